This design comes from an exercise in tuning for small area, a short achievable clock period and few clock cycles on the open sky130 flow, not from production work. At most, simulation tests tie the RTL to the original design; equivalence was not proved. Runs are listed by start time; runs that overlapped did not see each other's results, and the first one shown may already differ from the original design. Not every run is shown, and edits may drop behaviour that the tests do not exercise. The RTL of runs 3 to 5, 7 and 8 was laid out without a check of its function. No activity file was given, so power comes from the tool's default toggle rates.

File: flow/run.sh
#!/bin/bash
# synth_recipe.tcl (not shown) runs the flow's synth.tcl, then flattens the netlist and writes it again
# the make line also repeats each setting of config.mk as NAME=value (left out here)
make -C /OpenROAD-flow-scripts/flow DESIGN_CONFIG=/design/flow/config.mk WORK_HOME=/design/flow/orfs CLKGATE_MAP_FILE= SYNTH_SCRIPT=/design/flow/synth_recipe.tcl finish
File: flow/design.v
module sha256_core (
    input  wire         clk,
    input  wire         rst,         
    input  wire         start,
    input  wire [13:0]  len,         
    output wire         ready,
    input  wire         in_valid,
    input  wire [31:0]  in_data,
    output wire         in_ready,
    output reg          done,
    output wire [255:0] digest
);
    localparam [1:0] S_IDLE  = 2'd0,
                     S_LOAD  = 2'd1,
                     S_ROUND = 2'd2,
                     S_FINAL = 2'd3;
    reg [1:0]  state;
    reg [13:0] msg_len;
    reg [8:0]  blk;         
    reg [8:0]  last_blk;    
    reg [3:0]  widx;        
    reg [5:0]  rnd;         
    reg [31:0] H0, H1, H2, H3, H4, H5, H6, H7;
    reg [31:0] a, b, c, d, e, f, g, h;
    reg [31:0] w [0:15];    
    reg [31:0] k_t;         
    always @(*) begin
        case (rnd)
            6'd0:  k_t = 32'h428a2f98; 6'd1:  k_t = 32'h71374491;
            6'd2:  k_t = 32'hb5c0fbcf; 6'd3:  k_t = 32'he9b5dba5;
            6'd4:  k_t = 32'h3956c25b; 6'd5:  k_t = 32'h59f111f1;
            6'd6:  k_t = 32'h923f82a4; 6'd7:  k_t = 32'hab1c5ed5;
            6'd8:  k_t = 32'hd807aa98; 6'd9:  k_t = 32'h12835b01;
            6'd10: k_t = 32'h243185be; 6'd11: k_t = 32'h550c7dc3;
            6'd12: k_t = 32'h72be5d74; 6'd13: k_t = 32'h80deb1fe;
            6'd14: k_t = 32'h9bdc06a7; 6'd15: k_t = 32'hc19bf174;
            6'd16: k_t = 32'he49b69c1; 6'd17: k_t = 32'hefbe4786;
            6'd18: k_t = 32'h0fc19dc6; 6'd19: k_t = 32'h240ca1cc;
            6'd20: k_t = 32'h2de92c6f; 6'd21: k_t = 32'h4a7484aa;
            6'd22: k_t = 32'h5cb0a9dc; 6'd23: k_t = 32'h76f988da;
            6'd24: k_t = 32'h983e5152; 6'd25: k_t = 32'ha831c66d;
            6'd26: k_t = 32'hb00327c8; 6'd27: k_t = 32'hbf597fc7;
            6'd28: k_t = 32'hc6e00bf3; 6'd29: k_t = 32'hd5a79147;
            6'd30: k_t = 32'h06ca6351; 6'd31: k_t = 32'h14292967;
            6'd32: k_t = 32'h27b70a85; 6'd33: k_t = 32'h2e1b2138;
            6'd34: k_t = 32'h4d2c6dfc; 6'd35: k_t = 32'h53380d13;
            6'd36: k_t = 32'h650a7354; 6'd37: k_t = 32'h766a0abb;
            6'd38: k_t = 32'h81c2c92e; 6'd39: k_t = 32'h92722c85;
            6'd40: k_t = 32'ha2bfe8a1; 6'd41: k_t = 32'ha81a664b;
            6'd42: k_t = 32'hc24b8b70; 6'd43: k_t = 32'hc76c51a3;
            6'd44: k_t = 32'hd192e819; 6'd45: k_t = 32'hd6990624;
            6'd46: k_t = 32'hf40e3585; 6'd47: k_t = 32'h106aa070;
            6'd48: k_t = 32'h19a4c116; 6'd49: k_t = 32'h1e376c08;
            6'd50: k_t = 32'h2748774c; 6'd51: k_t = 32'h34b0bcb5;
            6'd52: k_t = 32'h391c0cb3; 6'd53: k_t = 32'h4ed8aa4a;
            6'd54: k_t = 32'h5b9cca4f; 6'd55: k_t = 32'h682e6ff3;
            6'd56: k_t = 32'h748f82ee; 6'd57: k_t = 32'h78a5636f;
            6'd58: k_t = 32'h84c87814; 6'd59: k_t = 32'h8cc70208;
            6'd60: k_t = 32'h90befffa; 6'd61: k_t = 32'ha4506ceb;
            6'd62: k_t = 32'hbef9a3f7; default: k_t = 32'hc67178f2;
        endcase
    end
    wire [12:0] gw       = {blk, widx};           
    wire [11:0] nfull    = msg_len[13:2];         
    wire [1:0]  rem      = msg_len[1:0];          
    wire        is_full  = (gw < {1'b0, nfull});
    wire        is_part  = (gw == {1'b0, nfull});
    wire        need_in  = is_full || (is_part && (rem != 2'd0));
    reg [31:0] pad_word;
    always @(*) begin
        if (is_full) begin
            pad_word = in_data;
        end else if (is_part) begin
            case (rem)
                2'd0: pad_word = 32'h80000000;
                2'd1: pad_word = {in_data[31:24], 24'h800000};
                2'd2: pad_word = {in_data[31:16], 16'h8000};
                default: pad_word = {in_data[31:8], 8'h80};
        endcase
        end else if ((blk == last_blk) && (widx == 4'd15)) begin
            pad_word = {15'd0, msg_len, 3'b000};    
        end else begin
            pad_word = 32'h00000000;
        end
    end
    wire load_adv = (state == S_LOAD) && (!need_in || in_valid);
    assign ready    = (state == S_IDLE);
    assign in_ready = (state == S_LOAD) && need_in;
    assign digest   = {H0, H1, H2, H3, H4, H5, H6, H7};
    wire [31:0] S1  = {e[5:0], e[31:6]} ^ {e[10:0], e[31:11]} ^ {e[24:0], e[31:25]};
    wire [31:0] ch  = (e & f) ^ (~e & g);
    wire [31:0] S0  = {a[1:0], a[31:2]} ^ {a[12:0], a[31:13]} ^ {a[21:0], a[31:22]};
    wire [31:0] maj = (a & b) ^ (a & c) ^ (b & c);
    wire [31:0] t1  = h + S1 + ch + k_t + w[0];
    wire [31:0] t2  = S0 + maj;
    wire [31:0] s0w   = {w[1][6:0], w[1][31:7]} ^ {w[1][17:0], w[1][31:18]} ^ (w[1] >> 3);
    wire [31:0] s1w   = {w[14][16:0], w[14][31:17]} ^ {w[14][18:0], w[14][31:19]} ^ (w[14] >> 10);
    wire [31:0] w_new = s1w + w[9] + s0w + w[0];
    integer i;
    always @(posedge clk) begin
        if (rst) begin
            state <= S_IDLE;
            done  <= 1'b0;
        end else begin
            done <= 1'b0;
            case (state)
                S_IDLE: begin
                    if (start) begin
                        msg_len  <= len;
                        last_blk <= ({1'b0, len} + 15'd8) >> 6;
                        blk      <= 9'd0;
                        widx     <= 4'd0;
                        H0 <= 32'h6a09e667; H1 <= 32'hbb67ae85;
                        H2 <= 32'h3c6ef372; H3 <= 32'ha54ff53a;
                        H4 <= 32'h510e527f; H5 <= 32'h9b05688c;
                        H6 <= 32'h1f83d9ab; H7 <= 32'h5be0cd19;
                        state <= S_LOAD;
                    end
                end
                S_LOAD: begin
                    if (load_adv) begin
                        for (i = 0; i < 15; i = i + 1)
                            w[i] <= w[i+1];
                        w[15] <= pad_word;
                        widx  <= widx + 4'd1;
                        if (widx == 4'd15) begin
                            a <= H0; b <= H1; c <= H2; d <= H3;
                            e <= H4; f <= H5; g <= H6; h <= H7;
                            rnd   <= 6'd0;
                            state <= S_ROUND;
                        end
                    end
                end
                S_ROUND: begin
                    h <= g; g <= f; f <= e; e <= d + t1;
                    d <= c; c <= b; b <= a; a <= t1 + t2;
                    for (i = 0; i < 15; i = i + 1)
                        w[i] <= w[i+1];
                    w[15] <= w_new;
                    rnd <= rnd + 6'd1;
                    if (rnd == 6'd63)
                        state <= S_FINAL;
                end
                default: begin  
                    H0 <= H0 + a; H1 <= H1 + b; H2 <= H2 + c; H3 <= H3 + d;
                    H4 <= H4 + e; H5 <= H5 + f; H6 <= H6 + g; H7 <= H7 + h;
                    if (blk == last_blk) begin
                        done  <= 1'b1;
                        state <= S_IDLE;
                    end else begin
                        blk   <= blk + 9'd1;
                        state <= S_LOAD;
                    end
                end
        endcase
        end
    end
endmodule
File: flow/constraint.sdc
create_clock -name core_clock -period 10.0 [get_ports {clk}]
set_input_delay 2.0000 -clock core_clock [delete_from_list [all_inputs] [get_ports {clk}]]
set_output_delay 2.0000 -clock core_clock [all_outputs]
set_load 0.01 [all_outputs]
File: flow/config.mk
export PLATFORM = sky130hd
export DESIGN_NAME = sha256_core
export DESIGN_NICKNAME = sha256_core
export VERILOG_FILES = /design/flow/design.v
export SDC_FILE = /design/flow/constraint.sdc
export NUM_CORES = 4
export LEC_CHECK = 0
export CAP_MARGIN = 20
export CORE_MARGIN = 2
export CORE_UTILIZATION = 40
export SLEW_MARGIN = 20
==> results of run 1 <==
==> cell families (layout without fill, tap and decap cells) <==
group                      Yosys count  after routing  share of synthesized area, %
muxes                              288            288                          4.90
xor gates and xnor gates           582            582                          7.75
DFF                               1101           1101                          49.5
other                                0              4                             0
buffers and inverters              496            882                          2.89
adders and majority gates          625            625                          14.0
and+or+nand+nor                   1139           1139                          8.47
AOI/OAI and AO/OA                 1273           1273                          12.6
==> registers in the layout, summed over array words and instances, names as in the netlist, 14 cells and up <==
signal   count
f           32
c           32
g           32
d           32
a           32
w          512
e           32
H3          32
k_t         32
H4          32
H0          32
H5          32
H7          32
b           32
H2          32
H6          32
h           32
msg_len     14
H1          32
==> worst paths after layout <==
kind,startpoint,endpoint,cells past startpoint
max,e[27],a[30],30
min,w[11][9],w[10][9],0
max reg2reg,e[27],a[30],30
min reg2reg,w[11][9],w[10][9],0
==> worst max-delay path: cells and delay by family (launching register included) <==
family,cells,cell delay (ns)
compound gates,11,2.66
xor+xnor,4,1.01
fa+ha+maj,6,2.60
buf+inv,2,0.10
flops,1,0.56
mux,1,0.26
simple gates,6,1.06
==> cell type report <==
class | count | area share [%]
inverter | 304 | 1.54
tap | 2189 | 3.61
antenna | 4 | 0.0132
timing repair buffer | 349 | 4.56
multi-input combinational | 3907 | 41.7
sequential | 1101 | 43.1
clock buffer | 148 | 4.12
clock inverter | 81 | 1.38
==> cells in the mapped netlist (14+ instances only) <==
library cell	n
mux2i_1	19
o21ai_0	262
o31ai_1	28
buf_1	14
and3_1	43
fa_1	195
nor3_1	82
buf_2	22
a21o_1	180
or2_2	19
nand2b_1	178
maj3_1	23
and2_1	17
nor2_1	326
ha_1	407
a221oi_1	19
nor4_1	15
a211oi_1	57
nor2b_1	69
xnor2_1	414
o21a_1	49
nand4_1	20
o21bai_1	68
a21oi_1	329
mux2_2	267
inv_1	300
o211ai_1	33
or3_1	32
a211o_1	15
clkbuf_1	153
o22ai_1	17
nand3_1	66
xor2_1	166
a31oi_1	45
nand2_1	239
edfxtp_1	1066
dfxtp_1	35
==> metrics by stage <==
step | instance area, µm² | util [%]
global placement | 71700 | 43.5
finish | 75900 | 46.1
CTS | 75900 | 46.1
floorplan | 66200 | -
detailed placement | 71700 | 43.5
global route | 75900 | 46.1
==> per-layer routing <==
layer	vias up	GRT usage (%)	wire, µm
li1	20805	-	-
met1	23113	33.7	90500
met2	1859	38.8	97000
met3	352	3.76	14500
met4	4	8.73	8150
met5	-	0	25
==> impl_metrics.env, run 1 <==
export IMPL_cts_root_buf="clkbuf_16"
export IMPL_finClkSkew_ns=0.0463
export IMPL_cp_common_cell="fa_1"
export IMPL_drcViolationCount=0
export IMPL_nFillCells=14868
export IMPL_final_cell_mix="edfxtp_1 (1066), xnor2_1 (414), ha_1 (405)"
export IMPL_netlist_instances=5504
export IMPL_yosys_register_bits=1101
export IMPL_maxCapViolCount=0
export IMPL_syn_nets=6156
export IMPL_period_minus_slack_ns=8.53
export IMPL_cp_required_ns=10.51
export IMPL_whs_ns=0.391
export IMPL_io_pins=309
export IMPL_num_vias=46133
export IMPL_fmax_ghz=0.117
export IMPL_grt_start_max_net_pins=176
export IMPL_cts_resized=0
export IMPL_r2r_slack_ns=1.47
export IMPL_cts_hold_buf=0
export IMPL_setup_ws_ns=1.47
export IMPL_routed_via_density=5.71
export IMPL_cts_tree="done"
export IMPL_synth_distinct_cells=90
export IMPL_grt_overflow=0
export IMPL_yosysSeqAreaShare_pct=49.5
export IMPL_worstHoldPathType="register to register"
export IMPL_synth_area_leader_cell="edfxtp_1"
export IMPL_drtPass1Iterations=6
export IMPL_relSlewSlack_pct=21.1
export IMPL_core_area_um2=165000
export IMPL_cp_slowest_cell="edfxtp_1"
export IMPL_setup_viol=0
export IMPL_start_util_pct=40.2
export IMPL_cts_setup_buffers=0
export IMPL_grt_pass1_vias=44196
export IMPL_fin_cells=8083
export IMPL_cts_max_path_buffers=3
export IMPL_final_nets=6436
export IMPL_synth_flop_cell="edfxtp_1"
export IMPL_status="complete, no violations"
export IMPL_clkTransAtPathRegs_ns=0.07
export IMPL_die_height_um=411
export IMPL_synth_warnings=2
export IMPL_h_tree_depth=3
export IMPL_synth_async_reset_ratio_pct=0
export IMPL_drive_gt1_share_pct=9.25
export IMPL_clk_latency_ns=0.78
export IMPL_cts_sinks=1101
export IMPL_setup_tns_ns=0
export IMPL_multiInputGateArea_um2=31600
export IMPL_seqCellArea_um2=32700
export IMPL_synth_edf_count=1066
export IMPL_rsz0062_at_grt="no"
export IMPL_die_width_um=411
export IMPL_arrival_ns=9.04
export IMPL_synth_area_um2=66100
export IMPL_wl_per_cell_um=26.0
export IMPL_portBuffers=308
export IMPL_netlist_top_cells_area="edfxtp_1 (48%), ha_1 (7.7%), fa_1 (5.9%), xnor2_1 (5.5%), mux2_2 (4.5%)"
export IMPL_syn_area_per_cell_um2=12.0
export IMPL_cts_buffers=121
export IMPL_antenna_found_initial=13
export IMPL_synth_top_cell_area_share_pct=48.4
export IMPL_totalWireLength_um=210000
export IMPL_drt_iter0_drc=4838
export IMPL_end_kind="register"
export IMPL_gp_congestion=0.936
export IMPL_placedCellCount=7850
export IMPL_critPathLaunchType="register"
export IMPL_post_route_period_util_pct=85.3
export IMPL_ant_nets=0
export IMPL_final_common_cell="edfxtp_1"
export IMPL_slowest_delay_ns=0.56
export IMPL_critPathKind="register to register"
export IMPL_worstMarginPinSlew_ns=1.17
export IMPL_critical_path_max_fanout=6
export IMPL_drv_slew=0
export IMPL_hold_violations=0
export IMPL_syn_to_final_growth_pct=14.7
export IMPL_grt_pass1_wl_um=303000
export IMPL_hpwlAfterDp_um=158000
export IMPL_grt_use_total_pct=24.4
export IMPL_place_ws_ns=1.62
export IMPL_die_area_um2=169000
export IMPL_fp_row_count=149
Testbench counts, summed over its fixed seeds: cycles 63,410.
Power of run 1 is left out: the tool's default activity adds up to more than one toggle a clock period on the data nets, which glitch-free logic cannot reach.
==> run 2: changes to the inputs <==
==> flow/design.v (replaced) <==
module sha256_core (
    input  wire         clk,
    input  wire         rst,         
    input  wire         start,
    input  wire [13:0]  len,         
    output wire         ready,
    input  wire         in_valid,
    input  wire [31:0]  in_data,
    output wire         in_ready,
    output reg          done,
    output wire [255:0] digest
);
    reg [1:0]  ph;           
    reg        run, fin;     
    reg [5:0]  kt;           
    reg        cur_first;    
    reg        cur_last;     
    reg        nf;           
    reg [31:0] a, b, c, d, e, f, g, p;
    reg [31:0] w [0:15];
    reg [31:0] ra [0:3];     
    reg [31:0] re [0:3];     
    reg        busy;         
    reg        loading;      
    reg        pend;         
    reg        pend_first, pend_last;
    reg [13:0] mlen;
    reg [8:0]  blk, lastblk;
    reg        bfirst, blast;
    reg [12:0] hw_left;      
    reg        hw_nz, hw_one;
    reg [1:0]  rem;
    reg        p80;          
    reg [3:0]  j;            
    reg [3:0]  dsl;          
    reg [3:0]  sc;           
    integer i;
    reg [31:0] k_t;
    always @(*) begin
        case (kt)
            6'd0:  k_t = 32'h428a2f98; 6'd1:  k_t = 32'h71374491;
            6'd2:  k_t = 32'hb5c0fbcf; 6'd3:  k_t = 32'he9b5dba5;
            6'd4:  k_t = 32'h3956c25b; 6'd5:  k_t = 32'h59f111f1;
            6'd6:  k_t = 32'h923f82a4; 6'd7:  k_t = 32'hab1c5ed5;
            6'd8:  k_t = 32'hd807aa98; 6'd9:  k_t = 32'h12835b01;
            6'd10: k_t = 32'h243185be; 6'd11: k_t = 32'h550c7dc3;
            6'd12: k_t = 32'h72be5d74; 6'd13: k_t = 32'h80deb1fe;
            6'd14: k_t = 32'h9bdc06a7; 6'd15: k_t = 32'hc19bf174;
            6'd16: k_t = 32'he49b69c1; 6'd17: k_t = 32'hefbe4786;
            6'd18: k_t = 32'h0fc19dc6; 6'd19: k_t = 32'h240ca1cc;
            6'd20: k_t = 32'h2de92c6f; 6'd21: k_t = 32'h4a7484aa;
            6'd22: k_t = 32'h5cb0a9dc; 6'd23: k_t = 32'h76f988da;
            6'd24: k_t = 32'h983e5152; 6'd25: k_t = 32'ha831c66d;
            6'd26: k_t = 32'hb00327c8; 6'd27: k_t = 32'hbf597fc7;
            6'd28: k_t = 32'hc6e00bf3; 6'd29: k_t = 32'hd5a79147;
            6'd30: k_t = 32'h06ca6351; 6'd31: k_t = 32'h14292967;
            6'd32: k_t = 32'h27b70a85; 6'd33: k_t = 32'h2e1b2138;
            6'd34: k_t = 32'h4d2c6dfc; 6'd35: k_t = 32'h53380d13;
            6'd36: k_t = 32'h650a7354; 6'd37: k_t = 32'h766a0abb;
            6'd38: k_t = 32'h81c2c92e; 6'd39: k_t = 32'h92722c85;
            6'd40: k_t = 32'ha2bfe8a1; 6'd41: k_t = 32'ha81a664b;
            6'd42: k_t = 32'hc24b8b70; 6'd43: k_t = 32'hc76c51a3;
            6'd44: k_t = 32'hd192e819; 6'd45: k_t = 32'hd6990624;
            6'd46: k_t = 32'hf40e3585; 6'd47: k_t = 32'h106aa070;
            6'd48: k_t = 32'h19a4c116; 6'd49: k_t = 32'h1e376c08;
            6'd50: k_t = 32'h2748774c; 6'd51: k_t = 32'h34b0bcb5;
            6'd52: k_t = 32'h391c0cb3; 6'd53: k_t = 32'h4ed8aa4a;
            6'd54: k_t = 32'h5b9cca4f; 6'd55: k_t = 32'h682e6ff3;
            6'd56: k_t = 32'h748f82ee; 6'd57: k_t = 32'h78a5636f;
            6'd58: k_t = 32'h84c87814; 6'd59: k_t = 32'h8cc70208;
            6'd60: k_t = 32'h90befffa; 6'd61: k_t = 32'ha4506ceb;
            6'd62: k_t = 32'hbef9a3f7; default: k_t = 32'hc67178f2;
        endcase
    end
    reg [31:0] iva, ive, ive_n;
    always @(*) begin
        case (ph)
            2'd0: begin iva = 32'ha54ff53a; ive = 32'h5be0cd19; ive_n = 32'h1f83d9ab; end
            2'd1: begin iva = 32'h3c6ef372; ive = 32'h1f83d9ab; ive_n = 32'h9b05688c; end
            2'd2: begin iva = 32'hbb67ae85; ive = 32'h9b05688c; ive_n = 32'h510e527f; end
            default: begin iva = 32'h6a09e667; ive = 32'h510e527f; ive_n = 32'h5be0cd19; end
        endcase
    end
    wire acc      = start && !busy;
    wire aligned  = (dsl == 4'd0);
    wire load_wr  = loading && aligned && (!hw_nz || in_valid);
    wire blk_done = load_wr && (j == 4'd15);
    wire ld_ok    = !run || (kt == 6'd0) || (kt >= 6'd52);
    wire ld_go    = (ph == 2'd3) && (busy || acc) && !loading && !pend && ld_ok;
    assign ready    = !busy;
    assign in_ready = loading && aligned && hw_nz;
    wire part = hw_one && (rem != 2'd0);
    reg [31:0] pmask, pconst;
    always @(*) begin
        pmask  = 32'h00000000;
        pconst = 32'h00000000;
        if (hw_nz) begin
            if (part) begin
                case (rem)
                    2'd1:    begin pmask = 32'hff000000; pconst = 32'h00800000; end
                    2'd2:    begin pmask = 32'hffff0000; pconst = 32'h00008000; end
                    default: begin pmask = 32'hffffff00; pconst = 32'h00000080; end
                endcase
            end else begin
                pmask = 32'hffffffff;
            end
        end else if (!p80) begin
            pconst = 32'h80000000;
        end else if ((j == 4'd15) && blast) begin
            pconst = {15'd0, mlen, 3'b000};
        end
    end
    wire [31:0] pw = (in_data & pmask) | pconst;
    wire eng_can = (fin && (ph == 2'd3)) || (!run && !fin);
    wire go      = eng_can && (sc == 4'd15) && (pend || blk_done);
    wire fprep   = (run && (kt == 6'd0)) || (fin && (ph != 2'd3));
    wire [31:0] S1  = {e[5:0], e[31:6]} ^ {e[10:0], e[31:11]} ^ {e[24:0], e[31:25]};
    wire [31:0] ch  = (e & f) ^ (~e & g);
    wire [31:0] S0  = {a[1:0], a[31:2]} ^ {a[12:0], a[31:13]} ^ {a[21:0], a[31:22]};
    wire [31:0] maj = (a & b) ^ (a & c) ^ (b & c);
    wire [31:0] t1  = p + S1 + ch;
    wire [31:0] e_new = d + t1;
    wire [31:0] a_new = t1 + S0 + maj;
    wire [31:0] s0w   = {w[1][6:0], w[1][31:7]} ^ {w[1][17:0], w[1][31:18]} ^ (w[1] >> 3);
    wire [31:0] s1w   = {w[14][16:0], w[14][31:17]} ^ {w[14][18:0], w[14][31:19]} ^ (w[14] >> 10);
    wire [31:0] w_new = s1w + w[9] + s0w + w[0];
    wire [31:0] hsel_e = cur_first ? ive_n : re[1];
    wire [31:0] p_sum  = g + (fprep ? hsel_e : k_t) + (fprep ? 32'd0 : w[1]);
    wire [31:0] p_nxt  = (run || fin && (ph != 2'd3) || go) ? p_sum : g;
    wire [31:0] hsel_a = fin ? (cur_first ? iva : ra[0]) : 32'd0;
    wire [31:0] sum_a  = hsel_a + d;
    assign digest = {ra[3], ra[2], ra[1], ra[0], re[3], re[2], re[1], re[0]};
    always @(posedge clk) begin
        a <= run ? a_new : (nf ? iva : sum_a);
        e <= run ? e_new : (nf ? ive : p);
        b <= a; c <= b; d <= c;
        f <= e; g <= f;
        p <= p_nxt;
        for (i = 0; i < 15; i = i + 1)
            w[i] <= w[i+1];
        w[15] <= load_wr ? pw : (run ? w_new : w[0]);
        for (i = 0; i < 3; i = i + 1) begin
            ra[i] <= ra[i+1];
            re[i] <= re[i+1];
        end
        ra[3] <= fin ? sum_a : ra[0];
        re[3] <= fin ? p : re[0];
        if (acc) begin
            mlen    <= len;
            hw_left <= ({1'b0, len} + 15'd3) >> 2;
            hw_nz   <= (len != 14'd0);
            hw_one  <= (len != 14'd0) && (len <= 14'd4);
            rem     <= len[1:0];
            p80     <= 1'b0;
            blk     <= 9'd0;
            bfirst  <= 1'b1;
            lastblk <= ({1'b0, len} + 15'd8) >> 6;
            blast   <= (len < 14'd56);
        end else if (load_wr) begin
            if (hw_nz) begin
                hw_left <= hw_left - 13'd1;
                hw_nz   <= (hw_left != 13'd1);
                hw_one  <= (hw_left == 13'd2);
                if (part) p80 <= 1'b1;
            end else begin
                p80 <= 1'b1;
            end
            if (j == 4'd15) begin
                blk    <= blk + 9'd1;
                bfirst <= 1'b0;
                blast  <= ((blk + 9'd1) == lastblk);
            end
        end
        if (blk_done) begin
            pend_first <= bfirst;
            pend_last  <= blast;
        end
        if (ld_go) begin
            j   <= 4'd0;
            dsl <= 4'd0;
        end else if (loading) begin
            if (load_wr) j <= j + 4'd1;
            else         dsl <= dsl + 4'd1;
        end
        if (go) begin
            cur_first <= pend ? pend_first : bfirst;
            cur_last  <= pend ? pend_last  : blast;
        end
        if (rst) begin
            ph      <= 2'd0;
            sc      <= 4'd0;
            run     <= 1'b0;
            fin     <= 1'b0;
            kt      <= 6'd0;
            nf      <= 1'b1;
            done    <= 1'b0;
            busy    <= 1'b0;
            loading <= 1'b0;
            pend    <= 1'b0;
        end else begin
            ph   <= ph + 2'd1;
            sc   <= ld_go ? 4'd0 : sc + 4'd1;
            done <= fin && (ph == 2'd3) && cur_last;
            if (go) begin
                run <= 1'b1;
                fin <= 1'b0;
                kt  <= 6'd1;
            end else if (run) begin
                if (kt == 6'd0) begin
                    run <= 1'b0;
                    fin <= 1'b1;
                    nf  <= cur_last;
                end else begin
                    kt <= kt + 6'd1;
                end
            end else if (fin && (ph == 2'd3)) begin
                fin <= 1'b0;
            end
            if (acc)
                busy <= 1'b1;
            else if (blk_done && blast)
                busy <= 1'b0;
            if (ld_go)
                loading <= 1'b1;
            else if (blk_done)
                loading <= 1'b0;
            if (blk_done && !go)
                pend <= 1'b1;
            else if (go)
                pend <= 1'b0;
        end
    end
endmodule
==> run 2 against run 1 <==
Compared with the run above: die area fell by 29%; routed wire length fell by 27%; synthesized cell count fell by 19%; global-route usage rose by 0.77 points; via count fell by 27%; critical endpoint is now a[30]; largest cell class unchanged; sequential cell count rose by 4; maximum frequency rose by 20%; critical path type unchanged; sequential share of layout area fell by 2.5 points; worst hold slack got worse by 0.083 ns; first-iteration DRC count fell by 50%; core utilization rose by 1.8 points; clock-buffer cell count fell by 3.
==> impl_metrics.env, run 2 <==
export IMPL_status="complete, no violations"
export IMPL_grt_pass1_wl_um=223000
export IMPL_gp_congestion=0.980
export IMPL_wl_per_cell_um=23.9
export IMPL_period_minus_slack_ns=7.10
export IMPL_netlist_top_cells_area="dfxtp_1 (46%), fa_1 (6.9%), xnor2_1 (6.0%), ha_1 (5.9%), a21oi_1 (3.3%)"
export IMPL_synth_flop_cell="dfxtp_1"
export IMPL_power_density_nw_per_um2=291
export IMPL_drive_gt1_share_pct=7.55
export IMPL_p_sw_share_pct=37.0
export IMPL_synth_area_um2=46600
export IMPL_netlist_instances=4482
export IMPL_hpwlAfterDp_um=118000
export IMPL_maxCapViolCount=0
export IMPL_cts_sinks=1105
export IMPL_hold_violations=0
export IMPL_crit_start="e[12]"
export IMPL_die_width_um=345
export IMPL_arrival_ns=7.68
export IMPL_largest_registers="w: 512 flops, ra: 128 flops, re: 128 flops"
export IMPL_synth_top_cell_area_share_pct=45.6
export IMPL_cts_tree="done"
export IMPL_totalWireLength_um=153000
export IMPL_yosysSeqAreaShare_pct=48.4
export IMPL_synth_async_reset_ratio_pct=0
export IMPL_reg2reg_depth=26
export IMPL_drt_iter0_drc=2415
export IMPL_grt_overflow=0
export IMPL_grt_start_max_net_pins=68
export IMPL_clockPowerShare_pct=28.6
export IMPL_synth_area_leader_cell="dfxtp_1"
export IMPL_die_area_um2=119000
export IMPL_ant_nets=0
export IMPL_synth_warnings=4
export IMPL_cts_buffers=112
export IMPL_worstMarginPinSlew_ns=1.15
export IMPL_antenna_found_initial=8
export IMPL_synth_most_common_cell="dfxtp_1"
export IMPL_routed_via_density=5.28
export IMPL_cts_max_path_buffers=3
export IMPL_h_tree_depth=3
export IMPL_syn_nets=4912
export IMPL_crit_path_end="a[30]"
export IMPL_critPathLaunchType="register"
export IMPL_clk_latency_ns=0.74
export IMPL_grt_use_total_pct=25.1
export IMPL_nFillCells=10753
export IMPL_setup_tns_ns=0
export IMPL_critPathKind="register to register"
export IMPL_cp_required_ns=10.58
export IMPL_p_int_mw=10.2
export IMPL_drv_slew=0
export IMPL_yosys_register_bits=1105
export IMPL_utilization_pct=47.9
export IMPL_p_sw_mw=5.98
export IMPL_num_vias=33772
export IMPL_p_leak_nw=23.0
export IMPL_synth_distinct_cells=100
export IMPL_critical_path_max_fanout=5
export IMPL_cts_hold_buf=0
export IMPL_end_kind="register"
export IMPL_final_common_cell="dfxtp_1"
export IMPL_finClkSkew_ns=0.0634
export IMPL_final_nets=5207
export IMPL_drcViolationCount=0
export IMPL_regMostFlops="w"
export IMPL_power_frac_seq_pct=30.6
export IMPL_fp_row_count=125
export IMPL_clkTransAtPathRegs_ns=0.06
export IMPL_die_height_um=345
export IMPL_r2r_slack_ns=2.90
export IMPL_peakVddDrop_uv=182
export IMPL_io_pins=309
export IMPL_setup_viol=0
export IMPL_relSlewSlack_pct=22.4
export IMPL_portBuffers=308
export IMPL_combPwrFrac_pct=40.8
export IMPL_synth_common_cells="dfxtp_1 (1062), nand2_1 (324), xnor2_1 (318)"
export IMPL_syn_to_final_growth_pct=19.1
export IMPL_cts_root_buf="clkbuf_16"
export IMPL_largest_register_ff_count=512
export IMPL_start_util_pct=40.2
export IMPL_core_area_um2=116000
export IMPL_worstReg2RegStart="e[12]"
export IMPL_cts_resized=0
export IMPL_worstHoldPathType="register to register"
export IMPL_worstReg2RegEnd="a[30]"
export IMPL_fmax_ghz=0.141
export IMPL_synth_edf_count=43
export IMPL_cts_setup_buffers=0
export IMPL_final_cell_mix="dfxtp_1 (1057), nand2_1 (324), xnor2_1 (318)"
export IMPL_rsz0062_at_grt="no"
export IMPL_syn_area_per_cell_um2=10.4
export IMPL_drtPass1Iterations=6
export IMPL_post_route_period_util_pct=71.0
export IMPL_grt_pass1_vias=33462
run 2: cell type report:
class	instances	area, µm²	share of cell area, %
Clock buffer	145	3180	5.73
Antenna cell	1	2.50	0.00451
Inverter	282	1060	1.91
Sequential cell	1105	22600	40.7
Clock inverter	68	1010	1.83
Timing Repair Buffer	347	3380	6.08
Tap cell	1524	1910	3.44
Multi-Input combinational cell	2929	22400	40.4
run 2: kinds of logic after synthesis:
| kind of cell | after synthesis | synth area share (%) |
|---|---|---|
| and+or+nand+nor | 909 | 8.86 |
| adders and majority gates | 403 | 13.3 |
| DFF | 1105 | 48.4 |
| AOI/OAI and AO/OA | 1036 | 14.3 |
| buffers and inverters | 448 | 3.62 |
| muxes | 122 | 2.93 |
| xor gates and xnor gates | 459 | 8.65 |
run 2: worst min path at each step:
stage,start,end,depth (start not counted)
floorplan,w[11][0],w[10][0],0
global placement,w[2][2],w[1][2],0
detailed placement,w[11][22],w[10][22],0
CTS,re[2][30],re[1][30],0
global route,re[2][30],re[1][30],0
finish,re[2][30],re[1][30],0
run 2: metal layers:
metal	up-vias	routed length, µm	global-route usage [%]
met3	291	8190	3.87
met5	-	13	0
met2	1105	71900	42.3
met4	2	7540	11.6
li1	16015	-	-
met1	16359	65400	31.7
run 2: worst max-delay path: stages, from the launching register on:
cell      delay [ns]
dfxtp_1         0.45
xor2_1          0.28
xnor2_1         0.14
fa_1            0.50
inv_1           0.04
ha_1            0.20
fa_1            0.49
a211oi_1        0.39
o21bai_1        0.13
a21oi_1         0.27
o21bai_1        0.11
a21oi_1         0.24
o21bai_1        0.09
a21oi_1         0.17
xnor2_1         0.20
fa_1            0.47
ha_1            0.35
a21o_1          0.22
a21o_1          0.18
a21oi_1         0.20
o21ai_0         0.13
a211oi_1        0.51
a21oi_1         0.20
o41ai_1         0.52
o21ai_0         0.22
xnor2_1         0.17
a21oi_1         0.08
run 2: power groups by stage:
| stage | clock network (mW) | logic (mW) | registers, mW |
|---|---|---|---|
| 2_1_floorplan | 0 | 4.92 | 4.92 |
| 3_3_place_gp | 0 | 6.45 | 5.03 |
| 3_5_place_dp | 0 | 6.47 | 5.04 |
| 4_1_cts | 4.72 | 6.52 | 4.94 |
| 5_1_grt | 4.89 | 7.26 | 4.96 |
| 6_report | 4.62 | 6.59 | 4.94 |
run 2: per-stage QoR:
step	area [µm²]	setup slack (ns)	hold slack, ns	instances	power [mW]
5_1_grt	55500	2.45	0.312	6400	17.1
2_1_floorplan	46600	4.12	0.310	4482	9.84
3_5_place_dp	51300	2.98	0.312	6187	11.5
3_3_place_gp	51300	2.95	0.310	6187	11.5
4_1_cts	55500	2.94	0.302	6400	16.2
6_report	55500	2.90	0.308	6401	16.2
Testbench counts for the RTL of run 2, summed over its fixed seeds: cycles 53,064.
==> run 3: changes to the inputs <==
--- a/flow/design.v
+++ b/flow/design.v
@@ -18,4 +18,5 @@
     reg        nf;           
     reg [31:0] a, b, c, d, e, f, g, p;
+    reg [31:0] kw;           
     reg [31:0] w [0:15];
     reg [31:0] ra [0:3];     
@@ -36,39 +37,39 @@
     reg [3:0]  sc;           
     integer i;
-    reg [31:0] k_t;
+    reg [31:0] k1;
     always @(*) begin
         case (kt)
-            6'd0:  k_t = 32'h428a2f98; 6'd1:  k_t = 32'h71374491;
-            6'd2:  k_t = 32'hb5c0fbcf; 6'd3:  k_t = 32'he9b5dba5;
-            6'd4:  k_t = 32'h3956c25b; 6'd5:  k_t = 32'h59f111f1;
-            6'd6:  k_t = 32'h923f82a4; 6'd7:  k_t = 32'hab1c5ed5;
-            6'd8:  k_t = 32'hd807aa98; 6'd9:  k_t = 32'h12835b01;
-            6'd10: k_t = 32'h243185be; 6'd11: k_t = 32'h550c7dc3;
-            6'd12: k_t = 32'h72be5d74; 6'd13: k_t = 32'h80deb1fe;
-            6'd14: k_t = 32'h9bdc06a7; 6'd15: k_t = 32'hc19bf174;
-            6'd16: k_t = 32'he49b69c1; 6'd17: k_t = 32'hefbe4786;
-            6'd18: k_t = 32'h0fc19dc6; 6'd19: k_t = 32'h240ca1cc;
-            6'd20: k_t = 32'h2de92c6f; 6'd21: k_t = 32'h4a7484aa;
-            6'd22: k_t = 32'h5cb0a9dc; 6'd23: k_t = 32'h76f988da;
-            6'd24: k_t = 32'h983e5152; 6'd25: k_t = 32'ha831c66d;
-            6'd26: k_t = 32'hb00327c8; 6'd27: k_t = 32'hbf597fc7;
-            6'd28: k_t = 32'hc6e00bf3; 6'd29: k_t = 32'hd5a79147;
-            6'd30: k_t = 32'h06ca6351; 6'd31: k_t = 32'h14292967;
-            6'd32: k_t = 32'h27b70a85; 6'd33: k_t = 32'h2e1b2138;
-            6'd34: k_t = 32'h4d2c6dfc; 6'd35: k_t = 32'h53380d13;
-            6'd36: k_t = 32'h650a7354; 6'd37: k_t = 32'h766a0abb;
-            6'd38: k_t = 32'h81c2c92e; 6'd39: k_t = 32'h92722c85;
-            6'd40: k_t = 32'ha2bfe8a1; 6'd41: k_t = 32'ha81a664b;
-            6'd42: k_t = 32'hc24b8b70; 6'd43: k_t = 32'hc76c51a3;
-            6'd44: k_t = 32'hd192e819; 6'd45: k_t = 32'hd6990624;
-            6'd46: k_t = 32'hf40e3585; 6'd47: k_t = 32'h106aa070;
-            6'd48: k_t = 32'h19a4c116; 6'd49: k_t = 32'h1e376c08;
-            6'd50: k_t = 32'h2748774c; 6'd51: k_t = 32'h34b0bcb5;
-            6'd52: k_t = 32'h391c0cb3; 6'd53: k_t = 32'h4ed8aa4a;
-            6'd54: k_t = 32'h5b9cca4f; 6'd55: k_t = 32'h682e6ff3;
-            6'd56: k_t = 32'h748f82ee; 6'd57: k_t = 32'h78a5636f;
-            6'd58: k_t = 32'h84c87814; 6'd59: k_t = 32'h8cc70208;
-            6'd60: k_t = 32'h90befffa; 6'd61: k_t = 32'ha4506ceb;
-            6'd62: k_t = 32'hbef9a3f7; default: k_t = 32'hc67178f2;
+            6'd0:  k1 = 32'h71374491; 6'd1:  k1 = 32'hb5c0fbcf;
+            6'd2:  k1 = 32'he9b5dba5; 6'd3:  k1 = 32'h3956c25b;
+            6'd4:  k1 = 32'h59f111f1; 6'd5:  k1 = 32'h923f82a4;
+            6'd6:  k1 = 32'hab1c5ed5; 6'd7:  k1 = 32'hd807aa98;
+            6'd8:  k1 = 32'h12835b01; 6'd9:  k1 = 32'h243185be;
+            6'd10: k1 = 32'h550c7dc3; 6'd11: k1 = 32'h72be5d74;
+            6'd12: k1 = 32'h80deb1fe; 6'd13: k1 = 32'h9bdc06a7;
+            6'd14: k1 = 32'hc19bf174; 6'd15: k1 = 32'he49b69c1;
+            6'd16: k1 = 32'hefbe4786; 6'd17: k1 = 32'h0fc19dc6;
+            6'd18: k1 = 32'h240ca1cc; 6'd19: k1 = 32'h2de92c6f;
+            6'd20: k1 = 32'h4a7484aa; 6'd21: k1 = 32'h5cb0a9dc;
+            6'd22: k1 = 32'h76f988da; 6'd23: k1 = 32'h983e5152;
+            6'd24: k1 = 32'ha831c66d; 6'd25: k1 = 32'hb00327c8;
+            6'd26: k1 = 32'hbf597fc7; 6'd27: k1 = 32'hc6e00bf3;
+            6'd28: k1 = 32'hd5a79147; 6'd29: k1 = 32'h06ca6351;
+            6'd30: k1 = 32'h14292967; 6'd31: k1 = 32'h27b70a85;
+            6'd32: k1 = 32'h2e1b2138; 6'd33: k1 = 32'h4d2c6dfc;
+            6'd34: k1 = 32'h53380d13; 6'd35: k1 = 32'h650a7354;
+            6'd36: k1 = 32'h766a0abb; 6'd37: k1 = 32'h81c2c92e;
+            6'd38: k1 = 32'h92722c85; 6'd39: k1 = 32'ha2bfe8a1;
+            6'd40: k1 = 32'ha81a664b; 6'd41: k1 = 32'hc24b8b70;
+            6'd42: k1 = 32'hc76c51a3; 6'd43: k1 = 32'hd192e819;
+            6'd44: k1 = 32'hd6990624; 6'd45: k1 = 32'hf40e3585;
+            6'd46: k1 = 32'h106aa070; 6'd47: k1 = 32'h19a4c116;
+            6'd48: k1 = 32'h1e376c08; 6'd49: k1 = 32'h2748774c;
+            6'd50: k1 = 32'h34b0bcb5; 6'd51: k1 = 32'h391c0cb3;
+            6'd52: k1 = 32'h4ed8aa4a; 6'd53: k1 = 32'h5b9cca4f;
+            6'd54: k1 = 32'h682e6ff3; 6'd55: k1 = 32'h748f82ee;
+            6'd56: k1 = 32'h78a5636f; 6'd57: k1 = 32'h84c87814;
+            6'd58: k1 = 32'h8cc70208; 6'd59: k1 = 32'h90befffa;
+            6'd60: k1 = 32'ha4506ceb; 6'd61: k1 = 32'hbef9a3f7;
+            6'd62: k1 = 32'hc67178f2; default: k1 = 32'h428a2f98;
         endcase
     end
@@ -114,20 +115,34 @@
     wire eng_can = (fin && (ph == 2'd3)) || (!run && !fin);
     wire go      = eng_can && (sc == 4'd15) && (pend || blk_done);
-    wire fprep   = (run && (kt == 6'd0)) || (fin && (ph != 2'd3));
+    reg  fprep;   
     wire [31:0] S1  = {e[5:0], e[31:6]} ^ {e[10:0], e[31:11]} ^ {e[24:0], e[31:25]};
     wire [31:0] ch  = (e & f) ^ (~e & g);
     wire [31:0] S0  = {a[1:0], a[31:2]} ^ {a[12:0], a[31:13]} ^ {a[21:0], a[31:22]};
     wire [31:0] maj = (a & b) ^ (a & c) ^ (b & c);
-    wire [31:0] t1  = p + S1 + ch;
-    wire [31:0] e_new = d + t1;
-    wire [31:0] a_new = t1 + S0 + maj;
+    wire [31:0] t1s = p ^ S1 ^ ch;
+    wire [31:0] t1c = {((p[30:0] & S1[30:0]) | (p[30:0] & ch[30:0]) | (S1[30:0] & ch[30:0])), 1'b0};
+    wire [31:0] es  = t1s ^ t1c ^ d;
+    wire [31:0] ec  = {((t1s[30:0] & t1c[30:0]) | (t1s[30:0] & d[30:0]) | (t1c[30:0] & d[30:0])), 1'b0};
+    wire [31:0] u1s = t1s ^ t1c ^ S0;
+    wire [31:0] u1c = {((t1s[30:0] & t1c[30:0]) | (t1s[30:0] & S0[30:0]) | (t1c[30:0] & S0[30:0])), 1'b0};
+    wire [31:0] u2s = u1s ^ u1c ^ maj;
+    wire [31:0] u2c = {((u1s[30:0] & u1c[30:0]) | (u1s[30:0] & maj[30:0]) | (u1c[30:0] & maj[30:0])), 1'b0};
+    wire [31:0] e_new, a_new;
+    add32_sk u_adde (.x(es), .y(ec), .s(e_new));
+    add32_sk u_adda (.x(u2s), .y(u2c), .s(a_new));
     wire [31:0] s0w   = {w[1][6:0], w[1][31:7]} ^ {w[1][17:0], w[1][31:18]} ^ (w[1] >> 3);
     wire [31:0] s1w   = {w[14][16:0], w[14][31:17]} ^ {w[14][18:0], w[14][31:19]} ^ (w[14] >> 10);
-    wire [31:0] w_new = s1w + w[9] + s0w + w[0];
+    wire [31:0] wn1s, wn1c, wn2s, wn2c, w_new;
+    csa32 u_wc1 (.x(s1w), .y(w[9]), .z(s0w), .s(wn1s), .c(wn1c));
+    csa32 u_wc2 (.x(wn1s), .y(wn1c), .z(w[0]), .s(wn2s), .c(wn2c));
+    add32_sk u_addw (.x(wn2s), .y(wn2c), .s(w_new));
     wire [31:0] hsel_e = cur_first ? ive_n : re[1];
-    wire [31:0] p_sum  = g + (fprep ? hsel_e : k_t) + (fprep ? 32'd0 : w[1]);
+    wire [31:0] p_sum, kw_nxt;
+    add32_sk u_addp (.x(g), .y(fprep ? hsel_e : kw), .s(p_sum));
+    add32_sk u_addk (.x(k1), .y(w[2]), .s(kw_nxt));
     wire [31:0] p_nxt  = (run || fin && (ph != 2'd3) || go) ? p_sum : g;
     wire [31:0] hsel_a = fin ? (cur_first ? iva : ra[0]) : 32'd0;
-    wire [31:0] sum_a  = hsel_a + d;
+    wire [31:0] sum_a;
+    add32_sk u_addf (.x(hsel_a), .y(d), .s(sum_a));
     assign digest = {ra[3], ra[2], ra[1], ra[0], re[3], re[2], re[1], re[0]};
     always @(posedge clk) begin
@@ -137,4 +152,5 @@
         f <= e; g <= f;
         p <= p_nxt;
+        kw <= kw_nxt;
         for (i = 0; i < 15; i = i + 1)
             w[i] <= w[i+1];
@@ -192,7 +208,8 @@
             run     <= 1'b0;
             fin     <= 1'b0;
-            kt      <= 6'd0;
+            kt      <= 6'd63;
             nf      <= 1'b1;
             done    <= 1'b0;
+            fprep   <= 1'b0;
             busy    <= 1'b0;
             loading <= 1'b0;
@@ -202,4 +219,5 @@
             sc   <= ld_go ? 4'd0 : sc + 4'd1;
             done <= fin && (ph == 2'd3) && cur_last;
+            fprep <= (run && ((kt == 6'd63) || (kt == 6'd0))) || (fin && !ph[1]);
             if (go) begin
                 run <= 1'b1;
@@ -207,13 +225,15 @@
                 kt  <= 6'd1;
             end else if (run) begin
+                kt <= kt + 6'd1;
                 if (kt == 6'd0) begin
                     run <= 1'b0;
                     fin <= 1'b1;
                     nf  <= cur_last;
-                end else begin
-                    kt <= kt + 6'd1;
+                    kt  <= 6'd63;
                 end
-            end else if (fin && (ph == 2'd3)) begin
-                fin <= 1'b0;
+            end else begin
+                kt <= (sc == 4'd14) ? 6'd0 : 6'd63;
+                if (fin && (ph == 2'd3))
+                    fin <= 1'b0;
             end
             if (acc)
@@ -232,2 +252,571 @@
     end
 endmodule
+module csa32 (
+    input  wire [31:0] x, y, z,
+    output wire [31:0] s, c
+);
+    assign s = x ^ y ^ z;
+    assign c = {(x[30:0] & y[30:0]) | (x[30:0] & z[30:0]) | (y[30:0] & z[30:0]), 1'b0};
+endmodule
+module add32_sk (
+    input  wire [31:0] x,
+    input  wire [31:0] y,
+    output wire [31:0] s
+);
+    wire [31:0] p0 = x ^ y;
+    wire [31:0] g0 = x & y;
+    wire g_0_1 = g0[1] | (p0[1] & g0[0]);
+    wire p_0_1 = p0[1] & p0[0];
+    wire g_0_3 = g0[3] | (p0[3] & g0[2]);
+    wire p_0_3 = p0[3] & p0[2];
+    wire g_0_5 = g0[5] | (p0[5] & g0[4]);
+    wire p_0_5 = p0[5] & p0[4];
+    wire g_0_7 = g0[7] | (p0[7] & g0[6]);
+    wire p_0_7 = p0[7] & p0[6];
+    wire g_0_9 = g0[9] | (p0[9] & g0[8]);
+    wire p_0_9 = p0[9] & p0[8];
+    wire g_0_11 = g0[11] | (p0[11] & g0[10]);
+    wire p_0_11 = p0[11] & p0[10];
+    wire g_0_13 = g0[13] | (p0[13] & g0[12]);
+    wire p_0_13 = p0[13] & p0[12];
+    wire g_0_15 = g0[15] | (p0[15] & g0[14]);
+    wire p_0_15 = p0[15] & p0[14];
+    wire g_0_17 = g0[17] | (p0[17] & g0[16]);
+    wire p_0_17 = p0[17] & p0[16];
+    wire g_0_19 = g0[19] | (p0[19] & g0[18]);
+    wire p_0_19 = p0[19] & p0[18];
+    wire g_0_21 = g0[21] | (p0[21] & g0[20]);
+    wire p_0_21 = p0[21] & p0[20];
+    wire g_0_23 = g0[23] | (p0[23] & g0[22]);
+    wire p_0_23 = p0[23] & p0[22];
+    wire g_0_25 = g0[25] | (p0[25] & g0[24]);
+    wire p_0_25 = p0[25] & p0[24];
+    wire g_0_27 = g0[27] | (p0[27] & g0[26]);
+    wire p_0_27 = p0[27] & p0[26];
+    wire g_0_29 = g0[29] | (p0[29] & g0[28]);
+    wire p_0_29 = p0[29] & p0[28];
+    wire g_0_31 = g0[31] | (p0[31] & g0[30]);
+    wire p_0_31 = p0[31] & p0[30];
+    wire g_1_2 = g0[2] | (p0[2] & g_0_1);
+    wire p_1_2 = p0[2] & p_0_1;
+    wire g_1_3 = g_0_3 | (p_0_3 & g_0_1);
+    wire p_1_3 = p_0_3 & p_0_1;
+    wire g_1_6 = g0[6] | (p0[6] & g_0_5);
+    wire p_1_6 = p0[6] & p_0_5;
+    wire g_1_7 = g_0_7 | (p_0_7 & g_0_5);
+    wire p_1_7 = p_0_7 & p_0_5;
+    wire g_1_10 = g0[10] | (p0[10] & g_0_9);
+    wire p_1_10 = p0[10] & p_0_9;
+    wire g_1_11 = g_0_11 | (p_0_11 & g_0_9);
+    wire p_1_11 = p_0_11 & p_0_9;
+    wire g_1_14 = g0[14] | (p0[14] & g_0_13);
+    wire p_1_14 = p0[14] & p_0_13;
+    wire g_1_15 = g_0_15 | (p_0_15 & g_0_13);
+    wire p_1_15 = p_0_15 & p_0_13;
+    wire g_1_18 = g0[18] | (p0[18] & g_0_17);
+    wire p_1_18 = p0[18] & p_0_17;
+    wire g_1_19 = g_0_19 | (p_0_19 & g_0_17);
+    wire p_1_19 = p_0_19 & p_0_17;
+    wire g_1_22 = g0[22] | (p0[22] & g_0_21);
+    wire p_1_22 = p0[22] & p_0_21;
+    wire g_1_23 = g_0_23 | (p_0_23 & g_0_21);
+    wire p_1_23 = p_0_23 & p_0_21;
+    wire g_1_26 = g0[26] | (p0[26] & g_0_25);
+    wire p_1_26 = p0[26] & p_0_25;
+    wire g_1_27 = g_0_27 | (p_0_27 & g_0_25);
+    wire p_1_27 = p_0_27 & p_0_25;
+    wire g_1_30 = g0[30] | (p0[30] & g_0_29);
+    wire p_1_30 = p0[30] & p_0_29;
+    wire g_1_31 = g_0_31 | (p_0_31 & g_0_29);
+    wire p_1_31 = p_0_31 & p_0_29;
+    wire g_2_4 = g0[4] | (p0[4] & g_1_3);
+    wire p_2_4 = p0[4] & p_1_3;
+    wire g_2_5 = g_0_5 | (p_0_5 & g_1_3);
+    wire p_2_5 = p_0_5 & p_1_3;
+    wire g_2_6 = g_1_6 | (p_1_6 & g_1_3);
+    wire p_2_6 = p_1_6 & p_1_3;
+    wire g_2_7 = g_1_7 | (p_1_7 & g_1_3);
+    wire p_2_7 = p_1_7 & p_1_3;
+    wire g_2_12 = g0[12] | (p0[12] & g_1_11);
+    wire p_2_12 = p0[12] & p_1_11;
+    wire g_2_13 = g_0_13 | (p_0_13 & g_1_11);
+    wire p_2_13 = p_0_13 & p_1_11;
+    wire g_2_14 = g_1_14 | (p_1_14 & g_1_11);
+    wire p_2_14 = p_1_14 & p_1_11;
+    wire g_2_15 = g_1_15 | (p_1_15 & g_1_11);
+    wire p_2_15 = p_1_15 & p_1_11;
+    wire g_2_20 = g0[20] | (p0[20] & g_1_19);
+    wire p_2_20 = p0[20] & p_1_19;
+    wire g_2_21 = g_0_21 | (p_0_21 & g_1_19);
+    wire p_2_21 = p_0_21 & p_1_19;
+    wire g_2_22 = g_1_22 | (p_1_22 & g_1_19);
+    wire p_2_22 = p_1_22 & p_1_19;
+    wire g_2_23 = g_1_23 | (p_1_23 & g_1_19);
+    wire p_2_23 = p_1_23 & p_1_19;
+    wire g_2_28 = g0[28] | (p0[28] & g_1_27);
+    wire p_2_28 = p0[28] & p_1_27;
+    wire g_2_29 = g_0_29 | (p_0_29 & g_1_27);
+    wire p_2_29 = p_0_29 & p_1_27;
+    wire g_2_30 = g_1_30 | (p_1_30 & g_1_27);
+    wire p_2_30 = p_1_30 & p_1_27;
+    wire g_2_31 = g_1_31 | (p_1_31 & g_1_27);
+    wire p_2_31 = p_1_31 & p_1_27;
+    wire g_3_8 = g0[8] | (p0[8] & g_2_7);
+    wire p_3_8 = p0[8] & p_2_7;
+    wire g_3_9 = g_0_9 | (p_0_9 & g_2_7);
+    wire p_3_9 = p_0_9 & p_2_7;
+    wire g_3_10 = g_1_10 | (p_1_10 & g_2_7);
+    wire p_3_10 = p_1_10 & p_2_7;
+    wire g_3_11 = g_1_11 | (p_1_11 & g_2_7);
+    wire p_3_11 = p_1_11 & p_2_7;
+    wire g_3_12 = g_2_12 | (p_2_12 & g_2_7);
+    wire p_3_12 = p_2_12 & p_2_7;
+    wire g_3_13 = g_2_13 | (p_2_13 & g_2_7);
+    wire p_3_13 = p_2_13 & p_2_7;
+    wire g_3_14 = g_2_14 | (p_2_14 & g_2_7);
+    wire p_3_14 = p_2_14 & p_2_7;
+    wire g_3_15 = g_2_15 | (p_2_15 & g_2_7);
+    wire p_3_15 = p_2_15 & p_2_7;
+    wire g_3_24 = g0[24] | (p0[24] & g_2_23);
+    wire p_3_24 = p0[24] & p_2_23;
+    wire g_3_25 = g_0_25 | (p_0_25 & g_2_23);
+    wire p_3_25 = p_0_25 & p_2_23;
+    wire g_3_26 = g_1_26 | (p_1_26 & g_2_23);
+    wire p_3_26 = p_1_26 & p_2_23;
+    wire g_3_27 = g_1_27 | (p_1_27 & g_2_23);
+    wire p_3_27 = p_1_27 & p_2_23;
+    wire g_3_28 = g_2_28 | (p_2_28 & g_2_23);
+    wire p_3_28 = p_2_28 & p_2_23;
+    wire g_3_29 = g_2_29 | (p_2_29 & g_2_23);
+    wire p_3_29 = p_2_29 & p_2_23;
+    wire g_3_30 = g_2_30 | (p_2_30 & g_2_23);
+    wire p_3_30 = p_2_30 & p_2_23;
+    wire g_3_31 = g_2_31 | (p_2_31 & g_2_23);
+    wire p_3_31 = p_2_31 & p_2_23;
+    wire g_4_16 = g0[16] | (p0[16] & g_3_15);
+    wire p_4_16 = p0[16] & p_3_15;
+    wire g_4_17 = g_0_17 | (p_0_17 & g_3_15);
+    wire p_4_17 = p_0_17 & p_3_15;
+    wire g_4_18 = g_1_18 | (p_1_18 & g_3_15);
+    wire p_4_18 = p_1_18 & p_3_15;
+    wire g_4_19 = g_1_19 | (p_1_19 & g_3_15);
+    wire p_4_19 = p_1_19 & p_3_15;
+    wire g_4_20 = g_2_20 | (p_2_20 & g_3_15);
+    wire p_4_20 = p_2_20 & p_3_15;
+    wire g_4_21 = g_2_21 | (p_2_21 & g_3_15);
+    wire p_4_21 = p_2_21 & p_3_15;
+    wire g_4_22 = g_2_22 | (p_2_22 & g_3_15);
+    wire p_4_22 = p_2_22 & p_3_15;
+    wire g_4_23 = g_2_23 | (p_2_23 & g_3_15);
+    wire p_4_23 = p_2_23 & p_3_15;
+    wire g_4_24 = g_3_24 | (p_3_24 & g_3_15);
+    wire p_4_24 = p_3_24 & p_3_15;
+    wire g_4_25 = g_3_25 | (p_3_25 & g_3_15);
+    wire p_4_25 = p_3_25 & p_3_15;
+    wire g_4_26 = g_3_26 | (p_3_26 & g_3_15);
+    wire p_4_26 = p_3_26 & p_3_15;
+    wire g_4_27 = g_3_27 | (p_3_27 & g_3_15);
+    wire p_4_27 = p_3_27 & p_3_15;
+    wire g_4_28 = g_3_28 | (p_3_28 & g_3_15);
+    wire p_4_28 = p_3_28 & p_3_15;
+    wire g_4_29 = g_3_29 | (p_3_29 & g_3_15);
+    wire p_4_29 = p_3_29 & p_3_15;
+    wire g_4_30 = g_3_30 | (p_3_30 & g_3_15);
+    wire p_4_30 = p_3_30 & p_3_15;
+    wire g_4_31 = g_3_31 | (p_3_31 & g_3_15);
+    wire p_4_31 = p_3_31 & p_3_15;
+    wire [31:0] cy = {g_4_30, g_4_29, g_4_28, g_4_27, g_4_26, g_4_25, g_4_24, g_4_23, g_4_22, g_4_21, g_4_20, g_4_19, g_4_18, g_4_17, g_4_16, g_3_15, g_3_14, g_3_13, g_3_12, g_3_11, g_3_10, g_3_9, g_3_8, g_2_7, g_2_6, g_2_5, g_2_4, g_1_3, g_1_2, g_0_1, g0[0], 1'b0};
+    assign s = p0 ^ cy;
+endmodule
+module add32_bk (
+    input  wire [31:0] x,
+    input  wire [31:0] y,
+    output wire [31:0] s
+);
+    wire [31:0] p0 = x ^ y;
+    wire [31:0] g0 = x & y;
+    wire g_0_1 = g0[1] | (p0[1] & g0[0]);
+    wire p_0_1 = p0[1] & p0[0];
+    wire g_0_3 = g0[3] | (p0[3] & g0[2]);
+    wire p_0_3 = p0[3] & p0[2];
+    wire g_0_5 = g0[5] | (p0[5] & g0[4]);
+    wire p_0_5 = p0[5] & p0[4];
+    wire g_0_7 = g0[7] | (p0[7] & g0[6]);
+    wire p_0_7 = p0[7] & p0[6];
+    wire g_0_9 = g0[9] | (p0[9] & g0[8]);
+    wire p_0_9 = p0[9] & p0[8];
+    wire g_0_11 = g0[11] | (p0[11] & g0[10]);
+    wire p_0_11 = p0[11] & p0[10];
+    wire g_0_13 = g0[13] | (p0[13] & g0[12]);
+    wire p_0_13 = p0[13] & p0[12];
+    wire g_0_15 = g0[15] | (p0[15] & g0[14]);
+    wire p_0_15 = p0[15] & p0[14];
+    wire g_0_17 = g0[17] | (p0[17] & g0[16]);
+    wire p_0_17 = p0[17] & p0[16];
+    wire g_0_19 = g0[19] | (p0[19] & g0[18]);
+    wire p_0_19 = p0[19] & p0[18];
+    wire g_0_21 = g0[21] | (p0[21] & g0[20]);
+    wire p_0_21 = p0[21] & p0[20];
+    wire g_0_23 = g0[23] | (p0[23] & g0[22]);
+    wire p_0_23 = p0[23] & p0[22];
+    wire g_0_25 = g0[25] | (p0[25] & g0[24]);
+    wire p_0_25 = p0[25] & p0[24];
+    wire g_0_27 = g0[27] | (p0[27] & g0[26]);
+    wire p_0_27 = p0[27] & p0[26];
+    wire g_0_29 = g0[29] | (p0[29] & g0[28]);
+    wire p_0_29 = p0[29] & p0[28];
+    wire g_0_31 = g0[31] | (p0[31] & g0[30]);
+    wire p_0_31 = p0[31] & p0[30];
+    wire g_1_3 = g_0_3 | (p_0_3 & g_0_1);
+    wire p_1_3 = p_0_3 & p_0_1;
+    wire g_1_7 = g_0_7 | (p_0_7 & g_0_5);
+    wire p_1_7 = p_0_7 & p_0_5;
+    wire g_1_11 = g_0_11 | (p_0_11 & g_0_9);
+    wire p_1_11 = p_0_11 & p_0_9;
+    wire g_1_15 = g_0_15 | (p_0_15 & g_0_13);
+    wire p_1_15 = p_0_15 & p_0_13;
+    wire g_1_19 = g_0_19 | (p_0_19 & g_0_17);
+    wire p_1_19 = p_0_19 & p_0_17;
+    wire g_1_23 = g_0_23 | (p_0_23 & g_0_21);
+    wire p_1_23 = p_0_23 & p_0_21;
+    wire g_1_27 = g_0_27 | (p_0_27 & g_0_25);
+    wire p_1_27 = p_0_27 & p_0_25;
+    wire g_1_31 = g_0_31 | (p_0_31 & g_0_29);
+    wire p_1_31 = p_0_31 & p_0_29;
+    wire g_2_7 = g_1_7 | (p_1_7 & g_1_3);
+    wire p_2_7 = p_1_7 & p_1_3;
+    wire g_2_15 = g_1_15 | (p_1_15 & g_1_11);
+    wire p_2_15 = p_1_15 & p_1_11;
+    wire g_2_23 = g_1_23 | (p_1_23 & g_1_19);
+    wire p_2_23 = p_1_23 & p_1_19;
+    wire g_2_31 = g_1_31 | (p_1_31 & g_1_27);
+    wire p_2_31 = p_1_31 & p_1_27;
+    wire g_3_15 = g_2_15 | (p_2_15 & g_2_7);
+    wire p_3_15 = p_2_15 & p_2_7;
+    wire g_3_31 = g_2_31 | (p_2_31 & g_2_23);
+    wire p_3_31 = p_2_31 & p_2_23;
+    wire g_4_31 = g_3_31 | (p_3_31 & g_3_15);
+    wire p_4_31 = p_3_31 & p_3_15;
+    wire g_5_23 = g_2_23 | (p_2_23 & g_3_15);
+    wire p_5_23 = p_2_23 & p_3_15;
+    wire g_6_11 = g_1_11 | (p_1_11 & g_2_7);
+    wire p_6_11 = p_1_11 & p_2_7;
+    wire g_6_19 = g_1_19 | (p_1_19 & g_3_15);
+    wire p_6_19 = p_1_19 & p_3_15;
+    wire g_6_27 = g_1_27 | (p_1_27 & g_5_23);
+    wire p_6_27 = p_1_27 & p_5_23;
+    wire g_7_5 = g_0_5 | (p_0_5 & g_1_3);
+    wire p_7_5 = p_0_5 & p_1_3;
+    wire g_7_9 = g_0_9 | (p_0_9 & g_2_7);
+    wire p_7_9 = p_0_9 & p_2_7;
+    wire g_7_13 = g_0_13 | (p_0_13 & g_6_11);
+    wire p_7_13 = p_0_13 & p_6_11;
+    wire g_7_17 = g_0_17 | (p_0_17 & g_3_15);
+    wire p_7_17 = p_0_17 & p_3_15;
+    wire g_7_21 = g_0_21 | (p_0_21 & g_6_19);
+    wire p_7_21 = p_0_21 & p_6_19;
+    wire g_7_25 = g_0_25 | (p_0_25 & g_5_23);
+    wire p_7_25 = p_0_25 & p_5_23;
+    wire g_7_29 = g_0_29 | (p_0_29 & g_6_27);
+    wire p_7_29 = p_0_29 & p_6_27;
+    wire g_8_2 = g0[2] | (p0[2] & g_0_1);
+    wire p_8_2 = p0[2] & p_0_1;
+    wire g_8_4 = g0[4] | (p0[4] & g_1_3);
+    wire p_8_4 = p0[4] & p_1_3;
+    wire g_8_6 = g0[6] | (p0[6] & g_7_5);
+    wire p_8_6 = p0[6] & p_7_5;
+    wire g_8_8 = g0[8] | (p0[8] & g_2_7);
+    wire p_8_8 = p0[8] & p_2_7;
+    wire g_8_10 = g0[10] | (p0[10] & g_7_9);
+    wire p_8_10 = p0[10] & p_7_9;
+    wire g_8_12 = g0[12] | (p0[12] & g_6_11);
+    wire p_8_12 = p0[12] & p_6_11;
+    wire g_8_14 = g0[14] | (p0[14] & g_7_13);
+    wire p_8_14 = p0[14] & p_7_13;
+    wire g_8_16 = g0[16] | (p0[16] & g_3_15);
+    wire p_8_16 = p0[16] & p_3_15;
+    wire g_8_18 = g0[18] | (p0[18] & g_7_17);
+    wire p_8_18 = p0[18] & p_7_17;
+    wire g_8_20 = g0[20] | (p0[20] & g_6_19);
+    wire p_8_20 = p0[20] & p_6_19;
+    wire g_8_22 = g0[22] | (p0[22] & g_7_21);
+    wire p_8_22 = p0[22] & p_7_21;
+    wire g_8_24 = g0[24] | (p0[24] & g_5_23);
+    wire p_8_24 = p0[24] & p_5_23;
+    wire g_8_26 = g0[26] | (p0[26] & g_7_25);
+    wire p_8_26 = p0[26] & p_7_25;
+    wire g_8_28 = g0[28] | (p0[28] & g_6_27);
+    wire p_8_28 = p0[28] & p_6_27;
+    wire g_8_30 = g0[30] | (p0[30] & g_7_29);
+    wire p_8_30 = p0[30] & p_7_29;
+    wire [31:0] cy = {g_8_30, g_7_29, g_8_28, g_6_27, g_8_26, g_7_25, g_8_24, g_5_23, g_8_22, g_7_21, g_8_20, g_6_19, g_8_18, g_7_17, g_8_16, g_3_15, g_8_14, g_7_13, g_8_12, g_6_11, g_8_10, g_7_9, g_8_8, g_2_7, g_8_6, g_7_5, g_8_4, g_1_3, g_8_2, g_0_1, g0[0], 1'b0};
+    assign s = p0 ^ cy;
+endmodule
+module add32_ks (
+    input  wire [31:0] x,
+    input  wire [31:0] y,
+    output wire [31:0] s
+);
+    wire [31:0] p0 = x ^ y;
+    wire [31:0] g0 = x & y;
+    wire g_0_1 = g0[1] | (p0[1] & g0[0]);
+    wire p_0_1 = p0[1] & p0[0];
+    wire g_0_2 = g0[2] | (p0[2] & g0[1]);
+    wire p_0_2 = p0[2] & p0[1];
+    wire g_0_3 = g0[3] | (p0[3] & g0[2]);
+    wire p_0_3 = p0[3] & p0[2];
+    wire g_0_4 = g0[4] | (p0[4] & g0[3]);
+    wire p_0_4 = p0[4] & p0[3];
+    wire g_0_5 = g0[5] | (p0[5] & g0[4]);
+    wire p_0_5 = p0[5] & p0[4];
+    wire g_0_6 = g0[6] | (p0[6] & g0[5]);
+    wire p_0_6 = p0[6] & p0[5];
+    wire g_0_7 = g0[7] | (p0[7] & g0[6]);
+    wire p_0_7 = p0[7] & p0[6];
+    wire g_0_8 = g0[8] | (p0[8] & g0[7]);
+    wire p_0_8 = p0[8] & p0[7];
+    wire g_0_9 = g0[9] | (p0[9] & g0[8]);
+    wire p_0_9 = p0[9] & p0[8];
+    wire g_0_10 = g0[10] | (p0[10] & g0[9]);
+    wire p_0_10 = p0[10] & p0[9];
+    wire g_0_11 = g0[11] | (p0[11] & g0[10]);
+    wire p_0_11 = p0[11] & p0[10];
+    wire g_0_12 = g0[12] | (p0[12] & g0[11]);
+    wire p_0_12 = p0[12] & p0[11];
+    wire g_0_13 = g0[13] | (p0[13] & g0[12]);
+    wire p_0_13 = p0[13] & p0[12];
+    wire g_0_14 = g0[14] | (p0[14] & g0[13]);
+    wire p_0_14 = p0[14] & p0[13];
+    wire g_0_15 = g0[15] | (p0[15] & g0[14]);
+    wire p_0_15 = p0[15] & p0[14];
+    wire g_0_16 = g0[16] | (p0[16] & g0[15]);
+    wire p_0_16 = p0[16] & p0[15];
+    wire g_0_17 = g0[17] | (p0[17] & g0[16]);
+    wire p_0_17 = p0[17] & p0[16];
+    wire g_0_18 = g0[18] | (p0[18] & g0[17]);
+    wire p_0_18 = p0[18] & p0[17];
+    wire g_0_19 = g0[19] | (p0[19] & g0[18]);
+    wire p_0_19 = p0[19] & p0[18];
+    wire g_0_20 = g0[20] | (p0[20] & g0[19]);
+    wire p_0_20 = p0[20] & p0[19];
+    wire g_0_21 = g0[21] | (p0[21] & g0[20]);
+    wire p_0_21 = p0[21] & p0[20];
+    wire g_0_22 = g0[22] | (p0[22] & g0[21]);
+    wire p_0_22 = p0[22] & p0[21];
+    wire g_0_23 = g0[23] | (p0[23] & g0[22]);
+    wire p_0_23 = p0[23] & p0[22];
+    wire g_0_24 = g0[24] | (p0[24] & g0[23]);
+    wire p_0_24 = p0[24] & p0[23];
+    wire g_0_25 = g0[25] | (p0[25] & g0[24]);
+    wire p_0_25 = p0[25] & p0[24];
+    wire g_0_26 = g0[26] | (p0[26] & g0[25]);
+    wire p_0_26 = p0[26] & p0[25];
+    wire g_0_27 = g0[27] | (p0[27] & g0[26]);
+    wire p_0_27 = p0[27] & p0[26];
+    wire g_0_28 = g0[28] | (p0[28] & g0[27]);
+    wire p_0_28 = p0[28] & p0[27];
+    wire g_0_29 = g0[29] | (p0[29] & g0[28]);
+    wire p_0_29 = p0[29] & p0[28];
+    wire g_0_30 = g0[30] | (p0[30] & g0[29]);
+    wire p_0_30 = p0[30] & p0[29];
+    wire g_0_31 = g0[31] | (p0[31] & g0[30]);
+    wire p_0_31 = p0[31] & p0[30];
+    wire g_1_2 = g_0_2 | (p_0_2 & g0[0]);
+    wire p_1_2 = p_0_2 & p0[0];
+    wire g_1_3 = g_0_3 | (p_0_3 & g_0_1);
+    wire p_1_3 = p_0_3 & p_0_1;
+    wire g_1_4 = g_0_4 | (p_0_4 & g_0_2);
+    wire p_1_4 = p_0_4 & p_0_2;
+    wire g_1_5 = g_0_5 | (p_0_5 & g_0_3);
+    wire p_1_5 = p_0_5 & p_0_3;
+    wire g_1_6 = g_0_6 | (p_0_6 & g_0_4);
+    wire p_1_6 = p_0_6 & p_0_4;
+    wire g_1_7 = g_0_7 | (p_0_7 & g_0_5);
+    wire p_1_7 = p_0_7 & p_0_5;
+    wire g_1_8 = g_0_8 | (p_0_8 & g_0_6);
+    wire p_1_8 = p_0_8 & p_0_6;
+    wire g_1_9 = g_0_9 | (p_0_9 & g_0_7);
+    wire p_1_9 = p_0_9 & p_0_7;
+    wire g_1_10 = g_0_10 | (p_0_10 & g_0_8);
+    wire p_1_10 = p_0_10 & p_0_8;
+    wire g_1_11 = g_0_11 | (p_0_11 & g_0_9);
+    wire p_1_11 = p_0_11 & p_0_9;
+    wire g_1_12 = g_0_12 | (p_0_12 & g_0_10);
+    wire p_1_12 = p_0_12 & p_0_10;
+    wire g_1_13 = g_0_13 | (p_0_13 & g_0_11);
+    wire p_1_13 = p_0_13 & p_0_11;
+    wire g_1_14 = g_0_14 | (p_0_14 & g_0_12);
+    wire p_1_14 = p_0_14 & p_0_12;
+    wire g_1_15 = g_0_15 | (p_0_15 & g_0_13);
+    wire p_1_15 = p_0_15 & p_0_13;
+    wire g_1_16 = g_0_16 | (p_0_16 & g_0_14);
+    wire p_1_16 = p_0_16 & p_0_14;
+    wire g_1_17 = g_0_17 | (p_0_17 & g_0_15);
+    wire p_1_17 = p_0_17 & p_0_15;
+    wire g_1_18 = g_0_18 | (p_0_18 & g_0_16);
+    wire p_1_18 = p_0_18 & p_0_16;
+    wire g_1_19 = g_0_19 | (p_0_19 & g_0_17);
+    wire p_1_19 = p_0_19 & p_0_17;
+    wire g_1_20 = g_0_20 | (p_0_20 & g_0_18);
+    wire p_1_20 = p_0_20 & p_0_18;
+    wire g_1_21 = g_0_21 | (p_0_21 & g_0_19);
+    wire p_1_21 = p_0_21 & p_0_19;
+    wire g_1_22 = g_0_22 | (p_0_22 & g_0_20);
+    wire p_1_22 = p_0_22 & p_0_20;
+    wire g_1_23 = g_0_23 | (p_0_23 & g_0_21);
+    wire p_1_23 = p_0_23 & p_0_21;
+    wire g_1_24 = g_0_24 | (p_0_24 & g_0_22);
+    wire p_1_24 = p_0_24 & p_0_22;
+    wire g_1_25 = g_0_25 | (p_0_25 & g_0_23);
+    wire p_1_25 = p_0_25 & p_0_23;
+    wire g_1_26 = g_0_26 | (p_0_26 & g_0_24);
+    wire p_1_26 = p_0_26 & p_0_24;
+    wire g_1_27 = g_0_27 | (p_0_27 & g_0_25);
+    wire p_1_27 = p_0_27 & p_0_25;
+    wire g_1_28 = g_0_28 | (p_0_28 & g_0_26);
+    wire p_1_28 = p_0_28 & p_0_26;
+    wire g_1_29 = g_0_29 | (p_0_29 & g_0_27);
+    wire p_1_29 = p_0_29 & p_0_27;
+    wire g_1_30 = g_0_30 | (p_0_30 & g_0_28);
+    wire p_1_30 = p_0_30 & p_0_28;
+    wire g_1_31 = g_0_31 | (p_0_31 & g_0_29);
+    wire p_1_31 = p_0_31 & p_0_29;
+    wire g_2_4 = g_1_4 | (p_1_4 & g0[0]);
+    wire p_2_4 = p_1_4 & p0[0];
+    wire g_2_5 = g_1_5 | (p_1_5 & g_0_1);
+    wire p_2_5 = p_1_5 & p_0_1;
+    wire g_2_6 = g_1_6 | (p_1_6 & g_1_2);
+    wire p_2_6 = p_1_6 & p_1_2;
+    wire g_2_7 = g_1_7 | (p_1_7 & g_1_3);
+    wire p_2_7 = p_1_7 & p_1_3;
+    wire g_2_8 = g_1_8 | (p_1_8 & g_1_4);
+    wire p_2_8 = p_1_8 & p_1_4;
+    wire g_2_9 = g_1_9 | (p_1_9 & g_1_5);
+    wire p_2_9 = p_1_9 & p_1_5;
+    wire g_2_10 = g_1_10 | (p_1_10 & g_1_6);
+    wire p_2_10 = p_1_10 & p_1_6;
+    wire g_2_11 = g_1_11 | (p_1_11 & g_1_7);
+    wire p_2_11 = p_1_11 & p_1_7;
+    wire g_2_12 = g_1_12 | (p_1_12 & g_1_8);
+    wire p_2_12 = p_1_12 & p_1_8;
+    wire g_2_13 = g_1_13 | (p_1_13 & g_1_9);
+    wire p_2_13 = p_1_13 & p_1_9;
+    wire g_2_14 = g_1_14 | (p_1_14 & g_1_10);
+    wire p_2_14 = p_1_14 & p_1_10;
+    wire g_2_15 = g_1_15 | (p_1_15 & g_1_11);
+    wire p_2_15 = p_1_15 & p_1_11;
+    wire g_2_16 = g_1_16 | (p_1_16 & g_1_12);
+    wire p_2_16 = p_1_16 & p_1_12;
+    wire g_2_17 = g_1_17 | (p_1_17 & g_1_13);
+    wire p_2_17 = p_1_17 & p_1_13;
+    wire g_2_18 = g_1_18 | (p_1_18 & g_1_14);
+    wire p_2_18 = p_1_18 & p_1_14;
+    wire g_2_19 = g_1_19 | (p_1_19 & g_1_15);
+    wire p_2_19 = p_1_19 & p_1_15;
+    wire g_2_20 = g_1_20 | (p_1_20 & g_1_16);
+    wire p_2_20 = p_1_20 & p_1_16;
+    wire g_2_21 = g_1_21 | (p_1_21 & g_1_17);
+    wire p_2_21 = p_1_21 & p_1_17;
+    wire g_2_22 = g_1_22 | (p_1_22 & g_1_18);
+    wire p_2_22 = p_1_22 & p_1_18;
+    wire g_2_23 = g_1_23 | (p_1_23 & g_1_19);
+    wire p_2_23 = p_1_23 & p_1_19;
+    wire g_2_24 = g_1_24 | (p_1_24 & g_1_20);
+    wire p_2_24 = p_1_24 & p_1_20;
+    wire g_2_25 = g_1_25 | (p_1_25 & g_1_21);
+    wire p_2_25 = p_1_25 & p_1_21;
+    wire g_2_26 = g_1_26 | (p_1_26 & g_1_22);
+    wire p_2_26 = p_1_26 & p_1_22;
+    wire g_2_27 = g_1_27 | (p_1_27 & g_1_23);
+    wire p_2_27 = p_1_27 & p_1_23;
+    wire g_2_28 = g_1_28 | (p_1_28 & g_1_24);
+    wire p_2_28 = p_1_28 & p_1_24;
+    wire g_2_29 = g_1_29 | (p_1_29 & g_1_25);
+    wire p_2_29 = p_1_29 & p_1_25;
+    wire g_2_30 = g_1_30 | (p_1_30 & g_1_26);
+    wire p_2_30 = p_1_30 & p_1_26;
+    wire g_2_31 = g_1_31 | (p_1_31 & g_1_27);
+    wire p_2_31 = p_1_31 & p_1_27;
+    wire g_3_8 = g_2_8 | (p_2_8 & g0[0]);
+    wire p_3_8 = p_2_8 & p0[0];
+    wire g_3_9 = g_2_9 | (p_2_9 & g_0_1);
+    wire p_3_9 = p_2_9 & p_0_1;
+    wire g_3_10 = g_2_10 | (p_2_10 & g_1_2);
+    wire p_3_10 = p_2_10 & p_1_2;
+    wire g_3_11 = g_2_11 | (p_2_11 & g_1_3);
+    wire p_3_11 = p_2_11 & p_1_3;
+    wire g_3_12 = g_2_12 | (p_2_12 & g_2_4);
+    wire p_3_12 = p_2_12 & p_2_4;
+    wire g_3_13 = g_2_13 | (p_2_13 & g_2_5);
+    wire p_3_13 = p_2_13 & p_2_5;
+    wire g_3_14 = g_2_14 | (p_2_14 & g_2_6);
+    wire p_3_14 = p_2_14 & p_2_6;
+    wire g_3_15 = g_2_15 | (p_2_15 & g_2_7);
+    wire p_3_15 = p_2_15 & p_2_7;
+    wire g_3_16 = g_2_16 | (p_2_16 & g_2_8);
+    wire p_3_16 = p_2_16 & p_2_8;
+    wire g_3_17 = g_2_17 | (p_2_17 & g_2_9);
+    wire p_3_17 = p_2_17 & p_2_9;
+    wire g_3_18 = g_2_18 | (p_2_18 & g_2_10);
+    wire p_3_18 = p_2_18 & p_2_10;
+    wire g_3_19 = g_2_19 | (p_2_19 & g_2_11);
+    wire p_3_19 = p_2_19 & p_2_11;
+    wire g_3_20 = g_2_20 | (p_2_20 & g_2_12);
+    wire p_3_20 = p_2_20 & p_2_12;
+    wire g_3_21 = g_2_21 | (p_2_21 & g_2_13);
+    wire p_3_21 = p_2_21 & p_2_13;
+    wire g_3_22 = g_2_22 | (p_2_22 & g_2_14);
+    wire p_3_22 = p_2_22 & p_2_14;
+    wire g_3_23 = g_2_23 | (p_2_23 & g_2_15);
+    wire p_3_23 = p_2_23 & p_2_15;
+    wire g_3_24 = g_2_24 | (p_2_24 & g_2_16);
+    wire p_3_24 = p_2_24 & p_2_16;
+    wire g_3_25 = g_2_25 | (p_2_25 & g_2_17);
+    wire p_3_25 = p_2_25 & p_2_17;
+    wire g_3_26 = g_2_26 | (p_2_26 & g_2_18);
+    wire p_3_26 = p_2_26 & p_2_18;
+    wire g_3_27 = g_2_27 | (p_2_27 & g_2_19);
+    wire p_3_27 = p_2_27 & p_2_19;
+    wire g_3_28 = g_2_28 | (p_2_28 & g_2_20);
+    wire p_3_28 = p_2_28 & p_2_20;
+    wire g_3_29 = g_2_29 | (p_2_29 & g_2_21);
+    wire p_3_29 = p_2_29 & p_2_21;
+    wire g_3_30 = g_2_30 | (p_2_30 & g_2_22);
+    wire p_3_30 = p_2_30 & p_2_22;
+    wire g_3_31 = g_2_31 | (p_2_31 & g_2_23);
+    wire p_3_31 = p_2_31 & p_2_23;
+    wire g_4_16 = g_3_16 | (p_3_16 & g0[0]);
+    wire p_4_16 = p_3_16 & p0[0];
+    wire g_4_17 = g_3_17 | (p_3_17 & g_0_1);
+    wire p_4_17 = p_3_17 & p_0_1;
+    wire g_4_18 = g_3_18 | (p_3_18 & g_1_2);
+    wire p_4_18 = p_3_18 & p_1_2;
+    wire g_4_19 = g_3_19 | (p_3_19 & g_1_3);
+    wire p_4_19 = p_3_19 & p_1_3;
+    wire g_4_20 = g_3_20 | (p_3_20 & g_2_4);
+    wire p_4_20 = p_3_20 & p_2_4;
+    wire g_4_21 = g_3_21 | (p_3_21 & g_2_5);
+    wire p_4_21 = p_3_21 & p_2_5;
+    wire g_4_22 = g_3_22 | (p_3_22 & g_2_6);
+    wire p_4_22 = p_3_22 & p_2_6;
+    wire g_4_23 = g_3_23 | (p_3_23 & g_2_7);
+    wire p_4_23 = p_3_23 & p_2_7;
+    wire g_4_24 = g_3_24 | (p_3_24 & g_3_8);
+    wire p_4_24 = p_3_24 & p_3_8;
+    wire g_4_25 = g_3_25 | (p_3_25 & g_3_9);
+    wire p_4_25 = p_3_25 & p_3_9;
+    wire g_4_26 = g_3_26 | (p_3_26 & g_3_10);
+    wire p_4_26 = p_3_26 & p_3_10;
+    wire g_4_27 = g_3_27 | (p_3_27 & g_3_11);
+    wire p_4_27 = p_3_27 & p_3_11;
+    wire g_4_28 = g_3_28 | (p_3_28 & g_3_12);
+    wire p_4_28 = p_3_28 & p_3_12;
+    wire g_4_29 = g_3_29 | (p_3_29 & g_3_13);
+    wire p_4_29 = p_3_29 & p_3_13;
+    wire g_4_30 = g_3_30 | (p_3_30 & g_3_14);
+    wire p_4_30 = p_3_30 & p_3_14;
+    wire g_4_31 = g_3_31 | (p_3_31 & g_3_15);
+    wire p_4_31 = p_3_31 & p_3_15;
+    wire [31:0] cy = {g_4_30, g_4_29, g_4_28, g_4_27, g_4_26, g_4_25, g_4_24, g_4_23, g_4_22, g_4_21, g_4_20, g_4_19, g_4_18, g_4_17, g_4_16, g_3_15, g_3_14, g_3_13, g_3_12, g_3_11, g_3_10, g_3_9, g_3_8, g_2_7, g_2_6, g_2_5, g_2_4, g_1_3, g_1_2, g_0_1, g0[0], 1'b0};
+    assign s = p0 ^ cy;
+endmodule
--- a/flow/config.mk
+++ b/flow/config.mk
@@ -6,6 +6,8 @@
 export NUM_CORES = 4
 export LEC_CHECK = 0
+export ABC_AREA = 1
 export CAP_MARGIN = 20
 export CORE_MARGIN = 2
-export CORE_UTILIZATION = 40
+export CORE_UTILIZATION = 55
+export SETUP_SLACK_MARGIN = 5
 export SLEW_MARGIN = 20
==> run 3 against run 2 <==
Compared with the run above: setup slack improved by 2.3 ns; largest power group unchanged; die area fell by 25%; combinational power fell by 22%; synthesized area rose by 3.2%; still clean on timing, DRC and antenna; worst hold slack got worse by 0.028 ns.
==> impl_metrics.env, run 3 <==
export IMPL_setup_viol=0
export IMPL_drcViolationCount=0
export IMPL_ant_nets=0
export IMPL_synth_area_leader_cell="dfxtp_1"
export IMPL_relSlewSlack_pct=28.4
export IMPL_p_sw_mw=5.32
export IMPL_core_area_um2=86800
export IMPL_routed_via_density=5.42
export IMPL_p_sw_share_pct=36.6
export IMPL_cts_buffers=108
export IMPL_post_route_period_util_pct=48.4
export IMPL_synth_common_cells="dfxtp_1 (1095), nand2_1 (1084), inv_1 (680)"
export IMPL_die_width_um=300
export IMPL_drive_gt1_share_pct=4.61
export IMPL_wl_per_cell_um=22.2
export IMPL_totalWireLength_um=153000
export IMPL_synth_area_um2=48100
export IMPL_setup_tns_ns=0
export IMPL_antenna_found_initial=7
export IMPL_combPwrFrac_pct=35.5
export IMPL_post_route_cell_area_um2=56200
export IMPL_portBuffers=308
export IMPL_cts_max_path_buffers=3
export IMPL_worstHoldPathType="register to register"
export IMPL_yosysSeqAreaShare_pct=48.2
export IMPL_critPathKind="register to register"
export IMPL_drv_slew=0
export IMPL_yosys_register_bits=1138
export IMPL_syn_to_final_growth_pct=16.7
export IMPL_cts_root_buf="clkbuf_16"
export IMPL_netlist_instances=5325
export IMPL_cts_tree="done"
export IMPL_largest_register_ff_count=512
export IMPL_final_common_cell="dfxtp_1"
export IMPL_cts_sinks=1138
export IMPL_h_tree_depth=3
export IMPL_multiInputGateArea_um2=21800
export IMPL_grt_use_total_pct=33.8
export IMPL_drt_iter0_drc=3151
export IMPL_hold_violations=0
export IMPL_synth_async_reset_ratio_pct=0
export IMPL_num_vias=37347
export IMPL_synth_distinct_cells=58
export IMPL_synth_warnings=7
export IMPL_grt_pass1_wl_um=226000
export IMPL_clk_latency_ns=0.74
export IMPL_clockPowerShare_pct=29.5
export IMPL_peakVddDrop_uv=265
export IMPL_cts_hold_buf=0
export IMPL_finClkSkew_ns=0.0572
export IMPL_syn_nets=5792
export IMPL_end_kind="register"
export IMPL_final_nets=6110
export IMPL_fp_row_count=108
export IMPL_grt_pass1_vias=37108
export IMPL_syn_area_per_cell_um2=9.04
export IMPL_rsz0062_at_grt="yes"
export IMPL_cp_required_ns=10.59
export IMPL_synth_edf_count=43
export IMPL_gp_congestion=1.00
export IMPL_p_leak_nw=26.0
export IMPL_critPathLaunchType="register"
export IMPL_largest_registers="w: 512 flops, ra: 128 flops, re: 128 flops"
export IMPL_p_int_mw=9.23
export IMPL_power_density_nw_per_um2=259
export IMPL_dpl_cell_area_um2=52300
export IMPL_die_area_um2=89900
export IMPL_power_frac_seq_pct=35.0
export IMPL_final_cell_mix="dfxtp_1 (1091), nand2_1 (1083), inv_1 (677)"
export IMPL_status="complete, no violations"
export IMPL_critical_path_max_fanout=18
export IMPL_hpwlAfterDp_um=118000
export IMPL_synth_flop_cell="dfxtp_1"
export IMPL_regMostFlops="w"
export IMPL_synth_top_cell_area_share_pct=45.6
export IMPL_arrival_ns=5.44
export IMPL_seqCellArea_um2=23200
export IMPL_grt_start_max_net_pins=58
export IMPL_period_minus_slack_ns=4.84
export IMPL_whs_ns=0.279
export IMPL_fmax_ghz=0.206
export IMPL_nFillCells=7259
export IMPL_start_util_pct=55.5
export IMPL_drtPass1Iterations=6
export IMPL_maxCapViolCount=0
export IMPL_netlist_top_cells_area="dfxtp_1 (46%), nand2_1 (8.5%), fa_1 (8.1%), ha_1 (5.8%), inv_1 (5.3%)"
export IMPL_die_height_um=300
export IMPL_io_pins=309
export IMPL_clkTransAtPathRegs_ns=0.07
export IMPL_synth_most_common_cell="dfxtp_1"
export IMPL_worstMarginPinSlew_ns=1.07
export IMPL_grt_overflow=0
run 3: metal layers:
metal / global-route usage, % / share of wire, %
met5: 0 / 0.0085
met4: 17.8 / 5.8
met3: 5.16 / 6.3
met2: 57.8 / 48
met1: 41.2 / 39
run 3: stage by stage:
stage	power, mW	util (%)	setup slack, ns	std cells
after floorplan	8.96	-	5.95	5325
after global placement	10.1	60.3	5.10	6685
after detailed placement	10.2	60.3	5.22	6685
after CTS	14.5	64.7	5.16	6882
after global routing	15.5	64.7	5.00	6885
final	14.5	64.7	5.16	6886
run 3: worst paths after layout:
path	from	depth (start not counted)	slack, ns	endpoint
worst max-delay path	kt[5]	16	5.16	kw[17]
worst min-delay path	w[8][17]	0	0.28	w[7][17]
worst max register to register	kt[5]	16	5.16	kw[17]
worst min register to register	w[8][17]	0	0.28	w[7][17]
run 3: layout make-up:
cell class                      count  area share [%]
Multi-Input combinational cell   3366            38.7
Clock buffer                      141            5.43
Inverter                          688            4.61
Tap cell                         1155            2.57
Clock inverter                     56            1.36
Timing Repair Buffer              341            5.93
Antenna cell                        1         0.00446
Sequential cell                  1138            41.3
run 3: power by group through the flow:
stage	combinational (mW)	sequential, mW	clock, mW
floorplan	3.90	5.06	0
global placement	4.95	5.18	0
detailed placement	5.04	5.19	0
CTS	5.12	5.09	4.34
global route	5.86	5.11	4.52
finish	5.16	5.10	4.29
run 3: repair_timing:
action / in CTS / in global routing
setup endpoints to repair: 0 / 2
resized for setup: 0 / 5
setup buffers: 0 / 3
hold endpoints to repair: 0 / 0
run 3: cell families (layout without fill, tap and decap cells):
logic type / after synthesis / count (layout) / share of synthesized area, %
flip-flops: 1138 / 1138 / 48.2
XOR/XNOR: 324 / 324 / 5.90
AO/OA/AOI/OAI: 780 / 780 / 9.30
adder cells (fa/ha/maj): 427 / 427 / 14.1
buffers and inverters: 821 / 1226 / 6.60
AND/OR/NAND/NOR: 1818 / 1818 / 15.5
multiplexers: 17 / 17 / 0.354
other: 0 / 1 / 0
run 3: critical path, cell delays in order (launching register included):
cell and delay (ns):
dfxtp_1 0.31, buf_4 0.29, inv_2 0.26, nor2_2 0.80, inv_1 0.42, a21oi_1 0.27
nor4_1 0.10, ha_1 0.21, fa_1 0.42, nand3_1 0.11, nand3_1 0.13, nand3_1 0.09
nand2_1 0.14, nand3_1 0.13, nand3_2 0.33, fa_1 0.55, xor2_1 0.16
==> run 4: changes to the inputs <==
--- a/flow/config.mk
+++ b/flow/config.mk
@@ -6,5 +6,4 @@
 export NUM_CORES = 4
 export LEC_CHECK = 0
-export ABC_AREA = 1
 export CAP_MARGIN = 20
 export CORE_MARGIN = 2
==> run 4 against run 3 <==
Compared with the run above: global-route usage down 2.4 points; via count is 16% lower; core utilization rose by 0.81 points; clock-buffer cell count grew 4; largest cell class unchanged; worst hold slack better by 0.012 ns; still clean on timing, DRC and antenna; largest power group is now registers.
==> impl_metrics.env, run 4 <==
export IMPL_status="complete, no violations"
export IMPL_cts_max_path_buffers=3
export IMPL_portBuffers=308
export IMPL_drt_iter0_drc=2401
export IMPL_cp_required_ns=10.63
export IMPL_cts_buffers=109
export IMPL_drtPass1Iterations=6
export IMPL_io_pins=309
export IMPL_grt_overflow=0
export IMPL_maxCapViolCount=0
export IMPL_cts_tree="done"
export IMPL_final_cell_mix="dfxtp_1 (1069), clkdlybuf4s50_1 (308), xnor2_1 (293)"
export IMPL_period_minus_slack_ns=4.90
export IMPL_syn_area_per_cell_um2=11.0
export IMPL_ant_nets=0
export IMPL_grt_start_max_net_pins=80
export IMPL_drive_gt1_share_pct=9.22
export IMPL_syn_to_final_growth_pct=18.5
export IMPL_worstMarginPinSlew_ns=1.11
export IMPL_critPathLaunchType="register"
export IMPL_netlist_top_cells_area="dfxtp_1 (48%), fa_1 (8.5%), ha_1 (6.0%), xnor2_1 (5.7%), xor2_1 (3.1%)"
export IMPL_gp_congestion=0.949
export IMPL_power_density_nw_per_um2=260
export IMPL_yosys_register_bits=1138
export IMPL_synth_async_reset_ratio_pct=0
export IMPL_die_height_um=293
export IMPL_cts_sinks=1138
export IMPL_synth_flop_cell="dfxtp_1"
export IMPL_routed_via_density=5.56
export IMPL_yosysSeqAreaShare_pct=50.4
export IMPL_whs_path_depth=0
export IMPL_largest_register_ff_count=512
export IMPL_synth_distinct_cells=83
export IMPL_synth_common_cells="dfxtp_1 (1095), xnor2_1 (300), a21oi_1 (283)"
export IMPL_worstHoldPathType="register to register"
export IMPL_p_leak_nw=23.0
export IMPL_relSlewSlack_pct=25.4
export IMPL_antenna_found_initial=3
export IMPL_fp_row_count=106
export IMPL_wl_per_cell_um=23.9
export IMPL_die_area_um2=86100
export IMPL_utilization_pct=65.5
export IMPL_die_width_um=293
export IMPL_cts_root_buf="clkbuf_16"
export IMPL_clkTransAtPathRegs_ns=0.07
export IMPL_critPathKind="register to register"
export IMPL_rsz0062_at_grt="yes"
export IMPL_drv_slew=0
export IMPL_start_util_pct=55.3
export IMPL_post_route_period_util_pct=49.0
export IMPL_netlist_instances=4178
export IMPL_reg2reg_depth=20
export IMPL_setup_tns_ns=0
export IMPL_largest_registers="w: 512 flops, ra: 128 flops, re: 128 flops"
export IMPL_final_nets=4971
export IMPL_peakVddDrop_uv=275
export IMPL_synth_most_common_cell="dfxtp_1"
export IMPL_end_kind="register"
export IMPL_synth_edf_count=43
export IMPL_fmax_ghz=0.204
export IMPL_finClkSkew_ns=0.0389
export IMPL_critical_path_max_fanout=24
export IMPL_drcViolationCount=0
export IMPL_regMostFlops="w"
export IMPL_setup_viol=0
export IMPL_grt_use_total_pct=31.4
export IMPL_synth_area_um2=46100
export IMPL_grt_pass1_vias=31424
export IMPL_synth_area_leader_cell="dfxtp_1"
export IMPL_core_area_um2=83300
export IMPL_syn_nets=4645
export IMPL_hpwlAfterDp_um=104000
export IMPL_cts_hold_buf=0
export IMPL_hold_violations=0
export IMPL_num_vias=31557
export IMPL_synth_top_cell_area_share_pct=47.6
export IMPL_h_tree_depth=3
export IMPL_arrival_ns=5.53
export IMPL_final_common_cell="dfxtp_1"
export IMPL_synth_warnings=7
export IMPL_clk_latency_ns=0.70
export IMPL_totalWireLength_um=136000
export IMPL_power_mw=14.2
export IMPL_grt_pass1_wl_um=200000
==> run 4: changes by cell type after synthesis, sizes merged, moves of 27 or more <==
cell,delta
nand3,-239
mux2,+63
mux2i,+40
clkbuf,+28
o21ai,-67
nand2,-860
a21o,+88
nor2,-80
nor2b,+32
inv,-465
a211oi,+34
nand2b,+27
xnor2,+151
o21bai,-29
==> run 4: metrics by stage <==
step / cells / hold slack (ns) / instance area, µm² / setup WS [ns]
6_report: 5679 / 0.292 / 54600 / 5.10
5_1_grt: 5678 / 0.301 / 54600 / 4.93
4_1_cts: 5670 / 0.290 / 54300 / 4.97
3_5_place_dp: 5456 / 0.312 / 50200 / 4.59
3_3_place_gp: 5456 / 0.310 / 50200 / 4.63
2_1_floorplan: 4178 / 0.310 / 46100 / 5.29
==> run 4: repair_timing <==
| item | in CTS | in global routing |
|---|---|---|
| pin swaps | 14 | 16 |
| setup buffers | 9 | 8 |
| setup endpoints to repair | 25 | 36 |
| resized for setup | 38 | 46 |
| hold endpoints to repair | 0 | 0 |
==> run 4: path summary, 6_finish.rpt <==
path	to	slack (ns)	start
worst max-delay path	kw[27]	5.10	kt[0]
worst min-delay path	w[3][17]	0.29	w[4][17]
worst max register to register	kw[27]	5.10	kt[0]
worst min register to register	w[3][17]	0.29	w[4][17]
==> run 4: logic make-up after synthesis <==
logic type,synth area share (%)
buffers and inverters,3.01
XOR/XNOR,8.80
multiplexers,3.17
adder cells (fa/ha/maj),14.9
AO/OA/AOI/OAI,12.1
AND/OR/NAND/NOR,7.61
flip-flops,50.4
==> run 4: critical path: stages (launching register included) <==
cell and delay, ns:
dfxtp_1 0.34, buf_6 0.25, clkinvlp_4 0.21, buf_4 0.20, ha_1 0.37, or2_2 0.36
and3_1 0.18, a21oi_1 0.26, mux4_2 0.32, ha_1 0.28, a21o_1 0.17, a21o_1 0.17
a21o_1 0.20, a22o_1 0.19, a21oi_2 0.10, buf_4 0.15, o41ai_4 0.10, o41a_1 0.44
a21o_1 0.22, a21oi_1 0.17, xnor2_1 0.13
==> run 4: cell type report <==
class	instances	area, µm²
flip-flops and latches	1138	23300
inverters	223	843
diodes	1	2.50
clock buffers	145	3070
multi-input cells	2672	21800
well taps	1080	1350
fillers	6660	28700
clock inverters	60	790
repair buffers	360	3520
==> run 4: report_power, final <==
part | leakage [nW] | switching (mW) | internal, mW
Combinational | 11.7 | 2.58 | 2.21
Clock | 1.89 | 1.81 | 2.52
Sequential | 9.35 | 0.263 | 4.82
==> run 4: metal layers <==
layer / global-route usage [%] / wire length, µm / vias to the layer above
met5: 0 / 26 / -
met4: 13.4 / 6390 / 4
met3: 4.94 / 8220 / 284
met2: 54.1 / 66800 / 998
met1: 38.9 / 54000 / 15367
li1: - / - / 14904
==> run 5: changes to the inputs <==
--- a/flow/design.v
+++ b/flow/design.v
@@ -18,5 +18,4 @@
     reg        nf;           
     reg [31:0] a, b, c, d, e, f, g, p;
-    reg [31:0] kw;           
     reg [31:0] w [0:15];
     reg [31:0] ra [0:3];     
@@ -37,39 +36,39 @@
     reg [3:0]  sc;           
     integer i;
-    reg [31:0] k1;
+    reg [31:0] k_t;
     always @(*) begin
         case (kt)
-            6'd0:  k1 = 32'h71374491; 6'd1:  k1 = 32'hb5c0fbcf;
-            6'd2:  k1 = 32'he9b5dba5; 6'd3:  k1 = 32'h3956c25b;
-            6'd4:  k1 = 32'h59f111f1; 6'd5:  k1 = 32'h923f82a4;
-            6'd6:  k1 = 32'hab1c5ed5; 6'd7:  k1 = 32'hd807aa98;
-            6'd8:  k1 = 32'h12835b01; 6'd9:  k1 = 32'h243185be;
-            6'd10: k1 = 32'h550c7dc3; 6'd11: k1 = 32'h72be5d74;
-            6'd12: k1 = 32'h80deb1fe; 6'd13: k1 = 32'h9bdc06a7;
-            6'd14: k1 = 32'hc19bf174; 6'd15: k1 = 32'he49b69c1;
-            6'd16: k1 = 32'hefbe4786; 6'd17: k1 = 32'h0fc19dc6;
-            6'd18: k1 = 32'h240ca1cc; 6'd19: k1 = 32'h2de92c6f;
-            6'd20: k1 = 32'h4a7484aa; 6'd21: k1 = 32'h5cb0a9dc;
-            6'd22: k1 = 32'h76f988da; 6'd23: k1 = 32'h983e5152;
-            6'd24: k1 = 32'ha831c66d; 6'd25: k1 = 32'hb00327c8;
-            6'd26: k1 = 32'hbf597fc7; 6'd27: k1 = 32'hc6e00bf3;
-            6'd28: k1 = 32'hd5a79147; 6'd29: k1 = 32'h06ca6351;
-            6'd30: k1 = 32'h14292967; 6'd31: k1 = 32'h27b70a85;
-            6'd32: k1 = 32'h2e1b2138; 6'd33: k1 = 32'h4d2c6dfc;
-            6'd34: k1 = 32'h53380d13; 6'd35: k1 = 32'h650a7354;
-            6'd36: k1 = 32'h766a0abb; 6'd37: k1 = 32'h81c2c92e;
-            6'd38: k1 = 32'h92722c85; 6'd39: k1 = 32'ha2bfe8a1;
-            6'd40: k1 = 32'ha81a664b; 6'd41: k1 = 32'hc24b8b70;
-            6'd42: k1 = 32'hc76c51a3; 6'd43: k1 = 32'hd192e819;
-            6'd44: k1 = 32'hd6990624; 6'd45: k1 = 32'hf40e3585;
-            6'd46: k1 = 32'h106aa070; 6'd47: k1 = 32'h19a4c116;
-            6'd48: k1 = 32'h1e376c08; 6'd49: k1 = 32'h2748774c;
-            6'd50: k1 = 32'h34b0bcb5; 6'd51: k1 = 32'h391c0cb3;
-            6'd52: k1 = 32'h4ed8aa4a; 6'd53: k1 = 32'h5b9cca4f;
-            6'd54: k1 = 32'h682e6ff3; 6'd55: k1 = 32'h748f82ee;
-            6'd56: k1 = 32'h78a5636f; 6'd57: k1 = 32'h84c87814;
-            6'd58: k1 = 32'h8cc70208; 6'd59: k1 = 32'h90befffa;
-            6'd60: k1 = 32'ha4506ceb; 6'd61: k1 = 32'hbef9a3f7;
-            6'd62: k1 = 32'hc67178f2; default: k1 = 32'h428a2f98;
+            6'd0:  k_t = 32'h428a2f98; 6'd1:  k_t = 32'h71374491;
+            6'd2:  k_t = 32'hb5c0fbcf; 6'd3:  k_t = 32'he9b5dba5;
+            6'd4:  k_t = 32'h3956c25b; 6'd5:  k_t = 32'h59f111f1;
+            6'd6:  k_t = 32'h923f82a4; 6'd7:  k_t = 32'hab1c5ed5;
+            6'd8:  k_t = 32'hd807aa98; 6'd9:  k_t = 32'h12835b01;
+            6'd10: k_t = 32'h243185be; 6'd11: k_t = 32'h550c7dc3;
+            6'd12: k_t = 32'h72be5d74; 6'd13: k_t = 32'h80deb1fe;
+            6'd14: k_t = 32'h9bdc06a7; 6'd15: k_t = 32'hc19bf174;
+            6'd16: k_t = 32'he49b69c1; 6'd17: k_t = 32'hefbe4786;
+            6'd18: k_t = 32'h0fc19dc6; 6'd19: k_t = 32'h240ca1cc;
+            6'd20: k_t = 32'h2de92c6f; 6'd21: k_t = 32'h4a7484aa;
+            6'd22: k_t = 32'h5cb0a9dc; 6'd23: k_t = 32'h76f988da;
+            6'd24: k_t = 32'h983e5152; 6'd25: k_t = 32'ha831c66d;
+            6'd26: k_t = 32'hb00327c8; 6'd27: k_t = 32'hbf597fc7;
+            6'd28: k_t = 32'hc6e00bf3; 6'd29: k_t = 32'hd5a79147;
+            6'd30: k_t = 32'h06ca6351; 6'd31: k_t = 32'h14292967;
+            6'd32: k_t = 32'h27b70a85; 6'd33: k_t = 32'h2e1b2138;
+            6'd34: k_t = 32'h4d2c6dfc; 6'd35: k_t = 32'h53380d13;
+            6'd36: k_t = 32'h650a7354; 6'd37: k_t = 32'h766a0abb;
+            6'd38: k_t = 32'h81c2c92e; 6'd39: k_t = 32'h92722c85;
+            6'd40: k_t = 32'ha2bfe8a1; 6'd41: k_t = 32'ha81a664b;
+            6'd42: k_t = 32'hc24b8b70; 6'd43: k_t = 32'hc76c51a3;
+            6'd44: k_t = 32'hd192e819; 6'd45: k_t = 32'hd6990624;
+            6'd46: k_t = 32'hf40e3585; 6'd47: k_t = 32'h106aa070;
+            6'd48: k_t = 32'h19a4c116; 6'd49: k_t = 32'h1e376c08;
+            6'd50: k_t = 32'h2748774c; 6'd51: k_t = 32'h34b0bcb5;
+            6'd52: k_t = 32'h391c0cb3; 6'd53: k_t = 32'h4ed8aa4a;
+            6'd54: k_t = 32'h5b9cca4f; 6'd55: k_t = 32'h682e6ff3;
+            6'd56: k_t = 32'h748f82ee; 6'd57: k_t = 32'h78a5636f;
+            6'd58: k_t = 32'h84c87814; 6'd59: k_t = 32'h8cc70208;
+            6'd60: k_t = 32'h90befffa; 6'd61: k_t = 32'ha4506ceb;
+            6'd62: k_t = 32'hbef9a3f7; default: k_t = 32'hc67178f2;
         endcase
     end
@@ -138,7 +137,7 @@
     add32_sk u_addw (.x(wn2s), .y(wn2c), .s(w_new));
     wire [31:0] hsel_e = cur_first ? ive_n : re[1];
-    wire [31:0] p_sum, kw_nxt;
-    add32_sk u_addp (.x(g), .y(fprep ? hsel_e : kw), .s(p_sum));
-    add32_sk u_addk (.x(k1), .y(w[2]), .s(kw_nxt));
+    wire [31:0] pcs, pcc, p_sum;
+    csa32 u_pc (.x(g), .y(fprep ? hsel_e : k_t), .z(fprep ? 32'd0 : w[1]), .s(pcs), .c(pcc));
+    add32_sk u_addp (.x(pcs), .y(pcc), .s(p_sum));
     wire [31:0] p_nxt  = (run || fin && (ph != 2'd3) || go) ? p_sum : g;
     wire [31:0] hsel_a = fin ? (cur_first ? iva : ra[0]) : 32'd0;
@@ -152,5 +151,4 @@
         f <= e; g <= f;
         p <= p_nxt;
-        kw <= kw_nxt;
         for (i = 0; i < 15; i = i + 1)
             w[i] <= w[i+1];
--- a/flow/config.mk
+++ b/flow/config.mk
@@ -9,4 +9,5 @@
 export CORE_MARGIN = 2
 export CORE_UTILIZATION = 55
+export CTS_BUF_LIST = sky130_fd_sc_hd__clkbuf_4
 export SETUP_SLACK_MARGIN = 5
 export SLEW_MARGIN = 20
==> run 5 against run 4 <==
Compared with the run above: highest routed layer is now met4; still clean on timing, DRC and antenna; sequential share of layout area shrank 0.96 points; worst hold slack lost 0.00063 ns; clock power shrank 12%; sequential power shrank 3%; largest cell class unchanged; largest power group is now combinational logic; clock skew grew 0.060 ns; clock-buffer cell count grew 270; setup slack lost 0.16 ns; maximum frequency shrank 3.1%.
==> impl_metrics.env, run 5 <==
export IMPL_status="complete, no violations"
export IMPL_path_cells="buf_12 -> clkinvlp_4 -> buf_12 -> ha_4 -> nor2_4 -> a21oi_1 -> a211oi_2 -> a311oi_1 -> nor4_1 -> a31oi_1 -> fa_1 -> ha_1 -> o211a_1 -> or3_4 -> nor4b_2 -> a22oi_2 -> buf_6 -> o31ai_4 -> a211o_1 -> o31ai_2 -> mux2i_1 -> xnor2_1"
export IMPL_drv_slew=0
export IMPL_period_minus_slack_ns=5.06
export IMPL_grt_start_max_net_pins=80
export IMPL_cts_root_buf="clkbuf_4"
export IMPL_hpwlAfterDp_um=99900
export IMPL_synth_top_cell_area_share_pct=47.3
export IMPL_finClkSkew_ns=0.0990
export IMPL_power_density_nw_per_um2=256
export IMPL_relSlewSlack_pct=16.1
export IMPL_synth_flop_cell="dfxtp_1"
export IMPL_cts_sinks=1106
export IMPL_ant_nets=0
export IMPL_gp_congestion=0.961
export IMPL_synth_common_cells="dfxtp_1 (1063), xnor2_1 (305), nand2_1 (250)"
export IMPL_end_kind="register"
export IMPL_grt_overflow=0
export IMPL_synth_most_common_cell="dfxtp_1"
export IMPL_regMostFlops="w"
export IMPL_largest_register_ff_count=512
export IMPL_slowest_delay_ns=0.45
export IMPL_yosys_register_bits=1106
export IMPL_setup_tns_ns=0
export IMPL_worstHoldPathType="register to register"
export IMPL_grt_pass1_wl_um=201000
export IMPL_critical_path_max_fanout=6
export IMPL_reg2reg_depth=22
export IMPL_drtPass1Iterations=8
export IMPL_start_util_pct=55.7
export IMPL_final_nets=5094
export IMPL_nFillCells=6503
export IMPL_power_mw=13.9
export IMPL_final_cell_mix="dfxtp_1 (1029), clkbuf_4 (415), clkdlybuf4s50_1 (308)"
export IMPL_synth_warnings=7
export IMPL_drcViolationCount=0
export IMPL_cp_common_cell="buf_12"
export IMPL_seqCellArea_um2=22600
export IMPL_setup_viol=0
export IMPL_clkTransAtPathRegs_ns=0.07
export IMPL_hold_end="w[10][3]"
export IMPL_critPathLaunchType="register"
export IMPL_num_vias=32759
export IMPL_synth_area_um2=45000
export IMPL_rsz0062_at_grt="yes"
export IMPL_die_area_um2=84100
export IMPL_r2r_slack_ns=4.94
export IMPL_yosysSeqAreaShare_pct=50.2
export IMPL_syn_to_final_growth_pct=20.8
export IMPL_netlist_top_cells_area="dfxtp_1 (47%), fa_1 (9.8%), xnor2_1 (5.9%), ha_1 (5.4%), edfxtp_1 (2.9%)"
export IMPL_synth_edf_count=43
export IMPL_drt_iter0_drc=2716
export IMPL_syn_area_per_cell_um2=11.1
export IMPL_fmax_ghz=0.198
export IMPL_maxCapViolCount=0
export IMPL_place_ws_ns=3.66
export IMPL_p_leak_nw=22.9
export IMPL_wl_per_cell_um=23.2
export IMPL_drive_gt1_share_pct=17.1
export IMPL_worstReg2RegEnd="p[31]"
export IMPL_clk_latency_ns=1.16
export IMPL_worstReg2RegStart="kt[0]"
export IMPL_setup_ws_ns=4.94
export IMPL_min_delay_start="w[11][3]"
export IMPL_die_height_um=290
export IMPL_post_route_period_util_pct=50.6
export IMPL_synth_async_reset_ratio_pct=0
export IMPL_h_tree_depth=5
export IMPL_io_pins=309
export IMPL_totalWireLength_um=136000
export IMPL_whs_path_depth=0
export IMPL_critPathKind="register to register"
export IMPL_cts_buffers=292
export IMPL_die_width_um=290
export IMPL_multiInputGateArea_um2=21800
export IMPL_syn_nets=4528
export IMPL_worstMarginPinSlew_ns=1.25
export IMPL_cts_tree="done"
export IMPL_cp_slowest_cell="nor4_1"
export IMPL_grt_use_total_pct=32.1
export IMPL_cp_required_ns=11.04
export IMPL_hold_violations=0
export IMPL_core_area_um2=80800
export IMPL_synth_distinct_cells=87
export IMPL_cts_max_path_buffers=4
export IMPL_largest_registers="w: 512 flops, ra: 128 flops, re: 128 flops"
export IMPL_antenna_found_initial=6
export IMPL_grt_pass1_vias=32476
export IMPL_fp_row_count=104
export IMPL_peakVddDrop_uv=229
export IMPL_routed_via_density=5.58
export IMPL_synth_area_leader_cell="dfxtp_1"
export IMPL_final_common_cell="dfxtp_1"
export IMPL_portBuffers=308
export IMPL_arrival_ns=6.10
export IMPL_netlist_instances=4065
run 5: per-stage QoR:
step           util, %  hold slack, ns  std cells  instance area [µm²]
2_1_floorplan        -           0.310       4065                45000
3_3_place_gp      60.8           0.309       5323                49100
3_5_place_dp      60.8           0.312       5323                49100
4_1_cts           66.4           0.279       5844                53700
5_1_grt           67.3           0.282       5868                54300
6_report          67.3           0.291       5871                54400
run 5: critical path, delay by kind of cell (launching register included):
family                   cells  cell delay (ns)
buffers and inverters        4             0.62
XOR/XNOR                     1             0.09
AND/OR/NAND/NOR              4             1.14
AO/OA/AOI/OAI                9             1.52
flip-flops                   1             0.35
adder cells (fa/ha/maj)      3             0.96
multiplexers                 1             0.24
run 5: logic make-up (layout without fill, tap and decap cells):
| logic type | count (synthesis) | count (layout) | share of synthesized area [%] |
|---|---|---|---|
| xor+xnor | 448 | 448 | 8.72 |
| buf+inv | 389 | 1129 | 3.26 |
| simple gates | 746 | 746 | 7.65 |
| other cells | 0 | 6 | 0 |
| fa+ha+maj | 431 | 431 | 15.6 |
| compound gates | 822 | 822 | 11.6 |
| mux | 123 | 123 | 3.07 |
| flops | 1106 | 1106 | 50.2 |
run 5: final cells by class:
| class | count | area share, % |
|---|---|---|
| Clock buffer | 415 | 5.73 |
| Antenna cell | 6 | 0.0276 |
| Multi-Input combinational cell | 2570 | 40.1 |
| Sequential cell | 1106 | 41.7 |
| Inverter | 243 | 1.71 |
| Timing Repair inverter | 2 | 0.0230 |
| Clock inverter | 53 | 0.679 |
| Tap cell | 1060 | 2.44 |
| Timing Repair Buffer | 416 | 7.61 |
run 5: power breakdown:
| group | total [mW] | switching, mW | leakage (nW) | internal [mW] |
|---|---|---|---|---|
| Combinational | 5.15 | 2.80 | 11.7 | 2.35 |
| Sequential | 4.96 | 0.272 | 9.11 | 4.69 |
| Clock | 3.79 | 1.75 | 2.10 | 2.05 |
run 5: how the worst max path moves through the flow:
| stage | from | to | slack, ns | depth (start not counted) |
|---|---|---|---|---|
| detailed placement | kt[1] | p[31] | 3.66 | 21 |
| finish | kt[0] | p[31] | 4.94 | 22 |
| global route | kt[0] | p[31] | 4.79 | 22 |
| floorplan | kt[0] | p[31] | 5.02 | 22 |
| global placement | kt[0] | p[31] | 3.78 | 21 |
| CTS | kt[1] | p[31] | 4.92 | 24 |
run 5: layer usage:
layer  global-route usage [%]  wire length (µm)  vias to the layer above
met5                        0                 0                        -
met4                     14.6              5960                        0
met3                     6.98             10900                      344
met2                     51.0             63000                     1417
met1                     42.0             56500                    15917
li1                         -                 -                    15081
run 5: timing repair:
item,4_1_cts,5_1_grt
endpoints found under the hold margin,0,0
gates cloned,5,1
hold buffers,0,0
gates resized for setup,139,121
setup endpoints to repair,44,36
setup buffers,48,19
pin swaps,26,56
==> run 6: changes to the inputs <==
--- a/flow/design.v
+++ b/flow/design.v
@@ -18,4 +18,5 @@
     reg        nf;           
     reg [31:0] a, b, c, d, e, f, g, p;
+    reg [31:0] kq;           
     reg [31:0] w [0:15];
     reg [31:0] ra [0:3];     
@@ -36,39 +37,39 @@
     reg [3:0]  sc;           
     integer i;
-    reg [31:0] k_t;
+    reg [31:0] k1;
     always @(*) begin
         case (kt)
-            6'd0:  k_t = 32'h428a2f98; 6'd1:  k_t = 32'h71374491;
-            6'd2:  k_t = 32'hb5c0fbcf; 6'd3:  k_t = 32'he9b5dba5;
-            6'd4:  k_t = 32'h3956c25b; 6'd5:  k_t = 32'h59f111f1;
-            6'd6:  k_t = 32'h923f82a4; 6'd7:  k_t = 32'hab1c5ed5;
-            6'd8:  k_t = 32'hd807aa98; 6'd9:  k_t = 32'h12835b01;
-            6'd10: k_t = 32'h243185be; 6'd11: k_t = 32'h550c7dc3;
-            6'd12: k_t = 32'h72be5d74; 6'd13: k_t = 32'h80deb1fe;
-            6'd14: k_t = 32'h9bdc06a7; 6'd15: k_t = 32'hc19bf174;
-            6'd16: k_t = 32'he49b69c1; 6'd17: k_t = 32'hefbe4786;
-            6'd18: k_t = 32'h0fc19dc6; 6'd19: k_t = 32'h240ca1cc;
-            6'd20: k_t = 32'h2de92c6f; 6'd21: k_t = 32'h4a7484aa;
-            6'd22: k_t = 32'h5cb0a9dc; 6'd23: k_t = 32'h76f988da;
-            6'd24: k_t = 32'h983e5152; 6'd25: k_t = 32'ha831c66d;
-            6'd26: k_t = 32'hb00327c8; 6'd27: k_t = 32'hbf597fc7;
-            6'd28: k_t = 32'hc6e00bf3; 6'd29: k_t = 32'hd5a79147;
-            6'd30: k_t = 32'h06ca6351; 6'd31: k_t = 32'h14292967;
-            6'd32: k_t = 32'h27b70a85; 6'd33: k_t = 32'h2e1b2138;
-            6'd34: k_t = 32'h4d2c6dfc; 6'd35: k_t = 32'h53380d13;
-            6'd36: k_t = 32'h650a7354; 6'd37: k_t = 32'h766a0abb;
-            6'd38: k_t = 32'h81c2c92e; 6'd39: k_t = 32'h92722c85;
-            6'd40: k_t = 32'ha2bfe8a1; 6'd41: k_t = 32'ha81a664b;
-            6'd42: k_t = 32'hc24b8b70; 6'd43: k_t = 32'hc76c51a3;
-            6'd44: k_t = 32'hd192e819; 6'd45: k_t = 32'hd6990624;
-            6'd46: k_t = 32'hf40e3585; 6'd47: k_t = 32'h106aa070;
-            6'd48: k_t = 32'h19a4c116; 6'd49: k_t = 32'h1e376c08;
-            6'd50: k_t = 32'h2748774c; 6'd51: k_t = 32'h34b0bcb5;
-            6'd52: k_t = 32'h391c0cb3; 6'd53: k_t = 32'h4ed8aa4a;
-            6'd54: k_t = 32'h5b9cca4f; 6'd55: k_t = 32'h682e6ff3;
-            6'd56: k_t = 32'h748f82ee; 6'd57: k_t = 32'h78a5636f;
-            6'd58: k_t = 32'h84c87814; 6'd59: k_t = 32'h8cc70208;
-            6'd60: k_t = 32'h90befffa; 6'd61: k_t = 32'ha4506ceb;
-            6'd62: k_t = 32'hbef9a3f7; default: k_t = 32'hc67178f2;
+            6'd0:  k1 = 32'h71374491; 6'd1:  k1 = 32'hb5c0fbcf;
+            6'd2:  k1 = 32'he9b5dba5; 6'd3:  k1 = 32'h3956c25b;
+            6'd4:  k1 = 32'h59f111f1; 6'd5:  k1 = 32'h923f82a4;
+            6'd6:  k1 = 32'hab1c5ed5; 6'd7:  k1 = 32'hd807aa98;
+            6'd8:  k1 = 32'h12835b01; 6'd9:  k1 = 32'h243185be;
+            6'd10: k1 = 32'h550c7dc3; 6'd11: k1 = 32'h72be5d74;
+            6'd12: k1 = 32'h80deb1fe; 6'd13: k1 = 32'h9bdc06a7;
+            6'd14: k1 = 32'hc19bf174; 6'd15: k1 = 32'he49b69c1;
+            6'd16: k1 = 32'hefbe4786; 6'd17: k1 = 32'h0fc19dc6;
+            6'd18: k1 = 32'h240ca1cc; 6'd19: k1 = 32'h2de92c6f;
+            6'd20: k1 = 32'h4a7484aa; 6'd21: k1 = 32'h5cb0a9dc;
+            6'd22: k1 = 32'h76f988da; 6'd23: k1 = 32'h983e5152;
+            6'd24: k1 = 32'ha831c66d; 6'd25: k1 = 32'hb00327c8;
+            6'd26: k1 = 32'hbf597fc7; 6'd27: k1 = 32'hc6e00bf3;
+            6'd28: k1 = 32'hd5a79147; 6'd29: k1 = 32'h06ca6351;
+            6'd30: k1 = 32'h14292967; 6'd31: k1 = 32'h27b70a85;
+            6'd32: k1 = 32'h2e1b2138; 6'd33: k1 = 32'h4d2c6dfc;
+            6'd34: k1 = 32'h53380d13; 6'd35: k1 = 32'h650a7354;
+            6'd36: k1 = 32'h766a0abb; 6'd37: k1 = 32'h81c2c92e;
+            6'd38: k1 = 32'h92722c85; 6'd39: k1 = 32'ha2bfe8a1;
+            6'd40: k1 = 32'ha81a664b; 6'd41: k1 = 32'hc24b8b70;
+            6'd42: k1 = 32'hc76c51a3; 6'd43: k1 = 32'hd192e819;
+            6'd44: k1 = 32'hd6990624; 6'd45: k1 = 32'hf40e3585;
+            6'd46: k1 = 32'h106aa070; 6'd47: k1 = 32'h19a4c116;
+            6'd48: k1 = 32'h1e376c08; 6'd49: k1 = 32'h2748774c;
+            6'd50: k1 = 32'h34b0bcb5; 6'd51: k1 = 32'h391c0cb3;
+            6'd52: k1 = 32'h4ed8aa4a; 6'd53: k1 = 32'h5b9cca4f;
+            6'd54: k1 = 32'h682e6ff3; 6'd55: k1 = 32'h748f82ee;
+            6'd56: k1 = 32'h78a5636f; 6'd57: k1 = 32'h84c87814;
+            6'd58: k1 = 32'h8cc70208; 6'd59: k1 = 32'h90befffa;
+            6'd60: k1 = 32'ha4506ceb; 6'd61: k1 = 32'hbef9a3f7;
+            6'd62: k1 = 32'hc67178f2; default: k1 = 32'h428a2f98;
         endcase
     end
@@ -138,5 +139,5 @@
     wire [31:0] hsel_e = cur_first ? ive_n : re[1];
     wire [31:0] pcs, pcc, p_sum;
-    csa32 u_pc (.x(g), .y(fprep ? hsel_e : k_t), .z(fprep ? 32'd0 : w[1]), .s(pcs), .c(pcc));
+    csa32 u_pc (.x(g), .y(fprep ? hsel_e : kq), .z(fprep ? 32'd0 : w[1]), .s(pcs), .c(pcc));
     add32_sk u_addp (.x(pcs), .y(pcc), .s(p_sum));
     wire [31:0] p_nxt  = (run || fin && (ph != 2'd3) || go) ? p_sum : g;
@@ -151,4 +152,5 @@
         f <= e; g <= f;
         p <= p_nxt;
+        kq <= k1;
         for (i = 0; i < 15; i = i + 1)
             w[i] <= w[i+1];
--- a/flow/config.mk
+++ b/flow/config.mk
@@ -9,5 +9,4 @@
 export CORE_MARGIN = 2
 export CORE_UTILIZATION = 55
-export CTS_BUF_LIST = sky130_fd_sc_hd__clkbuf_4
 export SETUP_SLACK_MARGIN = 5
 export SLEW_MARGIN = 20
==> run 6 against run 5 <==
Compared with the run above: global-route usage down 0.56 points; largest cell class unchanged; non-clock buffer count decreased by 65; register-to-register slack better by 0.17 ns; critical path type unchanged; largest power group is now registers; highest routed layer unchanged.
==> impl_metrics.env, run 6 <==
export IMPL_hpwlAfterDp_um=102000
export IMPL_synth_area_um2=45700
export IMPL_wl_per_cell_um=24.0
export IMPL_p_leak_nw=22.6
export IMPL_critPathKind="register to register"
export IMPL_power_density_nw_per_um2=269
export IMPL_regMostFlops="w"
export IMPL_synth_area_leader_cell="dfxtp_1"
export IMPL_drt_iter0_drc=2808
export IMPL_synth_warnings=7
export IMPL_grt_use_total_pct=31.5
export IMPL_syn_to_final_growth_pct=18.7
export IMPL_wl_met3_um=10800
export IMPL_die_area_um2=85400
export IMPL_cts_sinks=1138
export IMPL_die_height_um=292
export IMPL_maxCapViolCount=0
export IMPL_start_util_pct=55.6
export IMPL_cts_buffers=109
export IMPL_setup_viol=0
export IMPL_post_route_period_util_pct=48.9
export IMPL_synth_edf_count=43
export IMPL_yosys_register_bits=1138
export IMPL_rsz0062_at_grt="yes"
export IMPL_drv_slew=0
export IMPL_yosysSeqAreaShare_pct=50.8
export IMPL_arrival_ns=5.42
export IMPL_cts_hold_buf=0
export IMPL_synth_async_reset_ratio_pct=0
export IMPL_h_tree_depth=3
export IMPL_synth_flop_cell="dfxtp_1"
export IMPL_cts_max_path_buffers=3
export IMPL_largest_registers="w: 512 flops, ra: 128 flops, re: 128 flops"
export IMPL_final_common_cell="dfxtp_1"
export IMPL_seqCellArea_um2=23300
export IMPL_routed_top_layer="met4"
export IMPL_synth_most_common_cell="dfxtp_1"
export IMPL_grt_pass1_wl_um=198000
export IMPL_post_route_cell_area_um2=54200
export IMPL_grt_overflow=0
export IMPL_place_ws_ns=4.42
export IMPL_worstHoldPathType="register to register"
export IMPL_clkTransAtPathRegs_ns=0.07
export IMPL_synth_top_cell_area_share_pct=48.0
export IMPL_period_minus_slack_ns=4.89
export IMPL_multiInputGateArea_um2=21300
export IMPL_finClkSkew_ns=0.0714
export IMPL_grt_start_max_net_pins=73
export IMPL_nFillCells=6482
export IMPL_m1WireLength_um=61600
export IMPL_totalWireLength_um=135000
export IMPL_largest_register_ff_count=512
export IMPL_syn_nets=4614
export IMPL_end_kind="register"
export IMPL_drcViolationCount=0
export IMPL_dpl_cell_area_um2=49800
export IMPL_final_nets=4925
export IMPL_relSlewSlack_pct=30.4
export IMPL_netlist_instances=4151
export IMPL_antenna_found_initial=2
export IMPL_routed_via_density=5.57
export IMPL_hold_violations=0
export IMPL_dr_wl_met2_um=57600
export IMPL_worstMarginPinSlew_ns=1.04
export IMPL_netlist_top_cells_area="dfxtp_1 (48%), fa_1 (9.6%), xnor2_1 (5.7%), ha_1 (5.3%), xor2_1 (3.0%)"
export IMPL_syn_area_per_cell_um2=11.0
export IMPL_power_mw=14.6
export IMPL_core_area_um2=82100
export IMPL_die_width_um=292
export IMPL_synth_distinct_cells=80
export IMPL_synth_common_cells="dfxtp_1 (1095), xnor2_1 (297), nand2_1 (266)"
export IMPL_ant_nets=0
export IMPL_gp_congestion=0.987
export IMPL_critPathLaunchType="register"
export IMPL_peakVddDrop_uv=209
export IMPL_status="complete, no violations"
export IMPL_critical_path_max_fanout=5
export IMPL_cts_root_buf="clkbuf_16"
export IMPL_whs_ns=0.293
export IMPL_fmax_ghz=0.205
export IMPL_grt_pass1_vias=30382
export IMPL_clk_latency_ns=0.72
export IMPL_fp_row_count=105
export IMPL_io_pins=309
export IMPL_portBuffers=308
export IMPL_setup_ws_ns=5.11
export IMPL_cts_tree="done"
export IMPL_drive_gt1_share_pct=8.84
export IMPL_final_cell_mix="dfxtp_1 (1058), clkdlybuf4s50_1 (308), xnor2_1 (289)"
export IMPL_cp_required_ns=10.53
export IMPL_drtPass1Iterations=6
export IMPL_setup_tns_ns=0
export IMPL_num_vias=31339
## run 6: worst paths after layout
kind         endpoint  depth (start not counted)     start  slack, ns
max             e[30]                         16     e[27]       5.11
min reg2reg  re[1][7]                          0  re[2][7]       0.29
max reg2reg     e[30]                         16     e[27]       5.11
min          re[1][7]                          0  re[2][7]       0.29
## run 6: report_power, final
group	leakage, nW	switching, mW	internal (mW)	total [mW]
clock	1.93	1.84	2.57	4.41
sequential	9.38	0.276	4.82	5.10
combinational	11.3	2.81	2.27	5.08
## run 6: timing repair
action,4_1_cts,5_1_grt
setup buffers,3,5
endpoints found under the setup margin,18,27
pin swaps,5,13
cloned,0,1
gates resized for setup,35,60
## run 6: cell families (layout without fill, tap and decap cells)
kind of cell               after synthesis  count (layout)  share of synthesized area, %
AOI/OAI and AO/OA                      832             832                          11.4
adders and majority gates              431             431                          15.3
buffers and inverters                  399             805                          3.29
DFF                                   1138            1138                          50.8
xor gates and xnor gates               454             454                          8.70
and+or+nand+nor                        783             783                          7.72
muxes                                  114             114                          2.71
other                                    0               3                             0
## run 6: critical path: stages, from the launching register on
cell,delay (ns)
dfxtp_4,0.38
xor2_2,0.19
xnor2_2,0.27
fa_2,0.54
xnor2_4,0.19
xnor2_2,0.16
ha_1,0.32
a211oi_2,0.23
o21bai_1,0.16
o41ai_4,0.34
o22ai_4,0.17
a22o_1,0.28
a221o_1,0.38
a221o_1,0.43
a311oi_2,0.32
xor2_1,0.25
a21oi_1,0.11
## run 6: per-layer routing
metal  vias up  global-route usage [%]
li1      14652                       -
met1     15159                    45.5
met2      1274                    46.6
met3       254                    6.52
met4         0                    11.5
met5         -                       0
## run 6: cell type report
cell class	instances	area share, %
inverters	248	1.72
diodes	3	0.0138
clock inverters	60	1.59
flip-flops and latches	1138	42.9
multi-input cells	2614	39.2
clock buffers	146	5.70
repair buffers	351	6.37
well taps	1070	2.47
## run 6: per-stage QoR
step	util [%]	instances
CTS	65.7	5621
global route	66.0	5627
detailed placement	60.7	5412
global placement	60.7	5412
finish	66.0	5630
floorplan	-	4151
Testbench counts for the RTL of run 6, summed over its fixed seeds: cycles 53,064.
==> run 7: changes to the inputs <==
--- a/flow/design.v
+++ b/flow/design.v
@@ -27,6 +27,6 @@
     reg        pend_first, pend_last;
     reg [13:0] mlen;
-    reg [8:0]  blk, lastblk;
-    reg        bfirst, blast;
+    reg        bfirst;       
+    reg        blast;        
     reg [12:0] hw_left;      
     reg        hw_nz, hw_one;
@@ -131,4 +131,5 @@
     add32_sk u_adde (.x(es), .y(ec), .s(e_new));
     add32_sk u_adda (.x(u2s), .y(u2c), .s(a_new));
+    wire [31:0] hsel_a = fin ? (cur_first ? iva : ra[0]) : 32'd0;
     wire [31:0] s0w   = {w[1][6:0], w[1][31:7]} ^ {w[1][17:0], w[1][31:18]} ^ (w[1] >> 3);
     wire [31:0] s1w   = {w[14][16:0], w[14][31:17]} ^ {w[14][18:0], w[14][31:19]} ^ (w[14] >> 10);
@@ -136,5 +137,5 @@
     csa32 u_wc1 (.x(s1w), .y(w[9]), .z(s0w), .s(wn1s), .c(wn1c));
     csa32 u_wc2 (.x(wn1s), .y(wn1c), .z(w[0]), .s(wn2s), .c(wn2c));
-    add32_sk u_addw (.x(wn2s), .y(wn2c), .s(w_new));
+    add32_sk u_addw (.x(run ? wn2s : hsel_a), .y(run ? wn2c : d), .s(w_new));
     wire [31:0] hsel_e = cur_first ? ive_n : re[1];
     wire [31:0] pcs, pcc, p_sum;
@@ -142,7 +143,5 @@
     add32_sk u_addp (.x(pcs), .y(pcc), .s(p_sum));
     wire [31:0] p_nxt  = (run || fin && (ph != 2'd3) || go) ? p_sum : g;
-    wire [31:0] hsel_a = fin ? (cur_first ? iva : ra[0]) : 32'd0;
-    wire [31:0] sum_a;
-    add32_sk u_addf (.x(hsel_a), .y(d), .s(sum_a));
+    wire [31:0] sum_a = w_new;
     assign digest = {ra[3], ra[2], ra[1], ra[0], re[3], re[2], re[1], re[0]};
     always @(posedge clk) begin
@@ -169,8 +168,5 @@
             rem     <= len[1:0];
             p80     <= 1'b0;
-            blk     <= 9'd0;
             bfirst  <= 1'b1;
-            lastblk <= ({1'b0, len} + 15'd8) >> 6;
-            blast   <= (len < 14'd56);
         end else if (load_wr) begin
             if (hw_nz) begin
@@ -182,9 +178,6 @@
                 p80 <= 1'b1;
             end
-            if (j == 4'd15) begin
-                blk    <= blk + 9'd1;
+            if (j == 4'd15)
                 bfirst <= 1'b0;
-                blast  <= ((blk + 9'd1) == lastblk);
-            end
         end
         if (blk_done) begin
@@ -195,4 +188,6 @@
             j   <= 4'd0;
             dsl <= 4'd0;
+            blast <= acc ? (len < 14'd56)
+                         : ((hw_left <= 13'd13) || ((hw_left == 13'd14) && (rem != 2'd0)));
         end else if (loading) begin
             if (load_wr) j <= j + 4'd1;
==> flow/flow/run.sh (new file) <==
#!/bin/bash
# Own flow: the standard layout (standard synthesis, floorplan, placement,
# CTS, routing) run through standard.sh, with three changes to how the layout
# is made: a tighter setup-repair target, single-drive port buffers, and CTS
# with larger sink clusters and without dummy loads. The full make output goes
# to standard_flow.log; ORFS keeps each step's own log under orfs/logs/.
set -euo pipefail
SETUP_MARGIN=${SETUP_MARGIN:-5.5}
bash standard.sh \
  SETUP_SLACK_MARGIN=$SETUP_MARGIN \
  "BUFFER_PORTS_ARGS=-buffer_cell sky130_fd_sc_hd__buf_1" \
  "CTS_ARGS=-sink_clustering_enable -repair_clock_nets -dont_use_dummy_load -sink_clustering_size 30 -sink_clustering_max_diameter 100" \
  finish > standard_flow.log 2>&1
==> flow/standard.sh (new file) <==
#!/bin/bash
# synth_recipe.tcl (not shown) runs the flow's synth.tcl, then flattens the netlist and writes it again
# the make line also repeats each setting of config.mk as NAME=value (left out here)
make -C /OpenROAD-flow-scripts/flow DESIGN_CONFIG=/design/flow/config.mk WORK_HOME=/design/flow/orfs CLKGATE_MAP_FILE= SYNTH_SCRIPT=/design/flow/synth_recipe.tcl "${@:-finish}"
--- a/flow/config.mk
+++ b/flow/config.mk
@@ -8,5 +8,5 @@
 export CAP_MARGIN = 20
 export CORE_MARGIN = 2
-export CORE_UTILIZATION = 55
-export SETUP_SLACK_MARGIN = 5
+export CORE_UTILIZATION = 70
+export PLACE_DENSITY = 0.78
 export SLEW_MARGIN = 20
removed: flow/run.sh
==> run 7 against run 6 <==
Compared with the run above: setup slack got worse by 0.10 ns; register-to-register slack lost 0.10 ns; highest routed layer is now met5; critical path depth stayed put; die area fell by 23%; first-iteration DRC count grew 63%.
==> impl_metrics.env, run 7 <==
export IMPL_worstHoldPathType="register to register"
export IMPL_p_leak_nw=20.5
export IMPL_yosys_register_bits=1120
export IMPL_cp_slowest_cell="dfxtp_1"
export IMPL_portBuffers=308
export IMPL_cp_top_family="adder cells"
export IMPL_final_cell_mix="dfxtp_1 (997), buf_1 (308), nand2_1 (262)"
export IMPL_largest_registers="w: 512 flops, ra: 128 flops, re: 128 flops"
export IMPL_core_area_um2=62900
export IMPL_hold_violations=0
export IMPL_path_cells="xnor2_1 -> xnor2_1 -> fa_1 -> fa_1 -> nand2_1 -> o21ai_0 -> ha_1 -> a21oi_1 -> o21ai_0 -> a221oi_2 -> buf_4 -> o211ai_1 -> nand3_2 -> mux2i_2 -> o2111ai_2 -> a21boi_2"
export IMPL_power_density_nw_per_um2=256
export IMPL_totalWireLength_um=146000
export IMPL_clkTransAtPathRegs_ns=0.11
export IMPL_hpwlAfterDp_um=109000
export IMPL_cts_sinks=1120
export IMPL_timing_critical_path_buf_inv=1
export IMPL_worstMarginPinSlew_ns=1.02
export IMPL_slowest_delay_ns=0.54
export IMPL_fin_cells=5154
export IMPL_cts_buffers=46
export IMPL_syn_area_per_cell_um2=11.1
export IMPL_syn_nets=4440
export IMPL_io_pins=309
export IMPL_die_width_um=256
export IMPL_synth_area_leader_cell="dfxtp_1"
export IMPL_largest_register_ff_count=512
export IMPL_synth_top_cell_area_share_pct=49.0
export IMPL_placedCellCount=5027
export IMPL_netlist_instances=4011
export IMPL_critPathLaunchType="register"
export IMPL_cp_required_ns=10.47
export IMPL_arrival_ns=5.46
export IMPL_rsz0062_at_grt="yes"
export IMPL_grt_overflow=0
export IMPL_syn_to_final_growth_pct=11.9
export IMPL_post_route_period_util_pct=49.9
export IMPL_start_util_pct=70.5
export IMPL_drtPass1Iterations=9
export IMPL_gp_congestion=1.05
export IMPL_grt_use_total_pct=43.0
export IMPL_drive_gt1_share_pct=13.0
export IMPL_synth_async_reset_ratio_pct=0
export IMPL_whs_path_depth=0
export IMPL_final_common_cell="dfxtp_1"
export IMPL_cts_root_buf="clkbuf_16"
export IMPL_grt_pass1_vias=31033
export IMPL_fmax_ghz=0.200
export IMPL_critical_path_max_fanout=4
export IMPL_synth_common_cells="dfxtp_1 (1086), nand2_1 (267), xnor2_1 (263)"
export IMPL_synth_area_um2=44300
export IMPL_synth_edf_count=34
export IMPL_status="complete, no violations"
export IMPL_grt_start_max_net_pins=102
export IMPL_relSlewSlack_pct=31.7
export IMPL_regMostFlops="w"
export IMPL_synth_warnings=7
export IMPL_die_height_um=256
export IMPL_peakVddDrop_uv=247
export IMPL_end_kind="register"
export IMPL_maxCapViolCount=0
export IMPL_drt_iter0_drc=4573
export IMPL_utilization_pct=78.9
export IMPL_critPathKind="register to register"
export IMPL_drv_slew=0
export IMPL_ant_nets=0
export IMPL_yosysSeqAreaShare_pct=51.3
export IMPL_grt_pass1_wl_um=205000
export IMPL_synth_flop_cell="dfxtp_1"
export IMPL_cts_max_path_buffers=3
export IMPL_setup_ws_ns=5.01
export IMPL_setup_tns_ns=0
export IMPL_fp_row_count=92
export IMPL_die_area_um2=65400
export IMPL_period_minus_slack_ns=4.99
export IMPL_wl_per_cell_um=28.4
export IMPL_final_nets=4737
export IMPL_dpl_cell_area_um2=46200
export IMPL_finClkSkew_ns=0.0773
export IMPL_post_route_cell_area_um2=49600
export IMPL_place_ws_ns=4.62
export IMPL_synth_most_common_cell="dfxtp_1"
export IMPL_clk_latency_ns=0.66
export IMPL_synth_distinct_cells=81
export IMPL_path_depth=16
export IMPL_antenna_found_initial=10
export IMPL_num_vias=32393
export IMPL_reg2reg_depth=16
export IMPL_setup_viol=0
export IMPL_cts_tree="done"
export IMPL_routed_via_density=6.29
export IMPL_h_tree_depth=2
export IMPL_drcViolationCount=0
export IMPL_netlist_top_cells_area="dfxtp_1 (49%), fa_1 (9.8%), xnor2_1 (5.2%), ha_1 (4.6%), xor2_1 (2.9%)"
run 7: cell types whose count changed in the layout (fill, tap and decap cells not counted), sizes merged, moves of 25 or more:
| cell | previous run | this run |
|---|---|---|
| mux2 | 57 | 86 |
| o21ai | 231 | 256 |
| ha | 193 | 163 |
| nor2 | 250 | 191 |
| clkdlybuf4s50 | 308 | 0 |
| xnor2 | 297 | 263 |
| clkbuf | 147 | 48 |
| clkinv | 34 | 3 |
| buf | 42 | 410 |
run 7: timing repair:
action                     CTS  global route
gates resized for setup    195           205
setup endpoints to repair   99            77
setup buffers               24            52
hold buffers                 0             0
pin swaps                   49            77
cloned                       0             2
run 7: cell type report:
class / instances / area, µm²
diodes: 2 / 5.00
clock buffers: 46 / 1150
fillers: 3937 / 13200
inverters: 249 / 946
multi-input cells: 2479 / 21500
flip-flops and latches: 1120 / 23000
well taps: 846 / 1060
repair buffers: 412 / 2030
run 7: metal layers:
layer,vias to the layer above,GRT usage (%),part of all wire (%)
met5,-,0,0.047
met4,10,23.9,7.3
met3,558,12.9,14
met2,2229,63.7,42
met1,15619,56.6,37
li1,13977,-,-
run 7: worst paths after layout:
path                            slack [ns]  startpoint        end
worst max-delay path                  5.01   w[14][29]      a[31]
worst max register to register        5.01   w[14][29]      a[31]
worst min-delay path                  0.29   w[15][27]  w[14][27]
worst min register to register        0.29   w[15][27]  w[14][27]
run 7: per-stage QoR:
step | power [mW] | hold WS (ns)
final | 12.7 | 0.293
after global routing | 13.3 | 0.290
after CTS | 12.1 | 0.298
after detailed placement | 9.51 | 0.312
after global placement | 9.42 | 0.310
after floorplan | 8.32 | 0.310
run 7: cell families after synthesis:
group | synth area share, %
DFF | 51.3
buffers and inverters | 3.50
muxes | 4.09
xor gates and xnor gates | 8.08
AOI/OAI and AO/OA | 11.2
adders and majority gates | 14.8
and+or+nand+nor | 7.06
run 7: power breakdown:
part | switching (mW) | leakage [nW] | internal [mW]
Sequential | 0.306 | 9.22 | 4.73
Clock | 1.32 | 0.567 | 0.829
Combinational | 3.01 | 10.7 | 2.51
Total | 4.63 | 20.5 | 8.07
==> run 8: changes to the inputs <==
--- a/flow/config.mk
+++ b/flow/config.mk
@@ -7,6 +7,5 @@
 export LEC_CHECK = 0
 export CAP_MARGIN = 20
-export CORE_MARGIN = 2
-export CORE_UTILIZATION = 70
-export PLACE_DENSITY = 0.78
+export CORE_MARGIN = 4
+export CORE_UTILIZATION = 60
 export SLEW_MARGIN = 20
==> run 8 against run 7 <==
Compared with the run above: die area up 20%; cell area down 0.20%; via count decreased by 4.8%; critical path depth unchanged; sequential power about the same.
==> impl_metrics.env, run 8 <==
export IMPL_reg2reg_depth=16
export IMPL_status="complete, no violations"
export IMPL_yosys_register_bits=1120
export IMPL_largest_register_ff_count=512
export IMPL_gp_congestion=1.02
export IMPL_cts_max_path_buffers=3
export IMPL_drtPass1Iterations=7
export IMPL_synth_top_cell_area_share_pct=49.0
export IMPL_io_pins=309
export IMPL_grt_overflow=0
export IMPL_hold_end="w[11][2]"
export IMPL_routed_via_density=5.87
export IMPL_drt_iter0_drc=3404
export IMPL_setup_tns_ns=0
export IMPL_p_sw_share_pct=35.5
export IMPL_worstReg2RegStart="w[14][19]"
export IMPL_whs_path_depth=0
export IMPL_relSlewSlack_pct=21.0
export IMPL_synth_distinct_cells=81
export IMPL_synth_edf_count=34
export IMPL_synth_common_cells="dfxtp_1 (1086), nand2_1 (267), xnor2_1 (263)"
export IMPL_power_frac_seq_pct=40.4
export IMPL_critPathLaunchType="register"
export IMPL_die_height_um=280
export IMPL_drv_slew=0
export IMPL_drive_gt1_share_pct=12.1
export IMPL_path_cells="xnor2_4 -> xnor2_2 -> fa_1 -> ha_1 -> nand2_1 -> o31ai_2 -> ha_2 -> fa_2 -> a211o_1 -> a21oi_2 -> a211o_1 -> nand2_1 -> a21o_1 -> xor2_1 -> nor2_1 -> a21oi_1"
export IMPL_cts_sinks=1120
export IMPL_cp_slowest_cell="xor2_1"
export IMPL_p_leak_nw=20.4
export IMPL_end_kind="register"
export IMPL_fmax_ghz=0.213
export IMPL_synth_most_common_cell="dfxtp_1"
export IMPL_synth_async_reset_ratio_pct=0
export IMPL_syn_area_per_cell_um2=11.1
export IMPL_clockPowerShare_pct=17.5
export IMPL_worstReg2RegEnd="a[13]"
export IMPL_nFillCells=5674
export IMPL_h_tree_depth=2
export IMPL_min_delay_start="w[12][2]"
export IMPL_finClkSkew_ns=0.0883
export IMPL_start_util_pct=60.7
export IMPL_maxCapViolCount=0
export IMPL_r2r_slack_ns=5.29
export IMPL_p_int_mw=8.00
export IMPL_wl_per_cell_um=27.0
export IMPL_p_sw_mw=4.41
export IMPL_syn_nets=4440
export IMPL_totalWireLength_um=142000
export IMPL_grt_pass1_wl_um=203000
export IMPL_period_minus_slack_ns=4.71
export IMPL_num_vias=30854
export IMPL_hpwlAfterDp_um=110000
export IMPL_portBuffers=308
export IMPL_critPathKind="register to register"
export IMPL_synth_flop_cell="dfxtp_1"
export IMPL_cts_root_buf="clkbuf_16"
export IMPL_setup_viol=0
export IMPL_fp_row_count=99
export IMPL_power_density_nw_per_um2=251
export IMPL_cp_top_family="adder cells"
export IMPL_cts_tree="done"
export IMPL_whs_ns=0.285
export IMPL_clkTransAtPathRegs_ns=0.11
export IMPL_regMostFlops="w"
export IMPL_arrival_ns=5.29
export IMPL_syn_to_final_growth_pct=11.7
export IMPL_timing_critical_path_buf_inv=0
export IMPL_antenna_found_initial=11
export IMPL_peakVddDrop_uv=201
export IMPL_netlist_top_cells_area="dfxtp_1 (49%), fa_1 (9.8%), xnor2_1 (5.2%), ha_1 (4.6%), xor2_1 (2.9%)"
export IMPL_yosysSeqAreaShare_pct=51.3
export IMPL_clk_latency_ns=0.66
export IMPL_critical_path_max_fanout=4
export IMPL_core_area_um2=73100
export IMPL_die_width_um=280
export IMPL_netlist_instances=4011
export IMPL_drcViolationCount=0
export IMPL_cp_required_ns=10.58
export IMPL_die_area_um2=78300
export IMPL_grt_use_total_pct=35.6
export IMPL_synth_area_leader_cell="dfxtp_1"
export IMPL_synth_area_um2=44300
export IMPL_cts_buffers=47
export IMPL_worstHoldPathType="register to register"
export IMPL_final_common_cell="dfxtp_1"
export IMPL_synth_warnings=7
export IMPL_largest_registers="w: 512 flops, ra: 128 flops, re: 128 flops"
export IMPL_hold_violations=0
export IMPL_rsz0062_at_grt="yes"
export IMPL_final_nets=4726
export IMPL_slowest_delay_ns=0.85
export IMPL_post_route_period_util_pct=47.1
export IMPL_cts_hold_buf=0
export IMPL_combPwrFrac_pct=42.1
export IMPL_worstMarginPinSlew_ns=1.18
export IMPL_grt_start_max_net_pins=103
export IMPL_final_cell_mix="dfxtp_1 (1004), buf_1 (308), nand2_1 (263)"
export IMPL_grt_pass1_vias=29573
export IMPL_ant_nets=0
[run 8: cell families after synthesis]
logic type,after synthesis,share of synthesized area (%)
simple gates,700,7.06
fa+ha+maj,397,14.8
xor+xnor,409,8.08
mux,163,4.09
buf+inv,412,3.50
compound gates,810,11.2
flops,1120,51.3
[run 8: layer usage]
metal	GRT usage (%)	wire (µm)	up-vias
li1	-	-	13977
met1	51.1	60600	14999
met2	52.6	59400	1598
met3	8.44	15000	280
met4	13.8	7020	0
met5	0	0	-
[run 8: worst register-to-register path, stage by stage (launching register included)]
cell and delay [ns]:
dfxtp_4 0.41, xnor2_4 0.17, xnor2_2 0.18, fa_1 0.48, ha_1 0.30, nand2_1 0.08
o31ai_2 0.07, ha_2 0.22, fa_2 0.36, a211o_1 0.28, a21oi_2 0.18, a211o_1 0.26
nand2_1 0.19, a21o_1 0.24, xor2_1 0.85, nor2_1 0.18, a21oi_1 0.18
[run 8: power groups by stage]
stage          registers, mW  logic [mW]  clock network (mW)
2_1_floorplan           4.96        3.35                   0
3_3_place_gp            5.09        4.36                   0
3_5_place_dp            5.10        4.39                   0
4_1_cts                 5.00        4.85                2.19
5_1_grt                 5.04        5.77                2.33
6_report                5.02        5.22                2.17
[run 8: metrics by stage]
| step | std cells | total power [mW] | worst slack, ns | util [%] | area [µm²] |
|---|---|---|---|---|---|
| global placement | 5144 | 9.45 | 4.58 | 63.4 | 46300 |
| global route | 5254 | 13.1 | 5.23 | 67.7 | 49500 |
| detailed placement | 5145 | 9.49 | 4.59 | 63.4 | 46300 |
| finish | 5259 | 12.4 | 5.29 | 67.8 | 49500 |
| CTS | 5225 | 12.0 | 5.41 | 66.7 | 48800 |
| floorplan | 4011 | 8.32 | 5.51 | - | 44300 |
[run 8: cell type report]
type                    instances  area (µm²)  area share, %
flip-flops and latches       1120       23000           46.4
multi-input cells            2479       21300           43.0
repair buffers                400        1920           3.89
well taps                     959        1200           2.42
clock buffers                  47        1180           2.38
inverters                     249         951           1.92
diodes                          5        12.5         0.0253
[run 8: what timing repair did]
item,in CTS,in global routing
endpoints found under the setup margin,105,75
gates resized for setup,253,112
setup buffers,33,29
pin swaps,69,42
[run 8: worst max path at each step]
stage                        to      start  cells past startpoint
final                     a[13]  w[14][19]                     16
after floorplan           a[31]       e[0]                     18
after CTS                 a[31]      e[27]                     18
after global routing      a[31]       e[7]                     16
after global placement    p[30]      ph[0]                     17
after detailed placement  p[30]      ph[0]                     19
==> run 9: changes to the inputs <==
--- a/flow/design.v
+++ b/flow/design.v
@@ -27,6 +27,6 @@
     reg        pend_first, pend_last;
     reg [13:0] mlen;
-    reg        bfirst;       
-    reg        blast;        
+    reg [8:0]  blk, lastblk;
+    reg        bfirst, blast;
     reg [12:0] hw_left;      
     reg        hw_nz, hw_one;
@@ -131,5 +131,4 @@
     add32_sk u_adde (.x(es), .y(ec), .s(e_new));
     add32_sk u_adda (.x(u2s), .y(u2c), .s(a_new));
-    wire [31:0] hsel_a = fin ? (cur_first ? iva : ra[0]) : 32'd0;
     wire [31:0] s0w   = {w[1][6:0], w[1][31:7]} ^ {w[1][17:0], w[1][31:18]} ^ (w[1] >> 3);
     wire [31:0] s1w   = {w[14][16:0], w[14][31:17]} ^ {w[14][18:0], w[14][31:19]} ^ (w[14] >> 10);
@@ -137,5 +136,5 @@
     csa32 u_wc1 (.x(s1w), .y(w[9]), .z(s0w), .s(wn1s), .c(wn1c));
     csa32 u_wc2 (.x(wn1s), .y(wn1c), .z(w[0]), .s(wn2s), .c(wn2c));
-    add32_sk u_addw (.x(run ? wn2s : hsel_a), .y(run ? wn2c : d), .s(w_new));
+    add32_sk u_addw (.x(wn2s), .y(wn2c), .s(w_new));
     wire [31:0] hsel_e = cur_first ? ive_n : re[1];
     wire [31:0] pcs, pcc, p_sum;
@@ -143,5 +142,7 @@
     add32_sk u_addp (.x(pcs), .y(pcc), .s(p_sum));
     wire [31:0] p_nxt  = (run || fin && (ph != 2'd3) || go) ? p_sum : g;
-    wire [31:0] sum_a = w_new;
+    wire [31:0] hsel_a = fin ? (cur_first ? iva : ra[0]) : 32'd0;
+    wire [31:0] sum_a;
+    add32_sk u_addf (.x(hsel_a), .y(d), .s(sum_a));
     assign digest = {ra[3], ra[2], ra[1], ra[0], re[3], re[2], re[1], re[0]};
     always @(posedge clk) begin
@@ -168,5 +169,8 @@
             rem     <= len[1:0];
             p80     <= 1'b0;
+            blk     <= 9'd0;
             bfirst  <= 1'b1;
+            lastblk <= ({1'b0, len} + 15'd8) >> 6;
+            blast   <= (len < 14'd56);
         end else if (load_wr) begin
             if (hw_nz) begin
@@ -178,6 +182,9 @@
                 p80 <= 1'b1;
             end
-            if (j == 4'd15)
+            if (j == 4'd15) begin
+                blk    <= blk + 9'd1;
                 bfirst <= 1'b0;
+                blast  <= ((blk + 9'd1) == lastblk);
+            end
         end
         if (blk_done) begin
@@ -188,6 +195,4 @@
             j   <= 4'd0;
             dsl <= 4'd0;
-            blast <= acc ? (len < 14'd56)
-                         : ((hw_left <= 13'd13) || ((hw_left == 13'd14) && (rem != 2'd0)));
         end else if (loading) begin
             if (load_wr) j <= j + 4'd1;
==> flow/flow/run.sh (replaced) <==
#!/bin/bash
# Own flow: the standard layout (standard synthesis, floorplan, placement,
# CTS, routing) run through standard.sh, with three changes to how the layout
# is made: a tighter setup-repair target, single-drive port buffers, and CTS
# without dummy loads. The full make output goes to standard_flow.log; ORFS
# keeps each step's own log under orfs/logs/.
set -euo pipefail
SETUP_MARGIN=${SETUP_MARGIN:-5.5}
bash standard.sh \
  SETUP_SLACK_MARGIN=$SETUP_MARGIN \
  "BUFFER_PORTS_ARGS=-buffer_cell sky130_fd_sc_hd__buf_1" \
  "CTS_ARGS=-sink_clustering_enable -repair_clock_nets -dont_use_dummy_load" \
  finish > standard_flow.log 2>&1
--- a/flow/config.mk
+++ b/flow/config.mk
@@ -7,5 +7,5 @@
 export LEC_CHECK = 0
 export CAP_MARGIN = 20
-export CORE_MARGIN = 4
+export CORE_MARGIN = 2
 export CORE_UTILIZATION = 60
 export SLEW_MARGIN = 20
==> run 9 against run 8 <==
Compared with the run above: still clean; clock power grew 57%; synthesized area grew 3.0%; core utilization grew 1.3 points; routed wire length shrank 6.0%; clock skew grew 0.047 ns; final cell count grew 4.5%; die area is essentially flat; sequential share of layout area shrank 1.6 points; register-to-register slack gained 0.03 ns; cell area grew 5.5%; setup slack gained 0.032 ns; critical endpoint is now a[22].
==> impl_metrics.env, run 9 <==
export IMPL_grt_use_total_pct=33.6
export IMPL_crit_start="e[15]"
export IMPL_maxCapViolCount=0
export IMPL_clkTransAtPathRegs_ns=0.06
export IMPL_cts_max_path_buffers=3
export IMPL_worstReg2RegStart="e[15]"
export IMPL_grt_start_max_net_pins=76
export IMPL_whs_path_depth=0
export IMPL_synth_area_leader_cell="dfxtp_1"
export IMPL_combPwrFrac_pct=40.3
export IMPL_path_depth=18
export IMPL_timing_critical_path_buf_inv=3
export IMPL_period_minus_slack_ns=4.67
export IMPL_p_leak_nw=21.7
export IMPL_cts_root_buf="clkbuf_16"
export IMPL_hold_end="w[11][17]"
export IMPL_hpwlAfterDp_um=99600
export IMPL_drt_iter0_drc=3278
export IMPL_r2r_slack_ns=5.33
export IMPL_grt_pass1_wl_um=194000
export IMPL_io_pins=309
export IMPL_final_common_cell="dfxtp_1"
export IMPL_synth_async_reset_ratio_pct=0
export IMPL_dpl_cell_area_um2=47800
export IMPL_fmax_ghz=0.214
export IMPL_path_cells="xor2_1 -> xnor2_1 -> fa_2 -> fa_1 -> inv_1 -> fa_1 -> ha_1 -> o211ai_1 -> o211ai_1 -> buf_4 -> a21oi_4 -> buf_6 -> nor2_2 -> a41o_1 -> or2_2 -> a21o_1 -> xor2_1 -> a221o_1"
export IMPL_core_area_um2=75700
export IMPL_cp_slowest_cell="fa_2"
export IMPL_fp_row_count=101
export IMPL_placedCellCount=5315
export IMPL_utilization_pct=69.0
export IMPL_totalWireLength_um=134000
export IMPL_synth_warnings=7
export IMPL_critical_path_max_fanout=3
export IMPL_p_sw_share_pct=34.3
export IMPL_arrival_ns=5.20
export IMPL_critPathKind="register to register"
export IMPL_drtPass1Iterations=6
export IMPL_num_vias=31772
export IMPL_setup_ws_ns=5.33
export IMPL_largest_registers="w: 512 flops, ra: 128 flops, re: 128 flops"
export IMPL_cts_sinks=1138
export IMPL_synth_area_um2=45700
export IMPL_power_density_nw_per_um2=272
export IMPL_post_route_cell_area_um2=52200
export IMPL_start_util_pct=60.3
export IMPL_worstHoldPathType="register to register"
export IMPL_worstMarginPinSlew_ns=1.24
export IMPL_largest_register_ff_count=512
export IMPL_syn_nets=4614
export IMPL_drcViolationCount=0
export IMPL_setup_tns_ns=0
export IMPL_portBuffers=308
export IMPL_clockPowerShare_pct=23.9
export IMPL_cts_buffers=107
export IMPL_wl_per_cell_um=24.3
export IMPL_slowest_delay_ns=0.54
export IMPL_gp_congestion=0.977
export IMPL_netlist_top_cells_area="dfxtp_1 (48%), fa_1 (9.6%), xnor2_1 (5.7%), ha_1 (5.3%), xor2_1 (3.0%)"
export IMPL_setup_viol=0
export IMPL_post_route_period_util_pct=46.7
export IMPL_syn_area_per_cell_um2=11.0
export IMPL_min_delay_start="w[12][17]"
export IMPL_p_int_mw=9.35
export IMPL_regMostFlops="w"
export IMPL_die_width_um=280
export IMPL_synth_top_cell_area_share_pct=48.0
export IMPL_h_tree_depth=3
export IMPL_die_height_um=280
export IMPL_hold_violations=0
export IMPL_fin_cells=5496
export IMPL_yosys_register_bits=1138
export IMPL_final_nets=4982
export IMPL_synth_edf_count=43
export IMPL_finClkSkew_ns=0.135
export IMPL_place_ws_ns=4.61
export IMPL_drive_gt1_share_pct=11.6
export IMPL_synth_distinct_cells=80
export IMPL_synth_common_cells="dfxtp_1 (1095), xnor2_1 (297), nand2_1 (266)"
export IMPL_power_frac_seq_pct=35.9
export IMPL_drv_slew=0
export IMPL_end_kind="register"
export IMPL_antenna_found_initial=5
export IMPL_critPathLaunchType="register"
export IMPL_cp_top_family="adder cells"
export IMPL_cts_hold_buf=0
export IMPL_grt_overflow=0
export IMPL_synth_most_common_cell="dfxtp_1"
export IMPL_ant_nets=0
export IMPL_routed_via_density=5.78
export IMPL_clk_latency_ns=0.71
export IMPL_cp_required_ns=10.53
export IMPL_grt_pass1_vias=30149
export IMPL_whs_ns=0.267
export IMPL_power_mw=14.2
export IMPL_final_cell_mix="dfxtp_1 (1019), buf_1 (308), xnor2_1 (278)"
export IMPL_syn_to_final_growth_pct=14.4
export IMPL_relSlewSlack_pct=17.0
export IMPL_netlist_instances=4151
export IMPL_rsz0062_at_grt="yes"
export IMPL_reg2reg_depth=18
export IMPL_yosysSeqAreaShare_pct=50.8
export IMPL_die_area_um2=78400
export IMPL_synth_flop_cell="dfxtp_1"
export IMPL_p_sw_mw=4.88
export IMPL_worstReg2RegEnd="a[22]"
export IMPL_status="complete, no violations"
export IMPL_peakVddDrop_uv=211
export IMPL_cts_tree="done"
==> run 9: logic make-up after synthesis <==
family          after synthesis  share of synthesized area, %
flops                      1138                          50.8
xor+xnor                    454                          8.70
buf+inv                     399                          3.29
fa+ha+maj                   431                          15.3
simple gates                783                          7.72
mux                         114                          2.71
compound gates              832                          11.4
==> run 9: metal layers <==
layer	part of all wire (%)	track usage [%]	routed length, µm	vias up
li1	-	-	-	14657
met4	4.3	12.9	5770	4
met1	44	49.1	58900	15329
met5	0.017	0	23	-
met2	43	50.4	57100	1466
met3	8.8	5.25	11700	316
==> run 9: cell type report <==
class,count,area (µm²)
Tap cell,978,1220
Antenna cell,1,2.50
Inverter,248,947
Timing Repair Buffer,409,2040
Fill cell,5705,23500
Clock buffer,107,2680
Sequential cell,1138,23400
Multi-Input combinational cell,2614,22000
Timing Repair inverter,1,6.26
==> run 9: worst max path at each step <==
stage	endpoint
after floorplan	a[31]
after global placement	a[31]
after detailed placement	a[31]
after CTS	e[30]
after global routing	a[29]
final	a[22]
==> run 9: worst register-to-register path: cells and delay by family (launching register included) <==
family,cells,cell delay [ns]
AO/OA/AOI/OAI,6,1.20
flip-flops,1,0.34
buffers and inverters,3,0.34
AND/OR/NAND/NOR,2,0.34
adder cells (fa/ha/maj),4,1.80
XOR/XNOR,3,0.54
==> run 9: timing repair <==
action                     CTS  global route
setup buffers               30            40
setup endpoints to repair   75            50
pin swaps                   36            58
gates cloned                 1             2
resized for setup          160           149
==> run 9: power groups by stage <==
| stage | logic [mW] | registers (mW) | clock network (mW) |
|---|---|---|---|
| 3_3_place_gp | 4.70 | 5.18 | 0 |
| 3_5_place_dp | 4.73 | 5.18 | 0 |
| 6_report | 5.73 | 5.10 | 3.40 |
| 2_1_floorplan | 3.74 | 5.07 | 0 |
| 4_1_cts | 5.21 | 5.09 | 3.45 |
| 5_1_grt | 6.28 | 5.12 | 3.63 |
Testbench counts for the RTL of run 9, summed over its fixed seeds: cycles 53,064.
==> run 10: changes to the inputs <==
--- a/flow/design.v
+++ b/flow/design.v
@@ -27,6 +27,6 @@
     reg        pend_first, pend_last;
     reg [13:0] mlen;
-    reg [8:0]  blk, lastblk;
-    reg        bfirst, blast;
+    reg        bfirst;       
+    reg        blast;        
     reg [12:0] hw_left;      
     reg        hw_nz, hw_one;
@@ -169,8 +169,5 @@
             rem     <= len[1:0];
             p80     <= 1'b0;
-            blk     <= 9'd0;
             bfirst  <= 1'b1;
-            lastblk <= ({1'b0, len} + 15'd8) >> 6;
-            blast   <= (len < 14'd56);
         end else if (load_wr) begin
             if (hw_nz) begin
@@ -182,9 +179,6 @@
                 p80 <= 1'b1;
             end
-            if (j == 4'd15) begin
-                blk    <= blk + 9'd1;
+            if (j == 4'd15)
                 bfirst <= 1'b0;
-                blast  <= ((blk + 9'd1) == lastblk);
-            end
         end
         if (blk_done) begin
@@ -195,4 +189,6 @@
             j   <= 4'd0;
             dsl <= 4'd0;
+            blast <= acc ? (len < 14'd56)
+                         : ((hw_left <= 13'd13) || ((hw_left == 13'd14) && (rem != 2'd0)));
         end else if (loading) begin
             if (load_wr) j <= j + 4'd1;
==> flow/flow/run.sh (replaced) <==
#!/bin/bash
# Own flow: the standard layout (standard synthesis, floorplan, placement,
# CTS, routing) run through standard.sh, with three changes to how the layout
# is made: a tighter setup-repair target, single-drive port buffers, and CTS
# with larger sink clusters and without dummy loads. The full make output goes
# to standard_flow.log; ORFS keeps each step's own log under orfs/logs/.
set -euo pipefail
SETUP_MARGIN=${SETUP_MARGIN:-6.0}
bash standard.sh \
  SETUP_SLACK_MARGIN=$SETUP_MARGIN \
  "BUFFER_PORTS_ARGS=-buffer_cell sky130_fd_sc_hd__buf_1" \
  "CTS_ARGS=-sink_clustering_enable -repair_clock_nets -dont_use_dummy_load -sink_clustering_size 20 -sink_clustering_max_diameter 80" \
  finish > standard_flow.log 2>&1
--- a/flow/config.mk
+++ b/flow/config.mk
@@ -7,5 +7,5 @@
 export LEC_CHECK = 0
 export CAP_MARGIN = 20
-export CORE_MARGIN = 2
+export CORE_MARGIN = 4
 export CORE_UTILIZATION = 60
 export SLEW_MARGIN = 20
==> run 10 against run 9 <==
Compared with the run above: synthesized cell count fell by 2.0%; final cell count fell by 1.3%; first-iteration DRC count fell by 6.7%; setup slack improved by 0.28 ns; clock power fell by 23%; total power fell by 3.2%; register-to-register slack improved by 0.28 ns; synthesized area fell by 1.5%; via count barely moved; critical path type unchanged; critical endpoint is now a[31].
==> impl_metrics.env, run 10 <==
export IMPL_largest_register_ff_count=512
export IMPL_synth_edf_count=34
export IMPL_fmax_ghz=0.228
export IMPL_hpwlAfterDp_um=98900
export IMPL_final_nets=4919
export IMPL_worstMarginPinSlew_ns=1.24
export IMPL_synth_area_um2=45000
export IMPL_gp_congestion=1.00
export IMPL_core_area_um2=74300
export IMPL_clkTransAtPathRegs_ns=0.09
export IMPL_final_common_cell="dfxtp_1"
export IMPL_nFillCells=5468
export IMPL_synth_most_common_cell="dfxtp_1"
export IMPL_drv_slew=0
export IMPL_maxCapViolCount=0
export IMPL_drtPass1Iterations=6
export IMPL_synth_common_cells="dfxtp_1 (1086), xnor2_1 (274), inv_1 (242), nand2_1 (242), a21oi_1 (229)"
export IMPL_drcViolationCount=0
export IMPL_synth_top_cell_area_share_pct=48.3
export IMPL_cts_hold_buf=0
export IMPL_worstHoldPathType="register to register"
export IMPL_cts_sinks=1120
export IMPL_final_cell_mix="dfxtp_1 (1003), buf_1 (308), inv_1 (229)"
export IMPL_whs_ns=0.292
export IMPL_netlist_top_cells_area="dfxtp_1 (48%), fa_1 (9.8%), ha_1 (5.4%), xnor2_1 (5.3%), xor2_1 (3.0%)"
export IMPL_portBuffers=308
export IMPL_syn_to_final_growth_pct=16.3
export IMPL_synth_flop_cell="dfxtp_1"
export IMPL_status="complete, no violations"
export IMPL_seqCellArea_um2=23000
export IMPL_yosys_register_bits=1120
export IMPL_grt_pass1_wl_um=196000
export IMPL_syn_nets=4529
export IMPL_setup_viol=0
export IMPL_finClkSkew_ns=0.0904
export IMPL_end_kind="register"
export IMPL_critPathKind="register to register"
export IMPL_rsz0062_at_grt="yes"
export IMPL_totalWireLength_um=136000
export IMPL_start_util_pct=60.5
export IMPL_wl_per_cell_um=25.0
export IMPL_largest_registers="w: 512 flops, ra: 128 flops, re: 128 flops"
export IMPL_post_route_period_util_pct=44.0
export IMPL_period_minus_slack_ns=4.40
export IMPL_p_leak_nw=21.4
export IMPL_cp_required_ns=10.53
export IMPL_yosysSeqAreaShare_pct=50.6
export IMPL_grt_start_max_net_pins=90
export IMPL_grt_use_total_pct=33.4
export IMPL_multiInputGateArea_um2=22900
export IMPL_routed_via_density=5.85
export IMPL_die_width_um=282
export IMPL_synth_area_leader_cell="dfxtp_1"
export IMPL_hold_violations=0
export IMPL_drive_gt1_share_pct=15.9
export IMPL_netlist_instances=4066
export IMPL_grt_overflow=0
export IMPL_cts_tree="done"
export IMPL_clk_latency_ns=0.66
export IMPL_synth_async_reset_ratio_pct=0
export IMPL_h_tree_depth=3
export IMPL_arrival_ns=4.93
export IMPL_io_pins=309
export IMPL_grt_pass1_vias=30182
export IMPL_critical_path_max_fanout=5
export IMPL_drt_iter0_drc=3060
export IMPL_synth_warnings=7
export IMPL_die_area_um2=79400
export IMPL_num_vias=31751
export IMPL_power_mw=13.8
export IMPL_relSlewSlack_pct=16.6
export IMPL_critPathLaunchType="register"
export IMPL_ant_nets=0
export IMPL_power_density_nw_per_um2=263
export IMPL_setup_tns_ns=0
export IMPL_cts_root_buf="clkbuf_16"
export IMPL_fp_row_count=100
export IMPL_utilization_pct=70.4
export IMPL_antenna_found_initial=4
export IMPL_synth_distinct_cells=81
export IMPL_peakVddDrop_uv=197
export IMPL_cts_buffers=69
export IMPL_regMostFlops="w"
export IMPL_syn_area_per_cell_um2=11.1
export IMPL_cts_max_path_buffers=3
export IMPL_die_height_um=282
-- run 10: cell count changes after synthesis, sizes merged, moves of 11 or more --
| cell | before | now |
|---|---|---|
| o21bai | 25 | 12 |
| nor2 | 250 | 206 |
| o311ai | 8 | 19 |
| nand2 | 266 | 242 |
| nand3 | 51 | 65 |
| a21oi | 242 | 230 |
| xnor2 | 297 | 274 |
| nor3 | 41 | 58 |
-- run 10: final cells by class --
cell class | count | area share (%)
antenna | 2 | 0.00956
clock buffer | 69 | 3.30
inverter | 247 | 1.80
multi-input combinational | 2548 | 43.7
sequential | 1120 | 43.9
tap | 969 | 2.32
timing repair buffer | 470 | 5.03
-- run 10: critical path: stages (launching register included) --
cell and delay (ns):
dfxtp_4 0.38, xor2_2 0.19, xnor2_1 0.16, fa_1 0.62, fa_1 0.44, fa_1 0.49, inv_1 0.04, ha_1 0.35
nand2_1 0.14, o21ai_2 0.19, a31oi_2 0.11, buf_6 0.14, a211oi_4 0.27, o2111ai_1 0.16, nand4b_1 0.18, a21oi_2 0.09
xnor2_1 0.14, a221oi_2 0.22
-- run 10: cells by family after synthesis --
family	count (synthesis)	share of synthesized area, %
DFF	1120	50.6
muxes	129	3.13
buffers and inverters	398	3.33
adders and majority gates	431	15.6
and+or+nand+nor	745	7.65
xor gates and xnor gates	426	8.29
AOI/OAI and AO/OA	817	11.4
-- run 10: through the flow --
| step | worst slack (ns) | cell area, µm² | cells |
|---|---|---|---|
| after CTS | 5.69 | 51000 | 5379 |
| after global placement | 4.91 | 47100 | 5222 |
| final | 5.60 | 52300 | 5425 |
| after detailed placement | 4.76 | 47100 | 5222 |
| after global routing | 5.51 | 52300 | 5423 |
| after floorplan | 6.01 | 45100 | 4066 |
-- run 10: repair_timing --
item                                    4_1_cts  5_1_grt
cloned                                        4        0
setup buffers                                84       44
gates resized for setup                     350      211
endpoints found under the setup margin      121       98
pin swaps                                   125      141
-- run 10: layer usage --
| layer | vias to the layer above | routed length [µm] | global-route usage [%] | part of all wire (%) |
|---|---|---|---|---|
| met5 | - | 13 | 0 | 0.0096 |
| met4 | 2 | 5590 | 12.0 | 4.1 |
| met3 | 322 | 13000 | 6.50 | 9.6 |
| met2 | 1591 | 58400 | 50.2 | 43 |
| met1 | 15360 | 58700 | 48.4 | 43 |
| li1 | 14476 | - | - | - |
-- run 10: worst paths after layout --
check / from / end / slack (ns) / depth (start not counted)
max: e[21] / a[31] / 5.60 / 17
min: f[24] / g[24] / 0.29 / 0
max reg2reg: e[21] / a[31] / 5.60 / 17
min reg2reg: f[24] / g[24] / 0.29 / 0
-- run 10: power breakdown --
part | internal (mW) | switching (mW) | leakage, nW
Sequential | 4.71 | 0.254 | 9.21
Clock | 1.23 | 1.40 | 0.850
Combinational | 3.05 | 3.14 | 11.4
Total | 8.99 | 4.79 | 21.4
Testbench counts for the RTL of run 10, summed over its fixed seeds: cycles 53,064.
==> run 11: changes to the inputs <==
--- a/flow/flow/run.sh
+++ b/flow/flow/run.sh
@@ -6,5 +6,5 @@
 # to standard_flow.log; ORFS keeps each step's own log under orfs/logs/.
 set -euo pipefail
-SETUP_MARGIN=${SETUP_MARGIN:-6.0}
+SETUP_MARGIN=${SETUP_MARGIN:-5.5}
 bash standard.sh \
   SETUP_SLACK_MARGIN=$SETUP_MARGIN \
==> run 11 against run 10 <==
Compared with the run above: first-iteration DRC count shrank 0.85%; sequential share of layout area grew 2.3 points; maximum frequency shrank 0.58%; setup slack lost 0.025 ns; highest routed layer is now met4; clock skew grew 0.0025 ns; combinational power shrank 26%; die area is the same; routed wire length shrank 3.1%; synthesized cell count is the same.
==> impl_metrics.env, run 11 <==
export IMPL_yosys_area_share_xor_xnor_pct=8.29
export IMPL_hpwlAfterDp_um=100000
export IMPL_clk_latency_ns=0.65
export IMPL_grt_pass1_vias=29275
export IMPL_fmax_ghz=0.226
export IMPL_core_area_um2=74300
export IMPL_critPathLaunchType="register"
export IMPL_setup_viol=0
export IMPL_whs_ns=0.282
export IMPL_drive_gt1_share_pct=8.28
export IMPL_p_leak_nw=20.5
export IMPL_cp_required_ns=10.52
export IMPL_synth_area_um2=45000
export IMPL_final_nets=4803
export IMPL_setup_tns_ns=0
export IMPL_cts_root_buf="clkbuf_16"
export IMPL_synthAdderAreaFrac_pct=15.6
export IMPL_portBuffers=308
export IMPL_arrival_ns=4.95
export IMPL_fp_row_count=100
export IMPL_grt_start_max_net_pins=90
export IMPL_peakVddDrop_uv=152
export IMPL_drtPass1Iterations=6
export IMPL_ant_nets=0
export IMPL_synth_simple_area_share_pct=7.65
export IMPL_cts_buffers=69
export IMPL_syn_to_final_growth_pct=10.2
export IMPL_die_width_um=282
export IMPL_netlist_instances=4066
export IMPL_die_area_um2=79400
export IMPL_maxCapViolCount=0
export IMPL_drt_iter0_drc=3034
export IMPL_synth_warnings=7
export IMPL_totalWireLength_um=131000
export IMPL_slowest_delay_ns=0.51
export IMPL_status="complete, no violations"
export IMPL_largest_registers="w: 512 flops, ra: 128 flops, re: 128 flops"
export IMPL_end_kind="register"
export IMPL_die_height_um=282
export IMPL_grt_pass1_wl_um=191000
export IMPL_cts_max_path_buffers=3
export IMPL_cp_top_family="adder cells"
export IMPL_h_tree_depth=3
export IMPL_syn_nets=4529
export IMPL_final_common_cell="dfxtp_1"
export IMPL_grt_use_total_pct=32.6
export IMPL_cts_hold_buf=0
export IMPL_routed_via_density=5.78
export IMPL_synth_common_cells="dfxtp_1 (1086), xnor2_1 (274), inv_1 (242), nand2_1 (242), a21oi_1 (229)"
export IMPL_post_route_period_util_pct=44.2
export IMPL_regMostFlops="w"
export IMPL_timing_critical_path_buf_inv=1
export IMPL_worstMarginPinSlew_ns=1.11
export IMPL_synth_flop_cell="dfxtp_1"
export IMPL_gp_congestion=0.989
export IMPL_r2r_slack_ns=5.58
export IMPL_m1WireLength_um=57700
export IMPL_cp_slowest_cell="fa_1"
export IMPL_synth_comb_area_leader="adder cells"
export IMPL_cp_common_cell="fa_1"
export IMPL_synth_edf_count=34
export IMPL_largest_register_ff_count=512
export IMPL_synth_most_common_cell="dfxtp_1"
export IMPL_antenna_found_initial=4
export IMPL_drv_slew=0
export IMPL_path_cells="xor2_1 -> xnor2_1 -> fa_1 -> fa_1 -> fa_1 -> inv_1 -> ha_1 -> o211ai_1 -> nor3_2 -> nand3_2 -> a211oi_2 -> o2111ai_1 -> nand4b_1 -> a21oi_2 -> xnor2_1 -> a221oi_1"
export IMPL_finClkSkew_ns=0.0929
export IMPL_hold_violations=0
export IMPL_rsz0062_at_grt="yes"
export IMPL_cts_sinks=1120
export IMPL_synth_async_reset_ratio_pct=0
export IMPL_power_density_nw_per_um2=245
export IMPL_worstHoldPathType="register to register"
export IMPL_critical_path_max_fanout=5
export IMPL_relSlewSlack_pct=25.6
export IMPL_io_pins=309
export IMPL_num_vias=30710
export IMPL_syn_area_per_cell_um2=11.1
export IMPL_dr_wl_met2_um=56100
export IMPL_synth_mux_area_share_pct=3.13
export IMPL_critPathKind="register to register"
export IMPL_yosys_register_bits=1120
export IMPL_synth_top_cell_area_share_pct=48.3
export IMPL_start_util_pct=60.5
export IMPL_synth_compound_area_share_pct=11.4
export IMPL_yosysSeqAreaShare_pct=50.6
export IMPL_period_minus_slack_ns=4.42
export IMPL_drcViolationCount=0
export IMPL_routed_top_layer="met4"
export IMPL_final_cell_mix="dfxtp_1 (1022), buf_1 (308), xnor2_1 (261)"
export IMPL_synth_distinct_cells=81
export IMPL_grt_overflow=0
export IMPL_wl_met3_um=12100
export IMPL_wl_per_cell_um=24.8
export IMPL_cts_tree="done"
export IMPL_netlist_top_cells_area="dfxtp_1 (48%), fa_1 (9.8%), ha_1 (5.4%), xnor2_1 (5.3%), xor2_1 (3.0%)"
export IMPL_clkTransAtPathRegs_ns=0.08
export IMPL_synth_area_leader_cell="dfxtp_1"
run 11: cell count changes in the layout (fill, tap and decap cells not counted), sizes merged:
| cell | previous run | this run |
|---|---|---|
| buf | 467 | 353 |
| bufbuf | 3 | 0 |
| clkbuf | 69 | 70 |
| clkinv | 1 | 2 |
| diode | 2 | 3 |
| inv | 246 | 245 |
run 11: where the power goes:
| part | total (mW) | switching (mW) | internal (mW) |
|---|---|---|---|
| Sequential | 4.96 | 0.250 | 4.71 |
| Clock | 2.62 | 1.39 | 1.23 |
| Combinational | 4.56 | 2.49 | 2.07 |
| Total | 12.1 | 4.13 | 8.00 |
run 11: final cells by class:
type	instances	area [µm²]
Antenna cell	3	7.51
Clock buffer	69	1730
Fill cell	5812	24700
Inverter	247	930
Multi-Input combinational cell	2548	21300
Sequential cell	1120	22900
Tap cell	969	1210
Timing Repair Buffer	354	1550
run 11: metrics by stage:
stage	power, mW	setup slack (ns)	utilization [%]	instances	cell area (µm²)
6_report	12.1	5.58	66.7	5310	49600
5_1_grt	12.9	5.42	66.7	5307	49600
4_1_cts	11.8	5.45	65.9	5292	49000
3_5_place_dp	9.15	5.05	63.3	5222	47000
3_3_place_gp	9.09	5.10	63.3	5222	47000
2_1_floorplan	8.21	5.67	-	4066	45000
run 11: metal layers:
layer / up-vias / GRT usage, %
li1: 14253 / -
met1: 14769 / 47.6
met2: 1407 / 49.0
met3: 281 / 5.99
met4: 0 / 11.5
met5: - / 0
run 11: worst paths after layout:
| kind | start | endpoint | depth (start not counted) |
|---|---|---|---|
| min | w[10][3] | w[9][3] | 0 |
| max reg2reg | e[14] | a[31] | 16 |
| min reg2reg | w[10][3] | w[9][3] | 0 |
| max | e[14] | a[31] | 16 |
run 11: cells by family (layout without fill, tap and decap cells):
| group | after synthesis | count (layout) |
|---|---|---|
| DFF | 1120 | 1120 |
| and+or+nand+nor | 745 | 745 |
| other | 0 | 3 |
| buffers and inverters | 398 | 670 |
| adders and majority gates | 431 | 431 |
| AOI/OAI and AO/OA | 817 | 817 |
| xor gates and xnor gates | 426 | 426 |
| muxes | 129 | 129 |
run 11: timing repair:
item | in CTS | in global routing
setup endpoints to repair | 43 | 62
resized for setup | 69 | 126
pin swaps | 4 | 30
gates cloned | 0 | 1
setup buffers | 1 | 14
==> run 12: changes to the inputs <==
--- a/flow/flow/run.sh
+++ b/flow/flow/run.sh
@@ -6,5 +6,5 @@
 # to standard_flow.log; ORFS keeps each step's own log under orfs/logs/.
 set -euo pipefail
-SETUP_MARGIN=${SETUP_MARGIN:-5.5}
+SETUP_MARGIN=${SETUP_MARGIN:-5.3}
 bash standard.sh \
   SETUP_SLACK_MARGIN=$SETUP_MARGIN \
==> run 12 against run 11 <==
Compared with the run above: clock-buffer cell count is the same; synthesized cell count did not move; critical path depth unchanged; sequential share of layout area is 0.27 points higher; maximum frequency down 1.4%; register-to-register slack worse by 0.06 ns; final cell count down 0.26%; global-route usage about the same; clock power about the same; sequential power about the same; largest power group unchanged; highest routed layer unchanged.
==> impl_metrics.env, run 12 <==
export IMPL_status="complete, no violations"
export IMPL_p_sw_share_pct=34.0
export IMPL_dpl_cell_area_um2=47000
export IMPL_drt_iter0_drc=3056
export IMPL_place_ws_ns=5.05
export IMPL_grt_start_max_net_pins=90
export IMPL_core_area_um2=74300
export IMPL_worstReg2RegStart="e[31]"
export IMPL_whs_path_depth=0
export IMPL_grt_pass1_vias=29294
export IMPL_r2r_slack_ns=5.51
export IMPL_wl_per_cell_um=24.7
export IMPL_p_sw_mw=4.05
export IMPL_min_delay_start="w[5][15]"
export IMPL_final_common_cell="dfxtp_1"
export IMPL_p_leak_nw=20.4
export IMPL_synth_most_common_cell="dfxtp_1"
export IMPL_hpwlAfterDp_um=100000
export IMPL_portBuffers=308
export IMPL_end_kind="register"
export IMPL_antenna_found_initial=4
export IMPL_yosysSeqAreaShare_pct=50.6
export IMPL_period_minus_slack_ns=4.49
export IMPL_grt_overflow=0
export IMPL_cts_sinks=1120
export IMPL_fp_row_count=100
export IMPL_relSlewSlack_pct=23.7
export IMPL_yosys_register_bits=1120
export IMPL_multiInputGateArea_um2=21000
export IMPL_synth_async_reset_ratio_pct=0
export IMPL_critPathKind="register to register"
export IMPL_path_cells="xor2_1 -> xnor2_1 -> fa_1 -> fa_1 -> fa_1 -> inv_1 -> ha_1 -> a21oi_1 -> nand2_1 -> a221oi_1 -> o21ai_0 -> o2111ai_1 -> nand4b_1 -> a21oi_2 -> xnor2_1 -> a221oi_1"
export IMPL_path_depth=16
export IMPL_grt_pass1_wl_um=191000
export IMPL_crit_start="e[31]"
export IMPL_largest_registers="w: 512 flops, ra: 128 flops, re: 128 flops"
export IMPL_h_tree_depth=3
export IMPL_hold_violations=0
export IMPL_die_area_um2=79400
export IMPL_combPwrFrac_pct=36.4
export IMPL_power_density_nw_per_um2=242
export IMPL_totalWireLength_um=131000
export IMPL_netlist_top_cells_area="dfxtp_1 (48%), fa_1 (9.8%), ha_1 (5.4%), xnor2_1 (5.3%), xor2_1 (3.0%)"
export IMPL_synth_common_cells="dfxtp_1 (1086), xnor2_1 (274), inv_1 (242), nand2_1 (242), a21oi_1 (229)"
export IMPL_cts_tree="done"
export IMPL_cts_max_path_buffers=3
export IMPL_regMostFlops="w"
export IMPL_p_int_mw=7.85
export IMPL_largest_register_ff_count=512
export IMPL_placedCellCount=5222
export IMPL_post_route_cell_area_um2=49200
export IMPL_cts_root_buf="clkbuf_16"
export IMPL_fmax_ghz=0.223
export IMPL_start_util_pct=60.5
export IMPL_cp_slowest_cell="dfxtp_1"
export IMPL_timing_critical_path_buf_inv=1
export IMPL_setup_tns_ns=0
export IMPL_die_width_um=282
export IMPL_drv_slew=0
export IMPL_synth_area_leader_cell="dfxtp_1"
export IMPL_fin_cells=5296
export IMPL_seqCellArea_um2=22800
export IMPL_synth_distinct_cells=81
export IMPL_gp_congestion=0.989
export IMPL_io_pins=309
export IMPL_cp_required_ns=10.53
export IMPL_synth_edf_count=34
export IMPL_synth_flop_cell="dfxtp_1"
export IMPL_worstHoldPathType="register to register"
export IMPL_setup_viol=0
export IMPL_clk_latency_ns=0.65
export IMPL_routed_via_density=5.77
export IMPL_finClkSkew_ns=0.0953
export IMPL_die_height_um=282
export IMPL_syn_nets=4529
export IMPL_setup_ws_ns=5.51
export IMPL_cts_buffers=69
export IMPL_syn_to_final_growth_pct=9.26
export IMPL_cp_common_cell="fa_1"
export IMPL_clockPowerShare_pct=22.0
export IMPL_netlist_instances=4066
export IMPL_power_frac_seq_pct=41.6
export IMPL_maxCapViolCount=0
export IMPL_synth_area_um2=45000
export IMPL_critical_path_max_fanout=5
export IMPL_cts_hold_buf=0
export IMPL_clkTransAtPathRegs_ns=0.09
export IMPL_slowest_delay_ns=0.56
export IMPL_drcViolationCount=0
export IMPL_final_cell_mix="dfxtp_1 (1046), buf_1 (308), xnor2_1 (266)"
export IMPL_utilization_pct=66.1
export IMPL_arrival_ns=5.02
export IMPL_nFillCells=5873
export IMPL_worstMarginPinSlew_ns=1.14
export IMPL_drtPass1Iterations=6
export IMPL_syn_area_per_cell_um2=11.1
export IMPL_grt_use_total_pct=32.5
export IMPL_num_vias=30564
export IMPL_post_route_period_util_pct=44.9
export IMPL_power_mw=11.9
export IMPL_final_nets=4789
export IMPL_synth_top_cell_area_share_pct=48.3
export IMPL_peakVddDrop_uv=151
export IMPL_rsz0062_at_grt="yes"
export IMPL_synth_warnings=7
export IMPL_critPathLaunchType="register"
export IMPL_reg2reg_depth=16
export IMPL_drive_gt1_share_pct=6.54
export IMPL_whs_ns=0.280
export IMPL_ant_nets=0
export IMPL_cp_top_family="adder cells"
run 12: cell types whose count changed in the layout (fill, tap and decap cells not counted), sizes merged:
cell / before / now
clkbuf: 70 / 69
buf: 353 / 340
run 12: what timing repair did:
item,in CTS,in global routing
pin swaps,0,8
cloned,0,0
setup endpoints to repair,21,41
setup buffers,0,2
gates resized for setup,20,89
run 12: worst reg2reg max path: cells and delay by family, from the launching register on:
family          cells  cell delay, ns
fa+ha+maj           4            1.82
simple gates        2            0.31
compound gates      6            1.24
buf+inv             1            0.04
flops               1            0.56
xor+xnor            3            0.43
run 12: power by group through the flow:
stage               Clock [mW]  Combinational, mW  Sequential (mW)
CTS                       2.67               4.15             4.94
global route              2.82               4.85             4.98
global placement             0               4.05             5.04
floorplan                    0               3.26             4.94
finish                    2.62               4.33             4.96
detailed placement           0               4.10             5.05
run 12: layout make-up:
type                       instances  area share [%]
timing repair buffer             340            2.89
inverter                         247            1.89
multi-input combinational       2548            42.8
tap                              969            2.47
sequential                      1120            46.4
antenna                            3          0.0153
clock buffer                      69            3.51
run 12: final timing paths:
path	end
max	a[31]
min	w[4][15]
max reg2reg	a[31]
min reg2reg	w[4][15]
run 12: kinds of logic after synthesis:
family          Yosys count  synth area share (%)
mux                     129                  3.13
buf+inv                 398                  3.33
flops                  1120                  50.6
fa+ha+maj               431                  15.6
compound gates          817                  11.4
simple gates            745                  7.65
xor+xnor                426                  8.29
run 12: layer usage:
layer  global-route usage [%]  share of wire, %
met1                     47.7                44
met2                     48.9                43
met3                     5.73               8.6
met4                     11.4               4.2
met5                        0                 0
==> run 13: changes to the inputs <==
--- a/flow/flow/run.sh
+++ b/flow/flow/run.sh
@@ -6,5 +6,5 @@
 # to standard_flow.log; ORFS keeps each step's own log under orfs/logs/.
 set -euo pipefail
-SETUP_MARGIN=${SETUP_MARGIN:-5.3}
+SETUP_MARGIN=${SETUP_MARGIN:-5.5}
 bash standard.sh \
   SETUP_SLACK_MARGIN=$SETUP_MARGIN \
--- a/flow/config.mk
+++ b/flow/config.mk
@@ -8,4 +8,5 @@
 export CAP_MARGIN = 20
 export CORE_MARGIN = 4
-export CORE_UTILIZATION = 60
+export CORE_UTILIZATION = 65
+export PLACE_DENSITY = 0.68
 export SLEW_MARGIN = 20
==> run 13 against run 12 <==
Compared with the run above: total power grew 6.1%; routed wire length grew 4.8%; via count grew 4.0%; combinational power grew 16%; die area shrank 7.5%; setup slack lost 0.051 ns; highest routed layer is now met5; first-iteration DRC count grew 21%; clock power is essentially flat; synthesized area is the same.
==> impl_metrics.env, run 13 <==
export IMPL_cts_hold_buf=0
export IMPL_dpl_cell_area_um2=47000
export IMPL_syn_nets=4529
export IMPL_yosysSeqAreaShare_pct=50.6
export IMPL_synthAdderAreaFrac_pct=15.6
export IMPL_portBuffers=308
export IMPL_final_cell_mix="dfxtp_1 (1028), buf_1 (308), xnor2_1 (255)"
export IMPL_synth_async_reset_ratio_pct=0
export IMPL_netlist_top_cells_area="dfxtp_1 (48%), fa_1 (9.8%), ha_1 (5.4%), xnor2_1 (5.3%), xor2_1 (3.0%)"
export IMPL_grt_overflow=0
export IMPL_grt_pass1_wl_um=197000
export IMPL_cts_tree="done"
export IMPL_fmax_ghz=0.220
export IMPL_die_height_um=271
export IMPL_clk_latency_ns=0.65
export IMPL_drcViolationCount=0
export IMPL_worstHoldPathType="register to register"
export IMPL_finClkSkew_ns=0.0821
export IMPL_synth_most_common_cell="dfxtp_1"
export IMPL_io_pins=309
export IMPL_reg2reg_depth=16
export IMPL_synth_warnings=7
export IMPL_syn_area_per_cell_um2=11.1
export IMPL_drt_iter0_drc=3705
export IMPL_fp_row_count=96
export IMPL_critPathLaunchType="register"
export IMPL_min_delay_start="w[10][14]"
export IMPL_arrival_ns=5.06
export IMPL_synth_mux_area_share_pct=3.13
export IMPL_die_width_um=271
export IMPL_synth_simple_area_share_pct=7.65
export IMPL_maxCapViolCount=0
export IMPL_p_leak_nw=20.7
export IMPL_drive_gt1_share_pct=9.36
export IMPL_post_route_cell_area_um2=49900
export IMPL_rsz0062_at_grt="yes"
export IMPL_largest_register_ff_count=512
export IMPL_synth_edf_count=34
export IMPL_grt_use_total_pct=35.9
export IMPL_peakVddDrop_uv=193
export IMPL_status="complete, no violations"
export IMPL_synth_compound_area_share_pct=11.4
export IMPL_num_vias=31794
export IMPL_synth_flop_cell="dfxtp_1"
export IMPL_antenna_found_initial=3
export IMPL_hpwlAfterDp_um=101000
export IMPL_largest_registers="w: 512 flops, ra: 128 flops, re: 128 flops"
export IMPL_critPathKind="register to register"
export IMPL_crit_start="e[14]"
export IMPL_cts_sinks=1120
export IMPL_whs_path_depth=0
export IMPL_clkTransAtPathRegs_ns=0.09
export IMPL_power_density_nw_per_um2=253
export IMPL_netlist_instances=4066
export IMPL_cp_required_ns=10.52
export IMPL_drv_slew=0
export IMPL_syn_to_final_growth_pct=11.0
export IMPL_drtPass1Iterations=6
export IMPL_cts_max_path_buffers=3
export IMPL_synth_area_leader_cell="dfxtp_1"
export IMPL_synth_area_um2=45000
export IMPL_synth_top_cell_area_share_pct=48.3
export IMPL_totalWireLength_um=137000
export IMPL_worstReg2RegStart="e[14]"
export IMPL_gp_congestion=1.05
export IMPL_grt_pass1_vias=30828
export IMPL_synth_common_cells="dfxtp_1 (1086), xnor2_1 (274), inv_1 (242), nand2_1 (242), a21oi_1 (229)"
export IMPL_hold_violations=0
export IMPL_period_minus_slack_ns=4.54
export IMPL_synth_distinct_cells=81
export IMPL_critical_path_max_fanout=5
export IMPL_yosys_register_bits=1120
export IMPL_regMostFlops="w"
export IMPL_worstMarginPinSlew_ns=1.16
export IMPL_start_util_pct=65.6
export IMPL_h_tree_depth=3
export IMPL_synth_comb_area_leader="adder cells"
export IMPL_cts_root_buf="clkbuf_16"
export IMPL_end_kind="register"
export IMPL_setup_tns_ns=0
export IMPL_grt_start_max_net_pins=68
export IMPL_setup_viol=0
export IMPL_nFillCells=4721
export IMPL_die_area_um2=73500
export IMPL_ant_nets=0
export IMPL_relSlewSlack_pct=23.0
export IMPL_final_nets=4823
export IMPL_core_area_um2=68600
export IMPL_antenna_cells=0
export IMPL_final_common_cell="dfxtp_1"
export IMPL_cts_buffers=68
export IMPL_routed_via_density=6.01
export IMPL_post_route_period_util_pct=45.4
export IMPL_wl_per_cell_um=25.9
export IMPL_yosys_area_share_xor_xnor_pct=8.29
-- run 13: changes by cell type in the layout (fill, tap and decap cells not counted), moves of 10 or more --
| cell | before | now |
|---|---|---|
| a21oi_1 | 222 | 211 |
| buf_4 | 29 | 59 |
| dfxtp_1 | 1046 | 1028 |
| dfxtp_4 | 5 | 24 |
| fa_1 | 216 | 204 |
| fa_2 | 4 | 16 |
| ha_1 | 191 | 181 |
| xnor2_1 | 266 | 255 |
| xnor2_2 | 8 | 18 |
-- run 13: layout make-up --
| type | instances | area [µm²] | share of cell area (%) |
|---|---|---|---|
| inverter | 247 | 930 | 1.86 |
| clock buffer | 68 | 1700 | 3.41 |
| multi-input combinational | 2548 | 21500 | 43.0 |
| sequential | 1120 | 22900 | 45.8 |
| tap | 931 | 1160 | 2.33 |
| timing repair buffer | 375 | 1750 | 3.51 |
-- run 13: path summary, 6_finish.rpt --
| path | endpoint | slack (ns) |
|---|---|---|
| setup / recovery | a[8] | 5.46 |
| hold / removal | w[9][14] | 0.29 |
| setup reg to reg | a[8] | 5.46 |
| hold reg to reg | w[9][14] | 0.29 |
-- run 13: layer usage --
layer | up-vias | global-route usage [%] | part of all wire [%]
met3 | 379 | 7.36 | 11
met5 | - | 0 | 0.020
met2 | 1814 | 54.8 | 44
met4 | 4 | 15.4 | 5.3
li1 | 14277 | - | -
met1 | 15320 | 50.2 | 40
-- run 13: where the power goes --
part	internal [mW]	leakage, nW	switching (mW)
Clock	1.21	0.838	1.41
Sequential	4.71	9.20	0.253
Combinational	2.25	10.6	2.79
-- run 13: per-stage QoR --
stage	util [%]	setup WS [ns]	hold slack (ns)	cells	total power, mW
detailed placement	68.5	4.73	0.312	5181	9.21
global route	72.8	5.30	0.286	5289	13.3
global placement	68.5	4.81	0.310	5181	9.11
finish	72.8	5.46	0.286	5289	12.6
floorplan	-	5.67	0.310	4066	8.21
CTS	71.4	5.47	0.280	5250	11.9
-- run 13: what timing repair did --
item | CTS | global route
hold endpoints to repair | 0 | 0
endpoints found under the setup margin | 75 | 57
setup buffers | 1 | 36
resized for setup | 81 | 162
gates cloned | 0 | 3
pin swaps | 9 | 48
-- run 13: critical path: stages, from the launching register on --
cell and delay [ns]:
dfxtp_4 0.42, xor2_2 0.25, xnor2_2 0.13, fa_2 0.66
xnor2_2 0.16, xnor2_1 0.16, fa_1 0.51, inv_1 0.04
ha_1 0.33, o21ai_2 0.23, o21bai_1 0.15, a21oi_2 0.18
nor2b_1 0.08, o21ai_1 0.20, nand2b_1 0.12, fa_1 0.49
a221o_1 0.35
-- run 13: cells by family (layout without fill, tap and decap cells) --
logic type	after synthesis	in the layout
adders and majority gates	431	431
xor gates and xnor gates	426	426
DFF	1120	1120
AOI/OAI and AO/OA	817	817
muxes	129	129
buffers and inverters	398	690
and+or+nand+nor	745	745
==> run 14: changes to the inputs <==
--- a/flow/config.mk
+++ b/flow/config.mk
@@ -6,7 +6,6 @@
 export NUM_CORES = 4
 export LEC_CHECK = 0
-export CAP_MARGIN = 20
+export CAP_MARGIN = 10
 export CORE_MARGIN = 4
-export CORE_UTILIZATION = 65
-export PLACE_DENSITY = 0.68
-export SLEW_MARGIN = 20
+export CORE_UTILIZATION = 60
+export SLEW_MARGIN = 10
==> run 14 against run 13 <==
Compared with the run above: still clean; sequential share of layout area up 0.32 points; setup slack better by 0.12 ns; clock skew up 0.011 ns; global-route usage down 3.3 points; clock-buffer cell count up 1; non-clock buffer count down 21; clock power about the same; worst hold slack worse by 0.0043 ns; first-iteration DRC count down 18%; cell area down 0.71%; critical path type unchanged; largest cell class unchanged.
==> impl_metrics.env, run 14 <==
export IMPL_status="complete, no violations"
export IMPL_critPathLaunchType="register"
export IMPL_p_int_mw=8.00
export IMPL_start_util_pct=60.5
export IMPL_critical_path_max_fanout=5
export IMPL_io_pins=309
export IMPL_routed_via_density=5.78
export IMPL_drcViolationCount=0
export IMPL_die_area_um2=79400
export IMPL_wl_per_cell_um=24.8
export IMPL_synth_async_reset_ratio_pct=0
export IMPL_grt_pass1_wl_um=191000
export IMPL_synth_top_cell_area_share_pct=48.3
export IMPL_largest_registers="w: 512 flops, ra: 128 flops, re: 128 flops"
export IMPL_portBuffers=308
export IMPL_clk_latency_ns=0.65
export IMPL_cts_tree="done"
export IMPL_setup_tns_ns=0
export IMPL_drive_gt1_share_pct=8.28
export IMPL_nFillCells=5812
export IMPL_syn_to_final_growth_pct=10.2
export IMPL_yosysSeqAreaShare_pct=50.6
export IMPL_cts_max_path_buffers=3
export IMPL_p_sw_share_pct=34.0
export IMPL_period_minus_slack_ns=4.42
export IMPL_rsz0062_at_grt="yes"
export IMPL_die_width_um=282
export IMPL_place_ws_ns=5.05
export IMPL_regMostFlops="w"
export IMPL_grt_pass1_vias=29275
export IMPL_synth_flop_cell="dfxtp_1"
export IMPL_setup_ws_ns=5.58
export IMPL_cp_required_ns=10.52
export IMPL_arrival_ns=4.95
export IMPL_synth_area_um2=45000
export IMPL_synth_warnings=7
export IMPL_synth_most_common_cell="dfxtp_1"
export IMPL_synth_area_leader_cell="dfxtp_1"
export IMPL_power_frac_seq_pct=40.9
export IMPL_syn_area_per_cell_um2=11.1
export IMPL_fp_row_count=100
export IMPL_grt_start_max_net_pins=90
export IMPL_syn_nets=4529
export IMPL_yosys_register_bits=1120
export IMPL_power_density_nw_per_um2=245
export IMPL_p_sw_mw=4.13
export IMPL_worstMarginPinSlew_ns=1.11
export IMPL_synth_distinct_cells=81
export IMPL_synth_edf_count=34
export IMPL_p_leak_nw=20.5
export IMPL_clockPowerShare_pct=21.6
export IMPL_ant_nets=0
export IMPL_seqCellArea_um2=22900
export IMPL_clkTransAtPathRegs_ns=0.08
export IMPL_whs_ns=0.282
export IMPL_gp_congestion=0.989
export IMPL_hpwlAfterDp_um=100000
export IMPL_maxCapViolCount=0
export IMPL_cts_sinks=1120
export IMPL_power_mw=12.1
export IMPL_final_common_cell="dfxtp_1"
export IMPL_multiInputGateArea_um2=21300
export IMPL_synth_common_cells="dfxtp_1 (1086), xnor2_1 (274), inv_1 (242), nand2_1 (242), a21oi_1 (229)"
export IMPL_drv_slew=0
export IMPL_peakVddDrop_uv=152
export IMPL_combPwrFrac_pct=37.6
export IMPL_cts_root_buf="clkbuf_16"
export IMPL_antenna_found_initial=4
export IMPL_end_kind="register"
export IMPL_worstHoldPathType="register to register"
export IMPL_setup_viol=0
export IMPL_final_cell_mix="dfxtp_1 (1022), buf_1 (308), xnor2_1 (261)"
export IMPL_grt_overflow=0
export IMPL_num_vias=30710
export IMPL_cts_buffers=69
export IMPL_grt_use_total_pct=32.6
export IMPL_drtPass1Iterations=6
export IMPL_relSlewSlack_pct=25.6
export IMPL_core_area_um2=74300
export IMPL_h_tree_depth=3
export IMPL_die_height_um=282
export IMPL_netlist_top_cells_area="dfxtp_1 (48%), fa_1 (9.8%), ha_1 (5.4%), xnor2_1 (5.3%), xor2_1 (3.0%)"
export IMPL_final_nets=4803
export IMPL_fmax_ghz=0.226
export IMPL_largest_register_ff_count=512
export IMPL_finClkSkew_ns=0.0929
export IMPL_post_route_period_util_pct=44.2
export IMPL_totalWireLength_um=131000
export IMPL_netlist_instances=4066
export IMPL_drt_iter0_drc=3034
export IMPL_critPathKind="register to register"
export IMPL_hold_violations=0
-- run 14: cell count changes in the layout (fill, tap and decap cells not counted), moves of 5 or more --
| cell | change |
|---|---|
| buf_4 | -18 |
| a21oi_1 | +10 |
| dfxtp_2 | +10 |
| a21oi_2 | -8 |
| dfxtp_1 | -6 |
| xnor2_1 | +6 |
| xnor2_2 | -5 |
-- run 14: layout make-up --
cell class              instances  share of cell area, %
inverters                     247                   1.87
flip-flops and latches       1120                   46.2
clock buffers                  69                   3.48
diodes                          3                 0.0151
well taps                     969                   2.45
multi-input cells            2548                   42.9
repair buffers                354                   3.12
-- run 14: per-layer routing --
layer,share of wire (%),track usage (%)
met1,44,47.6
met2,43,49.0
met3,9.2,5.99
met4,4.3,11.5
met5,0,0
-- run 14: logic make-up after synthesis --
kind of cell / Yosys count / share of synthesized area (%)
flip-flops: 1120 / 50.6
AO/OA/AOI/OAI: 817 / 11.4
AND/OR/NAND/NOR: 745 / 7.65
adder cells (fa/ha/maj): 431 / 15.6
XOR/XNOR: 426 / 8.29
buffers and inverters: 398 / 3.33
multiplexers: 129 / 3.13
-- run 14: what timing repair did --
action	CTS	global route
setup endpoints to repair	43	62
pin swaps	4	30
hold buffers	0	0
setup buffers	1	14
gates resized for setup	69	126
cloned	0	1
-- run 14: per-stage QoR --
stage / instances / area [µm²] / utilization (%)
floorplan: 4066 / 45000 / -
global placement: 5222 / 47000 / 63.3
detailed placement: 5222 / 47000 / 63.3
CTS: 5292 / 49000 / 65.9
global route: 5307 / 49600 / 66.7
finish: 5310 / 49600 / 66.7
-- run 14: power groups by stage --
stage | sequential (mW) | clock [mW] | combinational, mW
after floorplan | 4.94 | 0 | 3.26
after global placement | 5.04 | 0 | 4.05
after detailed placement | 5.05 | 0 | 4.10
after CTS | 4.95 | 2.67 | 4.22
after global routing | 4.98 | 2.82 | 5.09
final | 4.96 | 2.62 | 4.56
-- run 14: critical path, stage by stage, from the launching register on --
cell and delay, ns:
dfxtp_2 0.44, xor2_1 0.24, xnor2_1 0.17, fa_1 0.51
fa_1 0.49, fa_1 0.50, inv_1 0.06, ha_1 0.27
o211ai_1 0.10, nor3_2 0.27, nand3_2 0.19, a211oi_2 0.33
o2111ai_1 0.14, nand4b_1 0.18, a21oi_2 0.08, xnor2_1 0.12
a221oi_1 0.24
-- run 14: path summary, 6_finish.rpt --
check,startpoint,endpoint,slack [ns],cells past startpoint
setup / recovery,e[14],a[31],5.58,16
hold / removal,w[10][3],w[9][3],0.28,0
setup reg to reg,e[14],a[31],5.58,16
hold reg to reg,w[10][3],w[9][3],0.28,0
==> run 15: changes to the inputs <==
--- a/flow/flow/run.sh
+++ b/flow/flow/run.sh
@@ -10,4 +10,4 @@
   SETUP_SLACK_MARGIN=$SETUP_MARGIN \
   "BUFFER_PORTS_ARGS=-buffer_cell sky130_fd_sc_hd__buf_1" \
-  "CTS_ARGS=-sink_clustering_enable -repair_clock_nets -dont_use_dummy_load -sink_clustering_size 20 -sink_clustering_max_diameter 80" \
+  "CTS_ARGS=-sink_clustering_enable -repair_clock_nets -dont_use_dummy_load -sink_clustering_size 14 -sink_clustering_max_diameter 60 -buf_list sky130_fd_sc_hd__clkbuf_8" \
   finish > standard_flow.log 2>&1
--- a/flow/config.mk
+++ b/flow/config.mk
@@ -6,6 +6,6 @@
 export NUM_CORES = 4
 export LEC_CHECK = 0
-export CAP_MARGIN = 10
+export CAP_MARGIN = 20
 export CORE_MARGIN = 4
 export CORE_UTILIZATION = 60
-export SLEW_MARGIN = 10
+export SLEW_MARGIN = 20
==> run 15 against run 14 <==
Compared with the run above: sequential power is essentially flat; register-to-register slack better by 0.03 ns; sequential share of layout area increased by 0.38 points; critical path depth stayed put; total power decreased by 3.6%.
==> impl_metrics.env, run 15 <==
export IMPL_cts_tree="done"
export IMPL_die_area_um2=79400
export IMPL_num_vias=30888
export IMPL_gp_congestion=0.989
export IMPL_grt_use_total_pct=32.6
export IMPL_critPathKind="register to register"
export IMPL_yosys_register_bits=1120
export IMPL_synth_warnings=7
export IMPL_synth_async_reset_ratio_pct=0
export IMPL_final_common_cell="dfxtp_1"
export IMPL_nFillCells=5882
export IMPL_yosys_area_share_xor_xnor_pct=8.29
export IMPL_setup_viol=0
export IMPL_min_delay_start="w[5][17]"
export IMPL_cts_hold_buf=0
export IMPL_grt_start_max_net_pins=90
export IMPL_maxCapViolCount=0
export IMPL_multiInputGateArea_um2=21200
export IMPL_yosysSeqAreaShare_pct=50.6
export IMPL_die_width_um=282
export IMPL_synth_most_common_cell="dfxtp_1"
export IMPL_cp_slowest_cell="fa_2"
export IMPL_synth_mux_area_share_pct=3.13
export IMPL_synth_simple_area_share_pct=7.65
export IMPL_combPwrFrac_pct=38.8
export IMPL_fp_row_count=100
export IMPL_synth_common_cells="dfxtp_1 (1086), xnor2_1 (274), inv_1 (242), nand2_1 (242), a21oi_1 (229)"
export IMPL_met1_usage_pct=47.7
export IMPL_largest_registers="w: 512 flops, ra: 128 flops, re: 128 flops"
export IMPL_placedCellCount=5222
export IMPL_drive_gt1_share_pct=8.57
export IMPL_synth_flop_cell="dfxtp_1"
export IMPL_largest_register_ff_count=512
export IMPL_io_pins=309
export IMPL_syn_nets=4529
export IMPL_grt_pass1_vias=29280
export IMPL_drcViolationCount=0
export IMPL_regMostFlops="w"
export IMPL_cts_root_buf="clkbuf_8"
export IMPL_grt_overflow=0
export IMPL_synth_comb_area_leader="adder cells"
export IMPL_p_sw_mw=4.10
export IMPL_synth_edf_count=34
export IMPL_power_frac_seq_pct=42.4
export IMPL_cts_max_path_buffers=3
export IMPL_clk_latency_ns=0.75
export IMPL_syn_to_final_growth_pct=9.28
export IMPL_start_util_pct=60.5
export IMPL_timing_critical_path_buf_inv=1
export IMPL_p_int_mw=7.60
export IMPL_p_leak_nw=20.4
export IMPL_synthAdderAreaFrac_pct=15.6
export IMPL_critPathLaunchType="register"
export IMPL_worstReg2RegStart="e[19]"
export IMPL_drt_iter0_drc=3241
export IMPL_drtPass1Iterations=6
export IMPL_ant_nets=0
export IMPL_worstHoldPathType="register to register"
export IMPL_slowest_delay_ns=0.59
export IMPL_die_height_um=282
export IMPL_hpwlAfterDp_um=100000
export IMPL_fin_cells=5337
export IMPL_rsz0062_at_grt="yes"
export IMPL_relSlewSlack_pct=24.8
export IMPL_netlist_top_cells_area="dfxtp_1 (48%), fa_1 (9.8%), ha_1 (5.4%), xnor2_1 (5.3%), xor2_1 (3.0%)"
export IMPL_final_nets=4830
export IMPL_netlist_instances=4066
export IMPL_antenna_found_initial=6
export IMPL_drv_slew=0
export IMPL_final_cell_mix="dfxtp_1 (1029), buf_1 (308), xnor2_1 (262)"
export IMPL_status="complete, no violations"
export IMPL_path_cells="xor2_2 -> xnor2_1 -> fa_2 -> fa_1 -> fa_1 -> inv_1 -> ha_1 -> and3_1 -> and4_1 -> nand3_2 -> a211oi_4 -> o2111ai_1 -> nand4b_1 -> a21oi_2 -> xnor2_1 -> a221oi_1"
export IMPL_post_route_period_util_pct=43.9
export IMPL_syn_area_per_cell_um2=11.1
export IMPL_p_sw_share_pct=35.0
export IMPL_grt_pass1_wl_um=191000
export IMPL_seqCellArea_um2=22900
export IMPL_period_minus_slack_ns=4.39
export IMPL_peakVddDrop_uv=145
export IMPL_synth_distinct_cells=81
export IMPL_core_area_um2=74300
export IMPL_grt_busiest_layer="met2"
export IMPL_cp_required_ns=10.60
export IMPL_clockPowerShare_pct=18.8
export IMPL_arrival_ns=4.99
export IMPL_wl_per_cell_um=24.7
export IMPL_synth_top_cell_area_share_pct=48.3
export IMPL_finClkSkew_ns=0.0889
export IMPL_grtUsageMet3_pct=6.04
export IMPL_power_mw=11.7
export IMPL_totalWireLength_um=132000
export IMPL_h_tree_depth=3
export IMPL_use_met2_pct=49.0
export IMPL_cp_top_family="adder cells"
export IMPL_cts_buffers=95
export IMPL_end_kind="register"
export IMPL_power_density_nw_per_um2=238
export IMPL_worstMarginPinSlew_ns=1.13
export IMPL_synth_compound_area_share_pct=11.4
export IMPL_clkTransAtPathRegs_ns=0.09
export IMPL_fmax_ghz=0.228
export IMPL_synth_area_leader_cell="dfxtp_1"
export IMPL_critical_path_max_fanout=5
export IMPL_routed_via_density=5.79
export IMPL_synth_area_um2=45000
export IMPL_cts_sinks=1120
export IMPL_hold_violations=0
export IMPL_portBuffers=308
export IMPL_crit_start="e[19]"
export IMPL_setup_tns_ns=0
run 15: cell counts after synthesis:
No cell type changed its count.
run 15: area by class of cell:
type	instances	share of cell area, %
flip-flops and latches	1120	46.5
multi-input cells	2548	43.2
repair buffers	355	3.21
clock buffers	95	2.66
well taps	969	2.47
inverters	247	1.89
diodes	3	0.0153
run 15: worst paths after layout:
path,to,slack [ns],cells past startpoint
setup / recovery,a[31],5.61,16
hold / removal,w[4][17],0.28,0
setup reg to reg,a[31],5.61,16
hold reg to reg,w[4][17],0.28,0
run 15: per-layer routing:
metal	routed length [µm]	share of wire [%]
met1	58700	45
met4	4850	3.7
met5	0	0
met3	11700	8.9
met2	56600	43
run 15: cells by family (layout without fill, tap and decap cells):
group,after synthesis,after routing
AO/OA/AOI/OAI,817,817
AND/OR/NAND/NOR,745,745
buffers and inverters,398,697
XOR/XNOR,426,426
flip-flops,1120,1120
adder cells (fa/ha/maj),431,431
other,0,3
multiplexers,129,129
run 15: power groups by stage:
stage	Sequential [mW]	Clock [mW]	Combinational [mW]
2_1_floorplan	4.94	0	3.26
3_3_place_gp	5.04	0	4.05
3_5_place_dp	5.05	0	4.10
4_1_cts	4.95	2.24	4.23
5_1_grt	4.98	2.42	5.06
6_report	4.96	2.20	4.55
run 15: timing repair:
action                                  CTS  global route
pin swaps                                 4            31
endpoints found under the setup margin   44            72
setup buffers                             1            14
resized for setup                        68           120
gates cloned                              0             2
run 15: stage by stage:
| stage | setup slack, ns | hold slack (ns) | area [µm²] | util (%) |
|---|---|---|---|---|
| global route | 5.43 | 0.291 | 49200 | 66.1 |
| global placement | 5.10 | 0.309 | 47000 | 63.3 |
| CTS | 5.42 | 0.285 | 48600 | 65.4 |
| finish | 5.61 | 0.282 | 49200 | 66.1 |
| floorplan | 5.67 | 0.310 | 45000 | - |
| detailed placement | 5.05 | 0.312 | 47000 | 63.3 |

## afterwards: timing with drivers on the ports
No port has a modelled driver above. Below, the same layouts with a new extraction and two added sets of constraints. Step 1 assumes that a clkbuf_16 drives the clock port and a buf_2 every other input. Step 2 also shifts input and output timing later by t, the mid clock arrival at the registers, as if the neighbouring blocks saw the same clock. Slacks: ideal ports / drivers / drivers and shift; pairs: ideal ports / drivers.
run	t (ns)	setup slack, ns	hold slack, ns
run 1	0.841	1.471 / 1.471 / 1.471	0.391 / 0.391 / 0.391
run 2	0.783	2.903 / 2.903 / 2.903	0.308 / 0.308 / 0.308
run 3	0.788	5.157 / 5.157 / 5.157	0.279 / 0.279 / 0.279
run 4	0.750	5.097 / 5.097 / 4.751	0.292 / 0.292 / 0.292
run 5	1.188	4.940 / 4.940 / 4.744	0.291 / 0.291 / 0.291
run 6	0.756	5.113 / 5.113 / 4.807	0.293 / 0.293 / 0.293
run 7	0.687	5.010 / 5.010 / 5.010	0.293 / 0.293 / 0.293
run 8	0.675	5.295 / 5.295 / 5.295	0.285 / 0.285 / 0.285
run 9	0.719	5.327 / 5.327 / 5.046	0.267 / 0.267 / 0.267
run 10	0.669	5.605 / 5.605 / 5.451	0.292 / 0.292 / 0.292
run 11	0.665	5.579 / 5.579 / 5.416	0.282 / 0.282 / 0.282
run 12	0.664	5.515 / 5.515 / 5.416	0.280 / 0.280 / 0.280
run 13	0.678	5.463 / 5.463 / 5.342	0.286 / 0.286 / 0.286
run 14	0.665	5.579 / 5.579 / 5.416	0.282 / 0.282 / 0.282
run 15	0.754	5.606 / 5.606 / 5.403	0.282 / 0.282 / 0.282
After both steps setup and hold are still met in every run listed. For run 4, which loses most, drivers alone change the setup slack by 0.000 ns; drivers and shift together by -0.346 ns.
